Background: an optimization exercise with open tools, aiming at small area and few clock cycles. Do not read the settings as production practice. In this exercise RTL edits were held to simulation tests only and were not proved equivalent to the original. The runs stand in the order in which they began. Some may have run side by side, so a run need not build on the results above it, and the first need not be the original design. Some runs may be left out. An edit can pass the tests and still lose a function that they never use. Power is estimated from default activity; no workload was simulated.

$ cat flow/constraint.sdc
create_clock -name core_clock -period 11.0 [get_ports {clk}]
set_input_delay 2.2000 -clock core_clock [delete_from_list [all_inputs] [get_ports {clk}]]
set_output_delay 2.2000 -clock core_clock [all_outputs]
set_load 0.01 [all_outputs]
$ cat flow/run.sh
#!/bin/bash
# synth_recipe.tcl (not shown) runs the flow's synth.tcl, then flattens the netlist and writes it again
# the make line also repeats each setting of config.mk as NAME=value (left out here)
make -C /OpenROAD-flow-scripts/flow DESIGN_CONFIG=/design/flow/config.mk WORK_HOME=/design/flow/orfs CLKGATE_MAP_FILE= SYNTH_SCRIPT=/design/flow/synth_recipe.tcl finish
$ cat flow/config.mk
export PLATFORM = sky130hd
export DESIGN_NAME = nf5_stream
export DESIGN_NICKNAME = nf5_stream
export VERILOG_FILES = /design/flow/design.v
export SDC_FILE = /design/flow/constraint.sdc
export NUM_CORES = 4
export LEC_CHECK = 0
export CAP_MARGIN = 20
export CORE_MARGIN = 2
export CORE_UTILIZATION = 40
export PLACE_DENSITY = 0.6
export SLEW_MARGIN = 20
$ cat flow/design.v
module nf5_stream (
    input  wire        clk,
    input  wire        rst,
    input  wire        cfg_we,
    input  wire [15:0] cfg_port,
    input  wire        frm_valid,
    output wire        frm_ready,
    input  wire [1:0]  frm_entry,    
    input  wire [15:0] frm_len,
    input  wire        in_valid,
    output wire        in_ready,
    input  wire [7:0]  in_data,
    output reg         rec_valid,
    output reg  [31:0] rec_src_addr,
    output reg  [31:0] rec_dst_addr,
    output reg  [31:0] rec_next_hop,
    output reg  [15:0] rec_input_if,
    output reg  [15:0] rec_output_if,
    output reg  [31:0] rec_packets,
    output reg  [31:0] rec_octets,
    output reg  [31:0] rec_first_ms,
    output reg  [31:0] rec_last_ms,
    output reg  [15:0] rec_src_port,
    output reg  [15:0] rec_dst_port,
    output reg  [7:0]  rec_tcp_flags,
    output reg  [7:0]  rec_protocol,
    output reg  [7:0]  rec_tos,
    output reg  [15:0] rec_src_as,
    output reg  [15:0] rec_dst_as,
    output reg  [7:0]  rec_src_mask,
    output reg  [7:0]  rec_dst_mask,
    output wire        done,
    output reg  [3:0]  status,
    output reg  [2:0]  err_stage,
    output reg  [31:0] err_a,
    output reg  [31:0] err_b,
    output reg  [31:0] err_c,
    output reg  [15:0] hdr_count,
    output reg  [31:0] hdr_sys_uptime_ms,
    output reg  [31:0] hdr_unix_secs,
    output reg  [31:0] hdr_unix_nsecs,
    output reg  [31:0] hdr_flow_seq,
    output reg  [7:0]  hdr_engine_type,
    output reg  [7:0]  hdr_engine_id,
    output reg  [15:0] hdr_sampling_interval,
    output reg  [63:0] boot_time_ns
);
    localparam [3:0] E_OK = 4'd0, E_OOB = 4'd1, E_MALFORMED = 4'd2,
                     E_VERSION = 4'd3, E_TRUNCATED = 4'd4, E_LINKTYPE = 4'd5,
                     E_PROTO = 4'd6, E_PORT = 4'd7;
    localparam [2:0] T_NONE = 3'd0, T_LINK = 3'd1, T_NET = 3'd2,
                     T_UDP = 3'd3, T_NF = 3'd4;
    localparam [2:0] S_IDLE = 3'd0, S_LINK = 3'd1, S_NET = 3'd2, S_UDP = 3'd3,
                     S_HDR = 3'd4, S_REC = 3'd5, S_DRAIN = 3'd6, S_DONE = 3'd7;
    reg [2:0]  state;
    reg [15:0] cfg_port_q;
    reg [15:0] rem;         
    reg [15:0] wlen;        
    reg [15:0] loff;        
    reg [15:0] rec_idx;     
    reg [15:0] etype;
    reg [3:0]  ihl;
    reg [7:0]  proto;
    reg [15:0] dport;
    reg [15:0] hdr_version;
    assign frm_ready = (state == S_IDLE);
    assign in_ready  = (state != S_IDLE) && (state != S_DONE);
    assign done      = (state == S_DONE);
    wire take = in_valid && in_ready;
    reg        ent_go;       
    reg [2:0]  ent_state;    
    reg [15:0] ent_len;      
    reg        ent_err;
    reg [3:0]  ent_code;
    reg [2:0]  ent_tag;
    reg [31:0] ent_a, ent_b;
    always @(*) begin
        ent_err  = 1'b0;
        ent_code = E_OK;
        ent_tag  = T_NONE;
        ent_a    = 32'd0;
        ent_b    = 32'd0;
        case (ent_state)
            S_LINK: if (ent_len < 16'd14) begin
                ent_err = 1'b1; ent_code = E_OOB; ent_tag = T_LINK;
                ent_a = 32'd0; ent_b = 32'd14;
            end
            S_NET: if (ent_len < 16'd20) begin
                ent_err = 1'b1; ent_code = E_OOB; ent_tag = T_NET;
                ent_a = 32'd0; ent_b = 32'd20;
            end
            S_UDP: if (ent_len < 16'd8) begin
                ent_err = 1'b1; ent_code = E_OOB; ent_tag = T_UDP;
                ent_a = 32'd0; ent_b = 32'd8;
            end
            S_HDR: if (ent_len < 16'd24) begin
                ent_err = 1'b1; ent_code = E_MALFORMED; ent_tag = T_NF;
                if (ent_len < 16'd2)       begin ent_a = 32'd0;  ent_b = 32'd2; end
                else if (ent_len < 16'd4)  begin ent_a = 32'd2;  ent_b = 32'd2; end
                else if (ent_len < 16'd8)  begin ent_a = 32'd4;  ent_b = 32'd4; end
                else if (ent_len < 16'd12) begin ent_a = 32'd8;  ent_b = 32'd4; end
                else if (ent_len < 16'd16) begin ent_a = 32'd12; ent_b = 32'd4; end
                else if (ent_len < 16'd20) begin ent_a = 32'd16; ent_b = 32'd4; end
                else if (ent_len < 16'd21) begin ent_a = 32'd20; ent_b = 32'd1; end
                else if (ent_len < 16'd22) begin ent_a = 32'd21; ent_b = 32'd1; end
                else                       begin ent_a = 32'd22; ent_b = 32'd2; end
            end
            default: ;
        endcase
    end
    wire [15:0] cur_version = hdr_version;
    wire [21:0] need_len    = 22'd24 + 22'd48 * {6'd0, hdr_count};
    wire        truncated   = (hdr_count != 16'd0) && (need_len > {6'd0, wlen});
    wire [15:0] trunc_idx   = (wlen < 16'd72) ? 16'd0 : (wlen - 16'd24) / 16'd48;
    wire [15:0] hl = {10'd0, ihl, 2'b00};
    wire [63:0] wall_ns   = {32'd0, hdr_unix_secs} * 64'd1000000000 + {32'd0, hdr_unix_nsecs};
    wire [63:0] uptime_ns = {32'd0, hdr_sys_uptime_ms} * 64'd1000000;
    reg [2:0]  nstate;
    reg        set_err;
    reg [3:0]  n_code;
    reg [2:0]  n_tag;
    reg [31:0] n_a, n_b, n_c;
    always @(*) begin
        nstate    = state;
        ent_go    = 1'b0;
        ent_state = S_IDLE;
        ent_len   = 16'd0;
        set_err   = 1'b0;
        n_code    = E_OK;
        n_tag     = T_NONE;
        n_a       = 32'd0;
        n_b       = 32'd0;
        n_c       = 32'd0;
        case (state)
            S_IDLE: if (frm_valid) begin
                ent_go  = 1'b1;
                ent_len = frm_len;
                case (frm_entry)
                    2'd0: ent_state = S_LINK;
                    2'd1: ent_state = S_NET;
                    2'd2: ent_state = S_UDP;
                    default: ent_state = S_HDR;
                endcase
            end
            S_LINK: if (take && loff == 16'd13) begin
                if ({etype[15:8], in_data} != 16'h0800) begin
                    set_err = 1'b1; n_code = E_LINKTYPE; n_tag = T_LINK;
                    n_a = {16'd0, etype[15:8], in_data};
                end else begin
                    ent_go = 1'b1; ent_state = S_NET; ent_len = wlen - 16'd14;
                end
            end
            S_NET: if (take) begin
                if (loff == 16'd0) begin
                    if (in_data[3:0] < 4'd5) begin
                        set_err = 1'b1; n_code = E_MALFORMED; n_tag = T_NET;
                        n_a = {28'd0, in_data[3:0]}; n_c = {16'd0, wlen};
                    end else if ({10'd0, in_data[3:0], 2'b00} > wlen) begin
                        set_err = 1'b1; n_code = E_OOB; n_tag = T_NET;
                        n_a = 32'd20; n_b = {16'd0, 10'd0, in_data[3:0], 2'b00} - 32'd20;
                        n_c = {16'd0, wlen};
                    end
                end else if (loff == hl - 16'd1) begin
                    if (proto != 8'd17) begin
                        set_err = 1'b1; n_code = E_PROTO; n_tag = T_NET;
                        n_a = {24'd0, proto};
                    end else begin
                        ent_go = 1'b1; ent_state = S_UDP; ent_len = wlen - hl;
                    end
                end
            end
            S_UDP: if (take && loff == 16'd7) begin
                if (dport != cfg_port_q) begin
                    set_err = 1'b1; n_code = E_PORT; n_tag = T_UDP;
                    n_a = {16'd0, dport}; n_b = {16'd0, cfg_port_q};
                end else begin
                    ent_go = 1'b1; ent_state = S_HDR; ent_len = wlen - 16'd8;
                end
            end
            S_HDR: if (take && loff == 16'd23) begin
                if (cur_version != 16'd5) begin
                    set_err = 1'b1; n_code = E_VERSION; n_tag = T_NF;
                    n_a = {16'd0, cur_version};
                end else if (truncated) begin
                    set_err = 1'b1; n_code = E_TRUNCATED; n_tag = T_NF;
                    n_a = {16'd0, trunc_idx}; n_b = {16'd0, hdr_count};
                    n_c = {16'd0, wlen};
                end else if (hdr_count == 16'd0) begin
                    nstate = S_DRAIN;
                end else begin
                    nstate = S_REC;
                end
            end
            S_REC: if (take && loff == 16'd47 && rec_idx == hdr_count - 16'd1) begin
                nstate = S_DRAIN;
            end
            S_DRAIN: ;
            S_DONE: nstate = S_IDLE;
            default: nstate = S_IDLE;
        endcase
        if (ent_go) begin
            if (ent_err) begin
                set_err = 1'b1; n_code = ent_code; n_tag = ent_tag;
                n_a = ent_a; n_b = ent_b; n_c = {16'd0, ent_len};
            end else begin
                nstate = ent_state;
            end
        end
        if (set_err)
            nstate = S_DRAIN;
        if (state == S_IDLE) begin
            if (frm_valid && nstate == S_DRAIN && frm_len == 16'd0)
                nstate = S_DONE;
        end else if (state != S_DONE) begin
            if (nstate == S_DRAIN && (take ? rem == 16'd1 : rem == 16'd0))
                nstate = S_DONE;
        end
    end
    always @(posedge clk) begin
        if (rst) begin
            state      <= S_IDLE;
            cfg_port_q <= 16'd9500;
            rec_valid  <= 1'b0;
            rem        <= 16'd0;
            wlen       <= 16'd0;
            loff       <= 16'd0;
            rec_idx    <= 16'd0;
            status     <= E_OK;
            err_stage  <= T_NONE;
            err_a      <= 32'd0;
            err_b      <= 32'd0;
            err_c      <= 32'd0;
        end else begin
            state     <= nstate;
            rec_valid <= 1'b0;
            if (cfg_we)
                cfg_port_q <= cfg_port;
            if (state == S_IDLE && frm_valid) begin
                rem       <= frm_len;
                status    <= E_OK;
                err_stage <= T_NONE;
                err_a     <= 32'd0;
                err_b     <= 32'd0;
                err_c     <= 32'd0;
                rec_idx   <= 16'd0;
            end else if (take) begin
                rem  <= rem - 16'd1;
                loff <= loff + 16'd1;
            end
            if (ent_go && !ent_err) begin
                wlen <= ent_len;
                loff <= 16'd0;
            end
            if (set_err) begin
                status    <= n_code;
                err_stage <= n_tag;
                err_a     <= n_a;
                err_b     <= n_b;
                err_c     <= n_c;
            end
            if (take) begin
                case (state)
                    S_LINK: if (loff == 16'd12) etype[15:8] <= in_data;
                            else if (loff == 16'd13) etype[7:0] <= in_data;
                    S_NET:  if (loff == 16'd0) ihl <= in_data[3:0];
                            else if (loff == 16'd9) proto <= in_data;
                    S_UDP:  if (loff == 16'd2) dport[15:8] <= in_data;
                            else if (loff == 16'd3) dport[7:0] <= in_data;
                    S_HDR: begin
                        case (loff[4:0])
                            5'd0:  hdr_version[15:8]           <= in_data;
                            5'd1:  hdr_version[7:0]            <= in_data;
                            5'd2:  hdr_count[15:8]             <= in_data;
                            5'd3:  hdr_count[7:0]              <= in_data;
                            5'd4:  hdr_sys_uptime_ms[31:24]    <= in_data;
                            5'd5:  hdr_sys_uptime_ms[23:16]    <= in_data;
                            5'd6:  hdr_sys_uptime_ms[15:8]     <= in_data;
                            5'd7:  hdr_sys_uptime_ms[7:0]      <= in_data;
                            5'd8:  hdr_unix_secs[31:24]        <= in_data;
                            5'd9:  hdr_unix_secs[23:16]        <= in_data;
                            5'd10: hdr_unix_secs[15:8]         <= in_data;
                            5'd11: hdr_unix_secs[7:0]          <= in_data;
                            5'd12: hdr_unix_nsecs[31:24]       <= in_data;
                            5'd13: hdr_unix_nsecs[23:16]       <= in_data;
                            5'd14: hdr_unix_nsecs[15:8]        <= in_data;
                            5'd15: hdr_unix_nsecs[7:0]         <= in_data;
                            5'd16: hdr_flow_seq[31:24]         <= in_data;
                            5'd17: hdr_flow_seq[23:16]         <= in_data;
                            5'd18: hdr_flow_seq[15:8]          <= in_data;
                            5'd19: hdr_flow_seq[7:0]           <= in_data;
                            5'd20: hdr_engine_type             <= in_data;
                            5'd21: hdr_engine_id               <= in_data;
                            5'd22: hdr_sampling_interval[15:8] <= in_data;
                            5'd23: begin
                                hdr_sampling_interval[7:0] <= in_data;
                                boot_time_ns <= wall_ns - uptime_ns;
                                loff <= 16'd0;    
                            end
                            default: ;
                        endcase
                    end
                    S_REC: begin
                        case (loff[5:0])
                            6'd0:  rec_src_addr[31:24]  <= in_data;
                            6'd1:  rec_src_addr[23:16]  <= in_data;
                            6'd2:  rec_src_addr[15:8]   <= in_data;
                            6'd3:  rec_src_addr[7:0]    <= in_data;
                            6'd4:  rec_dst_addr[31:24]  <= in_data;
                            6'd5:  rec_dst_addr[23:16]  <= in_data;
                            6'd6:  rec_dst_addr[15:8]   <= in_data;
                            6'd7:  rec_dst_addr[7:0]    <= in_data;
                            6'd8:  rec_next_hop[31:24]  <= in_data;
                            6'd9:  rec_next_hop[23:16]  <= in_data;
                            6'd10: rec_next_hop[15:8]   <= in_data;
                            6'd11: rec_next_hop[7:0]    <= in_data;
                            6'd12: rec_input_if[15:8]   <= in_data;
                            6'd13: rec_input_if[7:0]    <= in_data;
                            6'd14: rec_output_if[15:8]  <= in_data;
                            6'd15: rec_output_if[7:0]   <= in_data;
                            6'd16: rec_packets[31:24]   <= in_data;
                            6'd17: rec_packets[23:16]   <= in_data;
                            6'd18: rec_packets[15:8]    <= in_data;
                            6'd19: rec_packets[7:0]     <= in_data;
                            6'd20: rec_octets[31:24]    <= in_data;
                            6'd21: rec_octets[23:16]    <= in_data;
                            6'd22: rec_octets[15:8]     <= in_data;
                            6'd23: rec_octets[7:0]      <= in_data;
                            6'd24: rec_first_ms[31:24]  <= in_data;
                            6'd25: rec_first_ms[23:16]  <= in_data;
                            6'd26: rec_first_ms[15:8]   <= in_data;
                            6'd27: rec_first_ms[7:0]    <= in_data;
                            6'd28: rec_last_ms[31:24]   <= in_data;
                            6'd29: rec_last_ms[23:16]   <= in_data;
                            6'd30: rec_last_ms[15:8]    <= in_data;
                            6'd31: rec_last_ms[7:0]     <= in_data;
                            6'd32: rec_src_port[15:8]   <= in_data;
                            6'd33: rec_src_port[7:0]    <= in_data;
                            6'd34: rec_dst_port[15:8]   <= in_data;
                            6'd35: rec_dst_port[7:0]    <= in_data;
                            6'd37: rec_tcp_flags        <= in_data;
                            6'd38: rec_protocol         <= in_data;
                            6'd39: rec_tos              <= in_data;
                            6'd40: rec_src_as[15:8]     <= in_data;
                            6'd41: rec_src_as[7:0]      <= in_data;
                            6'd42: rec_dst_as[15:8]     <= in_data;
                            6'd43: rec_dst_as[7:0]      <= in_data;
                            6'd44: rec_src_mask         <= in_data;
                            6'd45: rec_dst_mask         <= in_data;
                            default: ;
                        endcase
                        if (loff == 16'd47) begin
                            rec_valid <= 1'b1;
                            rec_idx   <= rec_idx + 16'd1;
                            loff      <= 16'd0;
                        end
                    end
                    default: ;
                endcase
            end
        end
    end
endmodule
==> summary.md, run 1 <==
| Metric | Value |
|---|---|
| Clock Tree Root | `clkbuf_16` |
| Slew @ Worst Pin | `1.17 ns` |
| Post-synth top cells | `inv_1 (682), edfxtp_1 (652), ha_1 (576)` |
| Worst reg2reg path endpoint | `boot_time_ns[59]` |
| Nets | `6,960` |
| Worst Setup Slack, final | `around 0.6 ns` |
| WL final | `184,000 um` |
| Drt drc | `0` |
| Final Cycle Share | `around 95%` |
| Complex-gate fraction of the synthesized area | `just under 10%` |
| Share of the synthesized area in the top cell type | `a little over a third` |
| Avg Inst Size Synth | `approximately 11 sq um` |
| First-pass GRT wire length | `~270,000 um` |
| Most frequent cell after synthesis | `inv_1` |
| Slowest CP cell | `fa_1` |
| Die height | `379 um` |
| Vias per inst | `between 5 and 6` |
| Worst Setup SP | `hdr_sys_uptime_ms[0]` |
| Largest family of logic cells by synthesized area | `adder cells` |
| Worst rel slew slack | `about 22%` |
| Post-synthesis sequential area ratio | `between 30% and 40%` |
| WHS | `approximately 0.45 ns` |
| PwrDens | `about 210 nW/um^2` |
| Worst Hold Class | `reg -> reg` |
| Skew final | `roughly 0.073 ns` |
| Status | `finished clean` |
| Buffers on Ports | `720` |
| R2r setup slk | `slightly above 0.6 ns` |
| Biggest register | `boot_time_ns` |
| Post-Syn Area | `56,100 sq um` |
| Share of layout cells above drive strength 1 | `under 10%` |
| Core area | `139,000 sq um` |
| Capture point of the critical path | `boot_time_ns[59]` |
| Vias in the first global route | `about 42,000` |
| Area growth syn-to-layout | `24.6%` |
| RD Place Congestion | `approximately 0.92` |
| CP Data Required Time | `11.43 ns` |
| Die Wd | `approximately 380 um` |
| Largest area contributor in the netlist | `edfxtp_1` |
| Post-place setup slack | `between 0.009 and 0.01 ns` |
| Crit Path Max Fanout | `4` |
| Row cnt | `137` |
| Post-route cell area | `between 60,000 and 70,000 sq um` |
| Final worst path period need | `just over 10 ns` |
| Synth Warn # | `1` |
| # H-tree levels | `3` |
| Setup crit end kind | `flop` |
| HP Start | `err_stage[0]` |
| Top post-synthesis cells by area | `edfxtp_1 (35%), fa_1 (17%), ha_1 (13%), dfxtp_1 (5.0%), inv_1 (4.6%)` |
| Peak supply drop | `between 0.4 and 0.5 mV` |
| Mux share of post-synthesis cell area | `0.464%` |
| CTS Sinks | `roughly 790` |
| Finish-stage setup viols | `0` |
| DRT Pass-1 Iters | `6` |
| Final max-slew violation count | `0` |
| Largest net degree at the start of global routing | `66` |
| Clock transition at path regs | `0.06 ns` |
| Fin util | `between 50% and 60%` |
| Max Fclk | `roughly 0.096 GHz` |
| Number of flip-flops under the largest register name | `64` |
| GRT Util Overall | `25.5%` |
| Placed cell areas | `66,700 sq um` |
| Post-synth cell types | `around 110` |
| XOR/XNOR Fraction of Synth Area | `roughly 4.2%` |
| CTS tree | `done` |
| Gr ovfl total | `0` |
| Hold Buf Count CTS | `0` |
| Async set-reset flop share out of synthesis | `0%` |
| DP HPWL | `between 100,000 and 150,000 um` |
| Total CTS buffers | `90` |
| Number of synthesized flops with an enable pin | `652` |
| CP dominant cell by count | `o21ai_1` |
| Initial Utilization | `around 40%` |
| DRT iter0 DRCs | `3,060` |
| Initial antenna violation count | `6` |
| Post-synthesis adder-cell area fraction | `slightly below 30%` |
| Num ports | `754` |
| Critical path type | `reg -> reg` |
| Final hold vios | `0` |
| FF+latch count, synth | `between 700 and 800` |
| Top FF cell, synth | `edfxtp_1` |
| Crit start category | `flop` |
| Delay of the slowest critical-path stage | `0.55 ns` |
| Reg2reg path depth | `between 40 and 50` |
| Number of max-cap violations | `0` |
| Leakage | `about 29 nW` |
| CTS Buffer Depth | `3` |
| Simple-Gate Fraction of Synth Area | `approximately a tenth` |
| WL/cell | `23.5 um` |
| Final ANT Viol Nets | `0` |
| Die area | `roughly 140,000 sq um` |
| Via count | `between 40,000 and 50,000` |
| Clock latency (worst-skew pair) | `between 0.7 and 0.8 ns` |
| R2R Path Start | `hdr_sys_uptime_ms[0]` |
| Crit path DAT | `~11 ns` |
| Synthesized instance count | `4,941` |
## cell usage in the layout, fill, tap and decap left out, types with 26 or more instances in the layout
cell type,instances
o21a_1,27
xnor2_1,183
nor2b_1,33
clkdlybuf4s50_1,711
nand2b_1,28
nor4_1,34
nor2_1,346
a21o_1,51
a31oi_1,28
conb_1,33
nor3_1,109
a211oi_1,33
dfxtp_1,139
fa_1,472
or3_1,38
nand3_1,119
inv_1,682
o211ai_1,32
nand2_1,237
clkbuf_16,90
and3_1,42
o21ai_0,130
o21bai_1,26
xor2_1,83
buf_4,244
or2_2,28
a21oi_1,239
nand4_1,37
ha_1,576
edfxtp_1,652
## worst max-delay path: cells and delay by family (launching register included)
kind	cells	cell delay [ns]
compound gates	25	4.63
xor+xnor	2	0.20
fa+ha+maj	9	3.79
buf+inv	5	0.37
flops	1	0.42
simple gates	3	0.72
## what timing repair did
action	4_1_cts	5_1_grt
gates resized for setup	2	21
pin swaps	0	6
gates cloned	0	0
setup endpoints to repair	2	13
setup buffers	0	9
## area by class of cell
cell class              count  area, sq um
fillers                 12400        69400
flip-flops and latches    791        22400
diodes                      1         2.50
inverters                 684         2570
repair buffers            955         8950
clock inverters            60          729
well taps                1876         2350
clock buffers             106         2320
multi-input cells        3343        30700
## metrics by stage
stage	std cells	setup TNS (ns)	power [mW]
after floorplan	4973	0	7.88
after global placement	7640	0	11.3
after detailed placement	7640	0	11.4
after CTS	7806	0	14.5
after global routing	7815	-0.00568	15.4
final	7816	0	14.5
## worst min-delay path by stage
stage                         to  slack [ns]  cells past startpoint
finish              err_stage[0]        0.45                      2
global placement        err_b[1]        0.45                      2
global route            err_a[7]        0.48                      2
floorplan                rem[12]        0.44                      2
CTS                 err_stage[0]        0.46                      2
detailed placement  err_stage[0]        0.45                      2
## per-layer routing
metal | vias up | track usage [%] | part of all wire [%]
li1 | 19100 | - | -
met5 | - | 0 | 0
met1 | 20700 | 33.0 | 41
met2 | 1457 | 42.3 | 48
met4 | 0 | 8.14 | 3.3
met3 | 267 | 5.55 | 7.3
## power by group
| group | switching, mW | internal, mW | total [mW] |
|---|---|---|---|
| Clock | 1.34 | 1.75 | 3.09 |
| Combinational | 4.26 | 3.72 | 7.98 |
| Sequential | 0.125 | 3.30 | 3.43 |
## logic make-up (layout without fill, tap and decap cells)
logic type                 count (synthesis)  in the layout
adders and majority gates               1048           1048
muxes                                     25             25
AOI/OAI and AO/OA                        821            821
xor gates and xnor gates                 268            268
buffers and inverters                    839           1805
other                                      1             34
and+or+nand+nor                         1148           1148
DFF                                      791            791
Testbench counts, summed over its fixed seeds: cycles 148,380.
==> run 2: changes to the inputs <==
==> flow/design.v (replaced) <==
module nf5_stream (
    input  wire        clk,
    input  wire        rst,
    input  wire        cfg_we,
    input  wire [15:0] cfg_port,
    input  wire        frm_valid,
    output wire        frm_ready,
    input  wire [1:0]  frm_entry,
    input  wire [15:0] frm_len,
    input  wire        in_valid,
    output wire        in_ready,
    input  wire [7:0]  in_data,
    output wire        rec_valid,
    output wire [31:0] rec_src_addr,
    output wire [31:0] rec_dst_addr,
    output wire [31:0] rec_next_hop,
    output wire [15:0] rec_input_if,
    output wire [15:0] rec_output_if,
    output wire [31:0] rec_packets,
    output wire [31:0] rec_octets,
    output wire [31:0] rec_first_ms,
    output wire [31:0] rec_last_ms,
    output wire [15:0] rec_src_port,
    output wire [15:0] rec_dst_port,
    output wire [7:0]  rec_tcp_flags,
    output wire [7:0]  rec_protocol,
    output wire [7:0]  rec_tos,
    output wire [15:0] rec_src_as,
    output wire [15:0] rec_dst_as,
    output wire [7:0]  rec_src_mask,
    output wire [7:0]  rec_dst_mask,
    output wire        done,
    output reg  [3:0]  status,
    output reg  [2:0]  err_stage,
    output wire [31:0] err_a,
    output wire [31:0] err_b,
    output wire [31:0] err_c,
    output wire [15:0] hdr_count,
    output wire [31:0] hdr_sys_uptime_ms,
    output wire [31:0] hdr_unix_secs,
    output wire [31:0] hdr_unix_nsecs,
    output wire [31:0] hdr_flow_seq,
    output wire [7:0]  hdr_engine_type,
    output wire [7:0]  hdr_engine_id,
    output wire [15:0] hdr_sampling_interval,
    output wire [63:0] boot_time_ns
);
    localparam [3:0] E_OK = 4'd0, E_OOB = 4'd1, E_MALFORMED = 4'd2,
                     E_VERSION = 4'd3, E_TRUNCATED = 4'd4, E_LINKTYPE = 4'd5,
                     E_PROTO = 4'd6, E_PORT = 4'd7;
    localparam [2:0] T_LINK = 3'd1, T_NET = 3'd2, T_UDP = 3'd3, T_NF = 3'd4;
    localparam [2:0] S_IDLE = 3'd0, S_LINK = 3'd1, S_NET = 3'd2, S_UDP = 3'd3,
                     S_HDR = 3'd4, S_REC = 3'd5, S_DRAIN = 3'd6, S_FIN = 3'd7;
    reg [2:0]   st;
    reg [15:0]  rem;
    reg [5:0]   off;
    reg [15:0]  fa;
    reg [15:0]  cnt16;
    reg [15:0]  wreg;
    reg [15:0]  cfg_q;
    reg [351:0] rc;
    reg [159:0] hc;
    reg [64:0]  R;
    reg [4:0]   bc;
    reg         busy;
    wire ok = (status == E_OK);
    assign frm_ready = (st == S_IDLE);
    assign in_ready  = (st != S_IDLE) && (st != S_FIN);
    assign done      = (st == S_FIN) && !busy;
    wire take = in_valid && in_ready;
    wire [15:0] rem_n = rem - 16'd1;
    wire [5:0]  off_n = off + 6'd1;
    assign rec_valid = take && (st == S_REC) && (off == 6'd45) && ok;
    assign {rec_src_addr, rec_dst_addr, rec_next_hop, rec_input_if, rec_output_if,
            rec_packets, rec_octets, rec_first_ms, rec_last_ms, rec_src_port,
            rec_dst_port, rec_tcp_flags, rec_protocol, rec_tos, rec_src_as,
            rec_dst_as, rec_src_mask} = rc;
    assign rec_dst_mask = in_data;
    assign {hdr_sys_uptime_ms, hdr_unix_secs, hdr_unix_nsecs, hdr_flow_seq,
            hdr_engine_type, hdr_engine_id, hdr_sampling_interval} = hc;
    assign hdr_count    = cnt16;
    assign boot_time_ns = R[63:0];
    assign err_a = {16'd0, fa & {16{!ok}}};
    assign err_b = {16'd0, cnt16 & {16{!ok}}};
    assign err_c = {16'd0, wreg};
    reg        ent_go;
    reg [2:0]  ent_st;
    reg [15:0] ent_w;
    reg        ent_err;
    reg [3:0]  ent_code;
    reg [2:0]  ent_tag;
    reg [4:0]  ent_a, ent_b;
    always @(*) begin
        ent_go = 1'b0;
        ent_st = S_LINK;
        ent_w  = rem_n;
        if (st == S_IDLE) begin
            ent_go = frm_valid;
            ent_w  = frm_len;
            case (frm_entry)
                2'd0: ent_st = S_LINK;
                2'd1: ent_st = S_NET;
                2'd2: ent_st = S_UDP;
                default: ent_st = S_HDR;
            endcase
        end else if (take) begin
            case (st)
                S_LINK: begin
                    ent_st = S_NET;
                    ent_go = (off == 6'd13) && ({fa[7:0], in_data} == 16'h0800);
                end
                S_NET: begin
                    ent_st = S_UDP;
                    ent_go = (off_n == {fa[3:0], 2'b00});
                end
                S_UDP: begin
                    ent_st = S_HDR;
                    ent_go = (off == 6'd7);
                end
                default: ;
            endcase
        end
    end
    always @(*) begin
        ent_err  = 1'b0;
        ent_code = E_OOB;
        ent_tag  = T_LINK;
        ent_a    = 5'd0;
        ent_b    = 5'd0;
        case (ent_st)
            S_LINK: begin
                ent_err = ent_w < 16'd14; ent_tag = T_LINK; ent_b = 5'd14;
            end
            S_NET: begin
                ent_err = ent_w < 16'd20; ent_tag = T_NET; ent_b = 5'd20;
            end
            S_UDP: begin
                ent_err = ent_w < 16'd8; ent_tag = T_UDP; ent_b = 5'd8;
            end
            default: begin
                ent_err = ent_w < 16'd24; ent_tag = T_NF; ent_code = E_MALFORMED;
                if (ent_w[4:0] < 5'd2)       begin ent_a = 5'd0;  ent_b = 5'd2; end
                else if (ent_w[4:0] < 5'd4)  begin ent_a = 5'd2;  ent_b = 5'd2; end
                else if (ent_w[4:0] < 5'd8)  begin ent_a = 5'd4;  ent_b = 5'd4; end
                else if (ent_w[4:0] < 5'd12) begin ent_a = 5'd8;  ent_b = 5'd4; end
                else if (ent_w[4:0] < 5'd16) begin ent_a = 5'd12; ent_b = 5'd4; end
                else if (ent_w[4:0] < 5'd20) begin ent_a = 5'd16; ent_b = 5'd4; end
                else if (ent_w[4:0] < 5'd21) begin ent_a = 5'd20; ent_b = 5'd1; end
                else if (ent_w[4:0] < 5'd22) begin ent_a = 5'd21; ent_b = 5'd1; end
                else                         begin ent_a = 5'd22; ent_b = 5'd2; end
            end
        endcase
    end
    wire [12:0] cnt3  = {2'b00, cnt16[10:0]} + {1'b0, cnt16[10:0], 1'b0};
    wire        cbig  = (cnt16[15:11] != 5'd0) || cnt3[12];
    wire        fits  = !cbig && (rem[15:4] > cnt3[11:0]);
    wire        trunc = (cnt16 != 16'd0) && !fits;
    wire        bs = hc[96 + bc];
    wire        bu = hc[128 + bc];
    wire [33:0] bd = bs ? (bu ? 34'd999000000 : 34'd1000000000)
                        : (bu ? -34'sd1000000 : 34'd0);
    wire [33:0] bt = {R[64], R[64:32]} + bd;
    always @(posedge clk) begin
        if (rst) begin
            st    <= S_IDLE;
            cfg_q <= 16'd9500;
            busy  <= 1'b0;
        end else begin
            if (cfg_we)
                cfg_q <= cfg_port;
            if (busy) begin
                R    <= {bt[33:0], R[31:1]};
                bc   <= bc + 5'd1;
                busy <= (bc != 5'd31);
            end
            case (st)
                S_IDLE: if (frm_valid) begin
                    rem       <= frm_len;
                    status    <= E_OK;
                    err_stage <= 3'd0;
                end
                S_FIN: if (!busy) st <= S_IDLE;
                default: if (take) begin
                    rem <= rem_n;
                    off <= off_n;
                    case (st)
                        S_LINK: begin
                            fa <= {fa[7:0], in_data};
                            if (off == 6'd13) begin
                                if ({fa[7:0], in_data} != 16'h0800) begin
                                    status <= E_LINKTYPE; err_stage <= T_LINK;
                                    cnt16 <= 16'd0; wreg <= 16'd0;
                                    st <= S_DRAIN;
                                end
                            end
                        end
                        S_NET: begin
                            if (off == 6'd0) begin
                                fa <= {12'd0, in_data[3:0]};
                                if (in_data[3:0] < 4'd5) begin
                                    status <= E_MALFORMED; err_stage <= T_NET;
                                    cnt16 <= 16'd0;
                                    st <= S_DRAIN;
                                end else if ({10'd0, in_data[3:0], 2'b00} > wreg) begin
                                    status <= E_OOB; err_stage <= T_NET;
                                    fa <= 16'd20;
                                    cnt16 <= {10'd0, in_data[3:0] - 4'd5, 2'b00};
                                    st <= S_DRAIN;
                                end
                            end else if (off == 6'd9) begin
                                if (in_data != 8'd17) begin
                                    status <= E_PROTO; err_stage <= T_NET;
                                    fa <= {8'd0, in_data};
                                    cnt16 <= 16'd0; wreg <= 16'd0;
                                    st <= S_DRAIN;
                                end
                            end
                        end
                        S_UDP: begin
                            fa <= {fa[7:0], in_data};
                            if (off == 6'd3 && {fa[7:0], in_data} != cfg_q) begin
                                status <= E_PORT; err_stage <= T_UDP;
                                cnt16 <= cfg_q; wreg <= 16'd0;
                                st <= S_DRAIN;
                            end
                        end
                        S_HDR: begin
                            if (off[5:1] == 5'd0)
                                fa <= {fa[7:0], in_data};
                            if (off[5:1] == 5'd1)
                                cnt16 <= {cnt16[7:0], in_data};
                            if (off[5:2] != 4'd0)
                                hc <= {hc[151:0], in_data};
                            if (off == 6'd1 && {fa[7:0], in_data} != 16'd5) begin
                                status <= E_VERSION; err_stage <= T_NF;
                                cnt16 <= 16'd0; wreg <= 16'd0;
                                st <= S_DRAIN;
                            end
                            if (off == 6'd8) begin
                                if (trunc) begin
                                    status <= E_TRUNCATED; err_stage <= T_NF;
                                end else begin
                                    wreg <= 16'd0;
                                end
                            end
                            if (off == 6'd23) begin
                                off  <= 6'd0;
                                fa   <= 16'd0;
                                R[64:32] <= {1'b0, hc[87:56]};
                                bc   <= 5'd0;
                                busy <= 1'b1;
                                st   <= (ok && cnt16 == 16'd0) ? S_DRAIN : S_REC;
                            end
                        end
                        S_REC: begin
                            if (off < 6'd45 && off != 6'd36)
                                rc <= {rc[343:0], in_data};
                            if (off == 6'd47) begin
                                off <= 6'd0;
                                fa  <= fa + 16'd1;
                                if (fa + 16'd1 == cnt16)
                                    st <= S_DRAIN;
                            end
                        end
                        default: ;
                    endcase
                    if (rem_n == 16'd0)
                        st <= S_FIN;
                end
            endcase
            if (ent_go) begin
                off  <= 6'd0;
                wreg <= ent_w;
                if (ent_err) begin
                    status    <= ent_code;
                    err_stage <= ent_tag;
                    fa        <= {11'd0, ent_a};
                    cnt16     <= {11'd0, ent_b};
                    st        <= (ent_w == 16'd0) ? S_FIN : S_DRAIN;
                end else begin
                    st <= ent_st;
                end
            end
        end
    end
endmodule
==> run 2 against run 1 <==
Effect of this change:
- register-to-register slack improved by 4.2 ns
- total power fell by 46%
- largest power group is now sequential cells
- area after synthesis fell by 48%
- worst setup slack improved by 4.2 ns
- wire length fell by 46%
- utilization rose by 3.8 points
==> summary.md, run 2 <==
| Metric | Value |
|---|---|
| CTS Buffer Depth | `3` |
| Comb power frac | `about a quarter` |
| DRT Pass-1 Iters | `5` |
| Biggest register | `rc` |
| Nets | `approximately 2,800` |
| CTS tree | `done` |
| HP Start | `rc[88]` |
| Clock share of power | `32.2%` |
| Number of flip-flops under the largest register name | `352` |
| Filler cell count | `6,029` |
| Synthesized instance count | `2,051` |
| Setup TNS | `0 ns` |
| Clock latency (worst-skew pair) | `around 0.64 ns` |
| Crit start category | `flop` |
| # H-tree levels | `3` |
| Worst Setup SP | `bc[0]` |
| Async set-reset flop share out of synthesis | `0%` |
| Top post-synthesis cells by area | `edfxtp_1 (67%), ha_1 (3.4%), buf_4 (3.1%), xnor2_1 (2.0%), nor2_1 (1.9%)` |
| Placed cell areas | `approximately 37,000 sq um` |
| Initial antenna violation count | `7` |
| Worst rel slew slack | `approximately 25%` |
| Crit Path Max Fanout | `10` |
| Top Registers | `rc (352), hc (160), R (65)` |
| Hold depth | `0` |
| WL final | `roughly 100,000 um` |
| Largest area contributor in the netlist | `edfxtp_1` |
| Post-route cell area | `slightly below 40,000 sq um` |
| Final cell count without fillers | `~3,700` |
| Drt drc | `0` |
| Top FF cell, synth | `edfxtp_1` |
| FF+latch count, synth | `just under 700` |
| Setup bufs post-CTS | `0` |
| Gr ovfl total | `0` |
| Final worst path period need | `6.23 ns` |
| Crit path DAT | `about 6.7 ns` |
| Buffers on Ports | `about 710` |
| CP Data Required Time | `11.48 ns` |
| Max Fclk | `approximately 0.16 GHz` |
| Number of max-cap violations | `0` |
| Share of layout cells above drive strength 1 | `6.73%` |
| Post-CTS Resized | `0` |
| Critical path type | `reg -> reg` |
| Row cnt | `99` |
| Avg Inst Size Synth | `between 10 and 15 sq um` |
| Most common cell after layout, fill and taps aside | `clkdlybuf4s50_1` |
| Skew final | `between 0.02 and 0.025 ns` |
| R2r setup slk | `between 4 and 5 ns` |
| PwrDens | `just under 200 nW/um^2` |
| Core area | `between 70,000 and 80,000 sq um` |
| Capture point of the critical path | `R[64]` |
| Worst reg2reg path endpoint | `R[64]` |
| Status | `finished clean` |
| Number of synthesized flops with an enable pin | `approximately 660` |
| Final max-slew violation count | `0` |
| R2R Path Start | `bc[0]` |
| Worst Hold Class | `reg -> reg` |
| Vias per inst | `5.43` |
| Commonest non-fill, non-tap cells in the layout | `clkdlybuf4s50_1 (705), edfxtp_1 (659), nor2_1 (149)` |
| GRT Util Overall | `about a quarter` |
| RSZ-0062 raised after global routing | `no` |
| Post-synth top cells | `edfxtp_1 (659), nor2_1 (150), buf_4 (120)` |
| Via count | `a little over 20,000` |
| Final hold vios | `0` |
| WHS | `about 0.43 ns` |
| Area used by multi-input combinational logic | `approximately 8000 sq um` |
| Sw Ratio | `about a third` |
| Die Wd | `about 280 um` |
| Peak supply drop | `~0.20 mV` |
| Finish-stage setup viols | `0` |
| Clock Tree Root | `clkbuf_16` |
| Synth Warn # | `1` |
| CTS Sinks | `679` |
| DP HPWL | `around 76,000 um` |
| Die height | `approximately 280 um` |
| First-pass GRT wire length | `~140,000 um` |
| Final ANT Viol Nets | `0` |
| Post-synth cell types | `93` |
| Total CTS buffers | `76` |
| DRT iter0 DRCs | `2,044` |
| Final Cycle Share | `a little under three fifths` |
| Placed insts | `roughly 3,600` |
| Setup crit end kind | `flop` |
| Part of the power in registers | `between 40% and 50%` |
| RD Place Congestion | `0.934` |
| Num ports | `754` |
| Share of the synthesized area in the top cell type | `around 67%` |
| Largest net degree at the start of global routing | `approximately 190` |
| Internal Power | `between 5 and 6 mW` |
| Fin util | `between 50% and 60%` |
| Die area | `approximately 76,000 sq um` |
| WL/cell | `approximately 27 um` |
| Post-Syn Area | `29,400 sq um` |
| Slew @ Worst Pin | `between 1 and 1.5 ns` |
| Vias in the first global route | `between 15,000 and 20,000` |
| Clock transition at path regs | `0.07 ns` |
| Leakage | `about 13 nW` |
| Psw | `2.48 mW` |
| Initial Utilization | `between 40 and 50%` |
| Most frequent cell after synthesis | `edfxtp_1` |
| Area growth syn-to-layout | `33.8%` |
| Register area | `about 20,000 sq um` |
| Post-synthesis sequential area ratio | `68.7%` |
| Reg2reg path depth | `16` |
| Hold Buf Count CTS | `0` |
-- run 2: cell count changes in the layout (fill, tap and decap cells not counted), moves of 30 or more --
cell	change
inv_1	-619
nand2_1	-122
o21ai_0	-47
fa_1	-470
dfxtp_1	-120
nand3_1	-82
nor3_1	-83
xnor2_1	-117
ha_1	-497
xor2_1	-57
a21oi_1	-139
nor2_1	-197
buf_4	-227
or3_1	-30
-- run 2: worst min path at each step --
stage / endpoint / slack [ns]
detailed placement: rc[293] / 0.43
global route: rc[96] / 0.44
floorplan: R[0] / 0.43
finish: rc[96] / 0.43
global placement: rc[291] / 0.43
CTS: rc[96] / 0.43
-- run 2: cell type report --
cell class	instances	area share, %
sequential	679	51.3
clock inverter	38	1.16
multi-input combinational	1153	20.2
tap	959	3.05
timing repair buffer	725	18.4
clock buffer	101	5.13
inverter	66	0.696
antenna	4	0.0254
-- run 2: cells by family after synthesis --
family,after synthesis,share of synthesized area (%)
AO/OA/AOI/OAI,363,8.15
XOR/XNOR,94,2.87
adder cells (fa/ha/maj),81,3.50
buffers and inverters,266,5.03
flip-flops,679,68.7
multiplexers,71,3.29
other,1,0.0128
AND/OR/NAND/NOR,496,8.48
-- run 2: critical path: stages, from the launching register on --
cell and delay (ns):
edfxtp_1 0.70, buf_8 0.24, mux4_2 0.52, mux4_2 0.49
mux2i_1 0.63, inv_1 0.30, ha_1 0.43, ha_1 0.40
a21oi_1 0.23, inv_1 0.06, o31a_1 0.29, a41oi_1 0.46
o31a_1 0.28, o211ai_1 0.18, a41o_1 0.29, a2111o_1 0.41
a21oi_1 0.15
-- run 2: power groups by stage --
stage | registers [mW] | clock network [mW] | logic [mW]
floorplan | 3.29 | 0 | 1.27
global placement | 3.39 | 0 | 1.89
detailed placement | 3.40 | 0 | 1.91
CTS | 3.35 | 2.57 | 1.93
global route | 3.37 | 2.68 | 2.11
finish | 3.35 | 2.52 | 1.94
-- run 2: metal layers --
layer | share of wire, % | vias up | global-route usage [%]
li1 | - | 8922 | -
met1 | 39 | 10200 | 32.2
met2 | 50 | 979 | 42.9
met3 | 8.1 | 140 | 5.69
met4 | 3.0 | 6 | 7.88
met5 | 0.034 | - | 0
-- run 2: stage by stage --
step	setup WS, ns	power, mW
final	4.77	7.81
after global routing	4.43	8.17
after CTS	4.55	7.85
after detailed placement	4.49	5.31
after global placement	4.74	5.28
after floorplan	-3.70	4.56
Testbench counts for the RTL of run 2, summed over its fixed seeds: cycles 148,380.
==> run 3: changes to the inputs <==
==> flow/flow/run.sh (new file) <==
#!/bin/bash
set -euo pipefail
export BUFFER_PORTS_ARGS="-buffer_cell sky130_fd_sc_hd__buf_1"
export CTS_ARGS="-sink_clustering_enable -repair_clock_nets -dont_use_dummy_load"
bash standard.sh > standard.log 2>&1
==> flow/standard.sh (new file) <==
#!/bin/bash
# synth_recipe.tcl (not shown) runs the flow's synth.tcl, then flattens the netlist and writes it again
# the make line also repeats each setting of config.mk as NAME=value (left out here)
make -C /OpenROAD-flow-scripts/flow DESIGN_CONFIG=/design/flow/config.mk WORK_HOME=/design/flow/orfs CLKGATE_MAP_FILE= SYNTH_SCRIPT=/design/flow/synth_recipe.tcl "${@:-finish}"
removed: flow/run.sh
==> run 3 against run 2 <==
Effect of this change:
- final cell count decreased by 1.7%
- final area is 13% lower
- wire length shrank 3.1%
- utilization decreased by 6.8 points
- first-iteration DRC count down 6.1%
- critical path depth stayed put
- total power is 7.3% lower
- worst setup slack better by 0.017 ns
- largest cell class unchanged
==> summary.md, run 3 <==
| Metric | Value |
|---|---|
| CTS Sinks | `679` |
| Wl on met1 | `roughly 38,000 um` |
| CP cell instances | `buf_16 > mux4_2 > mux4_2 > mux2i_1 > inv_1 > ha_1 > ha_1 > a21oi_1 > inv_1 > o31a_1 > a41oi_1 > o31a_1 > o211ai_1 > a41o_1 > a2111o_1 > a21oi_1` |
| Most common cell after layout, fill and taps aside | `buf_1` |
| Post-synth top cells | `edfxtp_1 (659), nor2_1 (150), buf_4 (120)` |
| Leakage | `around 11 nW` |
| Sw Ratio | `approximately 32%` |
| Top Registers | `rc (352), hc (160), R (65)` |
| Hold depth | `0` |
| DRT Pass-1 Iters | `9` |
| Worst rel slew slack | `23.9%` |
| Hold Buf Count CTS | `0` |
| Nets | `2,830` |
| Final cell count without fillers | `between 3,000 and 4,000` |
| Top FF cell, synth | `edfxtp_1` |
| Placed insts | `between 3,000 and 4,000` |
| Gr ovfl total | `0` |
| Internal Power | `between 4 and 5 mW` |
| DP HPWL | `~73,000 um` |
| Setup crit end kind | `flop` |
| Worst Hold Class | `reg -> reg` |
| Setup TNS | `0 ns` |
| Synthesized instance count | `2,051` |
| WL/cell | `26.5 um` |
| Vias per inst | `around 5.5` |
| Delay of the slowest critical-path stage | `between 0.6 and 0.7 ns` |
| Via count | `around 20,000` |
| HP Start | `rc[240]` |
| Final hold vios | `0` |
| Core area | `between 70,000 and 80,000 sq um` |
| Crit Path Max Fanout | `13` |
| Worst reg2reg path endpoint | `R[64]` |
| Top post-synthesis cells by area | `edfxtp_1 (67%), ha_1 (3.4%), buf_4 (3.1%), xnor2_1 (2.0%), nor2_1 (1.9%)` |
| Final max-slew violation count | `0` |
| Post-Syn Area | `~29,000 sq um` |
| Post-CTS Resized | `0` |
| Slew @ Worst Pin | `approximately 1.1 ns` |
| # H-tree levels | `3` |
| Async set-reset flop share out of synthesis | `0%` |
| DR WL met3 | `7650 um` |
| GRT Util Overall | `about 24%` |
| Final worst path period need | `~6.2 ns` |
| Vias in the first global route | `between 15,000 and 20,000` |
| Share of the synthesized area in the top cell type | `67.3%` |
| Final Cycle Share | `a little under three fifths` |
| Final ANT Viol Nets | `0` |
| Crit start category | `flop` |
| CTS tree | `done` |
| Largest net degree at the start of global routing | `approximately 180` |
| Die height | `roughly 280 um` |
| Max Fclk | `between 0.15 and 0.2 GHz` |
| Row cnt | `roughly 100` |
| Most frequent cell after synthesis | `edfxtp_1` |
| CTS Buffer Depth | `3` |
| Total CTS buffers | `76` |
| Clock latency (worst-skew pair) | `approximately 0.64 ns` |
| DRT iter0 DRCs | `1,920` |
| Peak supply drop | `0.128 mV` |
| Area growth syn-to-layout | `17.0%` |
| Initial Utilization | `40.4%` |
| First-pass GRT wire length | `roughly 130,000 um` |
| Finish-stage setup viols | `0` |
| Clock transition at path regs | `around 0.060 ns` |
| Post-synthesis sequential area ratio | `68.7%` |
| R2r setup slk | `roughly 4.8 ns` |
| Synth Warn # | `1` |
| Worst Setup Slack, final | `~4.8 ns` |
| Psw | `2.33 mW` |
| Crit path DAT | `between 6 and 7 ns` |
| Worst Hold Path EP | `rc[248]` |
| RD Place Congestion | `0.947` |
| CP Data Required Time | `11.42 ns` |
| Reg2reg path depth | `16` |
| Critical path type | `reg -> reg` |
| Share of layout cells above drive strength 1 | `roughly 6.0%` |
| Total power draw | `roughly 7.2 mW` |
| WL met2 | `about 48,000 um` |
| Die Wd | `275 um` |
| Biggest register | `rc` |
| WL final | `between 90,000 and 100,000 um` |
| Commonest non-fill, non-tap cells in the layout | `buf_1 (704), edfxtp_1 (659), nor2_1 (150)` |
| Post-place setup slack | `4.56 ns` |
| Number of flip-flops under the largest register name | `between 300 and 400` |
| Max Used Layer | `met4` |
| Largest area contributor in the netlist | `edfxtp_1` |
| Setup bufs post-CTS | `0` |
| Buffers on Ports | `between 700 and 800` |
| Avg Inst Size Synth | `about 14 sq um` |
| RSZ-0062 raised after global routing | `no` |
| Skew final | `0.0769 ns` |
| Comb power frac | `24.1%` |
| Initial antenna violation count | `4` |
| Clock share of power | `between 20% and 30%` |
| Num ports | `between 700 and 800` |
| Part of the power in registers | `a little under half` |
| Filler cell count | `between 6,000 and 7,000` |
| Clock Tree Root | `clkbuf_16` |
| FF+latch count, synth | `just under 700` |
| Number of max-cap violations | `0` |
| Post-synth cell types | `93` |
| Drt drc | `0` |
| R2R Path Start | `bc[0]` |
| Die area | `around 76,000 sq um` |
| PwrDens | `around 210 nW/um^2` |
| Slowest CP cell | `edfxtp_1` |
| Number of synthesized flops with an enable pin | `~660` |
| Status | `finished clean` |
run 3: cell counts after synthesis:
No cell type changed its count.
run 3: cell families after synthesis:
kind of cell	count (synthesis)	share of synthesized area (%)
buffers and inverters	266	5.03
other	1	0.0128
multiplexers	71	3.29
AND/OR/NAND/NOR	496	8.48
XOR/XNOR	94	2.87
flip-flops	679	68.7
AO/OA/AOI/OAI	363	8.15
adder cells (fa/ha/maj)	81	3.50
run 3: layout make-up:
| cell class | instances | area [sq um] | share of cell area [%] |
|---|---|---|---|
| inverters | 66 | 274 | 0.797 |
| clock buffers | 76 | 1900 | 5.53 |
| well taps | 959 | 1200 | 3.49 |
| repair buffers | 726 | 2860 | 8.31 |
| diodes | 1 | 2.50 | 0.00728 |
| multi-input cells | 1153 | 7970 | 23.2 |
| flip-flops and latches | 679 | 20200 | 58.7 |
run 3: worst max-delay path by stage:
stage / from / endpoint
floorplan: rst / rc[0]
global placement: bc[0] / R[64]
detailed placement: bc[0] / R[64]
CTS: bc[0] / R[64]
global route: bc[0] / R[64]
finish: bc[0] / R[64]
run 3: metrics by stage:
| stage | cell area [sq um] | hold WS (ns) | util (%) |
|---|---|---|---|
| after global placement | 32400 | 0.427 | 44.5 |
| after CTS | 34300 | 0.390 | 47.2 |
| final | 34400 | 0.390 | 47.2 |
| after global routing | 34400 | 0.410 | 47.2 |
| after floorplan | 29700 | 0.428 | - |
| after detailed placement | 32400 | 0.429 | 44.5 |
run 3: power groups by stage:
stage | Combinational [mW] | Sequential (mW) | Clock [mW]
2_1_floorplan | 1.27 | 3.29 | 0
6_report | 1.74 | 3.35 | 2.14
3_3_place_gp | 1.70 | 3.39 | 0
5_1_grt | 1.92 | 3.37 | 2.29
3_5_place_dp | 1.72 | 3.39 | 0
4_1_cts | 1.74 | 3.34 | 2.20
run 3: per-layer routing:
metal,vias to the layer above,GRT usage [%]
met2,944,41.1
met1,10100,31.0
met5,-,0
met4,0,8.18
met3,161,5.34
li1,8843,-
run 3: critical path: cells and delay by family, from the launching register on:
family	cells	cell delay (ns)
compound gates	8	2.39
fa+ha+maj	2	0.85
buf+inv	3	0.60
flops	1	0.64
mux	3	1.57
==> run 4: changes to the inputs <==
==> flow/design.v (replaced) <==
module nf5_stream (
    input  wire        clk,
    input  wire        rst,
    input  wire        cfg_we,
    input  wire [15:0] cfg_port,
    input  wire        frm_valid,
    output wire        frm_ready,
    input  wire [1:0]  frm_entry,
    input  wire [15:0] frm_len,
    input  wire        in_valid,
    output wire        in_ready,
    input  wire [7:0]  in_data,
    output wire        rec_valid,
    output wire [31:0] rec_src_addr,
    output wire [31:0] rec_dst_addr,
    output wire [31:0] rec_next_hop,
    output wire [15:0] rec_input_if,
    output wire [15:0] rec_output_if,
    output wire [31:0] rec_packets,
    output wire [31:0] rec_octets,
    output wire [31:0] rec_first_ms,
    output wire [31:0] rec_last_ms,
    output wire [15:0] rec_src_port,
    output wire [15:0] rec_dst_port,
    output wire [7:0]  rec_tcp_flags,
    output wire [7:0]  rec_protocol,
    output wire [7:0]  rec_tos,
    output wire [15:0] rec_src_as,
    output wire [15:0] rec_dst_as,
    output wire [7:0]  rec_src_mask,
    output wire [7:0]  rec_dst_mask,
    output wire        done,
    output reg  [3:0]  status,
    output reg  [2:0]  err_stage,
    output wire [31:0] err_a,
    output wire [31:0] err_b,
    output wire [31:0] err_c,
    output wire [15:0] hdr_count,
    output wire [31:0] hdr_sys_uptime_ms,
    output wire [31:0] hdr_unix_secs,
    output wire [31:0] hdr_unix_nsecs,
    output wire [31:0] hdr_flow_seq,
    output wire [7:0]  hdr_engine_type,
    output wire [7:0]  hdr_engine_id,
    output wire [15:0] hdr_sampling_interval,
    output wire [63:0] boot_time_ns
);
    localparam [3:0] E_OK = 4'd0, E_OOB = 4'd1, E_MALFORMED = 4'd2,
                     E_VERSION = 4'd3, E_TRUNCATED = 4'd4, E_LINKTYPE = 4'd5,
                     E_PROTO = 4'd6, E_PORT = 4'd7;
    localparam [2:0] T_LINK = 3'd1, T_NET = 3'd2, T_UDP = 3'd3, T_NF = 3'd4;
    localparam [2:0] S_IDLE = 3'd0, S_LINK = 3'd1, S_NET = 3'd2, S_UDP = 3'd3,
                     S_HDR = 3'd4, S_REC = 3'd5, S_DRAIN = 3'd6, S_FIN = 3'd7;
    reg [2:0]   st;
    reg [15:0]  rem;
    reg [5:0]   off;
    reg [10:0]  fa;
    reg [15:0]  cnt16;
    reg [15:0]  cfg_q;
    reg [351:0] rc;
    wire [15:0] wreg = rc[15:0];    
    reg [159:0] hc;
    reg [64:0]  R;
    reg [4:0]   bc;
    reg         busy;
    wire ok = (status == E_OK);
    assign frm_ready = (st == S_IDLE);
    assign in_ready  = (st != S_IDLE) && (st != S_FIN);
    assign done      = (st == S_FIN) && !busy;
    wire take = in_valid && in_ready;
    wire [15:0] rem_n = rem - 16'd1;
    wire [5:0]  off_n = off + 6'd1;
    wire [10:0] fa_n  = fa + 11'd1;    
    assign rec_valid = take && (st == S_REC) && (off == 6'd45) && ok;
    assign {rec_src_addr, rec_dst_addr, rec_next_hop, rec_input_if, rec_output_if,
            rec_packets, rec_octets, rec_first_ms, rec_last_ms, rec_src_port,
            rec_dst_port, rec_tcp_flags, rec_protocol, rec_tos, rec_src_as,
            rec_dst_as, rec_src_mask} = rc;
    assign rec_dst_mask = in_data;
    assign {hdr_sys_uptime_ms, hdr_unix_secs, hdr_unix_nsecs, hdr_flow_seq,
            hdr_engine_type, hdr_engine_id, hdr_sampling_interval} = hc;
    assign hdr_count    = cnt16;
    assign boot_time_ns = R[63:0];
    wire a_hc  = (status == E_LINKTYPE) || (status == E_PORT) || (status == E_VERSION) ||
                 (status == E_PROTO) || (status == E_MALFORMED && err_stage == T_NET);
    wire a_lo8 = (status == E_PROTO) || (status == E_MALFORMED);
    wire a_lo4 = (status == E_MALFORMED);
    assign err_a = {16'd0, a_hc ? {hc[15:8] & {8{!a_lo8}}, hc[7:4] & {4{!a_lo4}}, hc[3:0]}
                                : {5'd0, fa}};
    assign err_b = {16'd0, cnt16 & {16{!ok}}};
    assign err_c = {16'd0, wreg & {16{!ok}}};
    reg        ent_err;
    reg [2:0]  ent_tag;
    reg [4:0]  ent_a, ent_b;
    always @(*) begin
        ent_err = 1'b0;
        ent_tag = T_NF;
        ent_a   = 5'd0;
        ent_b   = 5'd0;
        case (st)
            S_LINK: begin
                ent_err = rem < 16'd14; ent_tag = T_LINK; ent_b = 5'd14;
            end
            S_NET: begin
                ent_err = rem < 16'd20; ent_tag = T_NET; ent_b = 5'd20;
            end
            S_UDP: begin
                ent_err = rem < 16'd8; ent_tag = T_UDP; ent_b = 5'd8;
            end
            S_HDR: begin
                ent_err = rem < 16'd24; ent_tag = T_NF;
                if (rem[4:0] < 5'd2)       begin ent_a = 5'd0;  ent_b = 5'd2; end
                else if (rem[4:0] < 5'd4)  begin ent_a = 5'd2;  ent_b = 5'd2; end
                else if (rem[4:0] < 5'd8)  begin ent_a = 5'd4;  ent_b = 5'd4; end
                else if (rem[4:0] < 5'd12) begin ent_a = 5'd8;  ent_b = 5'd4; end
                else if (rem[4:0] < 5'd16) begin ent_a = 5'd12; ent_b = 5'd4; end
                else if (rem[4:0] < 5'd20) begin ent_a = 5'd16; ent_b = 5'd4; end
                else if (rem[4:0] < 5'd21) begin ent_a = 5'd20; ent_b = 5'd1; end
                else if (rem[4:0] < 5'd22) begin ent_a = 5'd21; ent_b = 5'd1; end
                else                       begin ent_a = 5'd22; ent_b = 5'd2; end
            end
            default: ;
        endcase
    end
    wire in_layer = (st == S_LINK) || (st == S_NET) || (st == S_UDP) || (st == S_HDR);
    wire [12:0] cnt3  = {2'b00, cnt16[10:0]} + {1'b0, cnt16[10:0], 1'b0};
    wire        cbig  = (cnt16[15:11] != 5'd0) || cnt3[12];
    wire        fits  = !cbig && (rem[15:4] > cnt3[11:0]);
    wire        trunc = (cnt16 != 16'd0) && !fits;
    wire        bs = hc[96 + bc];
    wire        bu = hc[128 + bc];
    wire [33:0] bd = bs ? (bu ? 34'd999000000 : 34'd1000000000)
                        : (bu ? -34'sd1000000 : 34'd0);
    wire [33:0] bt = {R[64], R[64:32]} + bd;
    reg adv;    
    always @(posedge clk) begin
        if (rst) begin
            st    <= S_IDLE;
            cfg_q <= 16'd9500;
            busy  <= 1'b0;
        end else begin
            if (cfg_we)
                cfg_q <= cfg_port;
            if (busy) begin
                R    <= {bt[33:0], R[31:1]};
                bc   <= bc + 5'd1;
                busy <= (bc != 5'd31);
            end
            adv = 1'b0;
            case (st)
                S_IDLE: if (frm_valid) begin
                    rem       <= frm_len;
                    off       <= 6'd0;
                    status    <= E_OK;
                    err_stage <= 3'd0;
                    case (frm_entry)
                        2'd0: st <= S_LINK;
                        2'd1: st <= S_NET;
                        2'd2: st <= S_UDP;
                        default: st <= S_HDR;
                    endcase
                end
                S_FIN: if (!busy) st <= S_IDLE;
                default: begin
                    if (take) begin
                        rem <= rem_n;
                        off <= off_n;
                    end
                    if (in_layer && off == 6'd0) begin
                        rc[15:0] <= rem;
                    end
                    if (in_layer && off == 6'd0 && ent_err) begin
                        status    <= (st == S_HDR) ? E_MALFORMED : E_OOB;
                        err_stage <= ent_tag;
                        fa        <= {6'd0, ent_a};
                        cnt16     <= {11'd0, ent_b};
                        st        <= (rem == 16'd0) ? S_FIN : S_DRAIN;
                    end else if (take) begin
                        case (st)
                            S_LINK: begin
                                hc <= {hc[151:0], in_data};
                                if (off == 6'd13) begin
                                    if ({hc[7:0], in_data} != 16'h0800) begin
                                        status <= E_LINKTYPE; err_stage <= T_LINK;
                                        cnt16 <= 16'd0; rc[15:0] <= 16'd0;
                                        st <= S_DRAIN;
                                    end else begin
                                        adv = 1'b1; st <= S_NET; off <= 6'd0;
                                    end
                                end
                            end
                            S_NET: begin
                                hc <= {hc[151:0], in_data};
                                if (off == 6'd0) begin
                                    fa <= {7'd0, in_data[3:0]};
                                    if (in_data[3:0] < 4'd5) begin
                                        status <= E_MALFORMED; err_stage <= T_NET;
                                        cnt16 <= 16'd0;
                                        st <= S_DRAIN;
                                    end else if ({10'd0, in_data[3:0], 2'b00} > rem) begin
                                        status <= E_OOB; err_stage <= T_NET;
                                        fa <= 11'd20;
                                        cnt16 <= {10'd0, in_data[3:0] - 4'd5, 2'b00};
                                        st <= S_DRAIN;
                                    end
                                end else if (off == 6'd9) begin
                                    if (in_data != 8'd17) begin
                                        status <= E_PROTO; err_stage <= T_NET;
                                        cnt16 <= 16'd0; rc[15:0] <= 16'd0;
                                        st <= S_DRAIN;
                                    end
                                end else if (off_n == {fa[3:0], 2'b00}) begin
                                    adv = 1'b1; st <= S_UDP; off <= 6'd0;
                                end
                            end
                            S_UDP: begin
                                hc <= {hc[151:0], in_data};
                                if (off == 6'd3 && {hc[7:0], in_data} != cfg_q) begin
                                    status <= E_PORT; err_stage <= T_UDP;
                                    cnt16 <= cfg_q; rc[15:0] <= 16'd0;
                                    st <= S_DRAIN;
                                end else if (off == 6'd7) begin
                                    adv = 1'b1; st <= S_HDR; off <= 6'd0;
                                end
                            end
                            S_HDR: begin
                                if (off[5:1] == 5'd1)
                                    cnt16 <= {cnt16[7:0], in_data};
                                hc <= {hc[151:0], in_data};
                                if (off == 6'd1 && {hc[7:0], in_data} != 16'd5) begin
                                    status <= E_VERSION; err_stage <= T_NF;
                                    cnt16 <= 16'd0; rc[15:0] <= 16'd0;
                                    st <= S_DRAIN;
                                end
                                if (off == 6'd8 && trunc) begin
                                    status <= E_TRUNCATED; err_stage <= T_NF;
                                end
                                if (off == 6'd23) begin
                                    off  <= 6'd0;
                                    fa   <= 11'd0;
                                    R[64:32] <= {1'b0, hc[87:56]};
                                    bc   <= 5'd0;
                                    busy <= 1'b1;
                                    st   <= (ok && cnt16 == 16'd0) ? S_DRAIN : S_REC;
                                end
                            end
                            S_REC: begin
                                if (ok && off < 6'd45 && off != 6'd36)
                                    rc <= {rc[343:0], in_data};
                                if (off == 6'd47) begin
                                    off <= 6'd0;
                                    fa  <= fa_n;
                                    if ({5'd0, fa_n} == cnt16) begin
                                        fa <= 11'd0;
                                        st <= S_DRAIN;
                                    end
                                end
                            end
                            default: ;
                        endcase
                    end
                    if (take && rem_n == 16'd0 && !adv)
                        st <= S_FIN;
                end
            endcase
        end
    end
endmodule
==> flow/flow/run.sh (replaced) <==
#!/bin/bash
set -euo pipefail
W=$(pwd)
export BUFFER_PORTS_ARGS="-buffer_cell sky130_fd_sc_hd__buf_1"
export CTS_ARGS="-sink_clustering_enable -repair_clock_nets -dont_use_dummy_load -buf_list sky130_fd_sc_hd__clkbuf_4 -sink_clustering_size 10 -sink_clustering_max_diameter 40"
{
  head -n 1 synth_recipe.tcl
  cat <<EOT
proc abc {args} {
  set i [lsearch \$args -script]
  if {\$i >= 0} { set args [lreplace \$args [expr {\$i + 1}] [expr {\$i + 1}] $W/flow/abc_area.script] }
  yosys abc {*}\$args
}
EOT
  tail -n +2 synth_recipe.tcl
} > area_synth.tcl
sed "s#SYNTH_SCRIPT=[^ ]*#SYNTH_SCRIPT=$W/area_synth.tcl#" standard.sh > area_standard.sh
grep -q "SYNTH_SCRIPT=$W/area_synth.tcl" area_standard.sh
bash area_standard.sh > standard.log 2>&1
==> flow/flow/abc_area.script (new file) <==
strash
dc2
dch -f
amap
==> run 4 against run 3 <==
Effect of this change:
- still clean on timing, DRC and antenna
- first-iteration DRC count rose by 3.9%
- worst setup slack lost 2.4 ns
- clock power down 44%
- sequential share of layout area grew 4.5 points
- area after synthesis down 8.8%
- via count decreased by 6.4%
- critical path depth grew 27
- register-to-register slack worse by 2.4 ns
- final area is 10% lower
- non-clock buffer count is 3 higher
- wire length is 16% lower
- critical path type unchanged
- largest cell class unchanged
- highest routed layer unchanged
==> summary.md, run 4 <==
| Metric | Value |
|---|---|
| Top post-synthesis cells by area | `edfxtp_1 (71%), buf_4 (3.4%), ha_1 (3.4%), nor2_1 (2.7%), clkinv_1 (2.4%)` |
| Post-route cell area | `30,900 sq um` |
| Crit path DAT | `9.24 ns` |
| Placed cell areas | `about 30,000 sq um` |
| Worst rel slew slack | `between 20% and 30%` |
| Initial Utilization | `40.6%` |
| WL final | `slightly above 80,000 um` |
| Post-synthesis sequential area ratio | `~73%` |
| Share of layout cells above drive strength 1 | `5.27%` |
| FF+latch count, synth | `about 660` |
| Row cnt | `between 90 and 100` |
| Die height | `~260 um` |
| Post-synth top cells | `edfxtp_1 (637), nor2_1 (196), clkinv_1 (168)` |
| RD Place Congestion | `between 0.9 and 1` |
| Largest area contributor in the netlist | `edfxtp_1` |
| Number of max-cap violations | `0` |
| CTS Buffer Depth | `3` |
| Setup crit end kind | `flop` |
| Delay of the slowest critical-path stage | `around 1.0 ns` |
| HP Start | `rc[276]` |
| CP dominant cell by count | `nor2_1` |
| # H-tree levels | `3` |
| DRT iter0 DRCs | `about 2,000` |
| Area used by multi-input combinational logic | `around 6000 sq um` |
| Num ports | `between 700 and 800` |
| Clock transition at path regs | `0.09 ns` |
| Core area | `66,100 sq um` |
| Clock Tree Root | `clkbuf_4` |
| Slew @ Worst Pin | `around 1.2 ns` |
| Async set-reset flop share out of synthesis | `0%` |
| Clock latency (worst-skew pair) | `approximately 0.9 ns` |
| Area growth syn-to-layout | `15.2%` |
| DRT Pass-1 Iters | `7` |
| Placed insts | `roughly 3,400` |
| Finish-stage setup viols | `0` |
| Biggest register | `rc` |
| PwrDens | `between 150 and 200 nW/um^2` |
| Buffers on Ports | `a little over 700` |
| Worst Hold Path EP | `rc[284]` |
| Fin util | `a little under half` |
| Share of the synthesized area in the top cell type | `about 71%` |
| Hold Buf Count CTS | `0` |
| CTS tree | `done` |
| Number of synthesized flops with an enable pin | `about 640` |
| Synth Warn # | `1` |
| Setup bufs post-CTS | `0` |
| RSZ-0062 raised after global routing | `no` |
| Peak supply drop | `slightly above 0.09 mV` |
| Post-CTS Resized | `0` |
| First-pass GRT wire length | `between 100,000 and 150,000 um` |
| Most frequent cell after synthesis | `edfxtp_1` |
| Crit Path Max Fanout | `35` |
| Avg Inst Size Synth | `14.4 sq um` |
| Gr ovfl total | `0` |
| Final ANT Viol Nets | `0` |
| DP HPWL | `approximately 60,000 um` |
| Skew final | `0.120 ns` |
| R2R Path Start | `bc[2]` |
| Max Fclk | `0.115 GHz` |
| Hold depth | `0` |
| Reg2reg path depth | `43` |
| Status | `finished clean` |
| Largest net degree at the start of global routing | `around 170` |
| Worst Hold Class | `reg -> reg` |
| Critical path type | `reg -> reg` |
| Filler cell count | `6,050` |
| Setup TNS | `0 ns` |
| Commonest non-fill, non-tap cells in the layout | `buf_1 (704), edfxtp_1 (637), nor2_1 (193)` |
| Via count | `roughly 19,000` |
| Die area | `approximately 70,000 sq um` |
| Nets | `roughly 2,700` |
| Die Wd | `between 200 and 300 um` |
| Final hold vios | `0` |
| Slowest CP cell | `edfxtp_1` |
| CP Data Required Time | `roughly 12 ns` |
| Crit start category | `flop` |
| Post-Syn Area | `around 27,000 sq um` |
| WHS | `0.368 ns` |
| Post-synth cell types | `53` |
| Final max-slew violation count | `0` |
| Final cell count without fillers | `about 3,500` |
| Vias per inst | `5.39` |
| Initial antenna violation count | `2` |
| CTS Sinks | `about 660` |
| Register area | `about 20,000 sq um` |
| Leakage | `between 9 and 10 nW` |
| Total CTS buffers | `~100` |
| Worst reg2reg path endpoint | `R[63]` |
| Synthesized instance count | `~1,900` |
| Final worst path period need | `between 8 and 9 ns` |
| Top Registers | `rc (352), hc (160), R (65)` |
| Number of flip-flops under the largest register name | `around 350` |
| Drt drc | `0` |
| GRT Util Overall | `between 20% and 30%` |
| Top FF cell, synth | `edfxtp_1` |
| WL/cell | `23.3 um` |
| Final Cycle Share | `78.7%` |
| Most common cell after layout, fill and taps aside | `buf_1` |
| Vias in the first global route | `18,400` |
| R2r setup slk | `2.34 ns` |
## run 4: cell types whose count changed after synthesis, sizes merged, moves of 35 or more
| cell | change |
|---|---|
| a21oi | -42 |
| clkbuf | -61 |
| clkinv | +167 |
| inv | -65 |
| mux2i | -48 |
| nand2 | -35 |
| nor2 | +46 |
| o22ai | +84 |
| xnor2 | -67 |
## run 4: power by group
part           leakage (nW)  internal [mW]  total [mW]  switching [mW]
Sequential             5.96           2.94        3.14           0.191
Combinational          3.38          0.397        1.26           0.867
Clock                 0.451          0.405        1.19           0.781
Total                  9.79           3.75        5.59            1.84
## run 4: worst max-delay path by stage
stage	start	end	slack, ns	cells past startpoint
global placement	bc[2]	R[63]	2.97	43
detailed placement	bc[2]	R[63]	2.53	43
floorplan	in_valid	rc[100]	-2.33	2
CTS	bc[2]	R[63]	2.49	43
finish	bc[2]	R[63]	2.34	43
global route	bc[2]	R[63]	1.36	43
## run 4: per-stage QoR
stage | setup slack [ns] | power, mW
floorplan | -2.33 | 3.95
global placement | 2.97 | 4.42
detailed placement | 2.53 | 4.44
CTS | 2.49 | 5.62
global route | 1.36 | 5.86
finish | 2.34 | 5.59
## run 4: layout make-up
type | count | share of cell area (%)
Clock buffer | 98 | 2.38
Timing Repair Buffer | 729 | 9.28
Tap cell | 864 | 3.50
Multi-Input combinational cell | 968 | 19.5
Inverter | 168 | 2.13
Sequential cell | 657 | 63.2
Antenna cell | 6 | 0.0486
## run 4: routing by layer
| layer | GRT usage, % | routed length, um |
|---|---|---|
| met4 | 7.60 | 2480 |
| met5 | 0 | 0 |
| met3 | 5.43 | 6270 |
| met1 | 28.3 | 31700 |
| met2 | 39.0 | 40900 |
## run 4: critical path, delay by kind of cell (launching register included)
family,cells,cell delay [ns]
AO/OA/AOI/OAI,19,3.48
AND/OR/NAND/NOR,19,1.90
buffers and inverters,3,1.36
flip-flops,1,1.03
adder cells (fa/ha/maj),2,0.61
## run 4: logic make-up (layout without fill, tap and decap cells)
logic type / after synthesis / after routing / synth area share (%)
other: 1 / 55 / 0.0140
buffers and inverters: 289 / 995 / 5.74
adder cells (fa/ha/maj): 74 / 74 / 3.51
AND/OR/NAND/NOR: 434 / 434 / 7.29
AO/OA/AOI/OAI: 410 / 410 / 10.6
flip-flops: 657 / 657 / 72.8
XOR/XNOR: 1 / 1 / 0.0327
Testbench counts for the RTL of run 4, summed over its fixed seeds: cycles 148,380.
==> run 5: changes to the inputs <==
--- a/flow/design.v
+++ b/flow/design.v
@@ -45,13 +45,22 @@
     output wire [15:0] hdr_sampling_interval,
     output wire [63:0] boot_time_ns
 );
-    localparam [3:0] E_OK = 4'd0, E_OOB = 4'd1, E_MALFORMED = 4'd2,
-                     E_VERSION = 4'd3, E_TRUNCATED = 4'd4, E_LINKTYPE = 4'd5,
-                     E_PROTO = 4'd6, E_PORT = 4'd7;
-    localparam [2:0] T_LINK = 3'd1, T_NET = 3'd2, T_UDP = 3'd3, T_NF = 3'd4;
+    localparam [3:0] K_OK       = 4'd0,    
+                     K_OOB_LINK = 4'd1,    
+                     K_OOB_NET  = 4'd2,    
+                     K_OOB_IHL  = 4'd3,    
+                     K_OOB_UDP  = 4'd4,    
+                     K_BAD_IHL  = 4'd5,    
+                     K_SHORT_NF = 4'd6,    
+                     K_VERSION  = 4'd7,    
+                     K_TRUNC    = 4'd8,    
+                     K_LINKTYPE = 4'd9,    
+                     K_PROTO    = 4'd10,   
+                     K_PORT     = 4'd11;   
     localparam [2:0] S_IDLE = 3'd0, S_LINK = 3'd1, S_NET = 3'd2, S_UDP = 3'd3,
                      S_HDR = 3'd4, S_REC = 3'd5, S_DRAIN = 3'd6, S_FIN = 3'd7;
     reg [2:0]   st;
+    reg [3:0]   ek;
     reg [15:0]  rem;
     reg [5:0]   off;
     reg [10:0]  fa;
@@ -63,7 +72,7 @@
     reg [64:0]  R;
     reg [4:0]   bc;
     reg         busy;
-    wire ok = (status == E_OK);
+    wire ok = (ek == K_OK);
     assign frm_ready = (st == S_IDLE);
     assign in_ready  = (st != S_IDLE) && (st != S_FIN);
     assign done      = (st == S_FIN) && !busy;
@@ -81,44 +90,54 @@
             hdr_engine_type, hdr_engine_id, hdr_sampling_interval} = hc;
     assign hdr_count    = cnt16;
     assign boot_time_ns = R[63:0];
-    wire a_hc  = (status == E_LINKTYPE) || (status == E_PORT) || (status == E_VERSION) ||
-                 (status == E_PROTO) || (status == E_MALFORMED && err_stage == T_NET);
-    wire a_lo8 = (status == E_PROTO) || (status == E_MALFORMED);
-    wire a_lo4 = (status == E_MALFORMED);
-    assign err_a = {16'd0, a_hc ? {hc[15:8] & {8{!a_lo8}}, hc[7:4] & {4{!a_lo4}}, hc[3:0]}
-                                : {5'd0, fa}};
-    assign err_b = {16'd0, cnt16 & {16{!ok}}};
-    assign err_c = {16'd0, wreg & {16{!ok}}};
-    reg        ent_err;
-    reg [2:0]  ent_tag;
-    reg [4:0]  ent_a, ent_b;
+    reg  [4:0] nf_a, nf_b;    
+    always @(*) begin
+        if (wreg[4:0] < 5'd2)       begin nf_a = 5'd0;  nf_b = 5'd2; end
+        else if (wreg[4:0] < 5'd4)  begin nf_a = 5'd2;  nf_b = 5'd2; end
+        else if (wreg[4:0] < 5'd8)  begin nf_a = 5'd4;  nf_b = 5'd4; end
+        else if (wreg[4:0] < 5'd12) begin nf_a = 5'd8;  nf_b = 5'd4; end
+        else if (wreg[4:0] < 5'd16) begin nf_a = 5'd12; nf_b = 5'd4; end
+        else if (wreg[4:0] < 5'd20) begin nf_a = 5'd16; nf_b = 5'd4; end
+        else if (wreg[4:0] < 5'd21) begin nf_a = 5'd20; nf_b = 5'd1; end
+        else if (wreg[4:0] < 5'd22) begin nf_a = 5'd21; nf_b = 5'd1; end
+        else                        begin nf_a = 5'd22; nf_b = 5'd2; end
+    end
+    reg [15:0] ea, eb;
+    reg        ec;
+    always @(*) begin
+        ea = 16'd0; eb = 16'd0; ec = 1'b0;
+        status = 4'd0; err_stage = 3'd0;
+        case (ek)
+            K_OOB_LINK: begin status = 4'd1; err_stage = 3'd1; eb = 16'd14; ec = 1'b1; end
+            K_OOB_NET:  begin status = 4'd1; err_stage = 3'd2; eb = 16'd20; ec = 1'b1; end
+            K_OOB_IHL:  begin status = 4'd1; err_stage = 3'd2; ea = 16'd20;
+                              eb = {10'd0, hc[3:0] - 4'd5, 2'b00}; ec = 1'b1; end
+            K_OOB_UDP:  begin status = 4'd1; err_stage = 3'd3; eb = 16'd8; ec = 1'b1; end
+            K_BAD_IHL:  begin status = 4'd2; err_stage = 3'd2; ea = {12'd0, hc[3:0]}; ec = 1'b1; end
+            K_SHORT_NF: begin status = 4'd2; err_stage = 3'd4; ea = {11'd0, nf_a};
+                              eb = {11'd0, nf_b}; ec = 1'b1; end
+            K_VERSION:  begin status = 4'd3; err_stage = 3'd4; ea = hc[15:0]; end
+            K_TRUNC:    begin status = 4'd4; err_stage = 3'd4; ea = {5'd0, fa};
+                              eb = cnt16; ec = 1'b1; end
+            K_LINKTYPE: begin status = 4'd5; err_stage = 3'd1; ea = hc[15:0]; end
+            K_PROTO:    begin status = 4'd6; err_stage = 3'd2; ea = {8'd0, hc[7:0]}; end
+            K_PORT:     begin status = 4'd7; err_stage = 3'd3; ea = hc[15:0]; eb = cfg_q; end
+            default: ;
+        endcase
+    end
+    assign err_a = {16'd0, ea};
+    assign err_b = {16'd0, eb};
+    assign err_c = {16'd0, wreg & {16{ec}}};
+    reg       ent_err;
+    reg [3:0] ent_k;
     always @(*) begin
         ent_err = 1'b0;
-        ent_tag = T_NF;
-        ent_a   = 5'd0;
-        ent_b   = 5'd0;
+        ent_k   = K_SHORT_NF;
         case (st)
-            S_LINK: begin
-                ent_err = rem < 16'd14; ent_tag = T_LINK; ent_b = 5'd14;
-            end
-            S_NET: begin
-                ent_err = rem < 16'd20; ent_tag = T_NET; ent_b = 5'd20;
-            end
-            S_UDP: begin
-                ent_err = rem < 16'd8; ent_tag = T_UDP; ent_b = 5'd8;
-            end
-            S_HDR: begin
-                ent_err = rem < 16'd24; ent_tag = T_NF;
-                if (rem[4:0] < 5'd2)       begin ent_a = 5'd0;  ent_b = 5'd2; end
-                else if (rem[4:0] < 5'd4)  begin ent_a = 5'd2;  ent_b = 5'd2; end
-                else if (rem[4:0] < 5'd8)  begin ent_a = 5'd4;  ent_b = 5'd4; end
-                else if (rem[4:0] < 5'd12) begin ent_a = 5'd8;  ent_b = 5'd4; end
-                else if (rem[4:0] < 5'd16) begin ent_a = 5'd12; ent_b = 5'd4; end
-                else if (rem[4:0] < 5'd20) begin ent_a = 5'd16; ent_b = 5'd4; end
-                else if (rem[4:0] < 5'd21) begin ent_a = 5'd20; ent_b = 5'd1; end
-                else if (rem[4:0] < 5'd22) begin ent_a = 5'd21; ent_b = 5'd1; end
-                else                       begin ent_a = 5'd22; ent_b = 5'd2; end
-            end
+            S_LINK:  begin ent_err = rem < 16'd14; ent_k = K_OOB_LINK; end
+            S_NET:   begin ent_err = rem < 16'd20; ent_k = K_OOB_NET;  end
+            S_UDP:   begin ent_err = rem < 16'd8;  ent_k = K_OOB_UDP;  end
+            S_HDR:   begin ent_err = rem < 16'd24; ent_k = K_SHORT_NF; end
             default: ;
         endcase
     end
@@ -151,8 +170,7 @@
                 S_IDLE: if (frm_valid) begin
                     rem       <= frm_len;
                     off       <= 6'd0;
-                    status    <= E_OK;
-                    err_stage <= 3'd0;
+                    ek        <= K_OK;
                     case (frm_entry)
                         2'd0: st <= S_LINK;
                         2'd1: st <= S_NET;
@@ -170,19 +188,15 @@
                         rc[15:0] <= rem;
                     end
                     if (in_layer && off == 6'd0 && ent_err) begin
-                        status    <= (st == S_HDR) ? E_MALFORMED : E_OOB;
-                        err_stage <= ent_tag;
-                        fa        <= {6'd0, ent_a};
-                        cnt16     <= {11'd0, ent_b};
-                        st        <= (rem == 16'd0) ? S_FIN : S_DRAIN;
+                        ek <= ent_k;
+                        st <= (rem == 16'd0) ? S_FIN : S_DRAIN;
                     end else if (take) begin
                         case (st)
                             S_LINK: begin
                                 hc <= {hc[151:0], in_data};
                                 if (off == 6'd13) begin
                                     if ({hc[7:0], in_data} != 16'h0800) begin
-                                        status <= E_LINKTYPE; err_stage <= T_LINK;
-                                        cnt16 <= 16'd0; rc[15:0] <= 16'd0;
+                                        ek <= K_LINKTYPE;
                                         st <= S_DRAIN;
                                     end else begin
                                         adv = 1'b1; st <= S_NET; off <= 6'd0;
@@ -194,19 +208,15 @@
                                 if (off == 6'd0) begin
                                     fa <= {7'd0, in_data[3:0]};
                                     if (in_data[3:0] < 4'd5) begin
-                                        status <= E_MALFORMED; err_stage <= T_NET;
-                                        cnt16 <= 16'd0;
+                                        ek <= K_BAD_IHL;
                                         st <= S_DRAIN;
                                     end else if ({10'd0, in_data[3:0], 2'b00} > rem) begin
-                                        status <= E_OOB; err_stage <= T_NET;
-                                        fa <= 11'd20;
-                                        cnt16 <= {10'd0, in_data[3:0] - 4'd5, 2'b00};
+                                        ek <= K_OOB_IHL;
                                         st <= S_DRAIN;
                                     end
                                 end else if (off == 6'd9) begin
                                     if (in_data != 8'd17) begin
-                                        status <= E_PROTO; err_stage <= T_NET;
-                                        cnt16 <= 16'd0; rc[15:0] <= 16'd0;
+                                        ek <= K_PROTO;
                                         st <= S_DRAIN;
                                     end
                                 end else if (off_n == {fa[3:0], 2'b00}) begin
@@ -216,8 +226,7 @@
                             S_UDP: begin
                                 hc <= {hc[151:0], in_data};
                                 if (off == 6'd3 && {hc[7:0], in_data} != cfg_q) begin
-                                    status <= E_PORT; err_stage <= T_UDP;
-                                    cnt16 <= cfg_q; rc[15:0] <= 16'd0;
+                                    ek <= K_PORT;
                                     st <= S_DRAIN;
                                 end else if (off == 6'd7) begin
                                     adv = 1'b1; st <= S_HDR; off <= 6'd0;
@@ -228,12 +237,11 @@
                                     cnt16 <= {cnt16[7:0], in_data};
                                 hc <= {hc[151:0], in_data};
                                 if (off == 6'd1 && {hc[7:0], in_data} != 16'd5) begin
-                                    status <= E_VERSION; err_stage <= T_NF;
-                                    cnt16 <= 16'd0; rc[15:0] <= 16'd0;
+                                    ek <= K_VERSION;
                                     st <= S_DRAIN;
                                 end
                                 if (off == 6'd8 && trunc) begin
-                                    status <= E_TRUNCATED; err_stage <= T_NF;
+                                    ek <= K_TRUNC;
                                 end
                                 if (off == 6'd23) begin
                                     off  <= 6'd0;
@@ -250,10 +258,8 @@
                                 if (off == 6'd47) begin
                                     off <= 6'd0;
                                     fa  <= fa_n;
-                                    if ({5'd0, fa_n} == cnt16) begin
-                                        fa <= 11'd0;
-                                        st <= S_DRAIN;
-                                    end
+                                    if ({5'd0, fa_n} == cnt16)
+                                        st <= S_DRAIN;
                                 end
                             end
                             default: ;
--- a/flow/flow/run.sh
+++ b/flow/flow/run.sh
@@ -2,7 +2,8 @@
 set -euo pipefail
 W=$(pwd)
 export BUFFER_PORTS_ARGS="-buffer_cell sky130_fd_sc_hd__buf_1"
-export CTS_ARGS="-sink_clustering_enable -repair_clock_nets -dont_use_dummy_load -buf_list sky130_fd_sc_hd__clkbuf_4 -sink_clustering_size 10 -sink_clustering_max_diameter 40"
+export SKIP_REPAIR_TIE_FANOUT=1
+export CTS_ARGS="-sink_clustering_enable -repair_clock_nets -dont_use_dummy_load -buf_list sky130_fd_sc_hd__clkbuf_4 -sink_clustering_size 9 -sink_clustering_max_diameter 35"
 {
   head -n 1 synth_recipe.tcl
   cat <<EOT
==> run 5 against run 4 <==
Effect of this change:
- still clean on timing, DRC and antenna
- sequential power about the same
- final area is 0.47% lower
- sequential share of layout area up 0.10 points
- first-iteration DRC count increased by 6.6%
- worst hold slack got worse by 0.048 ns
- worst setup slack improved by 0.39 ns
- total power decreased by 1.6%
- critical path type unchanged
- critical endpoint unchanged
- largest cell class unchanged
- largest power group unchanged
- highest routed layer is now met5
==> summary.md, run 5 <==
| Metric | Value |
|---|---|
| Die area | `around 70,000 sq um` |
| Delay of the slowest critical-path stage | `~0.71 ns` |
| Nets | `2,736` |
| Avg Inst Size Synth | `between 10 and 15 sq um` |
| Num ports | `around 750` |
| Crit path DAT | `between 8 and 9 ns` |
| Final ANT Viol Nets | `0` |
| Row cnt | `94` |
| Status | `finished clean` |
| Post-synth top cells | `edfxtp_1 (635), nor2_1 (222), clkinv_1 (181)` |
| DP HPWL | `about 63,000 um` |
| DRT Pass-1 Iters | `5` |
| Share of layout cells above drive strength 1 | `between 5 and 6%` |
| R2r setup slk | `around 2.7 ns` |
| Post-CTS Resized | `0` |
| Post-synthesis sequential area ratio | `between 70% and 80%` |
| Final worst path period need | `8.27 ns` |
| Async set-reset flop share out of synthesis | `0%` |
| Setup TNS | `0 ns` |
| Gr ovfl total | `0` |
| Finish-stage setup viols | `0` |
| RSZ-0062 raised after global routing | `no` |
| Max Used Layer | `met5` |
| Worst reg2reg path endpoint | `R[63]` |
| CTS Sinks | `approximately 660` |
| Via count | `between 15,000 and 20,000` |
| WL/cell | `between 20 and 25 um` |
| Drt drc | `0` |
| DRT iter0 DRCs | `about 2,100` |
| Clock latency (worst-skew pair) | `around 0.93 ns` |
| Biggest register | `rc` |
| Skew final | `around 0.18 ns` |
| Final hold vios | `0` |
| Synth Warn # | `1` |
| Placed insts | `between 3,000 and 4,000` |
| Final max-slew violation count | `0` |
| Die Wd | `263 um` |
| Crit start category | `flop` |
| CP dominant cell by count | `nor2_1` |
| Slowest CP cell | `edfxtp_1` |
| CTS tree | `done` |
| Crit Path Max Fanout | `33` |
| Number of flip-flops under the largest register name | `between 300 and 400` |
| Total CTS buffers | `roughly 110` |
| # H-tree levels | `3` |
| Top post-synthesis cells by area | `edfxtp_1 (71%), ha_1 (3.5%), buf_4 (3.4%), nor2_1 (3.1%), clkinv_1 (2.5%)` |
| R2R Path Start | `bc[2]` |
| Max Fclk | `around 0.12 GHz` |
| Number of max-cap violations | `0` |
| Die height | `263 um` |
| Slew @ Worst Pin | `1.05 ns` |
| Leakage | `~9.7 nW` |
| First-pass GRT wire length | `approximately 120,000 um` |
| Initial Utilization | `~41%` |
| GRT Util Overall | `between 20% and 30%` |
| Buffers on Ports | `roughly 700` |
| PwrDens | `roughly 180 nW/um^2` |
| Largest area contributor in the netlist | `edfxtp_1` |
| Worst rel slew slack | `29.0%` |
| Worst Setup SP | `bc[2]` |
| Area growth syn-to-layout | `14.9%` |
| Peak supply drop | `0.138 mV` |
| Setup bufs post-CTS | `0` |
| Hold depth | `0` |
| Wl on met1 | `32,900 um` |
| Reg2reg path depth | `39` |
| Worst Hold Class | `reg -> reg` |
| Initial antenna violation count | `4` |
| Final Cycle Share | `approximately three quarters` |
| HP Start | `rc[256]` |
| Commonest non-fill, non-tap cells in the layout | `buf_1 (704), edfxtp_1 (635), nor2_1 (219)` |
| Vias per inst | `approximately 5.4` |
| Setup crit end kind | `flop` |
| WL met2 | `41,600 um` |
| DR WL met3 | `about 6400 um` |
| Most frequent cell after synthesis | `edfxtp_1` |
| CP Data Required Time | `approximately 12 ns` |
| Top Registers | `rc (352), hc (160), R (65)` |
| WL final | `83,700 um` |
| Largest net degree at the start of global routing | `about 130` |
| CTS Buffer Depth | `3` |
| Synthesized instance count | `about 1,900` |
| Post-Syn Area | `roughly 27,000 sq um` |
| RD Place Congestion | `0.957` |
| Hold Buf Count CTS | `0` |
| Number of synthesized flops with an enable pin | `635` |
| Critical path type | `reg -> reg` |
| Share of the synthesized area in the top cell type | `~71%` |
| FF+latch count, synth | `~660` |
| Top FF cell, synth | `edfxtp_1` |
| Core area | `66,000 sq um` |
| Clock Tree Root | `clkbuf_4` |
| Final cell count without fillers | `about 3,500` |
| Post-synth cell types | `around 50` |
| Vias in the first global route | `18,400` |
| Most common cell after layout, fill and taps aside | `buf_1` |
| Clock transition at path regs | `approximately 0.11 ns` |
| Worst Hold Path EP | `rc[264]` |
| Fin util | `a little under half` |
run 5: cell count changes in the layout (fill, tap and decap cells not counted), moves of 5 or more:
| cell | change |
|---|---|
| a22oi_1 | -12 |
| conb_1 | -48 |
| clkbuf_4 | +16 |
| nand4_1 | -6 |
| o21ai_0 | +6 |
| o21bai_1 | -5 |
| o32ai_1 | +9 |
| or3_1 | +6 |
| nor2_1 | +26 |
| a21oi_1 | +13 |
| nor2b_1 | -7 |
| clkinv_1 | +15 |
| o22ai_1 | -8 |
| a22o_1 | +5 |
run 5: layer usage:
layer | track usage (%) | up-vias
met3 | 6.21 | 172
met1 | 28.8 | 9388
met5 | 0 | -
met2 | 39.8 | 884
met4 | 8.36 | 2
li1 | - | 8522
run 5: area by class of cell:
type                       count  area, sq um
tap                          864         1080
inverter                     181          679
sequential                   655        19500
antenna                        6         15.0
multi-input combinational    931         5750
clock buffer                 114          856
timing repair buffer         730         2900
fill                        6016        35200
run 5: metrics by stage:
step	power [mW]	cell area (sq um)	setup WS, ns	hold slack (ns)
floorplan	3.82	26800	0.647	0.428
detailed placement	4.27	29800	2.24	0.431
finish	5.49	30800	2.73	0.321
global placement	4.27	29800	2.61	0.427
global route	5.78	30800	1.77	0.325
CTS	5.54	30700	2.26	0.321
run 5: cells by family (layout without fill, tap and decap cells):
kind of cell | Yosys count | after routing | synth area share, %
simple gates | 450 | 450 | 7.41
flops | 655 | 655 | 72.8
buf+inv | 302 | 1025 | 5.93
fa+ha+maj | 76 | 76 | 3.61
other cells | 1 | 7 | 0.0140
compound gates | 404 | 404 | 10.3
run 5: report_power, final:
group	switching (mW)	internal, mW
sequential	0.206	2.93
combinational	0.751	0.349
clock	0.792	0.468
run 5: how the worst max path moves through the flow:
stage	end	slack, ns	cells after the start
floorplan	hc[0]	0.65	3
finish	R[63]	2.73	39
detailed placement	R[63]	2.24	39
CTS	R[63]	2.26	39
global route	R[63]	1.77	40
global placement	R[63]	2.61	39
run 5: worst max-delay path: cells and delay by family, from the launching register on:
kind / cells / cell delay (ns)
AOI/OAI and AO/OA: 18 / 4.25
buffers and inverters: 5 / 1.50
DFF: 1 / 0.71
adders and majority gates: 1 / 0.36
and+or+nand+nor: 15 / 1.24
Testbench counts for the RTL of run 5, summed over its fixed seeds: cycles 148,380.
==> run 6: changes to the inputs <==
--- a/flow/design.v
+++ b/flow/design.v
@@ -61,7 +61,8 @@
                      S_HDR = 3'd4, S_REC = 3'd5, S_DRAIN = 3'd6, S_FIN = 3'd7;
     reg [2:0]   st;
     reg [3:0]   ek;
-    reg [15:0]  rem;
+    reg [15:0]  nrem;    
+    wire [15:0] rem = ~nrem;
     reg [5:0]   off;
     reg [10:0]  fa;
     reg [15:0]  cnt16;
@@ -77,7 +78,8 @@
     assign in_ready  = (st != S_IDLE) && (st != S_FIN);
     assign done      = (st == S_FIN) && !busy;
     wire take = in_valid && in_ready;
-    wire [15:0] rem_n = rem - 16'd1;
+    wire [15:0] nrem_n = nrem + 16'd1;
+    wire [15:0] rem_n = ~nrem_n;
     wire [5:0]  off_n = off + 6'd1;
     wire [10:0] fa_n  = fa + 11'd1;    
     assign rec_valid = take && (st == S_REC) && (off == 6'd45) && ok;
@@ -168,7 +170,7 @@
             adv = 1'b0;
             case (st)
                 S_IDLE: if (frm_valid) begin
-                    rem       <= frm_len;
+                    nrem      <= ~frm_len;
                     off       <= 6'd0;
                     ek        <= K_OK;
                     case (frm_entry)
@@ -181,7 +183,7 @@
                 S_FIN: if (!busy) st <= S_IDLE;
                 default: begin
                     if (take) begin
-                        rem <= rem_n;
+                        nrem <= nrem_n;
                         off <= off_n;
                     end
                     if (in_layer && off == 6'd0) begin
@@ -265,7 +267,7 @@
                             default: ;
                         endcase
                     end
-                    if (take && rem_n == 16'd0 && !adv)
+                    if (take && nrem_n == 16'hFFFF && !adv)
                         st <= S_FIN;
                 end
             endcase
==> flow/config.mk (replaced) <==
export PLATFORM = sky130hd
export DESIGN_NAME = nf5_stream
export DESIGN_NICKNAME = nf5_stream
export VERILOG_FILES = /design/flow/design.v
export SDC_FILE = /design/flow/constraint.sdc
export NUM_CORES = 4
export LEC_CHECK = 0
export CAP_MARGIN = 5
export CORE_MARGIN = 2
export CORE_UTILIZATION = 50
export PLACE_DENSITY = 0.7
export SLEW_MARGIN = 5
==> run 6 against run 5 <==
Effect of this change:
- still clean on timing, DRC and antenna
- first-iteration DRC count rose by 7.2%
- critical path depth rose by 5
- clock power fell by 4%
- worst hold slack improved by 0.068 ns
- synthesized cell count fell by 1.4%
- register-to-register slack got worse by 0.73 ns
- sequential cell count did not move
- sequential power fell by 3%
- final cell count fell by 6.3%
- final area fell by 1.6%
==> summary.md, run 6 <==
| Metric | Value |
|---|---|
| Delay of the slowest critical-path stage | `1.11 ns` |
| Top FF cell, synth | `edfxtp_1` |
| Complex-gate fraction of the synthesized area | `about a tenth` |
| Most common cell after layout, fill and taps aside | `buf_1` |
| Final worst path period need | `roughly 9 ns` |
| Share of layout cells above drive strength 1 | `under 10%` |
| Critical path type | `reg -> reg` |
| DP HPWL | `63,700 um` |
| Hold Buf Count CTS | `0` |
| Core area | `roughly 53,000 sq um` |
| PwrDens | `roughly 170 nW/um^2` |
| Worst rel slew slack | `around 24%` |
| Setup crit end kind | `flop` |
| CTS Sinks | `~660` |
| Peak supply drop | `roughly 0.1 mV` |
| Initial antenna violation count | `2` |
| Crit Path Max Fanout | `36` |
| # H-tree levels | `3` |
| Final Cycle Share | `about four fifths` |
| Fin util | `a little under three fifths` |
| Post-route cell area | `slightly above 30,000 sq um` |
| Biggest register | `rc` |
| Placed insts | `3,153` |
| CTS tree | `done` |
| Top Registers | `rc (352), hc (160), R (65)` |
| Setup TNS | `0 ns` |
| Gr ovfl total | `0` |
| DRT iter0 DRCs | `between 2,000 and 2,500` |
| Finish-stage setup viols | `0` |
| Total CTS buffers | `approximately 110` |
| Post-synthesis adder-cell area fraction | `between 3 and 4%` |
| RD Place Congestion | `slightly below 1` |
| Mux share of post-synthesis cell area | `0%` |
| Async set-reset flop share out of synthesis | `0%` |
| Clock Tree Root | `clkbuf_4` |
| Initial Utilization | `50.6%` |
| Post-synthesis sequential area ratio | `about 73%` |
| Num ports | `~750` |
| Reg2reg path depth | `44` |
| Number of synthesized flops with an enable pin | `between 600 and 700` |
| Register area | `approximately 20,000 sq um` |
| Placed cell areas | `approximately 29,000 sq um` |
| Status | `finished clean` |
| Worst reg2reg path endpoint | `R[63]` |
| Crit start category | `flop` |
| Die area | `55,200 sq um` |
| Largest net degree at the start of global routing | `approximately 180` |
| Top post-synthesis cells by area | `edfxtp_1 (72%), ha_1 (3.4%), buf_4 (3.4%), nor2_1 (3.1%), clkinv_1 (2.5%)` |
| Hold depth | `0` |
| Die height | `~230 um` |
| Area used by multi-input combinational logic | `about 5700 sq um` |
| CTS Buffer Depth | `3` |
| WL/cell | `25.8 um` |
| Worst Hold Class | `reg -> reg` |
| HP Start | `rc[194]` |
| Slowest CP cell | `edfxtp_1` |
| Area growth syn-to-layout | `13.5%` |
| Final max-slew violation count | `0` |
| Most frequent cell after synthesis | `edfxtp_1` |
| Final hold vios | `0` |
| Post-CTS Resized | `0` |
| Largest family of logic cells by synthesized area | `compound AO/OA/AOI/OAI gates` |
| Avg Inst Size Synth | `14.3 sq um` |
| Max Fclk | `between 0.1 and 0.15 GHz` |
| WL final | `between 80,000 and 90,000 um` |
| Row cnt | `84` |
| Buffers on Ports | `just over 700` |
| Clock latency (worst-skew pair) | `about 0.9 ns` |
| GRT Util Overall | `between 20% and 30%` |
| Post-Syn Area | `approximately 27,000 sq um` |
| RSZ-0062 raised after global routing | `no` |
| Filler cell count | `between 4,000 and 5,000` |
| Synthesized instance count | `between 1,500 and 2,000` |
| Via count | `19,200` |
| Synth Warn # | `1` |
| Number of max-cap violations | `0` |
| Commonest non-fill, non-tap cells in the layout | `buf_1 (704), edfxtp_1 (635), nor2_1 (218)` |
| Nets | `approximately 2,700` |
| Setup bufs post-CTS | `0` |
| Post-synth cell types | `between 40 and 50` |
| Worst Hold Path EP | `rc[202]` |
| Clock transition at path regs | `approximately 0.090 ns` |
| Skew final | `about 0.096 ns` |
| Crit path DAT | `9.58 ns` |
| Die Wd | `between 200 and 250 um` |
| Number of flip-flops under the largest register name | `352` |
| Slew @ Worst Pin | `around 1.1 ns` |
| Post-synth top cells | `edfxtp_1 (635), nor2_1 (222), clkinv_1 (176)` |
| Final cell count without fillers | `around 3,300` |
| Leakage | `approximately 9.6 nW` |
| Final ANT Viol Nets | `0` |
| CP dominant cell by count | `nor2_1` |
| Vias in the first global route | `approximately 18,000` |
| First-pass GRT wire length | `between 100,000 and 150,000 um` |
| Vias per inst | `approximately 6` |
| WHS | `about 0.4 ns` |
| DRT Pass-1 Iters | `5` |
| CP Data Required Time | `about 12 ns` |
| Largest area contributor in the netlist | `edfxtp_1` |
| FF+latch count, synth | `655` |
| Drt drc | `0` |
| R2R Path Start | `bc[2]` |
| Share of the synthesized area in the top cell type | `between 70% and 80%` |
| Simple-Gate Fraction of Synth Area | `approximately 7.2%` |
| XOR/XNOR Fraction of Synth Area | `0%` |
| R2r setup slk | `between 1.5 and 2 ns` |
run 6: cell count changes in the layout (fill, tap and decap cells not counted), moves of 5 or more:
cell,previous run,this run
a211oi_1,16,22
or3_1,10,5
nor3_1,46,52
a21oi_1,71,63
o22ai_1,78,102
clkbuf_4,114,105
nand2_1,85,67
clkinv_1,180,175
a22o_1,10,4
o21ai_0,75,57
run 6: routing by layer:
layer	track usage, %	vias up	part of all wire, %
met5	0	-	0
met4	11.0	0	3.4
met3	8.79	171	11
met2	45.6	1198	47
met1	39.2	9446	39
li1	-	8417	-
run 6: area by class of cell:
cell class | count | share of cell area (%)
Tap cell | 688 | 2.85
Multi-Input combinational cell | 910 | 18.7
Timing Repair Buffer | 724 | 9.27
Antenna cell | 3 | 0.0248
Inverter | 176 | 2.18
Sequential cell | 655 | 64.4
Clock buffer | 105 | 2.61
run 6: cells by family (layout without fill, tap and decap cells):
family	Yosys count	in the layout
fa+ha+maj	75	75
flops	655	655
simple gates	433	433
compound gates	401	401
buf+inv	297	1005
other cells	1	4
run 6: power by group:
group | leakage (nW) | internal, mW | switching (mW) | total [mW]
clock network | 0.483 | 0.433 | 0.779 | 1.21
logic | 3.14 | 0.301 | 0.692 | 0.993
registers | 5.94 | 2.89 | 0.137 | 3.03
total | 9.56 | 3.63 | 1.61 | 5.24
run 6: worst max-delay path: cells and delay by family, from the launching register on:
| family | cells | cell delay [ns] |
|---|---|---|
| buffers and inverters | 4 | 1.50 |
| AND/OR/NAND/NOR | 20 | 1.89 |
| adder cells (fa/ha/maj) | 2 | 0.60 |
| flip-flops | 1 | 1.11 |
| AO/OA/AOI/OAI | 18 | 3.63 |
run 6: metrics by stage:
| step | setup slack (ns) | power (mW) |
|---|---|---|
| after CTS | 2.23 | 5.25 |
| after detailed placement | 2.34 | 4.05 |
| after floorplan | 0.608 | 3.69 |
| after global placement | 2.76 | 4.04 |
| final | 2.00 | 5.24 |
| after global routing | 1.18 | 5.46 |
run 6: worst max path at each step:
stage	startpoint	to	slack [ns]	cells after the start
4_1_cts	bc[2]	R[63]	2.23	44
5_1_grt	bc[2]	R[63]	1.18	44
2_1_floorplan	rst	hc[0]	0.61	3
6_report	bc[2]	R[63]	2.00	44
3_5_place_dp	bc[2]	R[63]	2.34	44
3_3_place_gp	bc[2]	R[63]	2.76	44
Testbench counts for the RTL of run 6, summed over its fixed seeds: cycles 148,380.
==> run 7: changes to the inputs <==
--- a/flow/design.v
+++ b/flow/design.v
@@ -71,7 +71,6 @@
     wire [15:0] wreg = rc[15:0];    
     reg [159:0] hc;
     reg [64:0]  R;
-    reg [4:0]   bc;
     reg         busy;
     wire ok = (ek == K_OK);
     assign frm_ready = (st == S_IDLE);
@@ -148,8 +147,9 @@
     wire        cbig  = (cnt16[15:11] != 5'd0) || cnt3[12];
     wire        fits  = !cbig && (rem[15:4] > cnt3[11:0]);
     wire        trunc = (cnt16 != 16'd0) && !fits;
-    wire        bs = hc[96 + bc];
-    wire        bu = hc[128 + bc];
+    wire        bstep = busy && (take || st == S_FIN);
+    wire        bs = hc[96 + off[4:0]];
+    wire        bu = hc[128 + off[4:0]];
     wire [33:0] bd = bs ? (bu ? 34'd999000000 : 34'd1000000000)
                         : (bu ? -34'sd1000000 : 34'd0);
     wire [33:0] bt = {R[64], R[64:32]} + bd;
@@ -162,11 +162,12 @@
         end else begin
             if (cfg_we)
                 cfg_q <= cfg_port;
-            if (busy) begin
+            if (bstep) begin
                 R    <= {bt[33:0], R[31:1]};
-                bc   <= bc + 5'd1;
-                busy <= (bc != 5'd31);
+                busy <= (off[4:0] != 5'd31);
             end
+            if (take || (st == S_FIN && busy))
+                off <= off_n;
             adv = 1'b0;
             case (st)
                 S_IDLE: if (frm_valid) begin
@@ -182,10 +183,8 @@
                 end
                 S_FIN: if (!busy) st <= S_IDLE;
                 default: begin
-                    if (take) begin
+                    if (take)
                         nrem <= nrem_n;
-                        off <= off_n;
-                    end
                     if (in_layer && off == 6'd0) begin
                         rc[15:0] <= rem;
                     end
@@ -249,7 +248,6 @@
                                     off  <= 6'd0;
                                     fa   <= 11'd0;
                                     R[64:32] <= {1'b0, hc[87:56]};
-                                    bc   <= 5'd0;
                                     busy <= 1'b1;
                                     st   <= (ok && cnt16 == 16'd0) ? S_DRAIN : S_REC;
                                 end
==> run 7 against run 6 <==
Effect of this change:
- still clean
- worst hold slack worse by 0.0086 ns
- global-route usage down 0.92 points
- final area down 0.30%
- critical path depth down 3
- critical path type unchanged
- largest cell class unchanged
==> summary.md, run 7 <==
| Metric | Value |
|---|---|
| Total CTS buffers | `110` |
| Die Wd | `234 um` |
| Most common cell after layout, fill and taps aside | `buf_1` |
| Buffers on Ports | `just over 700` |
| Sw Ratio | `around a third` |
| Nets | `about 2,700` |
| CP Data Required Time | `11.59 ns` |
| Post-Syn Area | `around 26,000 sq um` |
| CTS Buffer Depth | `3` |
| DP HPWL | `approximately 61,000 um` |
| Top post-synthesis cells by area | `edfxtp_1 (71%), buf_4 (3.4%), ha_1 (3.4%), nor2_1 (2.6%), clkinv_1 (2.5%)` |
| Largest area contributor in the netlist | `edfxtp_1` |
| Synth Warn # | `1` |
| Post-synthesis adder-cell area fraction | `under 10%` |
| Clock transition at path regs | `approximately 0.080 ns` |
| Setup crit end kind | `flop` |
| Num ports | `about 750` |
| Core area | `around 52,000 sq um` |
| Psw | `between 1.5 and 2 mW` |
| DRT iter0 DRCs | `between 1,500 and 2,000` |
| Avg Inst Size Synth | `roughly 14 sq um` |
| Hold Buf Count CTS | `0` |
| Critical path type | `reg -> reg` |
| Initial Utilization | `approximately half` |
| Drt drc | `0` |
| WHS | `about 0.38 ns` |
| Max Fclk | `about 0.1 GHz` |
| RSZ-0062 raised after global routing | `no` |
| Status | `finished clean` |
| Post-synth top cells | `edfxtp_1 (630), nor2_1 (185), clkinv_1 (176)` |
| XOR/XNOR Fraction of Synth Area | `0%` |
| Worst Setup SP | `off[0]` |
| HP Start | `rc[260]` |
| PwrDens | `approximately 190 nW/um^2` |
| Complex-gate fraction of the synthesized area | `roughly 11%` |
| Filler cell count | `4,260` |
| Largest net degree at the start of global routing | `185` |
| # H-tree levels | `3` |
| Post-synthesis sequential area ratio | `between 70% and 80%` |
| Area used by multi-input combinational logic | `roughly 5700 sq um` |
| Final Cycle Share | `between 80% and 90%` |
| CTS tree | `done` |
| Synthesized instance count | `~1,800` |
| DRT Pass-1 Iters | `6` |
| Largest family of logic cells by synthesized area | `compound AO/OA/AOI/OAI gates` |
| RD Place Congestion | `~0.94` |
| Die area | `around 55,000 sq um` |
| Final ANT Viol Nets | `0` |
| Worst rel slew slack | `~9%` |
| Area growth syn-to-layout | `13.9%` |
| Placed cell areas | `just under 30,000 sq um` |
| CP dominant cell by count | `nand2_1` |
| Setup TNS | `0 ns` |
| Skew final | `roughly 0.14 ns` |
| Die height | `234 um` |
| Finish-stage setup viols | `0` |
| Delay of the slowest critical-path stage | `1.19 ns` |
| Most frequent cell after synthesis | `edfxtp_1` |
| Biggest register | `rc` |
| Vias in the first global route | `between 15,000 and 20,000` |
| Worst Setup Slack, final | `about 1.3 ns` |
| Final cell count without fillers | `around 3,200` |
| Number of max-cap violations | `0` |
| Clock latency (worst-skew pair) | `a little over 0.9 ns` |
| Fin util | `between 50% and 60%` |
| WL final | `just over 80,000 um` |
| Row cnt | `84` |
| Part of the power in registers | `between 50% and 60%` |
| Crit start category | `flop` |
| Setup bufs post-CTS | `0` |
| Gr ovfl total | `0` |
| Post-CTS Resized | `0` |
| Clock share of power | `roughly a fifth` |
| Simple-Gate Fraction of Synth Area | `6.55%` |
| First-pass GRT wire length | `roughly 110,000 um` |
| Clock Tree Root | `clkbuf_4` |
| CTS Sinks | `650` |
| Post-route cell area | `about 30,000 sq um` |
| Share of layout cells above drive strength 1 | `under 10%` |
| Final hold vios | `0` |
| Crit path DAT | `about 10 ns` |
| Share of the synthesized area in the top cell type | `approximately 70%` |
| Number of flip-flops under the largest register name | `between 300 and 400` |
| Worst Hold Class | `reg -> reg` |
| Post-synth cell types | `50` |
| Leakage | `around 9.6 nW` |
| Number of synthesized flops with an enable pin | `between 600 and 700` |
| Final max-slew violation count | `0` |
| Internal Power | `roughly 3.8 mW` |
| Post-place setup slack | `approximately 1.4 ns` |
| Vias per inst | `5.85` |
| Async set-reset flop share out of synthesis | `0%` |
| Crit Path Max Fanout | `37` |
| Via count | `~19,000` |
| Commonest non-fill, non-tap cells in the layout | `buf_1 (704), edfxtp_1 (630), nor2_1 (182)` |
| Slew @ Worst Pin | `1.36 ns` |
| Slowest CP cell | `clkinv_1` |
| WL/cell | `25.2 um` |
| Placed insts | `approximately 3,100` |
| Initial antenna violation count | `3` |
| Comb power frac | `about a quarter` |
| Final worst path period need | `around 9.7 ns` |
| FF+latch count, synth | `between 600 and 700` |
| GRT Util Overall | `~28%` |
| Top FF cell, synth | `edfxtp_1` |
| Total power draw | `about 5.8 mW` |
| Top Registers | `rc (352), hc (160), R (65)` |
| Mux share of post-synthesis cell area | `0%` |
| Peak supply drop | `around 0.096 mV` |
| Register area | `approximately 19,000 sq um` |
| R2R Path Start | `off[0]` |
-- run 7: cell types whose count changed after synthesis, moves of 12 or more --
| cell | previous run | this run |
|---|---|---|
| nor2_1 | 222 | 185 |
| o22ai_1 | 102 | 78 |
| o22a_1 | 6 | 24 |
| a22o_1 | 4 | 20 |
| a21oi_1 | 63 | 75 |
| a22oi_1 | 7 | 22 |
-- run 7: power by group through the flow --
stage	clock network (mW)	registers [mW]	logic, mW
after global routing	1.36	3.04	1.68
after CTS	1.27	3.02	1.51
final	1.23	3.02	1.53
after detailed placement	0	3.07	1.50
after global placement	0	3.07	1.48
after floorplan	0	3.06	1.02
-- run 7: worst paths after layout --
check / endpoint / slack [ns] / cells after the start
max: R[63] / 1.28 / 41
min: rc[268] / 0.38 / 0
max reg2reg: R[63] / 1.28 / 41
min reg2reg: rc[268] / 0.38 / 0
-- run 7: layout make-up --
type,count,share of cell area [%]
multi-input combinational,886,18.8
sequential,650,64.1
inverter,176,2.19
antenna,5,0.0415
timing repair buffer,724,9.34
tap,688,2.85
clock buffer,110,2.74
-- run 7: logic make-up (layout without fill, tap and decap cells) --
family,after synthesis,in the layout
simple gates,387,387
fa+ha+maj,74,74
compound gates,424,424
flops,650,650
buf+inv,297,1010
other cells,1,6
-- run 7: routing by layer --
layer / GRT usage, % / part of all wire [%] / vias to the layer above
met5: 0 / 0.014 / -
met4: 11.7 / 3.8 / 2
met3: 7.56 / 10 / 167
met2: 45.6 / 48 / 1222
met1: 36.8 / 38 / 9211
li1: - / - / 8345
-- run 7: critical path: cells and delay by family, from the launching register on --
kind / cells / cell delay [ns]
simple gates: 15 / 1.36
buf+inv: 2 / 1.73
flops: 1 / 1.16
compound gates: 22 / 4.47
fa+ha+maj: 2 / 0.77
Testbench counts for the RTL of run 7, summed over its fixed seeds: cycles 148,380.
==> run 8: changes to the inputs <==
--- a/flow/design.v
+++ b/flow/design.v
@@ -57,8 +57,8 @@
                      K_LINKTYPE = 4'd9,    
                      K_PROTO    = 4'd10,   
                      K_PORT     = 4'd11;   
-    localparam [2:0] S_IDLE = 3'd0, S_LINK = 3'd1, S_NET = 3'd2, S_UDP = 3'd3,
-                     S_HDR = 3'd4, S_REC = 3'd5, S_DRAIN = 3'd6, S_FIN = 3'd7;
+    localparam [2:0] S_IDLE = 3'd0, S_FIN = 3'd1, S_REC = 3'd2, S_DRAIN = 3'd3,
+                     S_LINK = 3'd4, S_NET = 3'd5, S_UDP = 3'd6, S_HDR = 3'd7;
     reg [2:0]   st;
     reg [3:0]   ek;
     reg [15:0]  nrem;    
@@ -142,7 +142,7 @@
             default: ;
         endcase
     end
-    wire in_layer = (st == S_LINK) || (st == S_NET) || (st == S_UDP) || (st == S_HDR);
+    wire in_layer = st[2];    
     wire [12:0] cnt3  = {2'b00, cnt16[10:0]} + {1'b0, cnt16[10:0], 1'b0};
     wire        cbig  = (cnt16[15:11] != 5'd0) || cnt3[12];
     wire        fits  = !cbig && (rem[15:4] > cnt3[11:0]);
@@ -168,6 +168,8 @@
             end
             if (take || (st == S_FIN && busy))
                 off <= off_n;
+            if (st == S_REC && off == 6'd0 && {5'd0, fa} == cnt16)
+                st <= S_DRAIN;
             adv = 1'b0;
             case (st)
                 S_IDLE: if (frm_valid) begin
@@ -249,7 +251,7 @@
                                     fa   <= 11'd0;
                                     R[64:32] <= {1'b0, hc[87:56]};
                                     busy <= 1'b1;
-                                    st   <= (ok && cnt16 == 16'd0) ? S_DRAIN : S_REC;
+                                    st   <= S_REC;
                                 end
                             end
                             S_REC: begin
@@ -258,8 +260,6 @@
                                 if (off == 6'd47) begin
                                     off <= 6'd0;
                                     fa  <= fa_n;
-                                    if ({5'd0, fa_n} == cnt16)
-                                        st <= S_DRAIN;
                                 end
                             end
                             default: ;
==> run 8 against run 7 <==
Effect of this change:
- first-iteration DRC count increased by 1.9%
- synthesized cell count decreased by 1.6%
- sequential cell count unchanged
- still clean
- critical path type unchanged
- final area is 0.45% lower
- sequential power shrank 1%
- register-to-register slack improved by 1.0 ns
- via count down 1.0%
- global-route usage down 0.64 points
- final cell count down 1.0%
- wire length shrank 1.7%
- die area decreased by 0.37%
- largest power group unchanged
- critical endpoint is now R[64]
- clock skew down 0.018 ns
==> summary.md, run 8 <==
| Metric | Value |
|---|---|
| Buffers on Ports | `~700` |
| R2R Path Start | `off[0]` |
| Avg Inst Size Synth | `around 15 sq um` |
| CP dominant cell by count | `nor2_1` |
| Leakage | `between 9 and 10 nW` |
| RSZ-0062 raised after global routing | `no` |
| CTS Buffer Depth | `3` |
| Largest net degree at the start of global routing | `228` |
| Largest family of logic cells by synthesized area | `compound AO/OA/AOI/OAI gates` |
| Max Fclk | `about 0.12 GHz` |
| Post-synthesis adder-cell area fraction | `between 3 and 4%` |
| R2r setup slk | `2.31 ns` |
| Peak supply drop | `between 0.09 and 0.1 mV` |
| Skew final | `about 0.12 ns` |
| Worst Hold Class | `reg -> reg` |
| Final max-slew violation count | `0` |
| Vias per inst | `between 5 and 6` |
| Worst reg2reg path endpoint | `R[64]` |
| Setup TNS | `0 ns` |
| Worst rel slew slack | `21.1%` |
| Commonest non-fill, non-tap cells in the layout | `buf_1 (704), edfxtp_1 (630), nor2_1 (177)` |
| Total CTS buffers | `approximately 110` |
| Finish-stage setup viols | `0` |
| Post-place setup slack | `about 2.5 ns` |
| Drt drc | `0` |
| Status | `finished clean` |
| Slew @ Worst Pin | `about 1.2 ns` |
| Clock transition at path regs | `approximately 0.1 ns` |
| Synth Warn # | `1` |
| Total power draw | `slightly below 6 mW` |
| Post-synthesis sequential area ratio | `about 73%` |
| Delay of the slowest critical-path stage | `1.13 ns` |
| Post-synth cell types | `50` |
| Number of max-cap violations | `0` |
| Final worst path period need | `~8.7 ns` |
| Worst Setup Slack, final | `2.31 ns` |
| Hold Buf Count CTS | `0` |
| Share of layout cells above drive strength 1 | `under 10%` |
| GRT Util Overall | `27.8%` |
| Biggest register | `rc` |
| Share of the synthesized area in the top cell type | `~70%` |
| Die Wd | `between 200 and 250 um` |
| Most common cell after layout, fill and taps aside | `buf_1` |
| FF+latch count, synth | `650` |
| Setup bufs post-CTS | `0` |
| Number of flip-flops under the largest register name | `~350` |
| Post-synth top cells | `edfxtp_1 (630), nor2_1 (179), clkinv_1 (172)` |
| Crit start category | `flop` |
| Most frequent cell after synthesis | `edfxtp_1` |
| CTS Sinks | `650` |
| Post-CTS Resized | `0` |
| Complex-gate fraction of the synthesized area | `roughly 11%` |
| Crit path DAT | `around 9.2 ns` |
| RD Place Congestion | `just under 1` |
| PwrDens | `slightly below 200 nW/um^2` |
| Top FF cell, synth | `edfxtp_1` |
| Buf/Inv on CP | `3` |
| Die height | `234 um` |
| WL/cell | `roughly 25 um` |
| Clock latency (worst-skew pair) | `slightly below 0.9 ns` |
| Simple-Gate Fraction of Synth Area | `around 6.3%` |
| CTS tree | `done` |
| WL final | `about 80,000 um` |
| Clock Tree Root | `clkbuf_4` |
| Post-Syn Area | `~26,000 sq um` |
| Final hold vios | `0` |
| Number of synthesized flops with an enable pin | `630` |
| Top post-synthesis cells by area | `edfxtp_1 (72%), ha_1 (3.5%), buf_4 (3.4%), nor2_1 (2.5%), clkinv_1 (2.4%)` |
| Worst Hold Path EP | `hc[56]` |
| Fin util | `between 50% and 60%` |
| Final cell count without fillers | `3,205` |
| Top Registers | `rc (352), hc (160), R (65)` |
| Vias in the first global route | `17,300` |
| Setup crit end kind | `flop` |
| XOR/XNOR Fraction of Synth Area | `0%` |
| DRT Pass-1 Iters | `6` |
| Final Cycle Share | `about four fifths` |
| Final ANT Viol Nets | `0` |
| DRT iter0 DRCs | `between 2,000 and 2,500` |
| Slowest CP cell | `edfxtp_1` |
| Core area | `approximately 52,000 sq um` |
| Async set-reset flop share out of synthesis | `0%` |
| Nets | `between 2,000 and 3,000` |
| Mux share of post-synthesis cell area | `0%` |
| Num ports | `around 750` |
| Placed insts | `between 3,000 and 4,000` |
| # H-tree levels | `3` |
| CP Data Required Time | `around 12 ns` |
| Hold depth | `0` |
| Initial antenna violation count | `3` |
| Reg2reg path depth | `42` |
| Critical path type | `reg -> reg` |
| Gr ovfl total | `0` |
| Area growth syn-to-layout | `13.8%` |
| Via count | `18,800` |
| Crit path max-delay family | `compound AO/OA/AOI/OAI gates` |
| Die area | `~55,000 sq um` |
| Synthesized instance count | `around 1,800` |
| HP Start | `hc[48]` |
| Largest area contributor in the netlist | `edfxtp_1` |
| Row cnt | `84` |
| DP HPWL | `60,200 um` |
| Filler cell count | `roughly 4,300` |
| Initial Utilization | `50.4%` |
| Crit Path Max Fanout | `36` |
| First-pass GRT wire length | `111,000 um` |
-- run 8: stage by stage --
stage | instance area [sq um] | hold slack (ns)
floorplan | 26400 | 0.428
global placement | 29200 | 0.426
detailed placement | 29200 | 0.431
CTS | 30000 | 0.383
global route | 30000 | 0.405
finish | 30000 | 0.375
-- run 8: layer usage --
layer | vias to the layer above | track usage, % | wire length (um)
met5 | - | 0.625 | 44
met4 | 2 | 9.38 | 2400
met3 | 161 | 9.20 | 9400
met2 | 1219 | 43.6 | 37600
met1 | 9114 | 36.5 | 30600
li1 | 8256 | - | -
-- run 8: power by group --
| part | internal, mW | switching [mW] | leakage [nW] | total (mW) |
|---|---|---|---|---|
| clock network | 0.434 | 0.771 | 0.483 | 1.20 |
| logic | 0.549 | 1.08 | 3.18 | 1.63 |
| registers | 2.84 | 0.135 | 5.88 | 2.98 |
-- run 8: cell families after synthesis --
family / Yosys count
AO/OA/AOI/OAI: 404
adder cells (fa/ha/maj): 75
buffers and inverters: 293
flip-flops: 650
other: 1
AND/OR/NAND/NOR: 381
-- run 8: final cells by class --
type | count | area, sq um | share of cell area [%]
Clock buffer | 105 | 788 | 2.63
Multi-Input combinational cell | 861 | 5580 | 18.6
Inverter | 172 | 664 | 2.21
Timing Repair Buffer | 724 | 2810 | 9.34
Sequential cell | 650 | 19300 | 64.3
Antenna cell | 5 | 12.5 | 0.0417
Tap cell | 688 | 861 | 2.87
-- run 8: worst register-to-register path: cells and delay by family (launching register included) --
family | cells | cell delay (ns)
compound gates | 16 | 3.75
flops | 1 | 1.13
simple gates | 22 | 2.02
fa+ha+maj | 1 | 0.39
buf+inv | 3 | 1.12
-- run 8: worst max-delay path by stage --
stage                     startpoint      end  depth (start not counted)
after detailed placement      off[0]    R[64]                         42
after global placement        off[0]    R[64]                         42
after global routing          off[0]    R[64]                         42
after floorplan             in_valid  rc[100]                          4
final                         off[0]    R[64]                         42
after CTS                     off[0]    R[64]                         42
Testbench counts for the RTL of run 8, summed over its fixed seeds: cycles 148,380.
==> run 9: changes to the inputs <==
--- a/flow/flow/run.sh
+++ b/flow/flow/run.sh
@@ -15,6 +15,6 @@
 EOT
   tail -n +2 synth_recipe.tcl
 } > area_synth.tcl
-sed "s#SYNTH_SCRIPT=[^ ]*#SYNTH_SCRIPT=$W/area_synth.tcl#" standard.sh > area_standard.sh
-grep -q "SYNTH_SCRIPT=$W/area_synth.tcl" area_standard.sh
+sed "s#SYNTH_SCRIPT=[^ ]*#SYNTH_SCRIPT=$W/area_synth.tcl ADDER_MAP_FILE=#" standard.sh > area_standard.sh
+grep -q "SYNTH_SCRIPT=$W/area_synth.tcl ADDER_MAP_FILE= " area_standard.sh
 bash area_standard.sh > standard.log 2>&1
==> flow/flow/abc_area.script (replaced) <==
strash
dc2
dch -f
amap
strash
dc2
dch -f
amap
strash
dc2
dch -f
amap
==> run 9 against run 8 <==
Effect of this change:
- area after synthesis decreased by 3.8%
- largest power group unchanged
- via count decreased by 2.3%
- non-clock buffer count increased by 4
- wire length decreased by 5.6%
- worst hold slack improved by 0.023 ns
- global-route usage decreased by 0.19 points
- combinational power decreased by 37%
- first-iteration DRC count decreased by 2.9%
==> summary.md, run 9 <==
| Metric | Value |
|---|---|
| DRT Pass-1 Iters | `7` |
| GRT Util Overall | `between 20% and 30%` |
| Slew @ Worst Pin | `between 1 and 1.5 ns` |
| Gr ovfl total | `0` |
| Worst Hold Class | `reg -> reg` |
| DP HPWL | `approximately 56,000 um` |
| Synthesized instance count | `roughly 1,700` |
| Number of synthesized flops with an enable pin | `630` |
| Crit path DAT | `between 9 and 10 ns` |
| Top FF cell, synth | `edfxtp_1` |
| Clock Tree Root | `clkbuf_4` |
| CTS tree | `done` |
| Die Wd | `between 200 and 250 um` |
| # H-tree levels | `3` |
| Max Fclk | `roughly 0.11 GHz` |
| RD Place Congestion | `0.960` |
| Post-synth cell types | `48` |
| Top Registers | `rc (352), hc (160), R (65)` |
| Setup crit end kind | `flop` |
| Placed cell areas | `about 28,000 sq um` |
| Leakage | `around 9 nW` |
| Clock transition at path regs | `0.09 ns` |
| Avg Inst Size Synth | `between 10 and 15 sq um` |
| CP Data Required Time | `11.54 ns` |
| Post-CTS Resized | `0` |
| Largest area contributor in the netlist | `edfxtp_1` |
| Most common cell after layout, fill and taps aside | `buf_1` |
| Commonest non-fill, non-tap cells in the layout | `buf_1 (704), edfxtp_1 (630), nor2_1 (201)` |
| PwrDens | `around 180 nW/um^2` |
| FF+latch count, synth | `650` |
| Share of layout cells above drive strength 1 | `~5.4%` |
| Setup TNS | `0 ns` |
| Largest net degree at the start of global routing | `roughly 120` |
| Number of max-cap violations | `0` |
| Row cnt | `~80` |
| Skew final | `between 0.09 and 0.1 ns` |
| Vias per inst | `approximately 5.9` |
| Crit path max-delay family | `simple AND/OR/NAND/NOR gates` |
| WHS | `about 0.40 ns` |
| CP dominant cell by count | `nor2_1` |
| CTS Buffer Depth | `3` |
| Placed insts | `3,026` |
| Synth Warn # | `1` |
| Critical path type | `reg -> reg` |
| RSZ-0062 raised after global routing | `no` |
| Num ports | `roughly 750` |
| Worst rel slew slack | `~18%` |
| Initial antenna violation count | `5` |
| Core area | `roughly 50,000 sq um` |
| Post-Syn Area | `roughly 25,000 sq um` |
| Drt drc | `0` |
| Slowest CP cell | `nor2_1` |
| Finish-stage setup viols | `0` |
| Share of the synthesized area in the top cell type | `between 70% and 80%` |
| Post-route cell area | `around 29,000 sq um` |
| Setup bufs post-CTS | `0` |
| Number of flip-flops under the largest register name | `352` |
| Final max-slew violation count | `0` |
| Status | `finished clean` |
| Nets | `about 2,500` |
| Biggest register | `rc` |
| Final worst path period need | `8.95 ns` |
| Reg2reg path depth | `just over 40` |
| WL final | `~76,000 um` |
| Post-place setup slack | `2.27 ns` |
| Total power draw | `a little over 5 mW` |
| Most frequent cell after synthesis | `edfxtp_1` |
| Via count | `18,300` |
| Initial Utilization | `50.6%` |
| Clock latency (worst-skew pair) | `about 0.87 ns` |
| DRT iter0 DRCs | `slightly below 2,000` |
| Final hold vios | `0` |
| Die height | `229 um` |
| Total CTS buffers | `100` |
| Post-synth top cells | `edfxtp_1 (630), nor2_1 (204), clkinv_1 (158)` |
| Final ANT Viol Nets | `0` |
| Hold depth | `0` |
| Critical path depth in cells | `roughly 40` |
| Vias in the first global route | `approximately 17,000` |
| Post-synthesis sequential area ratio | `76.1%` |
| Area growth syn-to-layout | `14.0%` |
| Buf/Inv on CP | `4` |
| Buffers on Ports | `about 700` |
| Final cell count without fillers | `approximately 3,100` |
| Crit start category | `flop` |
| CTS Sinks | `650` |
| First-pass GRT wire length | `around 110,000 um` |
| Final Cycle Share | `between 80% and 90%` |
| WL/cell | `roughly 24 um` |
| Die area | `52,600 sq um` |
| Async set-reset flop share out of synthesis | `0%` |
| Delay of the slowest critical-path stage | `between 1 and 1.5 ns` |
| Top post-synthesis cells by area | `edfxtp_1 (74%), buf_4 (3.6%), nor2_1 (3.0%), clkinv_1 (2.3%), o22ai_1 (1.7%)` |
| Fin util | `57.7%` |
| Peak supply drop | `between 0.1 and 0.15 mV` |
| Worst Setup Slack, final | `approximately 2.0 ns` |
| Crit Path Max Fanout | `21` |
| Hold Buf Count CTS | `0` |
## run 9: changes by cell type after synthesis, moves of 11 or more
cell,delta
ha_1,-73
nor2_1,+25
nand2_1,+20
a22o_1,-17
a31oi_1,+17
clkinv_1,-14
nor3_1,-13
o22a_1,-13
a21o_1,-11
## run 9: area by class of cell
class / count / area, sq um
timing repair buffer: 728 / 2840
fill: 4135 / 21200
inverter: 158 / 593
sequential: 650 / 19300
multi-input combinational: 818 / 4620
clock buffer: 100 / 751
antenna: 1 / 2.50
tap: 672 / 841
## run 9: metal layers
| metal | up-vias | global-route usage (%) | routed length [um] |
|---|---|---|---|
| met5 | - | 0 | 46 |
| met4 | 8 | 9.78 | 2190 |
| met3 | 160 | 5.93 | 7300 |
| met2 | 1199 | 46.2 | 37700 |
| met1 | 8937 | 35.9 | 28400 |
| li1 | 8013 | - | - |
## run 9: worst register-to-register path: cells and delay by family (launching register included)
kind	cells	cell delay, ns
buf+inv	4	1.39
flops	1	0.73
simple gates	21	3.49
compound gates	16	3.12
## run 9: worst paths after layout
check	endpoint	start	slack (ns)
setup reg to reg	R[63]	off[0]	2.05
hold reg to reg	rc[216]	rc[208]	0.40
hold / removal	rc[216]	rc[208]	0.40
setup / recovery	R[63]	off[0]	2.05
## run 9: report_power, final
| group | leakage (nW) | switching (mW) | internal, mW |
|---|---|---|---|
| Sequential | 5.88 | 0.109 | 2.81 |
| Combinational | 2.51 | 0.710 | 0.315 |
| Clock | 0.460 | 0.748 | 0.415 |
| Total | 8.85 | 1.57 | 3.54 |
## run 9: cells by family after synthesis
logic type	count (synthesis)	synth area share, %
buffers and inverters	279	5.91
other	1	0.0148
AND/OR/NAND/NOR	406	6.86
XOR/XNOR	1	0.0345
flip-flops	650	76.1
AO/OA/AOI/OAI	410	11.1
==> run 10: changes to the inputs <==
--- a/flow/design.v
+++ b/flow/design.v
@@ -143,10 +143,14 @@
         endcase
     end
     wire in_layer = st[2];    
-    wire [12:0] cnt3  = {2'b00, cnt16[10:0]} + {1'b0, cnt16[10:0], 1'b0};
-    wire        cbig  = (cnt16[15:11] != 5'd0) || cnt3[12];
-    wire        fits  = !cbig && (rem[15:4] > cnt3[11:0]);
-    wire        trunc = (cnt16 != 16'd0) && !fits;
+    wire [4:0]  tj   = off[4:0] - 5'd4;
+    wire [31:0] tcx  = {16'd0, cnt16};
+    wire [31:0] twx  = {16'd0, wreg};
+    wire        tc1  = (tj == 5'd0) ? 1'b0 : tcx[tj - 5'd1];    
+    wire        tw   = twx[tj + 5'd3];                         
+    wire [2:0]  tsum = {2'd0, tc1} + {2'd0, fa[3]} + {2'd0, tj[4:1] == 4'd0} + {1'b0, fa[2:1]};
+    wire        ty   = tsum[0];
+    wire        tge  = (tw & !ty) | (!(tw ^ ty) & fa[0]);
     wire        bstep = busy && (take || st == S_FIN);
     wire        bs = hc[96 + off[4:0]];
     wire        bu = hc[128 + off[4:0]];
@@ -243,9 +247,12 @@
                                     ek <= K_VERSION;
                                     st <= S_DRAIN;
                                 end
-                                if (off == 6'd8 && trunc) begin
+                                if (off[5:2] == 4'd0)
+                                    fa[3:0] <= 4'b0001;
+                                else
+                                    fa[3:0] <= {tc1, tsum[2:1], tge};
+                                if (off == 6'd23 && !fa[0])
                                     ek <= K_TRUNC;
-                                end
                                 if (off == 6'd23) begin
                                     off  <= 6'd0;
                                     fa   <= 11'd0;
==> run 10 against run 9 <==
Effect of this change:
- area after synthesis shrank 0.30%
- fmax rose by 4.2%
- synthesized cell count fell by 0.69%
- sequential power is essentially flat
- worst hold slack worse by 0.019 ns
- non-clock buffer count decreased by 1
- first-iteration DRC count is 26% higher
- die area down 0.30%
- utilization is 0.096 points higher
- critical endpoint is now R[62]
- largest cell class unchanged
==> summary.md, run 10 <==
| Metric | Value |
|---|---|
| Part of the power in registers | `between 50% and 60%` |
| WL final | `~86,000 um` |
| Vias in the first global route | `17,300` |
| Synthesized instance count | `approximately 1,700` |
| Area growth syn-to-layout | `14.3%` |
| Top post-synthesis cells by area | `edfxtp_1 (75%), buf_4 (3.6%), nor2_1 (3.1%), clkinv_1 (2.4%), o22ai_1 (2.0%)` |
| Number of flip-flops under the largest register name | `about 350` |
| Complex-gate fraction of the synthesized area | `between 10% and 20%` |
| RSZ-0062 raised after global routing | `no` |
| Gr ovfl total | `0` |
| Vias per inst | `5.94` |
| Peak supply drop | `0.117 mV` |
| Final worst path period need | `approximately 8.6 ns` |
| Worst Hold Class | `reg -> reg` |
| Avg Inst Size Synth | `14.6 sq um` |
| Area used by multi-input combinational logic | `around 4600 sq um` |
| CTS Buffer Depth | `3` |
| Clock latency (worst-skew pair) | `0.90 ns` |
| Final hold vios | `0` |
| Die area | `between 50,000 and 60,000 sq um` |
| Drt drc | `0` |
| GRT Util Overall | `a little under a third` |
| First-pass GRT wire length | `120,000 um` |
| CP dominant cell by count | `nor2_1` |
| Final max-slew violation count | `0` |
| Leakage | `just under 9 nW` |
| Delay of the slowest critical-path stage | `~0.93 ns` |
| Post-route cell area | `just under 30,000 sq um` |
| Internal Power | `between 3 and 4 mW` |
| Die height | `roughly 230 um` |
| Num ports | `about 750` |
| Async set-reset flop share out of synthesis | `0%` |
| Post-synthesis sequential area ratio | `roughly three quarters` |
| CP Data Required Time | `roughly 12 ns` |
| Filler cell count | `around 4,200` |
| Synth Warn # | `1` |
| Crit Path Max Fanout | `25` |
| Comb power frac | `between 20% and 30%` |
| Critical path type | `reg -> reg` |
| Mux share of post-synthesis cell area | `0%` |
| Register area | `between 15,000 and 20,000 sq um` |
| Clock Tree Root | `clkbuf_4` |
| Slew @ Worst Pin | `1.19 ns` |
| Share of the synthesized area in the top cell type | `between 70% and 80%` |
| Final Cycle Share | `about four fifths` |
| Post-Syn Area | `25,300 sq um` |
| Largest family of logic cells by synthesized area | `compound AO/OA/AOI/OAI gates` |
| Via count | `18,500` |
| Setup crit end kind | `flop` |
| Placed cell areas | `approximately 28,000 sq um` |
| Total CTS buffers | `106` |
| XOR/XNOR Fraction of Synth Area | `0%` |
| Post-synth cell types | `47` |
| FF+latch count, synth | `650` |
| Number of max-cap violations | `0` |
| Clock share of power | `about 23%` |
| Biggest register | `rc` |
| Share of layout cells above drive strength 1 | `under 10%` |
| Worst rel slew slack | `20.4%` |
| PwrDens | `between 150 and 200 nW/um^2` |
| Nets | `between 2,000 and 2,500` |
| Setup TNS | `0 ns` |
| Number of synthesized flops with an enable pin | `630` |
| Commonest non-fill, non-tap cells in the layout | `buf_1 (704), edfxtp_1 (630), nor2_1 (199)` |
| RD Place Congestion | `between 1 and 1.5` |
| Finish-stage setup viols | `0` |
| Top Registers | `rc (352), hc (160), R (65)` |
| Largest area contributor in the netlist | `edfxtp_1` |
| Crit path DAT | `about 9 ns` |
| Skew final | `~0.13 ns` |
| Largest net degree at the start of global routing | `around 180` |
| Die Wd | `roughly 230 um` |
| Post-CTS Resized | `0` |
| Initial antenna violation count | `4` |
| Post-synth top cells | `edfxtp_1 (630), nor2_1 (206), clkinv_1 (159)` |
| Initial Utilization | `50.6%` |
| Row cnt | `82` |
| Most common cell after layout, fill and taps aside | `buf_1` |
| Top FF cell, synth | `edfxtp_1` |
| DRT Pass-1 Iters | `6` |
| # H-tree levels | `3` |
| DRT iter0 DRCs | `2,458` |
| CTS tree | `done` |
| CTS Sinks | `650` |
| DP HPWL | `about 65,000 um` |
| WL/cell | `between 20 and 30 um` |
| Buffers on Ports | `just over 700` |
| Hold Buf Count CTS | `0` |
| Clock transition at path regs | `approximately 0.07 ns` |
| Core area | `50,100 sq um` |
| Setup bufs post-CTS | `0` |
| Crit start category | `flop` |
| Simple-Gate Fraction of Synth Area | `about 6.6%` |
| Final ANT Viol Nets | `0` |
| Status | `finished clean` |
| Post-synthesis adder-cell area fraction | `0%` |
| Sw Ratio | `32.1%` |
| Most frequent cell after synthesis | `edfxtp_1` |
| Psw | `~1.7 mW` |
| Slowest CP cell | `nor2_2` |
| Max Fclk | `~0.12 GHz` |
run 10: power by group through the flow:
stage	Sequential [mW]	Combinational [mW]	Clock, mW
3_3_place_gp	2.97	1.12	0
6_report	2.92	1.17	1.20
4_1_cts	2.92	1.15	1.24
3_5_place_dp	2.97	1.14	0
5_1_grt	2.93	1.28	1.34
2_1_floorplan	2.95	0.768	0
run 10: cells by family after synthesis:
logic type | count (synthesis)
flip-flops | 650
AO/OA/AOI/OAI | 413
AND/OR/NAND/NOR | 391
buffers and inverters | 280
other | 1
run 10: critical path, delay by kind of cell (launching register included):
family / cells / cell delay, ns
and+or+nand+nor: 19 / 3.65
AOI/OAI and AO/OA: 17 / 3.48
buffers and inverters: 4 / 0.78
DFF: 1 / 0.45
run 10: through the flow:
| stage | setup slack (ns) | power [mW] | util (%) | cells | hold slack (ns) |
|---|---|---|---|---|---|
| 6_report | 2.41 | 5.30 | 57.8 | 3123 | 0.379 |
| 5_1_grt | 1.46 | 5.55 | 57.8 | 3122 | 0.402 |
| 4_1_cts | 2.56 | 5.31 | 57.8 | 3119 | 0.390 |
| 3_5_place_dp | 2.51 | 4.11 | 56.2 | 3013 | 0.431 |
| 3_3_place_gp | 2.84 | 4.09 | 56.2 | 3013 | 0.425 |
| 2_1_floorplan | 0.608 | 3.72 | - | 1735 | 0.428 |
run 10: cell type report:
type / instances / share of cell area (%)
Multi-Input combinational cell: 805 / 15.7
Inverter: 159 / 2.06
Sequential cell: 650 / 66.7
Tap cell: 672 / 2.90
Clock buffer: 106 / 2.75
Timing Repair Buffer: 727 / 9.77
Antenna cell: 4 / 0.0346
run 10: metal layers:
layer	global-route usage [%]	wire length, um
met4	14.2	4090
met1	41.3	32000
met5	0	11
met2	50.2	40500
met3	8.62	9110
run 10: path summary, 6_finish.rpt:
check	to	depth (start not counted)	slack, ns	from
max	R[62]	40	2.41	off[1]
min	rc[286]	0	0.38	rc[278]
max reg2reg	R[62]	40	2.41	off[1]
min reg2reg	rc[286]	0	0.38	rc[278]
Testbench counts for the RTL of run 10, summed over its fixed seeds: cycles 148,380.
==> run 11: changes to the inputs <==
--- a/flow/flow/run.sh
+++ b/flow/flow/run.sh
@@ -3,6 +3,7 @@
 W=$(pwd)
 export BUFFER_PORTS_ARGS="-buffer_cell sky130_fd_sc_hd__buf_1"
 export SKIP_REPAIR_TIE_FANOUT=1
+export SYNTH_OPERATIONS_ARGS="-extra-map $W/flow/lcu_ripple.v"
 export CTS_ARGS="-sink_clustering_enable -repair_clock_nets -dont_use_dummy_load -buf_list sky130_fd_sc_hd__clkbuf_4 -sink_clustering_size 9 -sink_clustering_max_diameter 35"
 {
   head -n 1 synth_recipe.tcl
==> flow/flow/lcu_ripple.v (new file) <==
// Ripple-carry implementation of yosys's $lcu (carry look-ahead unit), for an
// area-oriented synthesis: CO[i] = G[i] | (P[i] & CO[i-1]), CO[-1] = CI.
(* techmap_celltype = "$lcu" *)
module _lcu_ripple (P, G, CI, CO);
    parameter WIDTH = 2;
    (* force_downto *)
    input [WIDTH-1:0] P, G;
    input CI;
    (* force_downto *)
    output [WIDTH-1:0] CO;
    wire [WIDTH:0] c;
    assign c[0] = CI;
    genvar i;
    generate
        for (i = 0; i < WIDTH; i = i + 1) begin : stage
            assign c[i+1] = G[i] | (P[i] & c[i]);
        end
    endgenerate
    assign CO = c[WIDTH:1];
endmodule
==> run 11 against run 10 <==
Effect of this change:
- still clean on timing, DRC and antenna
- combinational power grew about 10%
- critical path depth rose by 3
- register-to-register slack lost 0.47 ns
- worst hold slack improved by 0.042 ns
- sequential power about the same
- non-clock buffer count is 4 lower
- worst setup slack got worse by 0.47 ns
- critical path type unchanged
==> summary.md, run 11 <==
| Metric | Value |
|---|---|
| DRT iter0 DRCs | `2,096` |
| Gr ovfl total | `0` |
| Clock transition at path regs | `approximately 0.090 ns` |
| Num ports | `around 750` |
| Most common cell after layout, fill and taps aside | `buf_1` |
| Buffers on Ports | `704` |
| Hold Buf Count CTS | `0` |
| R2r setup slk | `roughly 1.9 ns` |
| Synthesized instance count | `1,709` |
| Number of max-cap violations | `0` |
| Crit path DAT | `about 9.7 ns` |
| Worst Hold Class | `reg -> reg` |
| Final cell count without fillers | `between 3,000 and 4,000` |
| Peak supply drop | `about 0.11 mV` |
| Buf/Inv on CP | `4` |
| PwrDens | `around 190 nW/um^2` |
| Most frequent cell after synthesis | `edfxtp_1` |
| GRT Util Overall | `between 30% and 40%` |
| CP dominant cell by count | `o21ai_0` |
| Largest net degree at the start of global routing | `roughly 190` |
| Async set-reset flop share out of synthesis | `0%` |
| Avg Inst Size Synth | `roughly 15 sq um` |
| Slowest CP cell | `nor2_2` |
| Leakage | `a little under 9 nW` |
| CTS Sinks | `650` |
| Area growth syn-to-layout | `14.5%` |
| Vias per inst | `a little under 6` |
| WL final | `~84,000 um` |
| Filler cell count | `4,134` |
| RD Place Congestion | `0.960` |
| Die area | `52,300 sq um` |
| Register area | `approximately 19,000 sq um` |
| Post-route cell area | `between 20,000 and 30,000 sq um` |
| Synth Warn # | `1` |
| Post-CTS Resized | `0` |
| Clock Tree Root | `clkbuf_4` |
| Final Cycle Share | `between 80% and 90%` |
| Crit start category | `flop` |
| Worst rel slew slack | `between 10 and 15%` |
| Critical path type | `reg -> reg` |
| WL/cell | `roughly 27 um` |
| Die Wd | `approximately 230 um` |
| Skew final | `0.0945 ns` |
| Top post-synthesis cells by area | `edfxtp_1 (75%), buf_4 (3.6%), nor2_1 (2.9%), clkinv_1 (2.4%), o22ai_1 (1.8%)` |
| CP Data Required Time | `between 10 and 15 ns` |
| Delay of the slowest critical-path stage | `approximately 0.79 ns` |
| Setup crit end kind | `flop` |
| Number of flip-flops under the largest register name | `around 350` |
| Biggest register | `rc` |
| Post-Syn Area | `roughly 25,000 sq um` |
| DP HPWL | `63,600 um` |
| CTS tree | `done` |
| Crit Path Max Fanout | `20` |
| Drt drc | `0` |
| Placed insts | `between 2,000 and 3,000` |
| CTS Buffer Depth | `3` |
| Fin util | `57.8%` |
| Clock latency (worst-skew pair) | `between 0.8 and 0.9 ns` |
| Total CTS buffers | `approximately 110` |
| Final max-slew violation count | `0` |
| Top Registers | `rc (352), hc (160), R (65)` |
| Initial Utilization | `about half` |
| Commonest non-fill, non-tap cells in the layout | `buf_1 (704), edfxtp_1 (630), nor2_1 (188)` |
| Initial antenna violation count | `5` |
| DRT Pass-1 Iters | `6` |
| Placed cell areas | `between 20,000 and 30,000 sq um` |
| Finish-stage setup viols | `0` |
| Share of layout cells above drive strength 1 | `5.83%` |
| Top FF cell, synth | `edfxtp_1` |
| Max Fclk | `0.110 GHz` |
| Post-synth top cells | `edfxtp_1 (630), nor2_1 (195), clkinv_1 (163)` |
| Number of synthesized flops with an enable pin | `630` |
| Post-synth cell types | `46` |
| Largest area contributor in the netlist | `edfxtp_1` |
| Core area | `approximately 50,000 sq um` |
| Die height | `229 um` |
| # H-tree levels | `3` |
| Vias in the first global route | `around 17,000` |
| FF+latch count, synth | `650` |
| Setup bufs post-CTS | `0` |
| RSZ-0062 raised after global routing | `no` |
| Crit path max-delay family | `compound AO/OA/AOI/OAI gates` |
| Final hold vios | `0` |
| Final ANT Viol Nets | `0` |
| First-pass GRT wire length | `118,000 um` |
| Status | `finished clean` |
| Share of the synthesized area in the top cell type | `about 75%` |
| Nets | `~2,500` |
| Row cnt | `82` |
| Final worst path period need | `slightly above 9 ns` |
| Area used by multi-input combinational logic | `between 4000 and 5000 sq um` |
| Via count | `~18,000` |
| Slew @ Worst Pin | `~1.3 ns` |
| Post-synthesis sequential area ratio | `roughly 77%` |
-- run 11: cell count changes after synthesis, moves of 6 or more --
cell     previous run  this run
o22ai_1            81        73
nor2_1            206       195
a22oi_1            18        24
nand2_1            83        71
nor3_1             36        29
-- run 11: cell type report --
type	count	share of cell area (%)
Timing Repair Buffer	723	9.73
Sequential cell	650	66.9
Multi-Input combinational cell	775	15.4
Antenna cell	2	0.0173
Inverter	163	2.21
Clock buffer	108	2.81
Tap cell	672	2.91
-- run 11: final timing paths --
| path | from | end | depth (start not counted) |
|---|---|---|---|
| worst min-delay path | hc[44] | hc[52] | 0 |
| worst max-delay path | off[1] | R[63] | 43 |
| worst min register to register | hc[44] | hc[52] | 0 |
| worst max register to register | off[1] | R[63] | 43 |
-- run 11: where the power goes --
group          internal (mW)  total [mW]  switching, mW
Combinational          0.385        1.29          0.907
Sequential              2.83        2.94          0.111
Clock                  0.446        1.22          0.776
-- run 11: worst reg2reg max path, delay by kind of cell (launching register included) --
kind                   cells  cell delay, ns
AO/OA/AOI/OAI             22            4.22
flip-flops                 1            0.45
AND/OR/NAND/NOR           17            3.49
buffers and inverters      4            0.71
-- run 11: stage by stage --
stage | TNS, ns | setup WS [ns] | power [mW] | hold slack (ns)
CTS | 0 | 2.08 | 5.45 | 0.411
global placement | 0 | 2.40 | 4.22 | 0.426
global route | 0 | 1.10 | 5.71 | 0.425
finish | 0 | 1.94 | 5.45 | 0.421
floorplan | -866.41 | -2.58 | 3.83 | 0.428
detailed placement | 0 | 2.05 | 4.24 | 0.430
-- run 11: logic make-up after synthesis --
| family | count (synthesis) | synth area share [%] |
|---|---|---|
| and+or+nand+nor | 365 | 6.26 |
| buffers and inverters | 284 | 6.03 |
| AOI/OAI and AO/OA | 409 | 11.1 |
| DFF | 650 | 76.6 |
| other | 1 | 0.0149 |
-- run 11: layer usage --
| layer | up-vias | track usage, % | part of all wire, % |
|---|---|---|---|
| met5 | - | 0 | 0.015 |
| met4 | 2 | 9.64 | 2.9 |
| met3 | 155 | 8.60 | 11 |
| met2 | 1283 | 48.8 | 47 |
| met1 | 9020 | 42.7 | 39 |
| li1 | 7876 | - | - |
==> run 12: changes to the inputs <==
--- a/flow/flow/run.sh
+++ b/flow/flow/run.sh
@@ -3,6 +3,7 @@
 W=$(pwd)
 export BUFFER_PORTS_ARGS="-buffer_cell sky130_fd_sc_hd__buf_1"
 export SKIP_REPAIR_TIE_FANOUT=1
+export REMOVE_ABC_BUFFERS=1
 export SYNTH_OPERATIONS_ARGS="-extra-map $W/flow/lcu_ripple.v"
 export CTS_ARGS="-sink_clustering_enable -repair_clock_nets -dont_use_dummy_load -buf_list sky130_fd_sc_hd__clkbuf_4 -sink_clustering_size 9 -sink_clustering_max_diameter 35"
 {
==> run 12 against run 11 <==
Effect of this change:
- still clean
- clock power about the same
- first-iteration DRC count up 0.29%
- wire length is 5.7% lower
- clock skew is 0.021 ns higher
- largest cell class unchanged
- highest routed layer is now met4
==> summary.md, run 12 <==
| Metric | Value |
|---|---|
| Initial Utilization | `50.5%` |
| Core area | `about 50,000 sq um` |
| RSZ-0062 raised after global routing | `no` |
| Placed cell areas | `between 20,000 and 30,000 sq um` |
| First-pass GRT wire length | `between 100,000 and 150,000 um` |
| Buf/Inv on CP | `4` |
| FF+latch count, synth | `650` |
| Wl on met1 | `between 30,000 and 40,000 um` |
| CTS Sinks | `650` |
| Critical path type | `reg -> reg` |
| Die height | `around 230 um` |
| Final hold vios | `0` |
| DRT iter0 DRCs | `approximately 2,100` |
| Worst reg2reg path endpoint | `R[63]` |
| Fin util | `57.7%` |
| Leakage | `8.84 nW` |
| Total CTS buffers | `roughly 110` |
| PwrDens | `189 nW/um^2` |
| Post-synthesis sequential area ratio | `between 70% and 80%` |
| Post-synth cell types | `46` |
| Synthesized instance count | `roughly 1,700` |
| R2r setup slk | `1.87 ns` |
| Post-place setup slack | `around 2.1 ns` |
| RD Place Congestion | `about 0.97` |
| Slew @ Worst Pin | `1.17 ns` |
| Gr ovfl total | `0` |
| DRT Pass-1 Iters | `6` |
| Setup bufs post-CTS | `0` |
| Max Fclk | `~0.11 GHz` |
| Nets | `roughly 2,500` |
| Final worst path period need | `roughly 9 ns` |
| Commonest non-fill, non-tap cells in the layout | `buf_1 (704), edfxtp_1 (630), nor2_1 (189)` |
| Crit start category | `flop` |
| CP Data Required Time | `~12 ns` |
| Filler cell count | `~4,200` |
| Clock transition at path regs | `roughly 0.10 ns` |
| Status | `finished clean` |
| Final ANT Viol Nets | `0` |
| Worst Hold Class | `reg -> reg` |
| Die area | `between 50,000 and 60,000 sq um` |
| Finish-stage setup viols | `0` |
| Share of the synthesized area in the top cell type | `about 75%` |
| Top FF cell, synth | `edfxtp_1` |
| Post-CTS Resized | `0` |
| Worst rel slew slack | `22.3%` |
| Synth Warn # | `1` |
| GRT Util Overall | `between 20% and 30%` |
| Skew final | `about 0.12 ns` |
| Slowest CP cell | `nor2_2` |
| Initial antenna violation count | `3` |
| Buffers on Ports | `about 700` |
| Post-Syn Area | `25,200 sq um` |
| Most common cell after layout, fill and taps aside | `buf_1` |
| R2R Path Start | `off[1]` |
| Clock Tree Root | `clkbuf_4` |
| Worst Setup SP | `off[1]` |
| Final max-slew violation count | `0` |
| Delay of the slowest critical-path stage | `0.81 ns` |
| Critical path depth in cells | `43` |
| Number of synthesized flops with an enable pin | `630` |
| Avg Inst Size Synth | `around 15 sq um` |
| Top post-synthesis cells by area | `edfxtp_1 (75%), buf_4 (3.6%), nor2_1 (2.9%), clkinv_1 (2.4%), o22ai_1 (1.8%)` |
| Largest net degree at the start of global routing | `approximately 190` |
| Post-route cell area | `28,800 sq um` |
| Area growth syn-to-layout | `14.3%` |
| Post-synth top cells | `edfxtp_1 (630), nor2_1 (195), clkinv_1 (163)` |
| Setup TNS | `0 ns` |
| Number of flip-flops under the largest register name | `about 350` |
| DP HPWL | `just under 60,000 um` |
| Async set-reset flop share out of synthesis | `0%` |
| WL/cell | `roughly 26 um` |
| Crit path max-delay family | `compound AO/OA/AOI/OAI gates` |
| Setup crit end kind | `flop` |
| Final Cycle Share | `around 83%` |
| WL met2 | `about 38,000 um` |
| Biggest register | `rc` |
| Row cnt | `82` |
| DR WL met3 | `8150 um` |
| Top Registers | `rc (352), hc (160), R (65)` |
| Share of layout cells above drive strength 1 | `about 5.7%` |
| Reg2reg path depth | `43` |
| Most frequent cell after synthesis | `edfxtp_1` |
| Die Wd | `around 230 um` |
| Max Used Layer | `met4` |
| Vias per inst | `between 5 and 6` |
| Number of max-cap violations | `0` |
| # H-tree levels | `3` |
| Via count | `between 15,000 and 20,000` |
| Hold Buf Count CTS | `0` |
| Clock latency (worst-skew pair) | `about 0.90 ns` |
| Num ports | `754` |
| Peak supply drop | `~0.10 mV` |
| CTS Buffer Depth | `3` |
| CP dominant cell by count | `o21ai_0` |
| Crit Path Max Fanout | `20` |
| WL final | `79,100 um` |
| Drt drc | `0` |
| CTS tree | `done` |
| Largest area contributor in the netlist | `edfxtp_1` |
| Vias in the first global route | `between 15,000 and 20,000` |
| Worst Setup Slack, final | `1.87 ns` |
| Crit path DAT | `9.79 ns` |
| Capture point of the critical path | `R[63]` |
run 12: cell counts after synthesis:
Identical to the previous run, type by type.
run 12: stage by stage:
| stage | power (mW) | cells | hold slack (ns) |
|---|---|---|---|
| final | 5.44 | 3095 | 0.406 |
| after global placement | 4.21 | 2984 | 0.424 |
| after CTS | 5.44 | 3090 | 0.377 |
| after global routing | 5.69 | 3095 | 0.413 |
| after detailed placement | 4.24 | 2984 | 0.430 |
| after floorplan | 3.80 | 1588 | 0.444 |
run 12: kinds of logic after synthesis:
kind of cell	Yosys count	synth area share [%]
AO/OA/AOI/OAI	409	11.1
buffers and inverters	284	6.03
flip-flops	650	76.6
other	1	0.0149
AND/OR/NAND/NOR	365	6.26
run 12: how the worst min path moves through the flow:
stage / slack [ns] / cells after the start / start / to
6_report: 0.41 / 0 / R[30] / R[29]
5_1_grt: 0.41 / 0 / R[30] / R[29]
4_1_cts: 0.38 / 0 / rc[125] / rc[133]
3_5_place_dp: 0.43 / 0 / rc[310] / rc[318]
3_3_place_gp: 0.42 / 0 / R[29] / R[28]
2_1_floorplan: 0.44 / 2 / cfg_q[0] / cfg_q[0]
run 12: power breakdown:
| part | switching, mW | total, mW | internal [mW] |
|---|---|---|---|
| sequential | 0.111 | 2.94 | 2.83 |
| clock | 0.778 | 1.22 | 0.438 |
| combinational | 0.895 | 1.28 | 0.387 |
run 12: layout make-up:
cell class	count	area (sq um)	area share (%)
multi-input cells	775	4440	15.4
repair buffers	724	2810	9.73
diodes	5	12.5	0.0434
clock buffers	106	796	2.76
inverters	163	612	2.12
flip-flops and latches	650	19300	67.0
well taps	672	841	2.92
run 12: worst reg2reg max path: cells and delay by family, from the launching register on:
family                 cells  cell delay [ns]
AOI/OAI and AO/OA         22             4.27
and+or+nand+nor           17             3.48
buffers and inverters      4             0.73
DFF                        1             0.45
run 12: routing by layer:
| metal | up-vias | global-route usage (%) |
|---|---|---|
| met5 | - | 0 |
| met4 | 0 | 7.90 |
| met3 | 132 | 6.79 |
| met2 | 1225 | 46.6 |
| met1 | 9041 | 40.5 |
| li1 | 7884 | - |
==> run 13: changes to the inputs <==
--- a/flow/flow/run.sh
+++ b/flow/flow/run.sh
@@ -5,7 +5,7 @@
 export SKIP_REPAIR_TIE_FANOUT=1
 export REMOVE_ABC_BUFFERS=1
 export SYNTH_OPERATIONS_ARGS="-extra-map $W/flow/lcu_ripple.v"
-export CTS_ARGS="-sink_clustering_enable -repair_clock_nets -dont_use_dummy_load -buf_list sky130_fd_sc_hd__clkbuf_4 -sink_clustering_size 9 -sink_clustering_max_diameter 35"
+export CTS_ARGS="-sink_clustering_enable -repair_clock_nets -dont_use_dummy_load -buf_list sky130_fd_sc_hd__clkbuf_4 -sink_clustering_size 10 -sink_clustering_max_diameter 40"
 {
   head -n 1 synth_recipe.tcl
   cat <<EOT
==> run 13 against run 12 <==
Effect of this change:
- count of clock-buffer cells in the layout fell by 13
- critical endpoint unchanged
- still clean
- highest routed layer unchanged
- sequential cell count did not move
- non-clock buffer count did not move
- clock power fell by 6%
==> summary.md, run 13 <==
| Metric | Value |
|---|---|
| Die height | `around 230 um` |
| Clock Tree Root | `clkbuf_4` |
| Crit start category | `flop` |
| Num ports | `between 700 and 800` |
| Total CTS buffers | `slightly above 90` |
| Final max-slew violation count | `0` |
| Register area | `between 15,000 and 20,000 sq um` |
| Via count | `18,200` |
| Skew final | `about 0.11 ns` |
| Largest net degree at the start of global routing | `around 190` |
| Max Fclk | `0.110 GHz` |
| Critical path depth in cells | `43` |
| HP Start | `rc[306]` |
| Placed cell areas | `~28,000 sq um` |
| Post-Syn Area | `approximately 25,000 sq um` |
| Final worst path period need | `9.09 ns` |
| Post-synth top cells | `edfxtp_1 (630), nor2_1 (195), clkinv_1 (163)` |
| Worst rel slew slack | `between 20% and 30%` |
| Buffers on Ports | `between 700 and 800` |
| DRT iter0 DRCs | `approximately 2,100` |
| Final Cycle Share | `between 80 and 90%` |
| Clock transition at path regs | `0.09 ns` |
| Worst reg2reg path endpoint | `R[63]` |
| WHS | `0.380 ns` |
| Async set-reset flop share out of synthesis | `0%` |
| FF+latch count, synth | `650` |
| Largest area contributor in the netlist | `edfxtp_1` |
| Core area | `50,000 sq um` |
| Slew @ Worst Pin | `~1.2 ns` |
| Share of layout cells above drive strength 1 | `between 5 and 6%` |
| Vias per inst | `approximately 5.9` |
| RD Place Congestion | `between 0.9 and 1` |
| Reg2reg path depth | `between 40 and 50` |
| DRT Pass-1 Iters | `8` |
| CTS tree | `done` |
| # H-tree levels | `3` |
| Crit path DAT | `between 9 and 10 ns` |
| Commonest non-fill, non-tap cells in the layout | `buf_1 (704), edfxtp_1 (630), nor2_1 (189)` |
| Top Registers | `rc (352), hc (160), R (65)` |
| Gr ovfl total | `0` |
| Synth Warn # | `1` |
| CTS Sinks | `650` |
| RSZ-0062 raised after global routing | `no` |
| Most common cell after layout, fill and taps aside | `buf_1` |
| Worst Hold Path EP | `rc[314]` |
| CP Data Required Time | `about 12 ns` |
| Buf/Inv on CP | `4` |
| DP HPWL | `59,000 um` |
| Top post-synthesis cells by area | `edfxtp_1 (75%), buf_4 (3.6%), nor2_1 (2.9%), clkinv_1 (2.4%), o22ai_1 (1.8%)` |
| Finish-stage setup viols | `0` |
| Area growth syn-to-layout | `13.9%` |
| Number of max-cap violations | `0` |
| Drt drc | `0` |
| Peak supply drop | `about 0.10 mV` |
| Post-CTS Resized | `0` |
| Number of synthesized flops with an enable pin | `630` |
| PwrDens | `187 nW/um^2` |
| Avg Inst Size Synth | `about 15 sq um` |
| Row cnt | `slightly above 80` |
| WL/cell | `between 20 and 30 um` |
| CTS Buffer Depth | `3` |
| R2r setup slk | `between 1.5 and 2 ns` |
| Clock latency (worst-skew pair) | `~0.85 ns` |
| First-pass GRT wire length | `112,000 um` |
| Die area | `approximately 52,000 sq um` |
| Area used by multi-input combinational logic | `about 4400 sq um` |
| Leakage | `roughly 8.8 nW` |
| Vias in the first global route | `around 17,000` |
| Nets | `2,454` |
| Post-synthesis sequential area ratio | `between 70% and 80%` |
| R2R Path Start | `off[1]` |
| Filler cell count | `about 4,200` |
| WL final | `slightly below 80,000 um` |
| Setup crit end kind | `flop` |
| Number of flip-flops under the largest register name | `352` |
| CP dominant cell by count | `o21ai_0` |
| Share of the synthesized area in the top cell type | `between 70% and 80%` |
| Setup bufs post-CTS | `0` |
| Status | `finished clean` |
| Final hold vios | `0` |
| Hold Buf Count CTS | `0` |
| Crit path max-delay family | `compound AO/OA/AOI/OAI gates` |
| Slowest CP cell | `nor2_2` |
| Initial Utilization | `roughly 50%` |
| Hold depth | `0` |
| Crit Path Max Fanout | `20` |
| Delay of the slowest critical-path stage | `between 0.8 and 0.9 ns` |
| Synthesized instance count | `1,709` |
| Most frequent cell after synthesis | `edfxtp_1` |
| Final ANT Viol Nets | `0` |
| Biggest register | `rc` |
| GRT Util Overall | `approximately 29%` |
| Fin util | `57.5%` |
| Critical path type | `reg -> reg` |
| Top FF cell, synth | `edfxtp_1` |
| Initial antenna violation count | `3` |
| Die Wd | `229 um` |
| Post-synth cell types | `between 40 and 50` |
| Post-route cell area | `between 20,000 and 30,000 sq um` |
| Worst Hold Class | `reg -> reg` |
run 13: cell counts after synthesis:
No cell type changed its count.
run 13: cells by family (layout without fill, tap and decap cells):
family / count (synthesis) / after routing / share of synthesized area, %
other cells: 1 / 2 / 0.0149
flops: 650 / 650 / 76.6
buf+inv: 284 / 980 / 6.03
compound gates: 409 / 409 / 11.1
simple gates: 365 / 365 / 6.26
run 13: per-stage QoR:
stage,setup TNS (ns),setup WS (ns),instances,total power [mW]
global placement,0,2.48,2984,4.21
finish,0,1.91,3078,5.38
global route,0,0.908,3078,5.64
floorplan,-8381.01,-24.94,1588,3.80
detailed placement,0,2.11,2984,4.24
CTS,0,2.12,3077,5.37
run 13: worst max path at each step:
stage	from	end	slack, ns
final	off[1]	R[63]	1.91
after floorplan	in_valid	rc[100]	-24.94
after global routing	off[1]	R[63]	0.91
after CTS	off[1]	R[63]	2.12
after detailed placement	off[1]	R[63]	2.11
after global placement	off[1]	R[63]	2.48
run 13: final cells by class:
type                            count  share of cell area [%]
Inverter                          163                    2.13
Timing Repair Buffer              724                    9.77
Antenna cell                        1                 0.00871
Clock buffer                       93                    2.43
Sequential cell                   650                    67.3
Tap cell                          672                    2.93
Multi-Input combinational cell    775                    15.5
run 13: metal layers:
metal / global-route usage, % / wire, um / vias up
met5: 0 / 0 / -
met2: 46.4 / 38200 / 1258
li1: - / - / 7851
met4: 8.74 / 1790 / 0
met3: 6.37 / 8270 / 108
met1: 40.6 / 30800 / 8975
run 13: report_power, final:
group	total, mW	switching (mW)	internal, mW
Clock	1.15	0.763	0.387
Sequential	2.94	0.111	2.83
Combinational	1.28	0.897	0.387
Total	5.38	1.77	3.60
run 13: worst register-to-register path: cells and delay by family (launching register included):
kind                   cells  cell delay, ns
buffers and inverters      4            0.73
and+or+nand+nor           17            3.46
DFF                        1            0.45
AOI/OAI and AO/OA         22            4.25

## afterwards: timing with drivers on the ports
The flow's constraints put no driver on any port. The routed layouts listed below were extracted and timed again, unchanged, in two steps. Step 1, drivers: a clkbuf_16 drives clk and a buf_2 each remaining input, both assumed. Step 2 adds t to the input delays and takes it off the output delays; t is the mean of the earliest and latest rising clock arrival at the registers after step 1. Input paths then give back, and output paths get back, about the clock's delay inside the block. Three values: ideal ports, drivers, drivers and shift; two values: the first two.
run	t (ns)	slack for setup (ns)	clock arrival spread, ns	worst data-port slew with drivers (ns)	cell pins on the clock port's net
run 1	0.771	0.604 / 0.604 / 0.604	0.075 / 0.076	0.12	1
run 2	0.684	4.771 / 4.771 / 4.472	0.022 / 0.022	0.07	1
run 3	0.662	4.788 / 4.788 / 4.788	0.082 / 0.082	0.07	1
run 4	0.895	2.339 / 2.339 / 2.339	0.130 / 0.130	0.06	1
run 5	0.900	2.728 / 2.728 / 2.728	0.176 / 0.176	0.07	1
run 6	0.884	1.997 / 1.997 / 1.997	0.109 / 0.109	0.11	1
run 7	0.902	1.279 / 1.279 / 1.279	0.141 / 0.141	0.08	1
run 8	0.879	2.314 / 2.314 / 2.314	0.132 / 0.133	0.09	1
run 9	0.871	2.050 / 2.050 / 2.050	0.113 / 0.113	0.07	1
run 10	0.891	2.411 / 2.411 / 2.411	0.129 / 0.129	0.10	1
run 11	0.889	1.939 / 1.939 / 1.939	0.095 / 0.095	0.11	1
run 12	0.897	1.867 / 1.867 / 1.867	0.116 / 0.116	0.11	1
run 13	0.856	1.910 / 1.910 / 1.910	0.106 / 0.107	0.11	1
After both steps every run listed still meets setup and hold. The setup slack of run 2, which loses most, moves by 0.000 ns with the drivers and by -0.299 ns with both steps.
